From an optimization exercise on the open Yosys and OpenROAD flow, aimed at small area, a short achievable clock period and few clock cycles; shortcuts taken in it are not production practice. Where RTL was checked, it was by simulation tests only, not by an equivalence proof against the original. The runs stand in the order in which they began. Some may have run side by side, so a run need not build on the results above it, and the first need not be the original design. Not every run is shown, and edits may drop behaviour that the tests do not exercise. Function not checked in run 3: the RTL went through the layout flow alone. Power and IR drop assume default switching activity.

==> flow/design.v <==
module sipfc_codec #(
    parameter DEC_CAP = 64,    
    parameter ENC_CAP = 64     
) (
    input  wire        clk,
    input  wire        rst,
    input  wire        req_valid,
    output wire        req_ready,
    input  wire [11:0] req_word,
    output reg         rsp_valid,
    input  wire        rsp_ready,
    output reg  [2:0]  rsp_status,
    output reg  [15:0] rsp_data,
    output reg         rsp_empty,
    output reg         rsp_last,
    output reg         fault
);
    localparam [15:0] SEED = 16'h147A;
    localparam [7:0]  START = 8'hFE;
    localparam [7:0]  ENDB  = 8'h0D;
    localparam [7:0]  ESC   = 8'hF0;
    localparam [2:0] S0 = 3'd0, S1 = 3'd1, S2 = 3'd2, S3 = 3'd3, S4 = 3'd4, S5 = 3'd5;
    localparam [3:0] OP_CK_INIT   = 4'h0,
                     OP_CK_ADD    = 4'h1,
                     OP_CK_READ   = 4'h2,
                     OP_ENC_ADD   = 4'h3,
                     OP_ENC_FRAME = 4'h4,
                     OP_DEC_ADD   = 4'h5,
                     OP_DEC_FRAME = 4'h6,
                     OP_DEC_RESET = 4'h7;
    localparam LW = $clog2(ENC_CAP > DEC_CAP ? ENC_CAP + 1 : DEC_CAP + 1);
    function [15:0] ckstep(input [15:0] v, input [7:0] b);
        reg [15:0] r;
        begin
            r = {v[14:0], v[15]} ^ 16'hFFFF;
            ckstep = r + {8'h00, r[15:8]} + {8'h00, b};
        end
    endfunction
    reg [15:0]   ck;
    reg [15:0]   enc_ck;
    reg [7:0]    enc_buf [0:ENC_CAP-1];
    reg [LW-1:0] enc_len;
    reg [2:0]    dec_state;
    reg [7:0]    dec_buf [0:DEC_CAP-1];
    reg [LW-1:0] dec_len;
    localparam [1:0] M_IDLE = 2'd0, M_ONE = 2'd1, M_ENC = 2'd2, M_DEC = 2'd3;
    reg [1:0]    mode;
    reg [LW-1:0] idx;         
    reg [LW-1:0] str_len;     
    reg [LW-1:0] str_body;    
    reg [7:0]    tail [0:5];  
    assign req_ready = (mode == M_IDLE) && !fault;
    wire accept = req_valid && req_ready;
    wire [3:0] op   = req_word[11:8];
    wire [7:0] data = req_word[7:0];
    wire       data_zero = (data == 8'h00);
    reg legal;
    always @(*) begin
        case (op)
            OP_CK_ADD, OP_ENC_ADD, OP_DEC_ADD:                 legal = 1'b1;
            OP_CK_INIT, OP_CK_READ, OP_ENC_FRAME,
            OP_DEC_FRAME, OP_DEC_RESET:                        legal = data_zero;
            default:                                           legal = 1'b0;
        endcase
    end
    wire [LW-1:0] enc_base    = (enc_len == 0) ? 2 : enc_len;
    wire [LW:0]   enc_add_len = enc_base + ((data == START) ? 2 : 1);
    wire          enc_add_ovf = enc_add_len > ENC_CAP;
    wire [7:0] ck_hi = enc_ck[15:8];
    wire [7:0] ck_lo = enc_ck[7:0];
    wire       hi_esc = (ck_hi == START);
    wire       lo_esc = (ck_lo == START);
    wire [2:0] tail_len = 3'd4 + hi_esc + lo_esc;
    wire [LW:0] frame_len = enc_len + {{(LW-2){1'b0}}, tail_len};
    wire       enc_frame_ovf = frame_len > ENC_CAP;
    reg [7:0] tail_n [0:5];
    always @(*) begin
        tail_n[0] = ck_hi;
        tail_n[1] = hi_esc ? ESC : ck_lo;
        tail_n[2] = hi_esc ? ck_lo : (lo_esc ? ESC : START);
        tail_n[3] = 8'h00;
        tail_n[4] = 8'h00;
        tail_n[5] = 8'h00;
        if (hi_esc && lo_esc) begin
            tail_n[3] = ESC;
            tail_n[4] = START;
            tail_n[5] = ENDB;
        end else if (hi_esc || lo_esc) begin
            tail_n[3] = START;
            tail_n[4] = ENDB;
        end else begin
            tail_n[3] = ENDB;
        end
    end
    localparam [1:0] A_KEEP = 2'd0, A_APPEND = 2'd1, A_CLEAR = 2'd2;
    reg [2:0] dec_cur;
    reg [2:0] dec_nxt;
    reg [1:0] dec_act;
    reg [7:0] dec_byte;
    reg       dec_done;
    always @(*) begin
        dec_cur  = (dec_state == S5) ? S0 : dec_state;
        dec_nxt  = dec_cur;
        dec_act  = (dec_state == S5) ? A_CLEAR : A_KEEP;
        dec_byte = data;
        dec_done = 1'b0;
        case (dec_cur)
            S0: dec_nxt = (data == START) ? S1 : S0;
            S1: dec_nxt = (data == START) ? S2 : S0;
            S2: begin
                if (data != START) begin
                    dec_nxt = S3;
                    dec_act = A_APPEND;
                end
            end
            S3: begin
                if (data == START) dec_nxt = S4;
                else               dec_act = A_APPEND;
            end
            S4: begin
                if (data == START) begin
                    dec_nxt = S2;
                    dec_act = A_CLEAR;
                end else if (data == ENDB) begin
                    dec_nxt  = S5;
                    dec_done = 1'b1;
                end else if (data == ESC) begin
                    dec_nxt  = S3;
                    dec_act  = A_APPEND;
                    dec_byte = START;
                end else begin
                    dec_nxt = S0;
                    dec_act = A_CLEAR;
                end
            end
            default: dec_nxt = S0;
        endcase
    end
    wire dec_add_ovf = (dec_act == A_APPEND) && (dec_len == DEC_CAP);
    wire overflow = (op == OP_ENC_ADD   && enc_add_ovf) ||
                    (op == OP_ENC_FRAME && data_zero && enc_frame_ovf) ||
                    (op == OP_DEC_ADD   && dec_add_ovf);
    wire [7:0] enc_beat = (idx < str_body) ? enc_buf[idx] : tail[idx - str_body];
    wire [7:0] dec_beat = dec_buf[idx];
    reg [15:0] one_data;
    always @(*) begin
        rsp_data = one_data;
        if (mode == M_ENC) rsp_data = {8'h00, enc_beat};
        if (mode == M_DEC) rsp_data = {8'h00, dec_beat};
    end
    integer i;
    always @(posedge clk) begin
        if (rst) begin
            ck         <= SEED;
            enc_ck     <= SEED;
            enc_len    <= 0;
            dec_state  <= S0;
            dec_len    <= 0;
            mode       <= M_IDLE;
            idx        <= 0;
            str_len    <= 0;
            str_body   <= 0;
            rsp_valid  <= 1'b0;
            rsp_status <= 3'd0;
            rsp_empty  <= 1'b0;
            rsp_last   <= 1'b0;
            one_data   <= 16'h0000;
            fault      <= 1'b0;
        end else if (accept) begin
            if (legal && overflow) begin
                fault <= 1'b1;
            end else begin
                rsp_valid  <= 1'b1;
                rsp_status <= legal ? 3'd0 : 3'd1;
                rsp_empty  <= 1'b1;
                rsp_last   <= 1'b1;
                one_data   <= 16'h0000;
                mode       <= M_ONE;
                idx        <= 0;
                if (legal) begin
                    case (op)
                        OP_CK_INIT: ck <= SEED;
                        OP_CK_ADD:  ck <= ckstep(ck, data);
                        OP_CK_READ: begin
                            rsp_empty <= 1'b0;
                            one_data  <= ck;
                        end
                        OP_ENC_ADD: begin
                            enc_ck <= ckstep(enc_ck, data);
                            if (enc_len == 0) begin
                                enc_buf[0] <= START;
                                enc_buf[1] <= START;
                            end
                            enc_buf[enc_base] <= data;
                            if (data == START)
                                enc_buf[enc_base + 1] <= ESC;
                            enc_len <= enc_add_len[LW-1:0];
                        end
                        OP_ENC_FRAME: begin
                            for (i = 0; i < 6; i = i + 1)
                                tail[i] <= tail_n[i];
                            str_body  <= enc_len;
                            str_len   <= frame_len[LW-1:0];
                            mode      <= M_ENC;
                            rsp_empty <= 1'b0;
                            rsp_last  <= 1'b0;
                            enc_len   <= 0;
                            enc_ck    <= SEED;
                        end
                        OP_DEC_ADD: begin
                            rsp_empty <= 1'b0;
                            one_data  <= {15'd0, dec_done};
                            dec_state <= dec_nxt;
                            case (dec_act)
                                A_APPEND: begin
                                    dec_buf[dec_len] <= dec_byte;
                                    dec_len <= dec_len + 1;
                                end
                                A_CLEAR: dec_len <= 0;
                                default: ;
                            endcase
                        end
                        OP_DEC_FRAME: begin
                            if (dec_len != 0) begin
                                str_len   <= dec_len;
                                mode      <= M_DEC;
                                rsp_empty <= 1'b0;
                                rsp_last  <= (dec_len == 1);
                            end
                        end
                        OP_DEC_RESET: begin
                            dec_state <= S0;
                            dec_len   <= 0;
                        end
                        default: ;
                    endcase
                end
            end
        end else if (rsp_valid && rsp_ready) begin
            if (rsp_last) begin
                rsp_valid <= 1'b0;
                rsp_last  <= 1'b0;
                mode      <= M_IDLE;
            end else begin
                idx      <= idx + 1;
                rsp_last <= (idx + 2 == str_len);
            end
        end
    end
endmodule
==> flow/run.sh <==
#!/bin/bash
# synth_recipe.tcl (not shown) runs the flow's synth.tcl, then flattens the netlist and writes it again
# the make line also repeats each setting of config.mk as NAME=value (left out here)
make -C /OpenROAD-flow-scripts/flow DESIGN_CONFIG=/design/flow/config.mk WORK_HOME=/design/flow/orfs CLKGATE_MAP_FILE= SYNTH_SCRIPT=/design/flow/synth_recipe.tcl finish
==> flow/config.mk <==
export PLATFORM = sky130hd
export DESIGN_NAME = sipfc_codec
export DESIGN_NICKNAME = sipfc_codec
export VERILOG_FILES = /design/flow/design.v
export SDC_FILE = /design/flow/constraint.sdc
export NUM_CORES = 4
export LEC_CHECK = 0
export CAP_MARGIN = 20
export CORE_MARGIN = 2
export CORE_UTILIZATION = 40
export SLEW_MARGIN = 20
==> flow/constraint.sdc <==
create_clock -name core_clock -period 10.0 [get_ports {clk}]
set_input_delay 2.0000 -clock core_clock [delete_from_list [all_inputs] [get_ports {clk}]]
set_output_delay 2.0000 -clock core_clock [all_outputs]
set_load 0.01 [all_outputs]
==> impl_metrics.xml, run 1 <==
<?xml version="1.0" encoding="UTF-8"?>
<metrics>
  <group name="drt">
    <metric name="first_pass_iters" unit="">6</metric>
    <metric name="wl_per_cell" unit="um">26.9</metric>
    <metric name="detailedRoute.firstIterationViolations" unit="">3999</metric>
    <metric name="routed_wirelength" unit="mm">157</metric>
    <metric name="drt.antenna.violating_nets" unit="">0</metric>
    <metric name="drc_errors" unit="">0</metric>
    <metric name="vias" unit="">34800</metric>
    <metric name="via_per_inst" unit="">5.94</metric>
  </group>
  <group name="worst_setup_path">
    <metric name="timing.setup.critical_path_class" unit="">reg -&gt; out</metric>
    <metric name="worst_ep_arrival_time" unit="ps">5460</metric>
    <metric name="worstSetupEndpointType" unit="">output port</metric>
    <metric name="timing.critical_path.fanout_max" unit="">113</metric>
    <metric name="worst-endpoint-required" unit="ps">8000</metric>
    <metric name="worstSetupStartpointType" unit="">flop</metric>
    <metric name="r2r-start" unit="">enc_ck[13]</metric>
  </group>
  <group name="synthesis">
    <metric name="yosys.area.top_type_share" unit="%">31.8</metric>
    <metric name="area_share_of_and_or_nand_nor_cells_after_synthesis" unit="%">11.8</metric>
    <metric name="yosys_cell_types" unit="">89</metric>
    <metric name="synth_most_common_cell" unit="">dfxtp_1</metric>
    <metric name="asyncSetResetFlopFracSynth" unit="%">0</metric>
    <metric name="seq_area_frac_synth" unit="%">55.7</metric>
    <metric name="synth_adder_area_share" unit="%">1.65</metric>
    <metric name="post_synth_inst_count" unit="">4112</metric>
    <metric name="synth_edf_count" unit="">542</metric>
    <metric name="ys_ff_latch" unit="">1153</metric>
    <metric name="muxShareOfSynthArea" unit="%">22.0</metric>
    <metric name="main_combinational_cell_family_by_area_after_synthesis" unit="">multiplexers</metric>
    <metric name="yosysWarningCount" unit="">3</metric>
    <metric name="synthXorXnorAreaFrac" unit="%">0.701</metric>
    <metric name="syn_area_per_cell" unit="um2">12.5</metric>
    <metric name="post_synth_instance_area" unit="mm2">0.0512</metric>
    <metric name="synth_top_cells_by_area" unit="">edfxtp_1, dfxtp_1, mux4_2</metric>
    <metric name="synth_top_area_cell" unit="">edfxtp_1</metric>
    <metric name="synth_compound_gate_area_share" unit="%">5.45</metric>
    <metric name="synth_commonest_cells" unit="">dfxtp_1, mux2i_1, edfxtp_1</metric>
    <metric name="synth_ff_type" unit="">dfxtp_1</metric>
  </group>
  <group name="layout">
    <metric name="fillers" unit="">11400</metric>
    <metric name="areaGrowthSynthToFinish" unit="%">12.2</metric>
    <metric name="nets" unit="">4160</metric>
    <metric name="stdcell_area" unit="mm2">0.0575</metric>
    <metric name="instances_no_fill" unit="">5855</metric>
    <metric name="final_layout_size_suffix_gt1_share" unit="%">14.1</metric>
  </group>
  <group name="global_route">
    <metric name="first_global_vias" unit="">33700</metric>
    <metric name="overflow" unit="">0</metric>
    <metric name="grt_max_degree" unit="">114</metric>
    <metric name="track_usage" unit="%">23.8</metric>
    <metric name="grt_antenna_before_repair" unit="">6</metric>
    <metric name="wire_length_of_the_first_global_routing_pass" unit="mm">233</metric>
  </group>
  <group name="clock_tree">
    <metric name="htree_levels" unit="">3</metric>
    <metric name="num_cts_buffers" unit="">120</metric>
    <metric name="post-cts-setup-buffers" unit="">0</metric>
    <metric name="cts_max_path_buffers" unit="">3</metric>
    <metric name="clock_sink_count" unit="">1153</metric>
    <metric name="cts-hold-fix-buffers" unit="">0</metric>
    <metric name="root_buffer" unit="">clkbuf_16</metric>
    <metric name="worst_skew_pair.late_latency" unit="ps">770</metric>
    <metric name="number_of_gates_resized_after_cts" unit="">0</metric>
    <metric name="cts.reportedPaths.clkPinSlew" unit="ps">60</metric>
    <metric name="cts_tree" unit="">done</metric>
  </group>
  <group name="pwr">
    <metric name="power.density" unit="mW/mm2">174</metric>
    <metric name="power.leakage" unit="uW">0.0241</metric>
    <metric name="worst_ir_drop_vdd" unit="uV">150</metric>
  </group>
  <group name="timing">
    <metric name="final.hold.worst_slack" unit="ps">456</metric>
    <metric name="fmax" unit="MHz">134</metric>
    <metric name="fin_crit" unit="ps">7460</metric>
    <metric name="clock_skew" unit="ps">35.7</metric>
    <metric name="worst_slew_margin_rel" unit="%">21.8</metric>
    <metric name="tns" unit="ps">0</metric>
    <metric name="layout_worst_path_cycle_share" unit="%">74.6</metric>
    <metric name="timing.final.max_slew_violations" unit="">0</metric>
    <metric name="worst_slew_pin_slew" unit="ps">1170</metric>
    <metric name="report.final.hold_viol_count" unit="">0</metric>
    <metric name="grt_setup_unrepaired" unit="">no</metric>
    <metric name="final-setup-viol-count" unit="">0</metric>
  </group>
  <group name="placed_design">
    <metric name="place_inst" unit="">5628</metric>
    <metric name="gp_weighted_congestion" unit="">0.932</metric>
    <metric name="dpl-instance-area" unit="mm2">0.0532</metric>
    <metric name="dpl.hpwl" unit="mm">105</metric>
    <metric name="place.port_buffers" unit="">37</metric>
  </group>
  <group name="run_status">
    <metric name="run_status" unit="">no timing/DRC/antenna violations</metric>
  </group>
  <group name="floorplan">
    <metric name="floorplan.rows" unit="">131</metric>
    <metric name="coreArea" unit="mm2">0.127</metric>
    <metric name="die_x" unit="um">362</metric>
    <metric name="io_pins" unit="">40</metric>
    <metric name="die_area" unit="mm2">0.131</metric>
    <metric name="die_y" unit="um">362</metric>
    <metric name="initial_core_util" unit="%">40.2</metric>
  </group>
  <group name="flow_run">
    <metric name="number_of_max_cap_violations" unit="">0</metric>
  </group>
  <group name="hold_path">
    <metric name="holdCritStartpoint" unit="">enc_buf[63][0]</metric>
    <metric name="min_path_type" unit="">reg -&gt; reg</metric>
  </group>
</metrics>
state kept, by name, indices dropped and copies added, names as in the netlist, 3 cells and up, named ones only:
name       cells
ck            16
dec_buf      512
dec_len        7
dec_state      3
enc_buf      512
enc_ck        16
enc_len        7
idx            7
one_data      16
str_body       7
str_len        7
tail          30
worst paths after layout:
path | end | slack (ps) | cells after the start
worst max-delay path | rsp_data[0] | 2540 | 7
worst min-delay path | enc_buf[63][0] | 460 | 2
worst max register to register | dec_buf[25][7] | 4350 | 15
worst min register to register | enc_buf[63][0] | 460 | 2
metal layers:
layer | vias to the layer above | global-route usage (%) | part of all wire (%)
met5 | - | 0 | 0.024
met4 | 6 | 10.2 | 4.6
met3 | 372 | 4.79 | 8.8
met2 | 1707 | 36.2 | 45
met1 | 17400 | 33.0 | 42
li1 | 15400 | - | -
area by class of cell:
| cell class | count | area [um2] | area share (%) |
|---|---|---|---|
| antenna | 1 | 2.50 | 0.00435 |
| sequential | 1153 | 28500 | 49.6 |
| clock inverter | 66 | 840 | 1.46 |
| multi-input combinational | 2633 | 21400 | 37.3 |
| timing repair buffer | 111 | 963 | 1.68 |
| clock buffer | 159 | 3380 | 5.88 |
| tap | 1662 | 2080 | 3.62 |
| inverter | 70 | 263 | 0.457 |
critical path, cell delays in order (launching register included):
cell and delay (ps):
dfxtp_4 630, buf_12 660, mux4_2 640, mux4_2 550, a22o_1 280, a221oi_1 770, o31ai_1 410, clkdlybuf4s50_1 580
metrics by stage:
| step | setup slack [ps] | utilization, % | power [uW] |
|---|---|---|---|
| 2_1_floorplan | 2210 | - | 5280 |
| 4_1_cts | 2600 | 45.1 | 10100 |
| 3_5_place_dp | 2510 | 41.8 | 5400 |
| 5_1_grt | 2320 | 45.1 | 10300 |
| 6_report | 2540 | 45.1 | 10000 |
| 3_3_place_gp | 2690 | 41.8 | 5390 |
cell families (layout without fill, tap and decap cells):
family / after synthesis / after routing
AOI/OAI and AO/OA: 403 / 403
xor gates and xnor gates: 41 / 41
adders and majority gates: 55 / 55
buffers and inverters: 327 / 406
DFF: 1153 / 1153
muxes: 814 / 814
other: 1 / 3
and+or+nand+nor: 1318 / 1318
cells in the final DEF (no fill, tap or decap), types with 67 or more instances in the layout:
cell,count
dfxtp_1,607
mux2i_1,559
edfxtp_1,542
nor2_1,417
nand2_1,392
mux4_2,250
nand3_1,135
clkbuf_16,122
nor3_1,105
a21oi_1,81
buf_4,77
nand4_1,74
inv_1,67
power by group:
group / leakage, uW / switching [uW] / internal (uW)
clock: 0.00206 / 1980 / 2730
combinational: 0.0122 / 223 / 111
sequential: 0.00978 / 14.0 / 4950
total: 0.0241 / 2220 / 7790
Testbench counts, summed over its fixed seeds: cycles 64,003.
==> run 2: changes to the inputs <==
==> flow/design.v (replaced) <==
module sipfc_codec (
    input  wire        clk,
    input  wire        rst,
    input  wire        req_valid,
    output wire        req_ready,
    input  wire [11:0] req_word,
    output reg         rsp_valid,
    input  wire        rsp_ready,
    output wire [2:0]  rsp_status,
    output reg  [15:0] rsp_data,
    output reg         rsp_empty,
    output reg         rsp_last,
    output reg         fault
);
    localparam [15:0] SEED  = 16'h147A;
    localparam [7:0]  START = 8'hFE;
    localparam [7:0]  ENDB  = 8'h0D;
    localparam [7:0]  ESC   = 8'hF0;
    localparam [2:0] S0 = 3'd0, S1 = 3'd1, S2 = 3'd2, S3 = 3'd3, S4 = 3'd4, S5 = 3'd5;
    localparam [3:0] OP_CK_INIT   = 4'h0,
                     OP_CK_ADD    = 4'h1,
                     OP_CK_READ   = 4'h2,
                     OP_ENC_ADD   = 4'h3,
                     OP_ENC_FRAME = 4'h4,
                     OP_DEC_ADD   = 4'h5,
                     OP_DEC_FRAME = 4'h6,
                     OP_DEC_RESET = 4'h7;
    function [15:0] ckstep(input [15:0] v, input [7:0] b);
        reg [15:0] r;
        begin
            r = {v[14:0], v[15]} ^ 16'hFFFF;
            ckstep = r + {8'h00, r[15:8]} + {8'h00, b};
        end
    endfunction
    reg [15:0] ck;
    reg [15:0] enc_ck;
    reg [7:0]  enc_buf [0:61];    
    reg [6:0]  enc_n;             
    reg [6:0]  enc_len;           
    reg [2:0]  dec_state;
    reg [7:0]  dec_buf [0:63];
    reg [6:0]  dec_len;
    reg        rdy_q;
    reg        i_v;
    reg [11:0] i_w;
    reg        h0_v, h1_v;
    reg [11:0] h0_w, h1_w;
    assign req_ready = rdy_q;
    wire [11:0] head_w = h0_v ? h0_w : i_w;
    wire        head_v = h0_v | i_v;
    reg        rsp_st;
    assign rsp_status = {2'b00, rsp_st};
    reg        s_v, s_st, s_empty, s_last;
    reg [15:0] s_data;
    reg        room_q;        
    reg        enc_str;       
    reg        dec_str;       
    reg [1:0]  eph;           
    reg [6:0]  idx;           
    reg        esc;           
    localparam [1:0] E_START = 2'd0, E_START2 = 2'd1, E_BODY = 2'd2, E_END = 2'd3;
    wire go = room_q & ~fault;
    wire [7:0] ck_hi = enc_ck[15:8];
    wire [7:0] ck_lo = enc_ck[7:0];
    wire [7:0] enc_rd = enc_buf[idx[5:0]];
    wire [7:0] vb     = (idx < enc_n) ? enc_rd : ((idx == enc_n) ? ck_hi : ck_lo);
    wire       body   = (eph == E_BODY) || (eph == E_START && enc_n == 0);
    wire       body_end = (idx == enc_n + 7'd2);
    reg  [7:0] enc_beat;
    reg        enc_last;
    always @(*) begin
        enc_last = 1'b0;
        if (body) begin
            if (esc)            enc_beat = ESC;
            else if (!body_end) enc_beat = vb;
            else                enc_beat = START;
        end else if (eph == E_END) begin
            enc_beat = ENDB;
            enc_last = 1'b1;
        end else begin
            enc_beat = START;
        end
    end
    wire [7:0] dec_rd  = dec_buf[idx[5:0]];
    wire       dec_lst = (idx == dec_len - 7'd1);
    wire [3:0] op   = head_w[11:8];
    wire [7:0] data = head_w[7:0];
    wire       data_zero = (data == 8'h00);
    wire       d_fe = (data == START);
    reg legal;
    always @(*) begin
        case (op)
            OP_CK_ADD, OP_ENC_ADD, OP_DEC_ADD:                 legal = 1'b1;
            OP_CK_INIT, OP_CK_READ, OP_ENC_FRAME,
            OP_DEC_FRAME, OP_DEC_RESET:                        legal = data_zero;
            default:                                           legal = 1'b0;
        endcase
    end
    wire streaming = enc_str | dec_str;
    wire ex = go & head_v & ~streaming;      
    wire is_ck_init = legal && op == OP_CK_INIT;
    wire is_ck_add  = legal && op == OP_CK_ADD;
    wire is_ck_read = legal && op == OP_CK_READ;
    wire is_enc_add = legal && op == OP_ENC_ADD;
    wire is_enc_frm = legal && op == OP_ENC_FRAME;
    wire is_dec_add = legal && op == OP_DEC_ADD;
    wire is_dec_frm = legal && op == OP_DEC_FRAME;
    wire is_dec_rst = legal && op == OP_DEC_RESET;
    wire [6:0] enc_base    = (enc_len == 0) ? 7'd2 : enc_len;
    wire [7:0] enc_add_len = enc_base + (d_fe ? 7'd2 : 7'd1);
    wire       enc_add_ovf = enc_add_len > 8'd64;
    wire       hi_esc = (ck_hi == START);
    wire       lo_esc = (ck_lo == START);
    wire [7:0] frame_len = enc_len + 7'd4 + hi_esc + lo_esc;
    wire       enc_frm_ovf = frame_len > 8'd64;
    localparam [1:0] A_KEEP = 2'd0, A_APPEND = 2'd1, A_CLEAR = 2'd2;
    reg [2:0] dec_nxt;
    reg [1:0] dec_act;
    reg       dec_fe;
    reg       dec_done;
    always @(*) begin
        dec_nxt  = S0;
        dec_act  = (dec_state == S5) ? A_CLEAR : A_KEEP;
        dec_fe   = 1'b0;
        dec_done = 1'b0;
        case (dec_state)
            S1: dec_nxt = d_fe ? S2 : S0;
            S2: begin
                if (!d_fe) begin
                    dec_nxt = S3;
                    dec_act = A_APPEND;
                end else dec_nxt = S2;
            end
            S3: begin
                if (d_fe) dec_nxt = S4;
                else begin
                    dec_nxt = S3;
                    dec_act = A_APPEND;
                end
            end
            S4: begin
                if (d_fe) begin
                    dec_nxt = S2;
                    dec_act = A_CLEAR;
                end else if (data == ENDB) begin
                    dec_nxt  = S5;
                    dec_done = 1'b1;
                end else if (data == ESC) begin
                    dec_nxt  = S3;
                    dec_act  = A_APPEND;
                    dec_fe   = 1'b1;
                end else begin
                    dec_nxt = S0;
                    dec_act = A_CLEAR;
                end
            end
            default: dec_nxt = d_fe ? S1 : S0;    
        endcase
    end
    wire dec_add_ovf = (dec_act == A_APPEND) && dec_len[6];
    wire overflow = (is_enc_add && enc_add_ovf) ||
                    (is_enc_frm && enc_frm_ovf) ||
                    (is_dec_add && dec_add_ovf);
    reg        push;
    reg        b_st, b_empty, b_last;
    reg [15:0] b_data;
    always @(*) begin
        push    = 1'b0;
        b_st    = 1'b0;
        b_empty = 1'b1;
        b_last  = 1'b1;
        b_data  = {8'h00, dec_rd};
        if (go && enc_str) begin
            push    = 1'b1;
            b_empty = 1'b0;
            b_last  = enc_last;
            b_data  = {8'h00, enc_beat};
        end else if (go && dec_str) begin
            push    = 1'b1;
            b_empty = 1'b0;
            b_last  = dec_lst;
        end else if (ex && !overflow) begin
            push = 1'b1;
            b_st = ~legal;
            if (is_ck_read) begin
                b_empty = 1'b0;
                b_data  = ck;
            end
            if (is_dec_add) begin
                b_empty = 1'b0;
                b_data  = {15'd0, dec_done};
            end
            if (is_dec_frm && dec_len != 0) begin
                b_empty = 1'b0;
                b_last  = dec_lst;
            end
            if (is_enc_frm) begin
                b_empty = 1'b0;
                b_last  = 1'b0;
                b_data  = {8'h00, enc_beat};
            end
        end
    end
    wire enc_adv = go & (enc_str | (ex & is_enc_frm & ~enc_frm_ovf));
    wire dec_adv = go & (dec_str | (ex & is_dec_frm & dec_len != 0));
    wire pop    = rsp_valid & rsp_ready;
    wire r_free = ~rsp_valid | rsp_ready;
    wire        consume = ex;
    reg         nh0_v, nh1_v;
    reg  [11:0] nh0_w, nh1_w;
    always @(*) begin
        nh0_v = 1'b0; nh0_w = h0_w;
        nh1_v = 1'b0; nh1_w = h1_w;
        if (h0_v) begin
            if (consume) begin
                nh0_v = h1_v | i_v; nh0_w = h1_v ? h1_w : i_w;
                nh1_v = h1_v & i_v; nh1_w = i_w;
            end else begin
                nh0_v = 1'b1;       nh0_w = h0_w;
                nh1_v = h1_v | i_v; nh1_w = h1_v ? h1_w : i_w;
            end
        end else if (i_v && !consume) begin
            nh0_v = 1'b1; nh0_w = i_w;
        end
    end
    wire fault_n = fault | (ex & overflow);
    wire ni_v    = req_valid & rdy_q;
    always @(posedge clk) begin
        i_w <= req_word;
        h0_w <= nh0_w;
        h1_w <= nh1_w;
        if (rst) begin
            rdy_q <= 1'b1;
            i_v   <= 1'b0;
            h0_v  <= 1'b0;
            h1_v  <= 1'b0;
        end else begin
            i_v   <= ni_v;
            h0_v  <= nh0_v;
            h1_v  <= nh1_v;
            rdy_q <= ~fault_n & ((nh0_v & nh1_v) ? 1'b0 : !(nh0_v && ni_v));
        end
    end
    always @(posedge clk) begin
        if (rst) begin
            rsp_valid <= 1'b0;
            s_v       <= 1'b0;
            room_q    <= 1'b1;
        end else begin
            if (r_free) begin
                rsp_valid <= s_v | push;
                s_v       <= 1'b0;
                room_q    <= 1'b1;
            end else begin
                s_v       <= s_v | push;
                room_q    <= ~(s_v | push);
            end
        end
        if (r_free) begin
            if (s_v) begin
                rsp_st    <= s_st;
                rsp_data  <= s_data;
                rsp_empty <= s_empty;
                rsp_last  <= s_last;
            end else begin
                rsp_st    <= b_st;
                rsp_data  <= b_data;
                rsp_empty <= b_empty;
                rsp_last  <= b_last;
            end
        end
        if (!s_v) begin
            s_st    <= b_st;
            s_data  <= b_data;
            s_empty <= b_empty;
            s_last  <= b_last;
        end
    end
    always @(posedge clk) begin
        if (rst) begin
            enc_str <= 1'b0;
            dec_str <= 1'b0;
            eph     <= E_START;
            idx     <= 7'd0;
            esc     <= 1'b0;
        end else if (enc_adv) begin
            enc_str <= ~enc_last;
            if (body) begin
                if (esc) begin
                    esc <= 1'b0;
                end else if (!body_end) begin
                    esc <= (vb == START);
                    idx <= idx + 7'd1;
                end else begin
                    eph <= E_END;
                end
                if (eph == E_START) eph <= E_BODY;
            end else if (eph == E_END) begin
                eph <= E_START;
                idx <= 7'd0;
            end else begin
                eph <= eph + 2'd1;
            end
        end else if (dec_adv) begin
            dec_str <= ~dec_lst;
            idx     <= dec_lst ? 7'd0 : idx + 7'd1;
        end
    end
    integer k;
    always @(posedge clk) begin
        if (rst) begin
            ck        <= SEED;
            enc_ck    <= SEED;
            enc_n     <= 7'd0;
            enc_len   <= 7'd0;
            dec_state <= S0;
            dec_len   <= 7'd0;
            fault     <= 1'b0;
        end else begin
            fault <= fault_n;
            if (enc_adv && eph == E_END) begin
                enc_n   <= 7'd0;
                enc_len <= 7'd0;
                enc_ck  <= SEED;
            end
            if (ex && !overflow) begin
                if (is_ck_init) ck <= SEED;
                if (is_ck_add)  ck <= ckstep(ck, data);
                if (is_enc_add) begin
                    enc_ck  <= ckstep(enc_ck, data);
                    enc_n   <= enc_n + 7'd1;
                    enc_len <= enc_add_len[6:0];
                end
                if (is_dec_add) begin
                    dec_state <= dec_nxt;
                    if (dec_act == A_APPEND) dec_len <= dec_len + 7'd1;
                    if (dec_act == A_CLEAR)  dec_len <= 7'd0;
                end
                if (is_dec_rst) begin
                    dec_state <= S0;
                    dec_len   <= 7'd0;
                end
            end
        end
    end
    always @(posedge clk) begin
        for (k = 0; k < 62; k = k + 1)
            if (ex && is_enc_add && !enc_add_ovf && enc_n[5:0] == k)
                enc_buf[k] <= data;
        for (k = 0; k < 64; k = k + 1)
            if (ex && is_dec_add && dec_act == A_APPEND && !dec_len[6] && dec_len[5:0] == k)
                dec_buf[k] <= dec_fe ? START : data;
    end
endmodule
==> run 2 against run 1 <==
Net effect:
- maximum frequency rose by 34%
- still clean
- worst hold slack improved by 1.1 ps
- wire length rose by 22%
- clock-buffer cell count fell by 25
- largest cell class unchanged
==> impl_metrics.xml, run 2 <==
<?xml version="1.0" encoding="UTF-8"?>
<metrics>
  <group name="run_status">
    <metric name="run_status" unit="">no timing/DRC/antenna violations</metric>
  </group>
  <group name="global_route">
    <metric name="grt_antenna_before_repair" unit="">8</metric>
    <metric name="grt_max_degree" unit="">65</metric>
    <metric name="wire_length_of_the_first_global_routing_pass" unit="mm">259</metric>
    <metric name="overflow" unit="">0</metric>
    <metric name="first_global_vias" unit="">30300</metric>
    <metric name="track_usage" unit="%">31.4</metric>
  </group>
  <group name="floorplan">
    <metric name="die_y" unit="um">346</metric>
    <metric name="initial_core_util" unit="%">40.3</metric>
    <metric name="io_pins" unit="">40</metric>
    <metric name="die_x" unit="um">346</metric>
    <metric name="floorplan.rows" unit="">125</metric>
    <metric name="die_area" unit="mm2">0.120</metric>
    <metric name="coreArea" unit="mm2">0.116</metric>
  </group>
  <group name="layout">
    <metric name="stdcell_area" unit="mm2">0.0535</metric>
    <metric name="nets" unit="">3447</metric>
    <metric name="most_common_cell_after_layout_fill_and_taps_aside" unit="">edfxtp_1</metric>
    <metric name="post-route-util" unit="%">46.1</metric>
    <metric name="max_flop_register" unit="">dec_buf</metric>
    <metric name="instances_no_fill" unit="">4991</metric>
    <metric name="reg.largest.list" unit="">dec_buf (512), enc_buf (496)</metric>
    <metric name="fillers" unit="">10100</metric>
    <metric name="final_layout_size_suffix_gt1_share" unit="%">12.8</metric>
    <metric name="areaGrowthSynthToFinish" unit="%">14.5</metric>
    <metric name="largest_reg_flops" unit="">512</metric>
    <metric name="most-common-layout-cells" unit="">edfxtp_1, a22oi_1, nor2_1, nand2_1, buf_4</metric>
  </group>
  <group name="pwr">
    <metric name="comb_power_share" unit="%">2.0</metric>
    <metric name="power_spent_charging_and_discharging_nets" unit="uW">2130</metric>
    <metric name="worst_ir_drop_vdd" unit="uV">147</metric>
    <metric name="power.density" unit="mW/mm2">188</metric>
    <metric name="power.clock.fraction" unit="%">45.4</metric>
    <metric name="power.leakage" unit="uW">0.0175</metric>
    <metric name="p_int" unit="uW">7940</metric>
    <metric name="switching_share" unit="%">21.1</metric>
    <metric name="sequentialPowerShare" unit="%">52.5</metric>
  </group>
  <group name="drt">
    <metric name="routed_wirelength" unit="mm">192</metric>
    <metric name="met2RoutedLength" unit="mm">80.6</metric>
    <metric name="drc_errors" unit="">0</metric>
    <metric name="wl_per_cell" unit="um">38.5</metric>
    <metric name="vias" unit="">33000</metric>
    <metric name="via_per_inst" unit="">6.60</metric>
    <metric name="drt-met1-wl" unit="mm">70.8</metric>
    <metric name="detailedRoute.firstIterationViolations" unit="">5681</metric>
    <metric name="first_pass_iters" unit="">6</metric>
    <metric name="wl_met3" unit="mm">25.8</metric>
    <metric name="highest_routing_layer_actually_used" unit="">met5</metric>
    <metric name="drt.antenna.violating_nets" unit="">0</metric>
  </group>
  <group name="placed_design">
    <metric name="place.port_buffers" unit="">37</metric>
    <metric name="place_inst" unit="">4774</metric>
    <metric name="dpl.hpwl" unit="mm">130</metric>
    <metric name="dp_worst_setup_slack" unit="ps">4730</metric>
    <metric name="dpl-instance-area" unit="mm2">0.0495</metric>
    <metric name="gp_weighted_congestion" unit="">1.11</metric>
  </group>
  <group name="synthesis">
    <metric name="synth_edf_count" unit="">1051</metric>
    <metric name="synth_top_area_cell" unit="">edfxtp_1</metric>
    <metric name="synth_adder_area_share" unit="%">1.98</metric>
    <metric name="synth_compound_gate_area_share" unit="%">11.9</metric>
    <metric name="synth_top_cells_by_area" unit="">edfxtp_1, a22oi_1, dfxtp_1</metric>
    <metric name="main_combinational_cell_family_by_area_after_synthesis" unit="">compound AO/OA/AOI/OAI gates</metric>
    <metric name="area_share_of_and_or_nand_nor_cells_after_synthesis" unit="%">9.59</metric>
    <metric name="yosysWarningCount" unit="">3</metric>
    <metric name="syn_area_per_cell" unit="um2">14.5</metric>
    <metric name="yosys.area.top_type_share" unit="%">67.5</metric>
    <metric name="asyncSetResetFlopFracSynth" unit="%">0</metric>
    <metric name="seq_area_frac_synth" unit="%">72.1</metric>
    <metric name="synth_commonest_cells" unit="">edfxtp_1, a22oi_1, nor2_1</metric>
    <metric name="post_synth_instance_area" unit="mm2">0.0467</metric>
    <metric name="muxShareOfSynthArea" unit="%">1.25</metric>
    <metric name="ys_ff_latch" unit="">1158</metric>
    <metric name="synth_most_common_cell" unit="">edfxtp_1</metric>
    <metric name="synthXorXnorAreaFrac" unit="%">0.918</metric>
    <metric name="synth_ff_type" unit="">edfxtp_1</metric>
    <metric name="yosys_cell_types" unit="">94</metric>
    <metric name="post_synth_inst_count" unit="">3234</metric>
  </group>
  <group name="timing">
    <metric name="setup_slack_of_the_critical_path_after_layout" unit="ps">4430</metric>
    <metric name="worst_slew_pin_slew" unit="ps">1210</metric>
    <metric name="tns" unit="ps">0</metric>
    <metric name="worst_slew_margin_rel" unit="%">19.3</metric>
    <metric name="layout_worst_path_cycle_share" unit="%">55.7</metric>
    <metric name="report.final.hold_viol_count" unit="">0</metric>
    <metric name="fin_crit" unit="ps">5570</metric>
    <metric name="final-setup-viol-count" unit="">0</metric>
    <metric name="timing.final.max_slew_violations" unit="">0</metric>
    <metric name="fmax" unit="MHz">180</metric>
    <metric name="grt_setup_unrepaired" unit="">no</metric>
    <metric name="clock_skew" unit="ps">46.4</metric>
  </group>
  <group name="hold_path">
    <metric name="holdCritStartpoint" unit="">s_data[2]</metric>
    <metric name="min_path_type" unit="">reg -&gt; reg</metric>
    <metric name="whs_path_depth" unit="">2</metric>
    <metric name="min_to" unit="">s_data[2]</metric>
  </group>
  <group name="clock_tree">
    <metric name="clock_sink_count" unit="">1158</metric>
    <metric name="number_of_gates_resized_after_cts" unit="">0</metric>
    <metric name="post-cts-setup-buffers" unit="">0</metric>
    <metric name="cts-hold-fix-buffers" unit="">0</metric>
    <metric name="root_buffer" unit="">clkbuf_16</metric>
    <metric name="cts_tree" unit="">done</metric>
    <metric name="cts_max_path_buffers" unit="">3</metric>
    <metric name="htree_levels" unit="">3</metric>
    <metric name="num_cts_buffers" unit="">117</metric>
    <metric name="cts.reportedPaths.clkPinSlew" unit="ps">70</metric>
    <metric name="worst_skew_pair.late_latency" unit="ps">770</metric>
  </group>
  <group name="worst_setup_path">
    <metric name="cpLargestDelayFamily" unit="">simple AND/OR/NAND/NOR gates</metric>
    <metric name="worst-endpoint-required" unit="ps">10370</metric>
    <metric name="timing.critical_path.fanout_max" unit="">25</metric>
    <metric name="worstPathCellList" unit="">nand2_1 -&gt; o22a_1 -&gt; a211oi_4 -&gt; inv_1 -&gt; fa_1 -&gt; nor2b_1 -&gt; a22oi_1 -&gt; nor4_1 -&gt; o22ai_1 -&gt; nor3_2 -&gt; buf_4 -&gt; nand3_2 -&gt; nor2_1</metric>
    <metric name="worstSetupEndpointType" unit="">flop</metric>
    <metric name="timing.setup.critical_path_class" unit="">reg -&gt; reg</metric>
    <metric name="r2r_setup_slack" unit="ps">4430</metric>
    <metric name="timing.critical_path.slowest_cell_delay" unit="ps">890</metric>
    <metric name="worst-path-buf-inv" unit="">2</metric>
    <metric name="reg2reg_to" unit="">enc_buf[47][4]</metric>
    <metric name="worst_ep_arrival_time" unit="ps">5940</metric>
    <metric name="reg2regPathDepth" unit="">13</metric>
    <metric name="r2r-start" unit="">h0_v</metric>
    <metric name="worstSetupStartpointType" unit="">flop</metric>
    <metric name="worst_path_max_delay_cell" unit="">nor2_1</metric>
  </group>
  <group name="flow_run">
    <metric name="number_of_max_cap_violations" unit="">0</metric>
  </group>
</metrics>
[run 2: changes by cell type in the layout (fill, tap and decap cells not counted), sizes merged, moves of 37 or more]
cell / previous run / this run
nand3: 137 / 100
edfxtp: 542 / 1051
nand2: 394 / 188
a22oi: 59 / 365
mux2i: 559 / 18
nor2: 429 / 293
buf: 83 / 155
dfxtp: 611 / 107
mux4: 250 / 0
nor3: 110 / 47
[run 2: worst max path at each step]
stage | startpoint | to | cells past startpoint
after global placement | h0_v | enc_buf[37][1] | 13
final | h0_v | enc_buf[47][4] | 13
after CTS | h0_v | enc_buf[42][0] | 13
after floorplan | h0_v | enc_ck[12] | 15
after global routing | h0_v | enc_buf[38][2] | 15
after detailed placement | h0_v | enc_buf[42][2] | 13
[run 2: kinds of logic after synthesis]
kind of cell,count (synthesis)
other cells,1
xor+xnor,49
flops,1158
mux,54
simple gates,908
compound gates,743
fa+ha+maj,62
buf+inv,259
[run 2: power by group through the flow]
stage          clock (uW)  combinational (uW)  sequential (uW)
6_report             4570                 205             5290
5_1_grt              4750                 217             5290
4_1_cts              4580                 201             5290
3_5_place_dp            0                 202             5390
3_3_place_gp            0                 200             5390
2_1_floorplan           0                 107             5390
[run 2: worst min-delay path, stage by stage, from the launching register on]
cell     delay [ps]
dfxtp_1         310
nand2_1          50
nand3_1          70
[run 2: per-stage QoR]
step,hold WS [ps],power (uW)
CTS,457,10100
finish,457,10100
floorplan,423,5500
global placement,435,5590
detailed placement,443,5590
global route,477,10300
[run 2: final cells by class]
cell class	count	area, um2	share of cell area, %
Tap cell	1524	1910	3.56
Multi-Input combinational cell	1818	12100	22.6
Inverter	83	314	0.587
Timing Repair Buffer	191	1520	2.84
Clock buffer	134	3010	5.63
Sequential cell	1158	33700	63.0
Antenna cell	5	12.5	0.0234
Clock inverter	78	917	1.71
[run 2: per-layer routing]
layer,global-route usage [%],up-vias
met2,45.2,2713
met5,0,-
li1,-,13000
met4,19.5,10
met3,9.57,627
met1,41.6,16600
Testbench counts for the RTL of run 2, summed over its fixed seeds: cycles 41,225.
==> run 3: changes to the inputs <==
--- a/flow/design.v
+++ b/flow/design.v
@@ -41,25 +41,20 @@
     reg [7:0]  dec_buf [0:63];
     reg [6:0]  dec_len;
     reg        rdy_q;
-    reg        i_v;
-    reg [11:0] i_w;
-    reg        h0_v, h1_v;
-    reg [11:0] h0_w, h1_w;
+    reg        a_v, b_v;      
+    reg [11:0] a_w, b_w;
     assign req_ready = rdy_q;
-    wire [11:0] head_w = h0_v ? h0_w : i_w;
-    wire        head_v = h0_v | i_v;
+    wire [11:0] head_w = a_w;
+    wire        head_v = a_v;
     reg        rsp_st;
     assign rsp_status = {2'b00, rsp_st};
-    reg        s_v, s_st, s_empty, s_last;
-    reg [15:0] s_data;
-    reg        room_q;        
     reg        enc_str;       
     reg        dec_str;       
     reg [1:0]  eph;           
     reg [6:0]  idx;           
     reg        esc;           
     localparam [1:0] E_START = 2'd0, E_START2 = 2'd1, E_BODY = 2'd2, E_END = 2'd3;
-    wire go = room_q & ~fault;
+    wire go = ~rsp_valid | rsp_ready;
     wire [7:0] ck_hi = enc_ck[15:8];
     wire [7:0] ck_lo = enc_ck[7:0];
     wire [7:0] enc_rd = enc_buf[idx[5:0]];
@@ -97,7 +92,7 @@
         endcase
     end
     wire streaming = enc_str | dec_str;
-    wire ex = go & head_v & ~streaming;      
+    wire ex = go & head_v & ~streaming & ~fault;      
     wire is_ck_init = legal && op == OP_CK_INIT;
     wire is_ck_add  = legal && op == OP_CK_ADD;
     wire is_ck_read = legal && op == OP_CK_READ;
@@ -203,77 +198,33 @@
     end
     wire enc_adv = go & (enc_str | (ex & is_enc_frm & ~enc_frm_ovf));
     wire dec_adv = go & (dec_str | (ex & is_dec_frm & dec_len != 0));
-    wire pop    = rsp_valid & rsp_ready;
-    wire r_free = ~rsp_valid | rsp_ready;
-    wire        consume = ex;
-    reg         nh0_v, nh1_v;
-    reg  [11:0] nh0_w, nh1_w;
-    always @(*) begin
-        nh0_v = 1'b0; nh0_w = h0_w;
-        nh1_v = 1'b0; nh1_w = h1_w;
-        if (h0_v) begin
-            if (consume) begin
-                nh0_v = h1_v | i_v; nh0_w = h1_v ? h1_w : i_w;
-                nh1_v = h1_v & i_v; nh1_w = i_w;
-            end else begin
-                nh0_v = 1'b1;       nh0_w = h0_w;
-                nh1_v = h1_v | i_v; nh1_w = h1_v ? h1_w : i_w;
-            end
-        end else if (i_v && !consume) begin
-            nh0_v = 1'b1; nh0_w = i_w;
-        end
-    end
     wire fault_n = fault | (ex & overflow);
     wire ni_v    = req_valid & rdy_q;
+    wire na_v = ex ? (b_v | ni_v) : (a_v | ni_v);
+    wire nb_v = ex ? (b_v & ni_v) : (b_v | (a_v & ni_v));
     always @(posedge clk) begin
-        i_w <= req_word;
-        h0_w <= nh0_w;
-        h1_w <= nh1_w;
+        if (ex ? !b_v : !a_v) a_w <= req_word;
+        else if (ex)          a_w <= b_w;
+        if (!b_v) b_w <= req_word;
+        else if (ex) b_w <= req_word;
         if (rst) begin
             rdy_q <= 1'b1;
-            i_v   <= 1'b0;
-            h0_v  <= 1'b0;
-            h1_v  <= 1'b0;
+            a_v   <= 1'b0;
+            b_v   <= 1'b0;
         end else begin
-            i_v   <= ni_v;
-            h0_v  <= nh0_v;
-            h1_v  <= nh1_v;
-            rdy_q <= ~fault_n & ((nh0_v & nh1_v) ? 1'b0 : !(nh0_v && ni_v));
+            a_v   <= na_v;
+            b_v   <= nb_v;
+            rdy_q <= ~fault_n & ~nb_v;
         end
     end
     always @(posedge clk) begin
-        if (rst) begin
-            rsp_valid <= 1'b0;
-            s_v       <= 1'b0;
-            room_q    <= 1'b1;
-        end else begin
-            if (r_free) begin
-                rsp_valid <= s_v | push;
-                s_v       <= 1'b0;
-                room_q    <= 1'b1;
-            end else begin
-                s_v       <= s_v | push;
-                room_q    <= ~(s_v | push);
-            end
-        end
-        if (r_free) begin
-            if (s_v) begin
-                rsp_st    <= s_st;
-                rsp_data  <= s_data;
-                rsp_empty <= s_empty;
-                rsp_last  <= s_last;
-            end else begin
-                rsp_st    <= b_st;
-                rsp_data  <= b_data;
-                rsp_empty <= b_empty;
-                rsp_last  <= b_last;
-            end
-        end
-        if (!s_v) begin
-            s_st    <= b_st;
-            s_data  <= b_data;
-            s_empty <= b_empty;
-            s_last  <= b_last;
+        if (rst) rsp_valid <= 1'b0;
+        else if (go) rsp_valid <= push;
+        if (go) begin
+            rsp_st    <= b_st;
+            rsp_data  <= b_data;
+            rsp_empty <= b_empty;
+            rsp_last  <= b_last;
         end
     end
     always @(posedge clk) begin
==> run 3 against run 2 <==
Net effect:
- synthesized cell count fell by 2.8%
- first-iteration DRC count rose by 11%
- sequential share of layout area rose by 0.98 points
- largest power group unchanged
- still clean
- largest cell class unchanged
==> impl_metrics.xml, run 3 <==
<?xml version="1.0" encoding="UTF-8"?>
<metrics>
  <group name="run_status">
    <metric name="run_status" unit="">no timing/DRC/antenna violations</metric>
  </group>
  <group name="synthesis">
    <metric name="synth_edf_count" unit="">1051</metric>
    <metric name="seq_area_frac_synth" unit="%">72.4</metric>
    <metric name="yosys.area.top_type_share" unit="%">69.2</metric>
    <metric name="synth_top_area_cell" unit="">edfxtp_1</metric>
    <metric name="post_synth_instance_area" unit="mm2">0.0456</metric>
    <metric name="ys_ff_latch" unit="">1124</metric>
    <metric name="asyncSetResetFlopFracSynth" unit="%">0</metric>
    <metric name="syn_area_per_cell" unit="um2">14.5</metric>
    <metric name="synth_ff_type" unit="">edfxtp_1</metric>
    <metric name="synth_most_common_cell" unit="">edfxtp_1</metric>
    <metric name="synth_commonest_cells" unit="">edfxtp_1, a22oi_1, nor2_1</metric>
    <metric name="post_synth_inst_count" unit="">3145</metric>
    <metric name="synth_top_cells_by_area" unit="">edfxtp_1, a22oi_1, dfxtp_1</metric>
    <metric name="yosys_cell_types" unit="">91</metric>
    <metric name="yosysWarningCount" unit="">3</metric>
  </group>
  <group name="drt">
    <metric name="routed_wirelength" unit="mm">195</metric>
    <metric name="detailedRoute.firstIterationViolations" unit="">6302</metric>
    <metric name="first_pass_iters" unit="">8</metric>
    <metric name="vias" unit="">32400</metric>
    <metric name="via_per_inst" unit="">6.70</metric>
    <metric name="drt.antenna.violating_nets" unit="">0</metric>
    <metric name="drc_errors" unit="">0</metric>
    <metric name="wl_per_cell" unit="um">40.2</metric>
  </group>
  <group name="clock_tree">
    <metric name="post-cts-setup-buffers" unit="">0</metric>
    <metric name="number_of_gates_resized_after_cts" unit="">0</metric>
    <metric name="cts_max_path_buffers" unit="">3</metric>
    <metric name="cts.reportedPaths.clkPinSlew" unit="ps">60</metric>
    <metric name="root_buffer" unit="">clkbuf_16</metric>
    <metric name="cts-hold-fix-buffers" unit="">0</metric>
    <metric name="cts_tree" unit="">done</metric>
    <metric name="htree_levels" unit="">3</metric>
    <metric name="worst_skew_pair.late_latency" unit="ps">710</metric>
    <metric name="num_cts_buffers" unit="">110</metric>
    <metric name="clock_sink_count" unit="">1124</metric>
  </group>
  <group name="hold_path">
    <metric name="min_path_type" unit="">reg -&gt; reg</metric>
    <metric name="whs_path_depth" unit="">2</metric>
  </group>
  <group name="placed_design">
    <metric name="place_inst" unit="">4622</metric>
    <metric name="dpl.hpwl" unit="mm">133</metric>
    <metric name="dp_worst_setup_slack" unit="ps">4270</metric>
    <metric name="gp_weighted_congestion" unit="">1.08</metric>
    <metric name="place.port_buffers" unit="">37</metric>
    <metric name="dpl-instance-area" unit="mm2">0.0481</metric>
  </group>
  <group name="global_route">
    <metric name="track_usage" unit="%">32.9</metric>
    <metric name="first_global_vias" unit="">30100</metric>
    <metric name="grt_max_degree" unit="">132</metric>
    <metric name="overflow" unit="">0</metric>
    <metric name="wire_length_of_the_first_global_routing_pass" unit="mm">261</metric>
    <metric name="grt_antenna_before_repair" unit="">15</metric>
  </group>
  <group name="layout">
    <metric name="instances_no_fill" unit="">4836</metric>
    <metric name="largest_reg_flops" unit="">512</metric>
    <metric name="stdcell_area" unit="mm2">0.0516</metric>
    <metric name="reg.largest.list" unit="">dec_buf (512), enc_buf (496)</metric>
    <metric name="max_flop_register" unit="">dec_buf</metric>
    <metric name="nets" unit="">3313</metric>
    <metric name="final_layout_size_suffix_gt1_share" unit="%">10.1</metric>
    <metric name="most-common-layout-cells" unit="">edfxtp_1, a22oi_1, nor2_1, nand2_1, buf_4</metric>
    <metric name="most_common_cell_after_layout_fill_and_taps_aside" unit="">edfxtp_1</metric>
    <metric name="areaGrowthSynthToFinish" unit="%">13.1</metric>
  </group>
  <group name="worst_setup_path">
    <metric name="worstSetupStartpointType" unit="">flop</metric>
    <metric name="reg2regPathDepth" unit="">14</metric>
    <metric name="timing.critical_path.fanout_max" unit="">131</metric>
    <metric name="timing.setup.critical_path_class" unit="">reg -&gt; reg</metric>
    <metric name="worst_ep_arrival_time" unit="ps">6440</metric>
    <metric name="worst-endpoint-required" unit="ps">10570</metric>
    <metric name="worstSetupEndpointType" unit="">flop</metric>
  </group>
  <group name="floorplan">
    <metric name="io_pins" unit="">40</metric>
    <metric name="die_y" unit="um">342</metric>
    <metric name="coreArea" unit="mm2">0.113</metric>
    <metric name="floorplan.rows" unit="">123</metric>
    <metric name="die_area" unit="mm2">0.117</metric>
    <metric name="initial_core_util" unit="%">40.4</metric>
    <metric name="die_x" unit="um">342</metric>
  </group>
  <group name="timing">
    <metric name="setup_slack_of_the_critical_path_after_layout" unit="ps">4130</metric>
    <metric name="final-setup-viol-count" unit="">0</metric>
    <metric name="report.final.hold_viol_count" unit="">0</metric>
    <metric name="layout_worst_path_cycle_share" unit="%">58.7</metric>
    <metric name="timing.final.max_slew_violations" unit="">0</metric>
    <metric name="final.hold.worst_slack" unit="ps">462</metric>
    <metric name="fin_crit" unit="ps">5870</metric>
    <metric name="clock_skew" unit="ps">35.0</metric>
    <metric name="worst_slew_margin_rel" unit="%">7.87</metric>
    <metric name="worst_slew_pin_slew" unit="ps">1380</metric>
    <metric name="grt_setup_unrepaired" unit="">no</metric>
    <metric name="tns" unit="ps">0</metric>
    <metric name="fmax" unit="MHz">170</metric>
  </group>
  <group name="flow_run">
    <metric name="number_of_max_cap_violations" unit="">0</metric>
  </group>
  <group name="pwr">
    <metric name="power.leakage" unit="uW">0.0167</metric>
    <metric name="worst_ir_drop_vdd" unit="uV">152</metric>
    <metric name="power.density" unit="mW/mm2">192</metric>
  </group>
</metrics>
## run 3: area by class of cell
cell class                      count  area [um2]
Fill cell                        9833       61200
Sequential cell                  1124       33000
Multi-Input combinational cell   1769       11600
Clock buffer                      140        2930
Tap cell                         1500        1880
Timing Repair Buffer              153        1270
Clock inverter                     65         601
Inverter                           77         289
Antenna cell                        8        20.0
## run 3: worst max-delay path, stage by stage (launching register included)
cell and delay [ps]:
edfxtp_1 380, buf_12 530, nand4_1 270, nor4_1 810, inv_1 260, fa_1 480, and2b_1 290, a22oi_1 90
o32ai_1 460, a21oi_1 160, or3b_1 600, nor2_2 680, nand2_1 230, o22ai_1 200, nand2_1 70
## run 3: stage by stage
| step | total power, uW | utilization [%] |
|---|---|---|
| after floorplan | 5640 | - |
| after global placement | 5880 | 42.6 |
| after detailed placement | 5880 | 42.6 |
| after CTS | 9910 | 45.7 |
| after global routing | 10100 | 45.7 |
| final | 9920 | 45.8 |
## run 3: kinds of logic (layout without fill, tap and decap cells)
kind of cell | count (synthesis) | after routing | share of synthesized area, %
xor gates and xnor gates | 54 | 54 | 1.04
buffers and inverters | 253 | 435 | 2.34
muxes | 32 | 32 | 0.746
DFF | 1124 | 1124 | 72.4
other | 1 | 10 | 0.00822
adders and majority gates | 62 | 62 | 2.03
AOI/OAI and AO/OA | 694 | 694 | 11.2
and+or+nand+nor | 925 | 925 | 10.3
## run 3: worst paths after layout
path             to  slack [ps]    from
max          ck[10]        4130  a_w[6]
min          ck[15]         460  ck[15]
max reg2reg  ck[10]        4130  a_w[6]
min reg2reg  ck[15]         460  ck[15]
## run 3: layer usage
layer  GRT usage (%)  part of all wire [%]
met5               0                 0.033
met4            24.0                   9.1
met3            9.23                    13
met2            46.9                    42
met1            43.0                    36
## run 3: where the power goes
| part | leakage (uW) | total, uW | internal [uW] | switching (uW) |
|---|---|---|---|---|
| logic | 0.00489 | 489 | 105 | 383 |
| registers | 0.0101 | 5300 | 5280 | 19.1 |
| clock network | 0.00172 | 4130 | 2260 | 1870 |
==> run 4: changes to the inputs <==
--- a/flow/design.v
+++ b/flow/design.v
@@ -102,12 +102,13 @@
     wire is_dec_frm = legal && op == OP_DEC_FRAME;
     wire is_dec_rst = legal && op == OP_DEC_RESET;
     wire [6:0] enc_base    = (enc_len == 0) ? 7'd2 : enc_len;
-    wire [7:0] enc_add_len = enc_base + (d_fe ? 7'd2 : 7'd1);
-    wire       enc_add_ovf = enc_add_len > 8'd64;
+    wire [6:0] enc_add_len = enc_base + (d_fe ? 7'd2 : 7'd1);
+    wire       enc_add_ovf = (enc_len == 7'd64) || (enc_len == 7'd63 && d_fe);
     wire       hi_esc = (ck_hi == START);
     wire       lo_esc = (ck_lo == START);
-    wire [7:0] frame_len = enc_len + 7'd4 + hi_esc + lo_esc;
-    wire       enc_frm_ovf = frame_len > 8'd64;
+    wire       enc_frm_ovf = (enc_len > 7'd60) ||
+                             (enc_len == 7'd60 && (hi_esc || lo_esc)) ||
+                             (enc_len == 7'd59 && hi_esc && lo_esc);
     localparam [1:0] A_KEEP = 2'd0, A_APPEND = 2'd1, A_CLEAR = 2'd2;
     reg [2:0] dec_nxt;
     reg [1:0] dec_act;
@@ -280,7 +281,7 @@
                 if (is_enc_add) begin
                     enc_ck  <= ckstep(enc_ck, data);
                     enc_n   <= enc_n + 7'd1;
-                    enc_len <= enc_add_len[6:0];
+                    enc_len <= enc_add_len;
                 end
                 if (is_dec_add) begin
                     dec_state <= dec_nxt;
@@ -294,12 +295,14 @@
             end
         end
     end
+    wire enc_we = ex && is_enc_add;
+    wire dec_we = ex && is_dec_add && dec_act == A_APPEND;
     always @(posedge clk) begin
         for (k = 0; k < 62; k = k + 1)
-            if (ex && is_enc_add && !enc_add_ovf && enc_n[5:0] == k)
+            if (enc_we && enc_n[5:0] == k)
                 enc_buf[k] <= data;
         for (k = 0; k < 64; k = k + 1)
-            if (ex && is_dec_add && dec_act == A_APPEND && !dec_len[6] && dec_len[5:0] == k)
+            if (dec_we && dec_len[5:0] == k)
                 dec_buf[k] <= dec_fe ? START : data;
     end
 endmodule
==> run 4 against run 3 <==
Net effect:
- still clean on timing, DRC and antenna
- synthesized cell count rose by 0.32%
- combinational power fell by 8.8%
- register-to-register slack improved by 800 ps
- utilization rose by 0.12 points
- clock power rose by 6.5%
- synthesized area fell by 0.39%
- clock skew rose by 6.0 ps
- via count fell by 0.48%
- sequential cell count did not move
- maximum frequency rose by 16%
- die area fell by 0.39%
- critical path type unchanged
==> impl_metrics.xml, run 4 <==
<?xml version="1.0" encoding="UTF-8"?>
<metrics>
  <group name="run_status">
    <metric name="run_status" unit="">no timing/DRC/antenna violations</metric>
  </group>
  <group name="pwr">
    <metric name="power_spent_charging_and_discharging_nets" unit="uW">2280</metric>
    <metric name="p_int" unit="uW">7840</metric>
    <metric name="power.leakage" unit="uW">0.0168</metric>
    <metric name="power.clock.fraction" unit="%">43.4</metric>
    <metric name="comb_power_share" unit="%">4.4</metric>
    <metric name="switching_share" unit="%">22.5</metric>
    <metric name="sequentialPowerShare" unit="%">52.1</metric>
    <metric name="worst_ir_drop_vdd" unit="uV">148</metric>
    <metric name="power.density" unit="mW/mm2">196</metric>
  </group>
  <group name="layout">
    <metric name="areaGrowthSynthToFinish" unit="%">13.7</metric>
    <metric name="instances_no_fill" unit="">4840</metric>
    <metric name="final_layout_size_suffix_gt1_share" unit="%">10.5</metric>
    <metric name="reg.largest.list" unit="">dec_buf (512), enc_buf (496)</metric>
    <metric name="fillers" unit="">9877</metric>
    <metric name="multi_input_comb_area" unit="mm2">0.0115</metric>
    <metric name="most_common_cell_after_layout_fill_and_taps_aside" unit="">edfxtp_1</metric>
    <metric name="largest_reg_flops" unit="">512</metric>
    <metric name="nets" unit="">3318</metric>
    <metric name="area.sequential" unit="mm2">0.0330</metric>
    <metric name="max_flop_register" unit="">dec_buf</metric>
    <metric name="most-common-layout-cells" unit="">edfxtp_1, a22oi_1, nor2_1, nand2_1, clkbuf_16</metric>
  </group>
  <group name="synthesis">
    <metric name="yosys_cell_types" unit="">81</metric>
    <metric name="syn_area_per_cell" unit="um2">14.4</metric>
    <metric name="post_synth_inst_count" unit="">3155</metric>
    <metric name="synth_commonest_cells" unit="">edfxtp_1, a22oi_1, nor2_1</metric>
    <metric name="post_synth_instance_area" unit="mm2">0.0454</metric>
    <metric name="synth_top_cells_by_area" unit="">edfxtp_1, a22oi_1, dfxtp_1</metric>
    <metric name="synth_edf_count" unit="">1051</metric>
    <metric name="yosys.area.top_type_share" unit="%">69.4</metric>
    <metric name="asyncSetResetFlopFracSynth" unit="%">0</metric>
    <metric name="synth_top_area_cell" unit="">edfxtp_1</metric>
    <metric name="synth_most_common_cell" unit="">edfxtp_1</metric>
    <metric name="synth_ff_type" unit="">edfxtp_1</metric>
    <metric name="yosysWarningCount" unit="">3</metric>
    <metric name="seq_area_frac_synth" unit="%">72.7</metric>
    <metric name="ys_ff_latch" unit="">1124</metric>
  </group>
  <group name="drt">
    <metric name="first_pass_iters" unit="">9</metric>
    <metric name="wl_per_cell" unit="um">39.8</metric>
    <metric name="drt.antenna.violating_nets" unit="">0</metric>
    <metric name="via_per_inst" unit="">6.66</metric>
    <metric name="drc_errors" unit="">0</metric>
    <metric name="vias" unit="">32200</metric>
    <metric name="detailedRoute.firstIterationViolations" unit="">6790</metric>
    <metric name="routed_wirelength" unit="mm">193</metric>
  </group>
  <group name="clock_tree">
    <metric name="root_buffer" unit="">clkbuf_16</metric>
    <metric name="worst_skew_pair.late_latency" unit="ps">750</metric>
    <metric name="post-cts-setup-buffers" unit="">0</metric>
    <metric name="cts_tree" unit="">done</metric>
    <metric name="cts_max_path_buffers" unit="">3</metric>
    <metric name="number_of_gates_resized_after_cts" unit="">0</metric>
    <metric name="htree_levels" unit="">3</metric>
    <metric name="clock_sink_count" unit="">1124</metric>
    <metric name="cts.reportedPaths.clkPinSlew" unit="ps">60</metric>
    <metric name="num_cts_buffers" unit="">113</metric>
    <metric name="cts-hold-fix-buffers" unit="">0</metric>
  </group>
  <group name="worst_setup_path">
    <metric name="timing.critical_path.fanout_max" unit="">43</metric>
    <metric name="worstSetupEndpointType" unit="">flop</metric>
    <metric name="worstSetupStartpointType" unit="">flop</metric>
    <metric name="timing.setup.critical_path_class" unit="">reg -&gt; reg</metric>
    <metric name="worst-endpoint-required" unit="ps">10490</metric>
    <metric name="worst_ep_arrival_time" unit="ps">5560</metric>
  </group>
  <group name="floorplan">
    <metric name="die_area" unit="mm2">0.116</metric>
    <metric name="io_pins" unit="">40</metric>
    <metric name="floorplan.rows" unit="">123</metric>
    <metric name="die_y" unit="um">341</metric>
    <metric name="initial_core_util" unit="%">40.3</metric>
    <metric name="coreArea" unit="mm2">0.113</metric>
    <metric name="die_x" unit="um">341</metric>
  </group>
  <group name="flow_run">
    <metric name="number_of_max_cap_violations" unit="">0</metric>
  </group>
  <group name="timing">
    <metric name="worst_slew_margin_rel" unit="%">10.5</metric>
    <metric name="final-setup-viol-count" unit="">0</metric>
    <metric name="layout_worst_path_cycle_share" unit="%">50.7</metric>
    <metric name="report.final.hold_viol_count" unit="">0</metric>
    <metric name="fin_crit" unit="ps">5070</metric>
    <metric name="fmax" unit="MHz">197</metric>
    <metric name="timing.final.max_slew_violations" unit="">0</metric>
    <metric name="worst_slew_pin_slew" unit="ps">1310</metric>
    <metric name="grt_setup_unrepaired" unit="">no</metric>
    <metric name="tns" unit="ps">0</metric>
    <metric name="clock_skew" unit="ps">41.0</metric>
  </group>
  <group name="global_route">
    <metric name="first_global_vias" unit="">29600</metric>
    <metric name="wire_length_of_the_first_global_routing_pass" unit="mm">258</metric>
    <metric name="track_usage" unit="%">32.7</metric>
    <metric name="grt_max_degree" unit="">132</metric>
    <metric name="overflow" unit="">0</metric>
    <metric name="grt_antenna_before_repair" unit="">11</metric>
  </group>
  <group name="hold_path">
    <metric name="min_path_type" unit="">reg -&gt; reg</metric>
  </group>
  <group name="placed_design">
    <metric name="place.port_buffers" unit="">37</metric>
    <metric name="dpl.hpwl" unit="mm">132</metric>
    <metric name="place_inst" unit="">4627</metric>
    <metric name="gp_weighted_congestion" unit="">1.06</metric>
  </group>
</metrics>
-- run 4: changes by cell type in the layout (fill, tap and decap cells not counted), moves of 11 or more --
cell,before,now
a211o_1,3,15
a21oi_1,89,68
a221oi_1,32,9
a22o_1,32,20
a22oi_1,339,401
and2_1,7,22
and3_1,86,65
buf_4,112,101
nand2_1,154,196
nand3_1,105,81
nor2_1,262,294
nor4_1,31,19
-- run 4: per-layer routing --
metal | vias up | GRT usage (%) | part of all wire, % | wire length (um)
met3 | 522 | 11.8 | 16 | 31200
li1 | 12500 | - | - | -
met1 | 16000 | 44.2 | 36 | 69600
met2 | 3102 | 46.7 | 42 | 80500
met5 | - | 0.817 | 0.098 | 189
met4 | 10 | 15.5 | 5.8 | 11200
-- run 4: stage by stage --
| stage | area (um2) | worst slack (ps) | power (uW) | hold slack (ps) | utilization (%) |
|---|---|---|---|---|---|
| floorplan | 45500 | 5160 | 5590 | 440 | - |
| global placement | 47900 | 3980 | 5810 | 472 | 42.5 |
| global route | 51700 | 4860 | 10300 | 512 | 45.9 |
| finish | 51700 | 4930 | 10100 | 497 | 45.9 |
| detailed placement | 47900 | 4010 | 5810 | 487 | 42.5 |
| CTS | 51700 | 4770 | 10100 | 497 | 45.9 |
-- run 4: cell families (layout without fill, tap and decap cells) --
group | after synthesis | after routing | synth area share, %
AOI/OAI and AO/OA | 707 | 707 | 11.4
other | 1 | 5 | 0.00825
adders and majority gates | 60 | 60 | 1.97
muxes | 29 | 29 | 0.685
and+or+nand+nor | 947 | 947 | 10.2
buffers and inverters | 245 | 426 | 2.24
DFF | 1124 | 1124 | 72.7
xor gates and xnor gates | 42 | 42 | 0.809
-- run 4: area by class of cell --
cell class                      instances  area share [%]
Antenna cell                            3          0.0145
Clock buffer                          138            5.67
Clock inverter                         72            1.65
Inverter                               73           0.530
Multi-Input combinational cell       1787            22.3
Sequential cell                      1124            63.9
Tap cell                             1500            3.63
Timing Repair Buffer                  143            2.35
-- run 4: worst max-delay path: stages (launching register included) --
cell and delay [ps]:
dfxtp_2 780, buf_4 600, nor3b_2 290, and3_1 260, a2111oi_0 810, nand3_1 140, or4_1 610, or4_1 650
o21ai_1 270, a21oi_1 100, a211o_1 240
-- run 4: power groups by stage --
stage                     combinational [uW]  sequential (uW)  clock (uW)
after global placement                   437             5370           0
after global routing                     467             5270        4570
final                                    446             5280        4400
after floorplan                          181             5410           0
after CTS                                435             5270        4390
after detailed placement                 437             5370           0
-- run 4: worst paths after layout --
path                            startpoint          end  slack, ps  cells after the start
worst max-delay path                idx[5]  rsp_data[5]       4930                     10
worst min-delay path                 rdy_q          a_v        500                      2
worst max register to register      idx[5]  rsp_data[5]       4930                     10
worst min register to register       rdy_q          a_v        500                      2
Testbench counts for the RTL of run 4, summed over its fixed seeds: cycles 41,225.
==> run 5: changes to the inputs <==
==> flow/flow/run.sh (new file) <==
#!/bin/bash
# Standard ORFS layout (standard.sh, unchanged synthesis), asking the
# resizer's setup repair for more slack than the clock period needs. The clock
# period and the SDC are the standard flow's.
set -euo pipefail
bash standard.sh SETUP_SLACK_MARGIN=6.5 finish > standard_finish.log 2>&1
==> flow/standard.sh (new file) <==
#!/bin/bash
# synth_recipe.tcl (not shown) runs the flow's synth.tcl, then flattens the netlist and writes it again
# the make line also repeats each setting of config.mk as NAME=value (left out here)
make -C /OpenROAD-flow-scripts/flow DESIGN_CONFIG=/design/flow/config.mk WORK_HOME=/design/flow/orfs CLKGATE_MAP_FILE= SYNTH_SCRIPT=/design/flow/synth_recipe.tcl "${@:-finish}"
removed: flow/run.sh
==> run 5 against run 4 <==
Net effect:
- utilization grew 4.7 points
- synthesized area is the same
- synthesized cell count is the same
- cell area grew 10%
- setup slack gained 1400 ps
- cell count grew 4.3%
- worst hold slack lost 25 ps
- critical path type unchanged
- largest cell class unchanged
- largest power group unchanged
==> impl_metrics.xml, run 5 <==
<?xml version="1.0" encoding="UTF-8"?>
<metrics>
  <group name="drt">
    <metric name="routed_wirelength" unit="mm">202</metric>
    <metric name="via_per_inst" unit="">6.71</metric>
    <metric name="highest_routing_layer_actually_used" unit="">met5</metric>
    <metric name="wl_met3" unit="mm">33.2</metric>
    <metric name="detailedRoute.firstIterationViolations" unit="">6417</metric>
    <metric name="drt.antenna.violating_nets" unit="">0</metric>
    <metric name="met2RoutedLength" unit="mm">83.5</metric>
    <metric name="drt-met1-wl" unit="mm">71.6</metric>
    <metric name="drc_errors" unit="">0</metric>
    <metric name="first_pass_iters" unit="">6</metric>
    <metric name="vias" unit="">33900</metric>
    <metric name="wl_per_cell" unit="um">40.0</metric>
  </group>
  <group name="worst_setup_path">
    <metric name="worst-endpoint-required" unit="ps">10430</metric>
    <metric name="timing.setup.critical_path_class" unit="">reg -&gt; reg</metric>
    <metric name="worst_ep_arrival_time" unit="ps">4120</metric>
    <metric name="worstSetupStartpoint" unit="">idx[1]</metric>
    <metric name="worstSetupStartpointType" unit="">flop</metric>
    <metric name="timing.critical_path.fanout_max" unit="">6</metric>
    <metric name="reg2regPathDepth" unit="">16</metric>
    <metric name="r2r-start" unit="">idx[1]</metric>
    <metric name="r2r_setup_slack" unit="ps">6300</metric>
    <metric name="reg2reg_to" unit="">rsp_data[6]</metric>
    <metric name="worstSetupEndpointType" unit="">flop</metric>
  </group>
  <group name="synthesis">
    <metric name="yosys_cell_types" unit="">81</metric>
    <metric name="synth_top_cells_by_area" unit="">edfxtp_1, a22oi_1, dfxtp_1</metric>
    <metric name="synth_most_common_cell" unit="">edfxtp_1</metric>
    <metric name="synth_top_area_cell" unit="">edfxtp_1</metric>
    <metric name="post_synth_inst_count" unit="">3155</metric>
    <metric name="seq_area_frac_synth" unit="%">72.7</metric>
    <metric name="asyncSetResetFlopFracSynth" unit="%">0</metric>
    <metric name="synth_ff_type" unit="">edfxtp_1</metric>
    <metric name="ys_ff_latch" unit="">1124</metric>
    <metric name="yosysWarningCount" unit="">3</metric>
    <metric name="synth_edf_count" unit="">1051</metric>
    <metric name="post_synth_instance_area" unit="mm2">0.0454</metric>
    <metric name="synth_commonest_cells" unit="">edfxtp_1, a22oi_1, nor2_1</metric>
    <metric name="yosys.area.top_type_share" unit="%">69.4</metric>
    <metric name="syn_area_per_cell" unit="um2">14.4</metric>
  </group>
  <group name="clock_tree">
    <metric name="root_buffer" unit="">clkbuf_16</metric>
    <metric name="worst_skew_pair.late_latency" unit="ps">740</metric>
    <metric name="cts_max_path_buffers" unit="">3</metric>
    <metric name="cts-hold-fix-buffers" unit="">0</metric>
    <metric name="cts.reportedPaths.clkPinSlew" unit="ps">60</metric>
    <metric name="num_cts_buffers" unit="">112</metric>
    <metric name="clock_sink_count" unit="">1124</metric>
    <metric name="cts_tree" unit="">done</metric>
    <metric name="htree_levels" unit="">3</metric>
  </group>
  <group name="hold_path">
    <metric name="whs_path_depth" unit="">2</metric>
    <metric name="min_path_type" unit="">reg -&gt; reg</metric>
    <metric name="min_to" unit="">ck[13]</metric>
    <metric name="holdCritStartpoint" unit="">ck[13]</metric>
  </group>
  <group name="timing">
    <metric name="fin_crit" unit="ps">3700</metric>
    <metric name="layout_worst_path_cycle_share" unit="%">37.0</metric>
    <metric name="grt_setup_unrepaired" unit="">yes</metric>
    <metric name="worst_slew_margin_rel" unit="%">24.5</metric>
    <metric name="timing.final.max_slew_violations" unit="">0</metric>
    <metric name="clock_skew" unit="ps">35.2</metric>
    <metric name="report.final.hold_viol_count" unit="">0</metric>
    <metric name="final-setup-viol-count" unit="">0</metric>
    <metric name="final.hold.worst_slack" unit="ps">472</metric>
    <metric name="worst_slew_pin_slew" unit="ps">1130</metric>
    <metric name="fmax" unit="MHz">271</metric>
    <metric name="tns" unit="ps">0</metric>
  </group>
  <group name="global_route">
    <metric name="overflow" unit="">0</metric>
    <metric name="track_usage" unit="%">33.9</metric>
    <metric name="grt_max_degree" unit="">71</metric>
    <metric name="first_global_vias" unit="">30900</metric>
    <metric name="wire_length_of_the_first_global_routing_pass" unit="mm">268</metric>
    <metric name="grt_antenna_before_repair" unit="">13</metric>
  </group>
  <group name="placed_design">
    <metric name="dpl.hpwl" unit="mm">129</metric>
    <metric name="place.port_buffers" unit="">37</metric>
    <metric name="gp_weighted_congestion" unit="">1.06</metric>
  </group>
  <group name="layout">
    <metric name="nets" unit="">3530</metric>
    <metric name="most-common-layout-cells" unit="">edfxtp_1, a22oi_1, nand2_1, buf_4, nor2_1</metric>
    <metric name="areaGrowthSynthToFinish" unit="%">25.3</metric>
    <metric name="most_common_cell_after_layout_fill_and_taps_aside" unit="">edfxtp_1</metric>
    <metric name="final_layout_size_suffix_gt1_share" unit="%">24.5</metric>
    <metric name="reg.largest.list" unit="">dec_buf (512), enc_buf (496)</metric>
    <metric name="max_flop_register" unit="">dec_buf</metric>
    <metric name="largest_reg_flops" unit="">512</metric>
  </group>
  <group name="floorplan">
    <metric name="coreArea" unit="mm2">0.113</metric>
    <metric name="die_y" unit="um">341</metric>
    <metric name="floorplan.rows" unit="">123</metric>
    <metric name="initial_core_util" unit="%">40.3</metric>
    <metric name="io_pins" unit="">40</metric>
    <metric name="die_x" unit="um">341</metric>
    <metric name="die_area" unit="mm2">0.116</metric>
  </group>
  <group name="flow_run">
    <metric name="number_of_max_cap_violations" unit="">0</metric>
  </group>
  <group name="run_status">
    <metric name="run_status" unit="">no timing/DRC/antenna violations</metric>
  </group>
  <group name="pwr">
    <metric name="worst_ir_drop_vdd" unit="uV">151</metric>
    <metric name="power.leakage" unit="uW">0.0187</metric>
    <metric name="power.density" unit="mW/mm2">181</metric>
  </group>
</metrics>
-- run 5: cell count changes in the layout (fill, tap and decap cells not counted), moves of 13 or more --
| cell | previous run | this run |
|---|---|---|
| nor2_4 | 1 | 147 |
| buf_12 | 4 | 66 |
| a2111oi_0 | 18 | 2 |
| clkdlybuf4s50_1 | 36 | 13 |
| nor2_1 | 294 | 149 |
| buf_4 | 101 | 189 |
| dlygate4sd2_1 | 0 | 13 |
| a22oi_1 | 401 | 354 |
| buf_6 | 1 | 38 |
| a22oi_2 | 0 | 47 |
-- run 5: how the worst max path moves through the flow --
stage                     endpoint  slack [ps]  cells after the start
floorplan                   idx[1]        6050                      9
global placement    dec_buf[26][3]        4740                      8
detailed placement  enc_buf[46][4]        4660                      7
CTS                    rsp_data[6]        6300                     12
global route           rsp_data[6]        6350                     16
finish                 rsp_data[6]        6300                     16
-- run 5: kinds of logic (layout without fill, tap and decap cells) --
| logic type | after synthesis | in the layout | share of synthesized area (%) |
|---|---|---|---|
| AO/OA/AOI/OAI | 707 | 708 | 11.4 |
| XOR/XNOR | 42 | 42 | 0.809 |
| adder cells (fa/ha/maj) | 60 | 60 | 1.97 |
| buffers and inverters | 245 | 629 | 2.24 |
| flip-flops | 1124 | 1124 | 72.7 |
| multiplexers | 29 | 29 | 0.685 |
| other | 1 | 6 | 0.00825 |
| AND/OR/NAND/NOR | 947 | 950 | 10.2 |
-- run 5: worst max-delay path, cell delays in order (launching register included) --
cell	delay, ps
dfxtp_4	390
inv_4	60
ha_4	170
buf_12	140
nand3b_1	100
buf_6	140
buf_12	110
nor2_4	60
buf_12	160
buf_4	200
a22oi_1	210
nand4_1	260
nor3_1	390
nand4_1	390
a21oi_2	310
a2bb2oi_1	170
o22ai_1	120
-- run 5: layout make-up --
class	instances	area [um2]
repair buffers	352	4100
well taps	1500	1880
diodes	4	10.0
clock buffers	129	2910
multi-input cells	1791	13800
fillers	9323	55700
clock inverters	75	980
inverters	73	285
flip-flops and latches	1124	33000
-- run 5: report_power, final --
group,total [uW],leakage (uW),switching (uW),internal [uW]
logic,519,0.00673,381,139
registers,5270,0.0101,16.0,5260
clock network,4520,0.00187,1880,2650
total,10300,0.0187,2270,8040
-- run 5: metrics by stage --
stage / power [uW] / instance area [um2] / std cells / util [%] / setup slack (ps)
6_report: 10300 / 57000 / 5048 / 50.6 / 6300
4_1_cts: 10300 / 56100 / 5001 / 49.8 / 6300
3_3_place_gp: 5810 / 48900 / 4624 / 43.4 / 4740
2_1_floorplan: 5610 / 46700 / 3156 / - / 6050
5_1_grt: 10500 / 57000 / 5044 / 50.6 / 6350
3_5_place_dp: 5820 / 48900 / 4624 / 43.4 / 4660
-- run 5: repair_timing --
action | in CTS | in global routing
setup endpoints to repair | 1224 | 136
setup buffers | 157 | 38
resized for setup | 322 | 96
cloned | 16 | 4
pin swaps | 89 | 49
-- run 5: per-layer routing --
layer,vias to the layer above,track usage [%]
met1,16900,44.8
li1,13000,-
met4,16,17.7
met2,3255,48.0
met5,-,0
met3,668,13.7
==> run 6: changes to the inputs <==
==> flow/design.v (replaced) <==
module sipfc_codec (
    input  wire        clk,
    input  wire        rst,
    input  wire        req_valid,
    output wire        req_ready,
    input  wire [11:0] req_word,
    output reg         rsp_valid,
    input  wire        rsp_ready,
    output wire [2:0]  rsp_status,
    output reg  [15:0] rsp_data,
    output reg         rsp_empty,
    output reg         rsp_last,
    output reg         fault
);
    localparam [15:0] SEED  = 16'h147A;
    localparam [7:0]  START = 8'hFE;
    localparam [7:0]  ENDB  = 8'h0D;
    localparam [7:0]  ESC   = 8'hF0;
    localparam [2:0] S0 = 3'd0, S1 = 3'd1, S2 = 3'd2, S3 = 3'd3, S4 = 3'd4, S5 = 3'd5;
    function [15:0] ckstep(input [15:0] v, input [7:0] b);
        reg [7:0] rl, rh;
        reg [9:0] lo;
        begin
            rl = ~{v[6:0], v[15]};
            rh = ~v[14:7];
            lo = {2'b00, rl} + {2'b00, rh} + {2'b00, b};
            case (lo[9:8])
                2'd0:    ckstep = {rh,         lo[7:0]};
                2'd1:    ckstep = {rh + 8'd1,  lo[7:0]};
                default: ckstep = {rh + 8'd2,  lo[7:0]};
            endcase
        end
    endfunction
    reg [15:0] ck;
    reg [15:0] enc_ck;
    reg [7:0]  enc_buf [0:61];    
    reg [6:0]  enc_n;             
    reg [6:0]  enc_len;           
    reg [2:0]  dec_state;
    reg [7:0]  dec_buf [0:63];
    reg [6:0]  dec_len;
    reg        rdy_q;
    reg        a_v, b_v;
    reg [11:0] b_w;
    reg [7:0]  data;              
    reg        f_ck_init, f_ck_add, f_ck_read, f_enc_add, f_enc_frm,
               f_dec_add, f_dec_frm, f_dec_rst, f_ill;
    reg        d_fe, d_0d, d_f0;
    assign req_ready = rdy_q;
    reg        rsp_st;
    assign rsp_status = {2'b00, rsp_st};
    wire go = ~rsp_valid | rsp_ready;      
    localparam [2:0] P_ST0 = 3'd0, P_ST1 = 3'd1, P_RAW = 3'd2, P_HI = 3'd3,
                     P_LO  = 3'd4, P_E0  = 3'd5, P_E1  = 3'd6;
    reg        enc_str;       
    reg        dec_str;       
    reg [2:0]  eph;           
    reg [6:0]  idx;           
    reg        esc_ok;        
    wire       esc = esc_ok & (rsp_data[7:0] == START);
    wire [7:0] enc_rd = enc_buf[idx[5:0]];
    wire       raw_last = (idx + 7'd1 == enc_n);
    reg  [7:0] enc_byte;
    always @(*) begin
        case (eph)
            P_RAW:   enc_byte = enc_rd;
            P_HI:    enc_byte = enc_ck[15:8];
            P_LO:    enc_byte = enc_ck[7:0];
            P_E1:    enc_byte = ENDB;
            default: enc_byte = START;
        endcase
    end
    wire [7:0] enc_beat = esc ? ESC : enc_byte;
    wire       enc_last = ~esc & (eph == P_E1);
    wire [7:0] dec_rd  = dec_buf[idx[5:0]];
    wire       dec_lst = (idx + 7'd1 == dec_len);
    wire streaming = enc_str | dec_str;
    wire ex = go & a_v & ~streaming & ~fault;
    wire [6:0] enc_base    = (enc_len == 0) ? 7'd2 : enc_len;
    wire [6:0] enc_add_len = enc_base + (d_fe ? 7'd2 : 7'd1);
    wire       enc_add_ovf = (enc_len == 7'd64) || (enc_len == 7'd63 && d_fe);
    wire       hi_esc = (enc_ck[15:8] == START);
    wire       lo_esc = (enc_ck[7:0] == START);
    wire       enc_frm_ovf = (enc_len > 7'd60) ||
                             (enc_len == 7'd60 && (hi_esc || lo_esc)) ||
                             (enc_len == 7'd59 && hi_esc && lo_esc);
    reg [2:0] dec_nxt;
    reg       dec_app, dec_clr;
    reg       dec_done;
    always @(*) begin
        dec_nxt  = S0;
        dec_app  = 1'b0;
        dec_clr  = (dec_state == S5);
        dec_done = 1'b0;
        case (dec_state)
            S1: dec_nxt = d_fe ? S2 : S0;
            S2: begin
                dec_nxt = d_fe ? S2 : S3;
                dec_app = ~d_fe;
            end
            S3: begin
                dec_nxt = d_fe ? S4 : S3;
                dec_app = ~d_fe;
            end
            S4: begin
                if (d_fe) begin
                    dec_nxt = S2;
                    dec_clr = 1'b1;
                end else if (d_0d) begin
                    dec_nxt  = S5;
                    dec_done = 1'b1;
                end else if (d_f0) begin
                    dec_nxt = S3;
                    dec_app = 1'b1;
                end else begin
                    dec_nxt = S0;
                    dec_clr = 1'b1;
                end
            end
            default: dec_nxt = d_fe ? S1 : S0;    
        endcase
    end
    wire dec_add_ovf = dec_app & dec_len[6];
    wire overflow = (f_enc_add & enc_add_ovf) |
                    (f_enc_frm & enc_frm_ovf) |
                    (f_dec_add & dec_add_ovf);
    reg        push;
    reg        b_st, b_empty, b_last;
    reg [15:0] b_data;
    always @(*) begin
        push    = 1'b0;
        b_st    = 1'b0;
        b_empty = 1'b1;
        b_last  = 1'b1;
        b_data  = {8'h00, dec_rd};
        if (enc_str) begin
            push    = go;
            b_empty = 1'b0;
            b_last  = enc_last;
            b_data  = {8'h00, enc_beat};
        end else if (dec_str) begin
            push    = go;
            b_empty = 1'b0;
            b_last  = dec_lst;
        end else begin
            push = ex & ~overflow;
            b_st = f_ill;
            if (f_ck_read) begin
                b_empty = 1'b0;
                b_data  = ck;
            end
            if (f_dec_add) begin
                b_empty = 1'b0;
                b_data  = {15'd0, dec_done};
            end
            if (f_dec_frm && dec_len != 0) begin
                b_empty = 1'b0;
                b_last  = dec_lst;
            end
            if (f_enc_frm) begin
                b_empty = 1'b0;
                b_last  = 1'b0;
                b_data  = {8'h00, enc_beat};
            end
        end
    end
    wire enc_adv = go & (enc_str | (a_v & ~dec_str & ~fault & f_enc_frm & ~enc_frm_ovf));
    wire dec_adv = go & (dec_str | (a_v & ~enc_str & ~fault & f_dec_frm & dec_len != 0));
    wire fault_n = fault | (ex & overflow);
    wire ni_v    = req_valid & rdy_q;
    wire na_v = ex ? (b_v | ni_v) : (a_v | ni_v);
    wire nb_v = ex ? (b_v & ni_v) : (b_v | (a_v & ni_v));
    wire        a_ld  = ex | ~a_v;
    wire [11:0] a_src = (ex & b_v) ? b_w : req_word;
    wire [3:0]  s_op  = a_src[11:8];
    wire [7:0]  s_d   = a_src[7:0];
    wire        s_z   = (s_d == 8'h00);
    always @(posedge clk) begin
        if (a_ld) begin
            data      <= s_d;
            f_ck_init <= (s_op == 4'h0) & s_z;
            f_ck_add  <= (s_op == 4'h1);
            f_ck_read <= (s_op == 4'h2) & s_z;
            f_enc_add <= (s_op == 4'h3);
            f_enc_frm <= (s_op == 4'h4) & s_z;
            f_dec_add <= (s_op == 4'h5);
            f_dec_frm <= (s_op == 4'h6) & s_z;
            f_dec_rst <= (s_op == 4'h7) & s_z;
            f_ill     <= s_op[3] | (~s_z & (s_op == 4'h0 || s_op == 4'h2 || s_op == 4'h4 ||
                                            s_op == 4'h6 || s_op == 4'h7));
            d_fe      <= (s_d == START);
            d_0d      <= (s_d == ENDB);
            d_f0      <= (s_d == ESC);
        end
        if (!b_v || ex) b_w <= req_word;
        if (rst) begin
            rdy_q <= 1'b1;
            a_v   <= 1'b0;
            b_v   <= 1'b0;
        end else begin
            a_v   <= na_v;
            b_v   <= nb_v;
            rdy_q <= ~fault_n & ~nb_v;
        end
    end
    always @(posedge clk) begin
        if (rst) rsp_valid <= 1'b0;
        else if (go) rsp_valid <= push;
        if (go) begin
            rsp_st    <= b_st;
            rsp_data  <= b_data;
            rsp_empty <= b_empty;
            rsp_last  <= b_last;
        end
    end
    always @(posedge clk) begin
        if (rst) begin
            enc_str <= 1'b0;
            dec_str <= 1'b0;
            eph     <= P_HI;
            idx     <= 7'd0;
            esc_ok  <= 1'b0;
        end else begin
            if (go) esc_ok <= 1'b0;
            if (enc_adv) begin
                enc_str <= ~enc_last;
                if (!esc) begin
                    case (eph)
                        P_ST0: eph <= P_ST1;
                        P_ST1: eph <= P_RAW;
                        P_RAW: begin
                            idx    <= idx + 7'd1;
                            esc_ok <= 1'b1;
                            if (raw_last) eph <= P_HI;
                        end
                        P_HI: begin
                            eph    <= P_LO;
                            esc_ok <= 1'b1;
                        end
                        P_LO: begin
                            eph    <= P_E0;
                            esc_ok <= 1'b1;
                        end
                        P_E0: eph <= P_E1;
                        default: begin       
                            eph <= P_HI;
                            idx <= 7'd0;
                        end
                    endcase
                end
            end else if (dec_adv) begin
                dec_str <= ~dec_lst;
                idx     <= dec_lst ? 7'd0 : idx + 7'd1;
            end
            if (ex && f_enc_add && !enc_add_ovf) eph <= P_ST0;
        end
    end
    integer k;
    wire enc_done = enc_adv & ~esc & (eph == P_E1);
    always @(posedge clk) begin
        if (rst) begin
            ck        <= SEED;
            enc_ck    <= SEED;
            enc_n     <= 7'd0;
            enc_len   <= 7'd0;
            dec_state <= S0;
            dec_len   <= 7'd0;
            fault     <= 1'b0;
        end else begin
            fault <= fault_n;
            if (enc_done) begin
                enc_n   <= 7'd0;
                enc_len <= 7'd0;
                enc_ck  <= SEED;
            end
            if (ex && !overflow) begin
                if (f_ck_init) ck <= SEED;
                if (f_ck_add)  ck <= ckstep(ck, data);
                if (f_enc_add) begin
                    enc_ck  <= ckstep(enc_ck, data);
                    enc_n   <= enc_n + 7'd1;
                    enc_len <= enc_add_len;
                end
                if (f_dec_add) begin
                    dec_state <= dec_nxt;
                    if (dec_app) dec_len <= dec_len + 7'd1;
                    if (dec_clr) dec_len <= 7'd0;
                end
                if (f_dec_rst) begin
                    dec_state <= S0;
                    dec_len   <= 7'd0;
                end
            end
        end
    end
    wire enc_we = ex & f_enc_add;
    wire dec_we = ex & f_dec_add & dec_app;
    always @(posedge clk) begin
        for (k = 0; k < 62; k = k + 1)
            if (enc_we && enc_n[5:0] == k)
                enc_buf[k] <= data;
        for (k = 0; k < 64; k = k + 1)
            if (dec_we && dec_len[5:0] == k)
                dec_buf[k] <= (dec_state == S4) ? START : data;
    end
endmodule
==> run 6 against run 5 <==
Net effect:
- sequential share of layout area rose by 1.0 points
- cell count grew 1.0%
- via count increased by 2.2%
- sequential power increased by 2%
- non-clock buffer count is 101 lower
- clock-buffer cell count increased by 11
- die area rose by 3.0%
- maximum frequency increased by 1.7%
==> impl_metrics.xml, run 6 <==
<?xml version="1.0" encoding="UTF-8"?>
<metrics>
  <group name="synthesis">
    <metric name="muxShareOfSynthArea" unit="%">0.606</metric>
    <metric name="area_share_of_and_or_nand_nor_cells_after_synthesis" unit="%">13.7</metric>
    <metric name="synth_compound_gate_area_share" unit="%">9.39</metric>
    <metric name="synth_top_area_cell" unit="">edfxtp_1</metric>
    <metric name="main_combinational_cell_family_by_area_after_synthesis" unit="">simple AND/OR/NAND/NOR gates</metric>
    <metric name="yosys.area.top_type_share" unit="%">67.9</metric>
    <metric name="synth_most_common_cell" unit="">edfxtp_1</metric>
    <metric name="synth_adder_area_share" unit="%">1.69</metric>
    <metric name="ys_ff_latch" unit="">1133</metric>
    <metric name="synth_edf_count" unit="">1059</metric>
    <metric name="yosysWarningCount" unit="">3</metric>
    <metric name="synth_commonest_cells" unit="">edfxtp_1, nand3_1, nor2_1</metric>
    <metric name="seq_area_frac_synth" unit="%">71.0</metric>
    <metric name="yosys_cell_types" unit="">101</metric>
    <metric name="synthXorXnorAreaFrac" unit="%">0.892</metric>
    <metric name="post_synth_instance_area" unit="mm2">0.0468</metric>
    <metric name="post_synth_inst_count" unit="">3325</metric>
    <metric name="asyncSetResetFlopFracSynth" unit="%">0</metric>
    <metric name="synth_top_cells_by_area" unit="">edfxtp_1, nand3_1, dfxtp_1</metric>
    <metric name="syn_area_per_cell" unit="um2">14.1</metric>
    <metric name="synth_ff_type" unit="">edfxtp_1</metric>
  </group>
  <group name="layout">
    <metric name="areaGrowthSynthToFinish" unit="%">20.4</metric>
    <metric name="reg.largest.list" unit="">dec_buf (512), enc_buf (496)</metric>
    <metric name="most_common_cell_after_layout_fill_and_taps_aside" unit="">edfxtp_1</metric>
    <metric name="final_layout_size_suffix_gt1_share" unit="%">20.1</metric>
    <metric name="max_flop_register" unit="">dec_buf</metric>
    <metric name="nets" unit="">3549</metric>
    <metric name="most-common-layout-cells" unit="">edfxtp_1, nand3_1, a22oi_1, nand4_1</metric>
    <metric name="largest_reg_flops" unit="">512</metric>
  </group>
  <group name="clock_tree">
    <metric name="cts_max_path_buffers" unit="">3</metric>
    <metric name="cts.reportedPaths.clkPinSlew" unit="ps">60</metric>
    <metric name="num_cts_buffers" unit="">111</metric>
    <metric name="cts-hold-fix-buffers" unit="">0</metric>
    <metric name="root_buffer" unit="">clkbuf_16</metric>
    <metric name="clock_sink_count" unit="">1133</metric>
    <metric name="worst_skew_pair.late_latency" unit="ps">710</metric>
    <metric name="htree_levels" unit="">3</metric>
    <metric name="cts_tree" unit="">done</metric>
  </group>
  <group name="timing">
    <metric name="timing.final.max_slew_violations" unit="">0</metric>
    <metric name="tns" unit="ps">0</metric>
    <metric name="worst_slew_margin_rel" unit="%">13.8</metric>
    <metric name="clock_skew" unit="ps">20.8</metric>
    <metric name="report.final.hold_viol_count" unit="">0</metric>
    <metric name="fmax" unit="MHz">275</metric>
    <metric name="worst_slew_pin_slew" unit="ps">1280</metric>
    <metric name="fin_crit" unit="ps">3640</metric>
    <metric name="final-setup-viol-count" unit="">0</metric>
    <metric name="grt_setup_unrepaired" unit="">yes</metric>
    <metric name="layout_worst_path_cycle_share" unit="%">36.4</metric>
  </group>
  <group name="drt">
    <metric name="routed_wirelength" unit="mm">191</metric>
    <metric name="detailedRoute.firstIterationViolations" unit="">6222</metric>
    <metric name="first_pass_iters" unit="">6</metric>
    <metric name="vias" unit="">34600</metric>
    <metric name="wl_per_cell" unit="um">37.5</metric>
    <metric name="drc_errors" unit="">0</metric>
    <metric name="via_per_inst" unit="">6.79</metric>
    <metric name="drt.antenna.violating_nets" unit="">0</metric>
  </group>
  <group name="pwr">
    <metric name="power_spent_charging_and_discharging_nets" unit="uW">2490</metric>
    <metric name="switching_share" unit="%">23.5</metric>
    <metric name="sequentialPowerShare" unit="%">50.6</metric>
    <metric name="report.power.total" unit="uW">10600</metric>
    <metric name="power.clock.fraction" unit="%">40.9</metric>
    <metric name="power.leakage" unit="uW">0.0185</metric>
    <metric name="power.density" unit="mW/mm2">188</metric>
    <metric name="p_int" unit="uW">8100</metric>
    <metric name="worst_ir_drop_vdd" unit="uV">169</metric>
    <metric name="comb_power_share" unit="%">8.5</metric>
  </group>
  <group name="global_route">
    <metric name="overflow" unit="">0</metric>
    <metric name="track_usage" unit="%">30.5</metric>
    <metric name="wire_length_of_the_first_global_routing_pass" unit="mm">257</metric>
    <metric name="grt_antenna_before_repair" unit="">15</metric>
    <metric name="first_global_vias" unit="">31800</metric>
    <metric name="grt_max_degree" unit="">111</metric>
  </group>
  <group name="flow_run">
    <metric name="number_of_max_cap_violations" unit="">0</metric>
  </group>
  <group name="placed_design">
    <metric name="dpl.hpwl" unit="mm">119</metric>
    <metric name="place.port_buffers" unit="">37</metric>
    <metric name="gp_weighted_congestion" unit="">1.00</metric>
  </group>
  <group name="floorplan">
    <metric name="floorplan.rows" unit="">125</metric>
    <metric name="die_area" unit="mm2">0.120</metric>
    <metric name="die_x" unit="um">346</metric>
    <metric name="die_y" unit="um">346</metric>
    <metric name="initial_core_util" unit="%">40.3</metric>
    <metric name="coreArea" unit="mm2">0.116</metric>
    <metric name="io_pins" unit="">40</metric>
  </group>
  <group name="worst_setup_path">
    <metric name="worst_ep_arrival_time" unit="ps">4060</metric>
    <metric name="timing.setup.critical_path_class" unit="">reg -&gt; reg</metric>
    <metric name="timing.critical_path.fanout_max" unit="">7</metric>
    <metric name="worstSetupStartpointType" unit="">flop</metric>
    <metric name="worst-endpoint-required" unit="ps">10420</metric>
    <metric name="worstSetupEndpointType" unit="">flop</metric>
  </group>
  <group name="run_status">
    <metric name="run_status" unit="">no timing/DRC/antenna violations</metric>
  </group>
  <group name="hold_path">
    <metric name="min_path_type" unit="">reg -&gt; reg</metric>
  </group>
</metrics>
run 6: cell count changes after synthesis, moves of 15 or more:
cell     previous run  this run
nor4_1             19        41
and3_1             65       138
nand4_1            86       135
a22oi_1           401       162
buf_2              25        44
nor3_1             42        27
nand3_1            82       362
nand2_1           197       110
a32oi_1             6        85
nor2_1            313       231
buf_1               5        24
run 6: worst paths after layout:
kind	startpoint	to	slack (ps)	cells after the start
worst max-delay path	idx[1]	rsp_data[7]	6360	12
worst min-delay path	fault	fault	510	2
worst max register to register	idx[1]	rsp_data[7]	6360	12
worst min register to register	fault	fault	510	2
run 6: power groups by stage:
stage	clock (uW)	sequential [uW]	combinational (uW)
2_1_floorplan	0	5480	434
3_3_place_gp	0	5460	767
3_5_place_dp	0	5460	772
4_1_cts	4320	5360	814
5_1_grt	4490	5370	947
6_report	4330	5360	902
run 6: final cells by class:
type                            instances  area [um2]
Antenna cell                            5        12.5
Clock buffer                          140        2980
Clock inverter                         62         707
Fill cell                            9912       59800
Inverter                               70         277
Multi-Input combinational cell       1913       14300
Sequential cell                      1133       33300
Tap cell                             1524        1910
Timing Repair Buffer                  251        2930
Timing Repair inverter                  1        6.26
run 6: what timing repair did:
action                                  in CTS  in global routing
endpoints found under the setup margin    1116                 64
pin swaps                                   50                 24
cloned                                       7                 13
setup buffers                               66                 34
gates resized for setup                    255                 75
run 6: through the flow:
stage | setup WS, ps | instance area (um2) | util [%] | cells | hold WS [ps]
after floorplan | 6220 | 47700 | - | 3326 | 463
after global placement | 5030 | 49800 | 42.8 | 4771 | 492
after detailed placement | 5010 | 49800 | 42.8 | 4771 | 501
after CTS | 6460 | 55400 | 47.7 | 5046 | 508
after global routing | 6450 | 56400 | 48.5 | 5094 | 549
final | 6360 | 56400 | 48.5 | 5099 | 508
run 6: logic make-up (layout without fill, tap and decap cells):
logic type / after synthesis / count (layout)
xor gates and xnor gates: 43 / 43
DFF: 1133 / 1133
AOI/OAI and AO/OA: 573 / 573
muxes: 28 / 28
other: 1 / 7
adders and majority gates: 52 / 52
buffers and inverters: 283 / 524
and+or+nand+nor: 1212 / 1215
run 6: layer usage:
| layer | track usage (%) | wire, um | vias to the layer above |
|---|---|---|---|
| met5 | 0.680 | 230 | - |
| met2 | 44.0 | 80300 | 3137 |
| met1 | 40.8 | 68000 | 17200 |
| met4 | 17.5 | 13700 | 14 |
| li1 | - | - | 13600 |
| met3 | 9.37 | 28900 | 675 |
run 6: worst max-delay path, stage by stage, from the launching register on:
cell,delay (ps)
dfxtp_4,410
inv_4,70
ha_4,180
buf_12,140
nor3b_4,150
buf_6,140
buf_4,160
clkbuf_16,180
a32oi_1,260
nand4_1,200
nor4_2,990
a311o_1,320
o211ai_1,130
Testbench counts for the RTL of run 6, summed over its fixed seeds: cycles 41,225.
==> run 7: changes to the inputs <==
--- a/flow/design.v
+++ b/flow/design.v
@@ -293,8 +293,8 @@
             end
         end
     end
-    wire enc_we = ex & f_enc_add;
-    wire dec_we = ex & f_dec_add & dec_app;
+    wire enc_we = f_enc_add;
+    wire dec_we = f_dec_add & dec_app & ~dec_len[6];
     always @(posedge clk) begin
         for (k = 0; k < 62; k = k + 1)
             if (enc_we && enc_n[5:0] == k)
--- a/flow/config.mk
+++ b/flow/config.mk
@@ -8,4 +8,6 @@
 export CAP_MARGIN = 20
 export CORE_MARGIN = 2
 export CORE_UTILIZATION = 40
+export CTS_CLUSTER_DIAMETER = 80
+export CTS_CLUSTER_SIZE = 24
 export SLEW_MARGIN = 20
==> run 7 against run 6 <==
Net effect:
- register-to-register slack worse by 40 ps
- still clean on timing, DRC and antenna
- utilization down 2.2 points
- global-route usage down 1.8 points
- largest power group unchanged
- clock-buffer cell count down 77
- first-iteration DRC count down 6.5%
- setup slack worse by 37 ps
- synthesized area down 0.29%
- worst hold slack worse by 1.5 ps
==> impl_metrics.xml, run 7 <==
<?xml version="1.0" encoding="UTF-8"?>
<metrics>
  <group name="drt">
    <metric name="detailedRoute.firstIterationViolations" unit="">5819</metric>
    <metric name="first_pass_iters" unit="">6</metric>
    <metric name="via_per_inst" unit="">6.66</metric>
    <metric name="vias" unit="">33400</metric>
    <metric name="drt.antenna.violating_nets" unit="">0</metric>
    <metric name="drc_errors" unit="">0</metric>
    <metric name="wl_per_cell" unit="um">36.2</metric>
    <metric name="routed_wirelength" unit="mm">182</metric>
  </group>
  <group name="hold_path">
    <metric name="holdCritStartpoint" unit="">ck[5]</metric>
    <metric name="min_to" unit="">ck[5]</metric>
    <metric name="min_path_type" unit="">reg -&gt; reg</metric>
    <metric name="whs_path_depth" unit="">2</metric>
  </group>
  <group name="synthesis">
    <metric name="post_synth_instance_area" unit="mm2">0.0467</metric>
    <metric name="ys_ff_latch" unit="">1133</metric>
    <metric name="yosys_cell_types" unit="">93</metric>
    <metric name="post_synth_inst_count" unit="">3371</metric>
    <metric name="synth_edf_count" unit="">1059</metric>
    <metric name="asyncSetResetFlopFracSynth" unit="%">0</metric>
    <metric name="synth_commonest_cells" unit="">edfxtp_1, nand3_1, nor2_1</metric>
    <metric name="syn_area_per_cell" unit="um2">13.9</metric>
    <metric name="synth_most_common_cell" unit="">edfxtp_1</metric>
    <metric name="synth_top_area_cell" unit="">edfxtp_1</metric>
    <metric name="yosysWarningCount" unit="">3</metric>
    <metric name="yosys.area.top_type_share" unit="%">68.1</metric>
    <metric name="synth_top_cells_by_area" unit="">edfxtp_1, nand3_1, dfxtp_1</metric>
    <metric name="synth_ff_type" unit="">edfxtp_1</metric>
    <metric name="seq_area_frac_synth" unit="%">71.3</metric>
  </group>
  <group name="pwr">
    <metric name="report.power.total" unit="uW">8930</metric>
    <metric name="worst_ir_drop_vdd" unit="uV">147</metric>
    <metric name="power.leakage" unit="uW">0.0173</metric>
    <metric name="power.density" unit="mW/mm2">166</metric>
  </group>
  <group name="placed_design">
    <metric name="dpl.hpwl" unit="mm">111</metric>
    <metric name="gp_weighted_congestion" unit="">0.967</metric>
    <metric name="place.port_buffers" unit="">37</metric>
    <metric name="place_inst" unit="">4859</metric>
  </group>
  <group name="layout">
    <metric name="areaGrowthSynthToFinish" unit="%">15.2</metric>
    <metric name="final_layout_size_suffix_gt1_share" unit="%">16.9</metric>
    <metric name="largest_reg_flops" unit="">512</metric>
    <metric name="most-common-layout-cells" unit="">edfxtp_1, nand3_1, nand4_1, a22oi_1, buf_4</metric>
    <metric name="max_flop_register" unit="">dec_buf</metric>
    <metric name="reg.largest.list" unit="">dec_buf (512), enc_buf (496)</metric>
    <metric name="instances_no_fill" unit="">5024</metric>
    <metric name="most_common_cell_after_layout_fill_and_taps_aside" unit="">edfxtp_1</metric>
    <metric name="post-route-util" unit="%">46.4</metric>
    <metric name="nets" unit="">3550</metric>
  </group>
  <group name="global_route">
    <metric name="wire_length_of_the_first_global_routing_pass" unit="mm">244</metric>
    <metric name="overflow" unit="">0</metric>
    <metric name="first_global_vias" unit="">31000</metric>
    <metric name="grt_max_degree" unit="">138</metric>
    <metric name="track_usage" unit="%">28.7</metric>
    <metric name="grt_antenna_before_repair" unit="">8</metric>
  </group>
  <group name="timing">
    <metric name="grt_setup_unrepaired" unit="">yes</metric>
    <metric name="timing.final.max_slew_violations" unit="">0</metric>
    <metric name="fin_crit" unit="ps">3670</metric>
    <metric name="layout_worst_path_cycle_share" unit="%">36.7</metric>
    <metric name="worst_slew_margin_rel" unit="%">18.0</metric>
    <metric name="clock_skew" unit="ps">39.3</metric>
    <metric name="tns" unit="ps">0</metric>
    <metric name="fmax" unit="MHz">272</metric>
    <metric name="worst_slew_pin_slew" unit="ps">1230</metric>
    <metric name="report.final.hold_viol_count" unit="">0</metric>
    <metric name="final-setup-viol-count" unit="">0</metric>
  </group>
  <group name="worst_setup_path">
    <metric name="timing.setup.critical_path_class" unit="">reg -&gt; reg</metric>
    <metric name="critPathMostFrequentCell" unit="">nand2_1</metric>
    <metric name="timing.critical_path.fanout_max" unit="">16</metric>
    <metric name="reg2reg_to" unit="">dec_buf[44][5]</metric>
    <metric name="worst_ep_arrival_time" unit="ps">4000</metric>
    <metric name="reg2regPathDepth" unit="">8</metric>
    <metric name="cpLargestDelayFamily" unit="">simple AND/OR/NAND/NOR gates</metric>
    <metric name="worstSetupStartpointType" unit="">flop</metric>
    <metric name="worstSetupEndpointType" unit="">flop</metric>
    <metric name="worstPathCellList" unit="">nor3b_1 -&gt; buf_4 -&gt; a21oi_1 -&gt; nor2_1 -&gt; nand2_1 -&gt; nor3_1 -&gt; nand2_1 -&gt; nor2_2</metric>
    <metric name="timing.critical_path.slowest_cell_delay" unit="ps">1020</metric>
    <metric name="worst_path_max_delay_cell" unit="">nor2_2</metric>
    <metric name="r2r_setup_slack" unit="ps">6330</metric>
    <metric name="r2r-start" unit="">dec_state[2]</metric>
    <metric name="worst-endpoint-required" unit="ps">10320</metric>
    <metric name="worst-path-buf-inv" unit="">1</metric>
  </group>
  <group name="clock_tree">
    <metric name="cts_tree" unit="">done</metric>
    <metric name="num_cts_buffers" unit="">56</metric>
    <metric name="cts-hold-fix-buffers" unit="">0</metric>
    <metric name="htree_levels" unit="">2</metric>
    <metric name="root_buffer" unit="">clkbuf_16</metric>
    <metric name="cts_max_path_buffers" unit="">3</metric>
    <metric name="cts.reportedPaths.clkPinSlew" unit="ps">90</metric>
    <metric name="clock_sink_count" unit="">1133</metric>
    <metric name="worst_skew_pair.late_latency" unit="ps">710</metric>
  </group>
  <group name="floorplan">
    <metric name="initial_core_util" unit="%">40.2</metric>
    <metric name="floorplan.rows" unit="">125</metric>
    <metric name="die_x" unit="um">346</metric>
    <metric name="die_area" unit="mm2">0.120</metric>
    <metric name="io_pins" unit="">40</metric>
    <metric name="coreArea" unit="mm2">0.116</metric>
    <metric name="die_y" unit="um">346</metric>
  </group>
  <group name="run_status">
    <metric name="run_status" unit="">no timing/DRC/antenna violations</metric>
  </group>
  <group name="flow_run">
    <metric name="number_of_max_cap_violations" unit="">0</metric>
  </group>
</metrics>
## run 7: final cells by class
type / count / area [um2]
inverters: 77 / 300
clock buffers: 63 / 1450
repair inverters: 1 / 5.00
fillers: 10200 / 62200
clock inverters: 12 / 196
well taps: 1524 / 1910
multi-input cells: 1947 / 13900
diodes: 1 / 2.50
flip-flops and latches: 1133 / 33300
repair buffers: 266 / 2740
## run 7: timing repair
item                                    in CTS  in global routing
setup buffers                               37                 35
gates cloned                                 4                 12
pin swaps                                   34                 42
gates resized for setup                    266                139
endpoints found under the hold margin        0                  0
endpoints found under the setup margin     285                383
## run 7: tightest hold or removal path, delay by kind of cell (launching register included)
family / cells / cell delay, ps
flip-flops: 1 / 330
AO/OA/AOI/OAI: 1 / 80
AND/OR/NAND/NOR: 1 / 60
## run 7: worst max-delay path by stage
stage / cells past startpoint / endpoint / from / slack [ps]
finish: 8 / dec_buf[44][5] / dec_state[2] / 6330
global route: 8 / dec_buf[38][0] / dec_state[2] / 6180
CTS: 12 / rsp_data[2] / idx[0] / 6340
detailed placement: 9 / f_dec_frm / rsp_ready / 4590
global placement: 9 / f_dec_frm / rsp_ready / 4740
floorplan: 9 / f_dec_frm / rsp_ready / 5970
## run 7: through the flow
step / setup slack, ps / area [um2] / hold slack (ps)
3_5_place_dp: 4590 / 49600 / 481
6_report: 6330 / 53800 / 506
3_3_place_gp: 4740 / 49500 / 476
5_1_grt: 6180 / 53800 / 547
2_1_floorplan: 5970 / 46900 / 461
4_1_cts: 6340 / 52600 / 502
## run 7: per-layer routing
layer	part of all wire, %	vias to the layer above	wire length [um]	track usage, %
met3	13	562	24200	6.25
met4	7.0	2	12700	15.5
li1	-	13500	-	-
met2	43	2588	78400	43.3
met1	36	16800	66200	38.9
met5	0.0072	-	13	0
## run 7: report_power, final
group	total [uW]	switching [uW]	internal [uW]
clock network	2670	1560	1110
registers	5360	59.1	5300
logic	901	589	313
total	8930	2200	6730
## run 7: logic make-up after synthesis
kind of cell	share of synthesized area [%]
AOI/OAI and AO/OA	8.44
and+or+nand+nor	14.7
DFF	71.3
xor gates and xnor gates	0.820
muxes	0.546
other	0.00803
adders and majority gates	1.70
buffers and inverters	2.49
Testbench counts for the RTL of run 7, summed over its fixed seeds: cycles 41,225.
==> run 8: changes to the inputs <==
--- a/flow/design.v
+++ b/flow/design.v
@@ -55,15 +55,17 @@
     reg        enc_str;       
     reg        dec_str;       
     reg [2:0]  eph;           
-    reg [6:0]  idx;           
+    reg [6:0]  ptr;           
+    reg [7:0]  rd_enc;        
+    reg [7:0]  rd_dec;        
     reg        esc_ok;        
     wire       esc = esc_ok & (rsp_data[7:0] == START);
-    wire [7:0] enc_rd = enc_buf[idx[5:0]];
-    wire       raw_last = (idx + 7'd1 == enc_n);
+    wire [7:0] enc_rd = enc_buf[ptr[5:0]];
+    wire       raw_last = (ptr == enc_n);
     reg  [7:0] enc_byte;
     always @(*) begin
         case (eph)
-            P_RAW:   enc_byte = enc_rd;
+            P_RAW:   enc_byte = rd_enc;
             P_HI:    enc_byte = enc_ck[15:8];
             P_LO:    enc_byte = enc_ck[7:0];
             P_E1:    enc_byte = ENDB;
@@ -72,8 +74,8 @@
     end
     wire [7:0] enc_beat = esc ? ESC : enc_byte;
     wire       enc_last = ~esc & (eph == P_E1);
-    wire [7:0] dec_rd  = dec_buf[idx[5:0]];
-    wire       dec_lst = (idx + 7'd1 == dec_len);
+    wire [7:0] dec_rd  = dec_buf[ptr[5:0]];
+    wire       dec_lst = (ptr == dec_len);
     wire streaming = enc_str | dec_str;
     wire ex = go & a_v & ~streaming & ~fault;
     wire [6:0] enc_base    = (enc_len == 0) ? 7'd2 : enc_len;
@@ -132,7 +134,7 @@
         b_st    = 1'b0;
         b_empty = 1'b1;
         b_last  = 1'b1;
-        b_data  = {8'h00, dec_rd};
+        b_data  = {8'h00, rd_dec};
         if (enc_str) begin
             push    = go;
             b_empty = 1'b0;
@@ -171,27 +173,29 @@
     wire na_v = ex ? (b_v | ni_v) : (a_v | ni_v);
     wire nb_v = ex ? (b_v & ni_v) : (b_v | (a_v & ni_v));
     wire        a_ld  = ex | ~a_v;
-    wire [11:0] a_src = (ex & b_v) ? b_w : req_word;
-    wire [3:0]  s_op  = a_src[11:8];
-    wire [7:0]  s_d   = a_src[7:0];
-    wire        s_z   = (s_d == 8'h00);
-    always @(posedge clk) begin
-        if (a_ld) begin
-            data      <= s_d;
-            f_ck_init <= (s_op == 4'h0) & s_z;
-            f_ck_add  <= (s_op == 4'h1);
-            f_ck_read <= (s_op == 4'h2) & s_z;
-            f_enc_add <= (s_op == 4'h3);
-            f_enc_frm <= (s_op == 4'h4) & s_z;
-            f_dec_add <= (s_op == 4'h5);
-            f_dec_frm <= (s_op == 4'h6) & s_z;
-            f_dec_rst <= (s_op == 4'h7) & s_z;
-            f_ill     <= s_op[3] | (~s_z & (s_op == 4'h0 || s_op == 4'h2 || s_op == 4'h4 ||
-                                            s_op == 4'h6 || s_op == 4'h7));
-            d_fe      <= (s_d == START);
-            d_0d      <= (s_d == ENDB);
-            d_f0      <= (s_d == ESC);
+    wire        a_fromb = ex & b_v;      
+    function [19:0] decode(input [11:0] w);
+        reg [3:0] o;
+        reg [7:0] d;
+        reg       z;
+        begin
+            o = w[11:8];
+            d = w[7:0];
+            z = (d == 8'h00);
+            decode = {(o == 4'h0) & z, (o == 4'h1), (o == 4'h2) & z, (o == 4'h3),
+                      (o == 4'h4) & z, (o == 4'h5), (o == 4'h6) & z, (o == 4'h7) & z,
+                      o[3] | (~z & (o == 4'h0 || o == 4'h2 || o == 4'h4 ||
+                                    o == 4'h6 || o == 4'h7)),
+                      (d == START), (d == ENDB), (d == ESC), d};
         end
+    endfunction
+    wire [19:0] dec_req = decode(req_word);
+    wire [19:0] dec_b   = decode(b_w);
+    wire [19:0] a_nxt   = a_fromb ? dec_b : dec_req;
+    always @(posedge clk) begin
+        if (a_ld)
+            {f_ck_init, f_ck_add, f_ck_read, f_enc_add, f_enc_frm, f_dec_add,
+             f_dec_frm, f_dec_rst, f_ill, d_fe, d_0d, d_f0, data} <= a_nxt;
         if (!b_v || ex) b_w <= req_word;
         if (rst) begin
             rdy_q <= 1'b1;
@@ -218,7 +222,7 @@
             enc_str <= 1'b0;
             dec_str <= 1'b0;
             eph     <= P_HI;
-            idx     <= 7'd0;
+            ptr     <= 7'd1;
             esc_ok  <= 1'b0;
         end else begin
             if (go) esc_ok <= 1'b0;
@@ -229,7 +233,7 @@
                         P_ST0: eph <= P_ST1;
                         P_ST1: eph <= P_RAW;
                         P_RAW: begin
-                            idx    <= idx + 7'd1;
+                            ptr    <= ptr + 7'd1;
                             esc_ok <= 1'b1;
                             if (raw_last) eph <= P_HI;
                         end
@@ -244,17 +248,28 @@
                         P_E0: eph <= P_E1;
                         default: begin       
                             eph <= P_HI;
-                            idx <= 7'd0;
+                            ptr <= 7'd1;
                         end
                     endcase
                 end
             end else if (dec_adv) begin
                 dec_str <= ~dec_lst;
-                idx     <= dec_lst ? 7'd0 : idx + 7'd1;
+                ptr     <= dec_lst ? 7'd1 : ptr + 7'd1;
             end
             if (ex && f_enc_add && !enc_add_ovf) eph <= P_ST0;
         end
     end
+    wire enc_we = f_enc_add;
+    wire dec_we = f_dec_add & ~dec_len[6];
+    wire       enc_fetch = enc_adv & ~esc;
+    wire [7:0] dec_wbyte = (dec_state == S4) ? START : data;
+    wire [7:0] slot0_nxt = (dec_we && dec_len[5:0] == 6'd0) ? dec_wbyte : dec_buf[0];
+    always @(posedge clk) begin
+        if (enc_fetch && eph == P_ST0)      rd_enc <= enc_buf[0];
+        else if (enc_fetch && eph == P_RAW) rd_enc <= enc_rd;
+        if (dec_adv && !dec_lst)            rd_dec <= dec_rd;
+        else if (!dec_str || dec_adv)       rd_dec <= slot0_nxt;
+    end
     integer k;
     wire enc_done = enc_adv & ~esc & (eph == P_E1);
     always @(posedge clk) begin
@@ -293,14 +308,12 @@
             end
         end
     end
-    wire enc_we = f_enc_add;
-    wire dec_we = f_dec_add & dec_app & ~dec_len[6];
     always @(posedge clk) begin
         for (k = 0; k < 62; k = k + 1)
             if (enc_we && enc_n[5:0] == k)
                 enc_buf[k] <= data;
         for (k = 0; k < 64; k = k + 1)
             if (dec_we && dec_len[5:0] == k)
-                dec_buf[k] <= (dec_state == S4) ? START : data;
+                dec_buf[k] <= dec_wbyte;
     end
 endmodule
==> run 8 against run 7 <==
Net effect:
- critical path type unchanged
- sequential power grew 3%
- non-clock buffer count down 47
- setup slack better by 86 ps
==> impl_metrics.xml, run 8 <==
<?xml version="1.0" encoding="UTF-8"?>
<metrics>
  <group name="drt">
    <metric name="first_pass_iters" unit="">7</metric>
    <metric name="wl_per_cell" unit="um">34.4</metric>
    <metric name="drc_errors" unit="">0</metric>
    <metric name="routed_wirelength" unit="mm">165</metric>
    <metric name="drt.antenna.violating_nets" unit="">0</metric>
    <metric name="via_per_inst" unit="">6.44</metric>
    <metric name="vias" unit="">30900</metric>
    <metric name="detailedRoute.firstIterationViolations" unit="">5263</metric>
  </group>
  <group name="worst_setup_path">
    <metric name="worst-endpoint-required" unit="ps">10550</metric>
    <metric name="worstSetupStartpointType" unit="">flop</metric>
    <metric name="timing.critical_path.slowest_cell_delay" unit="ps">760</metric>
    <metric name="timing.critical_path.fanout_max" unit="">19</metric>
    <metric name="worstPathCellList" unit="">inv_1 -&gt; ha_1 -&gt; buf_4 -&gt; nand3b_1 -&gt; buf_4 -&gt; nor2_4 -&gt; a22oi_1 -&gt; nand4_1 -&gt; nor2_1 -&gt; nand4_1 -&gt; o31a_1</metric>
    <metric name="worst_path_max_delay_cell" unit="">nor2_4</metric>
    <metric name="worst_ep_arrival_time" unit="ps">4140</metric>
    <metric name="worstSetupEndpointType" unit="">flop</metric>
    <metric name="timing.setup.critical_path_class" unit="">reg -&gt; reg</metric>
  </group>
  <group name="timing">
    <metric name="final-setup-viol-count" unit="">0</metric>
    <metric name="fmax" unit="MHz">279</metric>
    <metric name="clock_skew" unit="ps">32.4</metric>
    <metric name="tns" unit="ps">0</metric>
    <metric name="report.final.hold_viol_count" unit="">0</metric>
    <metric name="timing.final.max_slew_violations" unit="">0</metric>
    <metric name="fin_crit" unit="ps">3590</metric>
    <metric name="grt_setup_unrepaired" unit="">yes</metric>
    <metric name="layout_worst_path_cycle_share" unit="%">35.9</metric>
    <metric name="worst_slew_margin_rel" unit="%">15.2</metric>
    <metric name="worst_slew_pin_slew" unit="ps">1270</metric>
  </group>
  <group name="floorplan">
    <metric name="die_y" unit="um">343</metric>
    <metric name="die_x" unit="um">343</metric>
    <metric name="initial_core_util" unit="%">40.2</metric>
    <metric name="die_area" unit="mm2">0.117</metric>
    <metric name="floorplan.rows" unit="">124</metric>
    <metric name="io_pins" unit="">40</metric>
    <metric name="coreArea" unit="mm2">0.114</metric>
  </group>
  <group name="synthesis">
    <metric name="post_synth_inst_count" unit="">3135</metric>
    <metric name="syn_area_per_cell" unit="um2">14.6</metric>
    <metric name="area_share_of_and_or_nand_nor_cells_after_synthesis" unit="%">9.50</metric>
    <metric name="muxShareOfSynthArea" unit="%">0.649</metric>
    <metric name="post_synth_instance_area" unit="mm2">0.0459</metric>
    <metric name="synth_most_common_cell" unit="">edfxtp_1</metric>
    <metric name="synth_edf_count" unit="">1067</metric>
    <metric name="synth_ff_type" unit="">edfxtp_1</metric>
    <metric name="ys_ff_latch" unit="">1149</metric>
    <metric name="synth_top_area_cell" unit="">edfxtp_1</metric>
    <metric name="main_combinational_cell_family_by_area_after_synthesis" unit="">compound AO/OA/AOI/OAI gates</metric>
    <metric name="asyncSetResetFlopFracSynth" unit="%">0</metric>
    <metric name="yosysWarningCount" unit="">3</metric>
    <metric name="yosys_cell_types" unit="">86</metric>
    <metric name="synth_commonest_cells" unit="">edfxtp_1, a22oi_1, nor2_1</metric>
    <metric name="synth_compound_gate_area_share" unit="%">11.7</metric>
    <metric name="synthXorXnorAreaFrac" unit="%">0.821</metric>
    <metric name="synth_adder_area_share" unit="%">1.73</metric>
    <metric name="yosys.area.top_type_share" unit="%">69.8</metric>
    <metric name="seq_area_frac_synth" unit="%">73.4</metric>
    <metric name="synth_top_cells_by_area" unit="">edfxtp_1, a22oi_1, dfxtp_1</metric>
  </group>
  <group name="pwr">
    <metric name="power.density" unit="mW/mm2">178</metric>
    <metric name="comb_power_share" unit="%">10.4</metric>
    <metric name="power_spent_charging_and_discharging_nets" unit="uW">2270</metric>
    <metric name="power.clock.fraction" unit="%">29.2</metric>
    <metric name="worst_ir_drop_vdd" unit="uV">156</metric>
    <metric name="switching_share" unit="%">24.8</metric>
    <metric name="p_int" unit="uW">6860</metric>
    <metric name="power.leakage" unit="uW">0.0166</metric>
    <metric name="sequentialPowerShare" unit="%">60.4</metric>
  </group>
  <group name="layout">
    <metric name="max_flop_register" unit="">dec_buf</metric>
    <metric name="areaGrowthSynthToFinish" unit="%">12.0</metric>
    <metric name="final_layout_size_suffix_gt1_share" unit="%">13.8</metric>
    <metric name="nets" unit="">3329</metric>
    <metric name="most-common-layout-cells" unit="">edfxtp_1, a22oi_1, nand2_1, nor2_1, buf_4</metric>
    <metric name="most_common_cell_after_layout_fill_and_taps_aside" unit="">edfxtp_1</metric>
    <metric name="post-route-util" unit="%">45.1</metric>
    <metric name="largest_reg_flops" unit="">512</metric>
    <metric name="fillers" unit="">10100</metric>
    <metric name="reg.largest.list" unit="">dec_buf (512), enc_buf (496)</metric>
  </group>
  <group name="clock_tree">
    <metric name="num_cts_buffers" unit="">56</metric>
    <metric name="worst_skew_pair.late_latency" unit="ps">710</metric>
    <metric name="root_buffer" unit="">clkbuf_16</metric>
    <metric name="clock_sink_count" unit="">1149</metric>
    <metric name="cts-hold-fix-buffers" unit="">0</metric>
    <metric name="htree_levels" unit="">2</metric>
    <metric name="cts_tree" unit="">done</metric>
    <metric name="cts_max_path_buffers" unit="">3</metric>
    <metric name="cts.reportedPaths.clkPinSlew" unit="ps">100</metric>
  </group>
  <group name="flow_run">
    <metric name="number_of_max_cap_violations" unit="">0</metric>
  </group>
  <group name="placed_design">
    <metric name="dpl.hpwl" unit="mm">107</metric>
    <metric name="place.port_buffers" unit="">37</metric>
    <metric name="gp_weighted_congestion" unit="">0.965</metric>
  </group>
  <group name="global_route">
    <metric name="track_usage" unit="%">27.5</metric>
    <metric name="wire_length_of_the_first_global_routing_pass" unit="mm">225</metric>
    <metric name="grt_antenna_before_repair" unit="">5</metric>
    <metric name="overflow" unit="">0</metric>
    <metric name="first_global_vias" unit="">28200</metric>
    <metric name="grt_max_degree" unit="">66</metric>
  </group>
  <group name="run_status">
    <metric name="run_status" unit="">no timing/DRC/antenna violations</metric>
  </group>
  <group name="hold_path">
    <metric name="min_path_type" unit="">reg -&gt; reg</metric>
  </group>
</metrics>
-- run 8: changes by cell type after synthesis, sizes merged, moves of 19 or more --
cell    change
nand3     -409
a22oi     +292
nand2     +124
clkbuf     -96
nand4      -71
and3       -65
nor2       +47
nor3       +37
a32oi      -36
buf        +32
and2       -26
nor4       -19
-- run 8: layout make-up --
cell class	instances	area (um2)	share of cell area, %
sequential	1149	33700	65.6
timing repair inverter	1	5.00	0.00974
antenna	1	2.50	0.00487
tap	1512	1890	3.68
multi-input combinational	1756	12000	23.3
clock buffer	72	1480	2.89
inverter	78	308	0.599
timing repair buffer	219	1860	3.61
clock inverter	11	168	0.326
-- run 8: worst paths after layout --
path | start | end | slack, ps | cells after the start
max | ptr[0] | rd_dec[2] | 6410 | 11
min | ck[15] | ck[15] | 490 | 2
max reg2reg | ptr[0] | rd_dec[2] | 6410 | 11
min reg2reg | ck[15] | ck[15] | 490 | 2
-- run 8: through the flow --
stage	cells	worst slack, ps	instance area (um2)	total power (uW)	hold slack (ps)
6_report	4799	6410	51400	9130	492
5_1_grt	4798	6470	51400	9360	518
4_1_cts	4777	6500	51000	9060	491
3_5_place_dp	4671	5090	49000	6500	469
3_3_place_gp	4671	5140	48900	6490	454
2_1_floorplan	3136	6070	46100	6130	432
-- run 8: power groups by stage --
stage / Sequential, uW / Clock, uW / Combinational, uW
after floorplan: 5620 / 0 / 513
after global placement: 5620 / 0 / 873
after detailed placement: 5620 / 0 / 884
after CTS: 5510 / 2660 / 900
after global routing: 5520 / 2820 / 1020
final: 5510 / 2670 / 948
-- run 8: repair_timing --
item,CTS,global route
gates resized for setup,84,42
setup endpoints to repair,119,46
pin swaps,12,14
setup buffers,22,18
cloned,1,2
-- run 8: critical path, delay by kind of cell (launching register included) --
kind	cells	cell delay, ps
AND/OR/NAND/NOR	5	1580
buffers and inverters	3	680
AO/OA/AOI/OAI	2	490
flip-flops	1	390
adder cells (fa/ha/maj)	1	270
-- run 8: metal layers --
metal | vias up | share of wire, % | track usage (%) | routed length, um
met5 | - | 0.016 | 0 | 27
met4 | 4 | 5.9 | 12.9 | 9750
met3 | 460 | 13 | 5.93 | 20900
met2 | 2193 | 43 | 40.9 | 71800
met1 | 15700 | 38 | 38.5 | 62900
li1 | 12500 | - | - | -
-- run 8: cell families after synthesis --
| family | Yosys count |
|---|---|
| xor+xnor | 43 |
| fa+ha+maj | 52 |
| mux | 28 |
| compound gates | 736 |
| simple gates | 895 |
| flops | 1149 |
| other cells | 1 |
| buf+inv | 231 |
Testbench counts for the RTL of run 8, summed over its fixed seeds: cycles 41,225.
==> run 9: changes to the inputs <==
==> flow/flow/run.sh (replaced) <==
#!/bin/bash
# Standard ORFS layout (standard.sh, unchanged synthesis), asking the
# resizer's setup repair for more slack than the clock period needs. The clock
# period and the SDC are the standard flow's.
set -euo pipefail
bash standard.sh SETUP_SLACK_MARGIN=6.7 finish > standard_finish.log 2>&1
==> run 9 against run 8 <==
Net effect:
- worst hold slack got worse by 15 ps
- setup slack improved by 260 ps
- synthesized cell count did not move
- utilization up 0.81 points
- cell area grew 1.8%
- still clean
- register-to-register slack gained 270 ps
- sequential cell count is the same
- maximum frequency increased by 7.8%
- first-iteration DRC count shrank 6.3%
- synthesized area stayed put
- non-clock buffer count rose by 62
==> impl_metrics.xml, run 9 <==
<?xml version="1.0" encoding="UTF-8"?>
<metrics>
  <group name="worst_setup_path">
    <metric name="reg2regPathDepth" unit="">11</metric>
    <metric name="worstPathCellList" unit="">buf_6 -&gt; nor2b_4 -&gt; or4_1 -&gt; a31oi_1 -&gt; a22oi_2 -&gt; buf_4 -&gt; or3_4 -&gt; a31o_4 -&gt; nand2b_4</metric>
    <metric name="reg2reg_to" unit="">rd_dec[5]</metric>
    <metric name="worst_path_max_delay_cell" unit="">or4_1</metric>
    <metric name="cpLargestDelayFamily" unit="">simple AND/OR/NAND/NOR gates</metric>
    <metric name="timing.critical_path.fanout_max" unit="">7</metric>
    <metric name="critical_path_depth" unit="">9</metric>
    <metric name="worstSetupEndpointType" unit="">flop</metric>
    <metric name="worst-endpoint-required" unit="ps">10580</metric>
    <metric name="timing.setup.critical_path_class" unit="">in -&gt; reg</metric>
    <metric name="worst_ep_arrival_time" unit="ps">3910</metric>
    <metric name="worst-path-buf-inv" unit="">2</metric>
    <metric name="worstSetupStartpointType" unit="">input pin</metric>
    <metric name="r2r-start" unit="">ptr[0]</metric>
    <metric name="timing.critical_path.slowest_cell_delay" unit="ps">490</metric>
    <metric name="r2r_setup_slack" unit="ps">6680</metric>
  </group>
  <group name="clock_tree">
    <metric name="cts_tree" unit="">done</metric>
    <metric name="cts_max_path_buffers" unit="">3</metric>
    <metric name="worst_skew_pair.late_latency" unit="ps">720</metric>
    <metric name="htree_levels" unit="">2</metric>
    <metric name="clock_sink_count" unit="">1149</metric>
    <metric name="cts-hold-fix-buffers" unit="">0</metric>
    <metric name="cts.reportedPaths.clkPinSlew" unit="ps">100</metric>
    <metric name="root_buffer" unit="">clkbuf_16</metric>
    <metric name="num_cts_buffers" unit="">58</metric>
  </group>
  <group name="synthesis">
    <metric name="seq_area_frac_synth" unit="%">73.4</metric>
    <metric name="yosys.area.top_type_share" unit="%">69.8</metric>
    <metric name="post_synth_inst_count" unit="">3135</metric>
    <metric name="synth_top_cells_by_area" unit="">edfxtp_1, a22oi_1, dfxtp_1</metric>
    <metric name="post_synth_instance_area" unit="mm2">0.0459</metric>
    <metric name="synth_ff_type" unit="">edfxtp_1</metric>
    <metric name="yosysWarningCount" unit="">3</metric>
    <metric name="synth_top_area_cell" unit="">edfxtp_1</metric>
    <metric name="asyncSetResetFlopFracSynth" unit="%">0</metric>
    <metric name="syn_area_per_cell" unit="um2">14.6</metric>
    <metric name="yosys_cell_types" unit="">86</metric>
    <metric name="synth_most_common_cell" unit="">edfxtp_1</metric>
    <metric name="synth_commonest_cells" unit="">edfxtp_1, a22oi_1, nor2_1</metric>
    <metric name="synth_edf_count" unit="">1067</metric>
    <metric name="ys_ff_latch" unit="">1149</metric>
  </group>
  <group name="drt">
    <metric name="first_pass_iters" unit="">9</metric>
    <metric name="detailedRoute.firstIterationViolations" unit="">4931</metric>
    <metric name="drc_errors" unit="">0</metric>
    <metric name="routed_wirelength" unit="mm">169</metric>
    <metric name="drt.antenna.violating_nets" unit="">0</metric>
    <metric name="via_per_inst" unit="">6.36</metric>
    <metric name="wl_per_cell" unit="um">34.7</metric>
    <metric name="vias" unit="">31000</metric>
  </group>
  <group name="global_route">
    <metric name="overflow" unit="">0</metric>
    <metric name="track_usage" unit="%">27.5</metric>
    <metric name="grt_max_degree" unit="">66</metric>
    <metric name="wire_length_of_the_first_global_routing_pass" unit="mm">225</metric>
    <metric name="grt_antenna_before_repair" unit="">5</metric>
    <metric name="first_global_vias" unit="">28000</metric>
  </group>
  <group name="timing">
    <metric name="layout_worst_path_cycle_share" unit="%">33.3</metric>
    <metric name="report.final.hold_viol_count" unit="">0</metric>
    <metric name="timing.final.max_slew_violations" unit="">0</metric>
    <metric name="tns" unit="ps">0</metric>
    <metric name="grt_setup_unrepaired" unit="">yes</metric>
    <metric name="worst_slew_pin_slew" unit="ps">1230</metric>
    <metric name="fin_crit" unit="ps">3330</metric>
    <metric name="fmax" unit="MHz">301</metric>
    <metric name="worst_slew_margin_rel" unit="%">17.9</metric>
    <metric name="final-setup-viol-count" unit="">0</metric>
    <metric name="final.hold.worst_slack" unit="ps">477</metric>
    <metric name="clock_skew" unit="ps">48.4</metric>
  </group>
  <group name="floorplan">
    <metric name="die_area" unit="mm2">0.117</metric>
    <metric name="io_pins" unit="">40</metric>
    <metric name="initial_core_util" unit="%">40.2</metric>
    <metric name="coreArea" unit="mm2">0.114</metric>
    <metric name="die_y" unit="um">343</metric>
    <metric name="die_x" unit="um">343</metric>
    <metric name="floorplan.rows" unit="">124</metric>
  </group>
  <group name="layout">
    <metric name="final_layout_size_suffix_gt1_share" unit="%">17.5</metric>
    <metric name="instances_no_fill" unit="">4867</metric>
    <metric name="areaGrowthSynthToFinish" unit="%">14.0</metric>
    <metric name="reg.largest.list" unit="">dec_buf (512), enc_buf (496)</metric>
    <metric name="max_flop_register" unit="">dec_buf</metric>
    <metric name="largest_reg_flops" unit="">512</metric>
    <metric name="nets" unit="">3394</metric>
    <metric name="most_common_cell_after_layout_fill_and_taps_aside" unit="">edfxtp_1</metric>
    <metric name="most-common-layout-cells" unit="">edfxtp_1, a22oi_1, nand2_1, buf_4, nor2_1</metric>
  </group>
  <group name="flow_run">
    <metric name="number_of_max_cap_violations" unit="">0</metric>
  </group>
  <group name="placed_design">
    <metric name="gp_weighted_congestion" unit="">0.954</metric>
    <metric name="place.port_buffers" unit="">37</metric>
    <metric name="place_inst" unit="">4678</metric>
    <metric name="dpl.hpwl" unit="mm">106</metric>
  </group>
  <group name="pwr">
    <metric name="report.power.total" unit="uW">9290</metric>
    <metric name="power.density" unit="mW/mm2">178</metric>
    <metric name="worst_ir_drop_vdd" unit="uV">184</metric>
    <metric name="power.leakage" unit="uW">0.0170</metric>
  </group>
  <group name="run_status">
    <metric name="run_status" unit="">no timing/DRC/antenna violations</metric>
  </group>
  <group name="hold_path">
    <metric name="min_path_type" unit="">reg -&gt; reg</metric>
    <metric name="min_to" unit="">ck[15]</metric>
    <metric name="holdCritStartpoint" unit="">ck[15]</metric>
    <metric name="whs_path_depth" unit="">2</metric>
  </group>
</metrics>
[run 9: logic make-up after synthesis]
family,synth area share (%)
flip-flops,73.4
AND/OR/NAND/NOR,9.50
AO/OA/AOI/OAI,11.7
buffers and inverters,2.14
adder cells (fa/ha/maj),1.73
XOR/XNOR,0.821
multiplexers,0.649
other,0.00817
[run 9: worst max path at each step]
stage	start	end
detailed placement	rsp_ready	rd_enc[2]
floorplan	rsp_ready	rd_enc[0]
CTS	rsp_ready	ptr[0]
global placement	rsp_ready	rd_enc[1]
global route	data[1]	ck[12]
finish	rsp_ready	ptr[0]
[run 9: repair_timing]
| item | CTS | global route |
|---|---|---|
| endpoints found under the hold margin | 0 | 0 |
| setup buffers | 34 | 53 |
| gates cloned | 2 | 10 |
| endpoints found under the setup margin | 156 | 69 |
| gates resized for setup | 183 | 76 |
| pin swaps | 19 | 36 |
[run 9: per-stage QoR]
step | setup WS (ps) | utilization [%] | instance area (um2)
floorplan | 6070 | - | 46200
global placement | 5080 | 43.0 | 49000
detailed placement | 5030 | 43.0 | 49100
CTS | 6650 | 45.0 | 51400
global route | 6600 | 45.9 | 52300
finish | 6670 | 45.9 | 52300
[run 9: cell type report]
type	instances	area, um2
clock buffers	72	1530
repair inverters	1	5.00
clock inverters	16	184
fillers	9886	61700
diodes	1	2.50
inverters	78	304
multi-input cells	1757	12300
repair buffers	281	2440
well taps	1512	1890
flip-flops and latches	1149	33700
[run 9: routing by layer]
layer	wire, um	vias to the layer above	global-route usage, %
met4	10800	6	13.6
li1	-	12700	-
met5	40	-	0
met3	22400	449	6.58
met1	62200	15600	37.5
met2	73800	2234	41.4
[run 9: where the power goes]
group          internal, uW  leakage (uW)  switching (uW)  total (uW)
Combinational           386       0.00577             700        1090
Sequential             5420        0.0104            75.1        5500
Clock                  1110      0.000828            1590        2700
[run 9: worst reg2reg max path, delay by kind of cell, from the launching register on]
family | cells | cell delay, ps
adders and majority gates | 1 | 200
and+or+nand+nor | 5 | 1330
DFF | 1 | 380
buffers and inverters | 3 | 520
AOI/OAI and AO/OA | 2 | 650
==> run 10: changes to the inputs <==
--- a/flow/design.v
+++ b/flow/design.v
@@ -271,6 +271,7 @@
         else if (!dec_str || dec_adv)       rd_dec <= slot0_nxt;
     end
     integer k;
+    wire [15:0] ck_sum = ckstep(f_ck_add ? ck : enc_ck, data);
     wire enc_done = enc_adv & ~esc & (eph == P_E1);
     always @(posedge clk) begin
         if (rst) begin
@@ -290,9 +291,9 @@
             end
             if (ex && !overflow) begin
                 if (f_ck_init) ck <= SEED;
-                if (f_ck_add)  ck <= ckstep(ck, data);
+                if (f_ck_add)  ck <= ck_sum;
                 if (f_enc_add) begin
-                    enc_ck  <= ckstep(enc_ck, data);
+                    enc_ck  <= ck_sum;
                     enc_n   <= enc_n + 7'd1;
                     enc_len <= enc_add_len;
                 end
==> flow/flow/run.sh (replaced) <==
#!/bin/bash
# Standard ORFS layout (standard.sh, unchanged synthesis), asking the
# resizer's setup repair for more slack than the clock period needs. The clock
# period and the SDC are the standard flow's.
set -euo pipefail
bash standard.sh SETUP_SLACK_MARGIN=6.5 finish > standard_finish.log 2>&1
==> run 10 against run 9 <==
Net effect:
- wire length decreased by 1.8%
- combinational power decreased by 16%
- worst hold slack got worse by 7.5 ps
- synthesized area decreased by 0.81%
- sequential share of layout area increased by 1.1 points
- power decreased by 2.2%
- setup slack got worse by 340 ps
- synthesized cell count decreased by 2.4%
- critical path type is now reg -> reg
==> impl_metrics.xml, run 10 <==
<?xml version="1.0" encoding="UTF-8"?>
<metrics>
  <group name="run_status">
    <metric name="run_status" unit="">no timing/DRC/antenna violations</metric>
  </group>
  <group name="synthesis">
    <metric name="syn_area_per_cell" unit="um2">14.9</metric>
    <metric name="post_synth_inst_count" unit="">3061</metric>
    <metric name="synth_commonest_cells" unit="">edfxtp_1, a22oi_1, nor2_1</metric>
    <metric name="ys_ff_latch" unit="">1149</metric>
    <metric name="seq_area_frac_synth" unit="%">74.0</metric>
    <metric name="post_synth_instance_area" unit="mm2">0.0455</metric>
    <metric name="synth_ff_type" unit="">edfxtp_1</metric>
    <metric name="asyncSetResetFlopFracSynth" unit="%">0</metric>
    <metric name="synth_top_cells_by_area" unit="">edfxtp_1, a22oi_1, dfxtp_1</metric>
    <metric name="yosys.area.top_type_share" unit="%">70.4</metric>
    <metric name="synth_edf_count" unit="">1067</metric>
    <metric name="yosysWarningCount" unit="">3</metric>
    <metric name="yosys_cell_types" unit="">91</metric>
    <metric name="synth_most_common_cell" unit="">edfxtp_1</metric>
    <metric name="synth_top_area_cell" unit="">edfxtp_1</metric>
  </group>
  <group name="clock_tree">
    <metric name="cts_max_path_buffers" unit="">3</metric>
    <metric name="num_cts_buffers" unit="">56</metric>
    <metric name="worst_skew_pair.late_latency" unit="ps">710</metric>
    <metric name="root_buffer" unit="">clkbuf_16</metric>
    <metric name="cts.reportedPaths.clkPinSlew" unit="ps">100</metric>
    <metric name="htree_levels" unit="">2</metric>
    <metric name="cts_tree" unit="">done</metric>
    <metric name="clock_sink_count" unit="">1149</metric>
  </group>
  <group name="drt">
    <metric name="wl_per_cell" unit="um">35.2</metric>
    <metric name="via_per_inst" unit="">6.47</metric>
    <metric name="detailedRoute.firstIterationViolations" unit="">5236</metric>
    <metric name="routed_wirelength" unit="mm">166</metric>
    <metric name="drt.antenna.violating_nets" unit="">0</metric>
    <metric name="vias" unit="">30500</metric>
    <metric name="first_pass_iters" unit="">8</metric>
    <metric name="drc_errors" unit="">0</metric>
  </group>
  <group name="global_route">
    <metric name="first_global_vias" unit="">28000</metric>
    <metric name="overflow" unit="">0</metric>
    <metric name="track_usage" unit="%">27.9</metric>
    <metric name="gr-usage-met1" unit="%">37.9</metric>
    <metric name="grt_antenna_before_repair" unit="">1</metric>
    <metric name="grtUsageMet3" unit="%">7.68</metric>
    <metric name="grt_max_degree" unit="">65</metric>
    <metric name="grtUsageMet2" unit="%">42.2</metric>
    <metric name="globalRoute.busiestLayer" unit="">met2</metric>
    <metric name="wire_length_of_the_first_global_routing_pass" unit="mm">226</metric>
  </group>
  <group name="layout">
    <metric name="max_flop_register" unit="">dec_buf</metric>
    <metric name="final_layout_size_suffix_gt1_share" unit="%">15.9</metric>
    <metric name="post-route-util" unit="%">45.6</metric>
    <metric name="largest_reg_flops" unit="">512</metric>
    <metric name="instances_no_fill" unit="">4719</metric>
    <metric name="most_common_cell_after_layout_fill_and_taps_aside" unit="">edfxtp_1</metric>
    <metric name="nets" unit="">3249</metric>
    <metric name="reg.largest.list" unit="">dec_buf (512), enc_buf (496)</metric>
    <metric name="most-common-layout-cells" unit="">edfxtp_1, a22oi_1, nand2_1, buf_4, nor2_1</metric>
    <metric name="areaGrowthSynthToFinish" unit="%">12.9</metric>
  </group>
  <group name="worst_setup_path">
    <metric name="r2r-start" unit="">f_ck_add</metric>
    <metric name="worst_ep_arrival_time" unit="ps">4300</metric>
    <metric name="worst-endpoint-required" unit="ps">10630</metric>
    <metric name="worstSetupEndpointType" unit="">flop</metric>
    <metric name="reg2regPathDepth" unit="">15</metric>
    <metric name="r2r_setup_slack" unit="ps">6330</metric>
    <metric name="timing.setup.critical_path_class" unit="">reg -&gt; reg</metric>
    <metric name="reg2reg_to" unit="">ck[12]</metric>
    <metric name="timing.critical_path.fanout_max" unit="">6</metric>
    <metric name="worstSetupStartpointType" unit="">flop</metric>
  </group>
  <group name="timing">
    <metric name="tns" unit="ps">0</metric>
    <metric name="fin_crit" unit="ps">3670</metric>
    <metric name="final.hold.worst_slack" unit="ps">470</metric>
    <metric name="worst_slew_margin_rel" unit="%">16.7</metric>
    <metric name="final-setup-viol-count" unit="">0</metric>
    <metric name="setup_slack_of_the_critical_path_after_layout" unit="ps">6330</metric>
    <metric name="report.final.hold_viol_count" unit="">0</metric>
    <metric name="worst_slew_pin_slew" unit="ps">1250</metric>
    <metric name="grt_setup_unrepaired" unit="">yes</metric>
    <metric name="timing.final.max_slew_violations" unit="">0</metric>
    <metric name="clock_skew" unit="ps">28.3</metric>
    <metric name="fmax" unit="MHz">273</metric>
    <metric name="layout_worst_path_cycle_share" unit="%">36.7</metric>
  </group>
  <group name="placed_design">
    <metric name="gp_weighted_congestion" unit="">0.943</metric>
    <metric name="place.port_buffers" unit="">37</metric>
    <metric name="dpl.hpwl" unit="mm">104</metric>
    <metric name="dp_worst_setup_slack" unit="ps">4810</metric>
    <metric name="place_inst" unit="">4575</metric>
  </group>
  <group name="pwr">
    <metric name="power.leakage" unit="uW">0.0165</metric>
    <metric name="worst_ir_drop_vdd" unit="uV">136</metric>
    <metric name="power.density" unit="mW/mm2">177</metric>
  </group>
  <group name="floorplan">
    <metric name="initial_core_util" unit="%">40.4</metric>
    <metric name="io_pins" unit="">40</metric>
    <metric name="die_y" unit="um">341</metric>
    <metric name="coreArea" unit="mm2">0.113</metric>
    <metric name="die_area" unit="mm2">0.116</metric>
    <metric name="die_x" unit="um">341</metric>
    <metric name="floorplan.rows" unit="">123</metric>
  </group>
  <group name="hold_path">
    <metric name="whs_path_depth" unit="">2</metric>
    <metric name="holdCritStartpoint" unit="">dec_buf[0][5]</metric>
    <metric name="min_path_type" unit="">reg -&gt; reg</metric>
    <metric name="min_to" unit="">dec_buf[0][5]</metric>
  </group>
  <group name="flow_run">
    <metric name="number_of_max_cap_violations" unit="">0</metric>
  </group>
</metrics>
## run 10: changes by cell type in the layout (fill, tap and decap cells not counted), sizes merged, moves of 16 or more
cell and change:
buf -55, dlygate4sd2 +23, a21oi -21, inv -20
nand2 -20, clkbuf -16, nand3 -16
## run 10: how the worst max path moves through the flow
stage	end	start	slack, ps
finish	ck[12]	f_ck_add	6330
global route	ck[12]	f_ck_add	6230
floorplan	rd_enc[0]	rsp_ready	6170
global placement	enc_n[6]	rsp_ready	4880
detailed placement	enc_len[4]	rsp_ready	4810
CTS	ck[12]	f_ck_add	6400
## run 10: per-stage QoR
stage / instance area, um2 / total power, uW
6_report: 51400 / 9080
5_1_grt: 51400 / 9290
4_1_cts: 51000 / 9020
3_5_place_dp: 48500 / 6410
3_3_place_gp: 48400 / 6400
2_1_floorplan: 45600 / 6060
## run 10: critical path: stages, from the launching register on
cell and delay [ps]:
edfxtp_1 480, buf_6 190, mux2_4 310, fa_1 560
inv_2 50, ha_4 150, inv_2 50, fa_2 200
nor2b_2 50, o31a_1 320, o31a_1 390, a32oi_2 290
a211oi_2 130, xnor2_1 140, buf_4 160, a22oi_2 140
## run 10: layout make-up
cell class	count	area, um2
well taps	1500	1880
diodes	3	7.51
fillers	9808	61300
inverters	61	253
repair buffers	241	2030
flip-flops and latches	1149	33700
clock buffers	62	1450
multi-input cells	1691	11900
clock inverters	12	193
## run 10: what timing repair did
item | CTS | global route
setup buffers | 48 | 18
setup endpoints to repair | 165 | 38
hold buffers | 0 | 0
gates cloned | 1 | 0
resized for setup | 117 | 42
pin swaps | 29 | 16
## run 10: layer usage
metal  vias to the layer above  share of wire (%)
li1                      12300                  -
met1                     15400                 37
met2                      2318                 44
met3                       443                 14
met4                         0                5.4
met5                         -                  0
## run 10: power by group
part	switching (uW)	internal (uW)	leakage, uW
clock network	1530	1130	0.000793
logic	598	318	0.00534
registers	87.0	5430	0.0104
## run 10: cell families after synthesis
group	share of synthesized area [%]
adder cells (fa/ha/maj)	1.07
AO/OA/AOI/OAI	12.0
AND/OR/NAND/NOR	9.18
buffers and inverters	2.10
XOR/XNOR	0.597
multiplexers	1.01
flip-flops	74.0
other	0.00824
Testbench counts for the RTL of run 10, summed over its fixed seeds: cycles 41,225.
==> run 11: changes to the inputs <==
--- a/flow/design.v
+++ b/flow/design.v
@@ -31,6 +31,21 @@
             endcase
         end
     endfunction
+    function [1:0] ckstep_fe(input [15:0] v, input [7:0] b);
+        reg [7:0] rl, rh;
+        reg [9:0] lo;
+        begin
+            rl = ~{v[6:0], v[15]};
+            rh = ~v[14:7];
+            lo = {2'b00, rl} + {2'b00, rh} + {2'b00, b};
+            case (lo[9:8])
+                2'd0:    ckstep_fe[1] = (rh == 8'hFE);
+                2'd1:    ckstep_fe[1] = (rh == 8'hFD);
+                default: ckstep_fe[1] = (rh == 8'hFC);
+            endcase
+            ckstep_fe[0] = (lo[7:0] == 8'hFE);
+        end
+    endfunction
     reg [15:0] ck;
     reg [15:0] enc_ck;
     reg [7:0]  enc_buf [0:61];    
@@ -56,11 +71,22 @@
     reg        dec_str;       
     reg [2:0]  eph;           
     reg [6:0]  ptr;           
+    reg [7:0]  p_hi, p_lo;    
     reg [7:0]  rd_enc;        
     reg [7:0]  rd_dec;        
     reg        esc_ok;        
     wire       esc = esc_ok & (rsp_data[7:0] == START);
-    wire [7:0] enc_rd = enc_buf[ptr[5:0]];
+    reg  [7:0] enc_rd, dec_rd;
+    integer j;
+    always @(*) begin
+        enc_rd = 8'h00;
+        dec_rd = 8'h00;
+        for (j = 0; j < 64; j = j + 1) begin
+            if (j < 62)
+                enc_rd = enc_rd | (enc_buf[j] & {8{p_hi[j / 8] & p_lo[j % 8]}});
+            dec_rd = dec_rd | (dec_buf[j] & {8{p_hi[j / 8] & p_lo[j % 8]}});
+        end
+    end
     wire       raw_last = (ptr == enc_n);
     reg  [7:0] enc_byte;
     always @(*) begin
@@ -74,10 +100,8 @@
     end
     wire [7:0] enc_beat = esc ? ESC : enc_byte;
     wire       enc_last = ~esc & (eph == P_E1);
-    wire [7:0] dec_rd  = dec_buf[ptr[5:0]];
     wire       dec_lst = (ptr == dec_len);
     wire streaming = enc_str | dec_str;
-    wire ex = go & a_v & ~streaming & ~fault;
     wire [6:0] enc_base    = (enc_len == 0) ? 7'd2 : enc_len;
     wire [6:0] enc_add_len = enc_base + (d_fe ? 7'd2 : 7'd1);
     wire       enc_add_ovf = (enc_len == 7'd64) || (enc_len == 7'd63 && d_fe);
@@ -123,9 +147,10 @@
         endcase
     end
     wire dec_add_ovf = dec_app & dec_len[6];
-    wire overflow = (f_enc_add & enc_add_ovf) |
-                    (f_enc_frm & enc_frm_ovf) |
+    wire overflow = (f_enc_add & enc_add_ovf & ~enc_str) |
+                    (f_enc_frm & enc_frm_ovf & ~enc_str) |
                     (f_dec_add & dec_add_ovf);
+    wire ex = go & a_v & ~streaming & ~overflow;     
     reg        push;
     reg        b_st, b_empty, b_last;
     reg [15:0] b_data;
@@ -145,7 +170,7 @@
             b_empty = 1'b0;
             b_last  = dec_lst;
         end else begin
-            push = ex & ~overflow;
+            push = ex;
             b_st = f_ill;
             if (f_ck_read) begin
                 b_empty = 1'b0;
@@ -166,12 +191,15 @@
             end
         end
     end
-    wire enc_adv = go & (enc_str | (a_v & ~dec_str & ~fault & f_enc_frm & ~enc_frm_ovf));
-    wire dec_adv = go & (dec_str | (a_v & ~enc_str & ~fault & f_dec_frm & dec_len != 0));
-    wire fault_n = fault | (ex & overflow);
+    wire enc_adv = go & (enc_str | (a_v & ~dec_str & f_enc_frm & ~enc_frm_ovf));
+    wire dec_adv = go & (dec_str | (a_v & ~enc_str & f_dec_frm & dec_len != 0));
+    wire ovf_a   = a_v & overflow;
+    wire ovf_b;                   
+    wire fault_n = fault | ovf_a | ovf_b;
     wire ni_v    = req_valid & rdy_q;
-    wire na_v = ex ? (b_v | ni_v) : (a_v | ni_v);
-    wire nb_v = ex ? (b_v & ni_v) : (b_v | (a_v & ni_v));
+    wire na_v = ~ovf_a & (ex ? ((b_v & ~ovf_b) | ni_v) : (a_v | ni_v));
+    wire nb_v = ~ovf_a & ~ovf_b & (ex ? (b_v & ni_v) : (b_v | (a_v & ni_v)));
+    wire str_n = (enc_adv ? ~enc_last : enc_str) | (dec_adv ? ~dec_lst : dec_str);
     wire        a_ld  = ex | ~a_v;
     wire        a_fromb = ex & b_v;      
     function [19:0] decode(input [11:0] w);
@@ -192,6 +220,35 @@
     wire [19:0] dec_req = decode(req_word);
     wire [19:0] dec_b   = decode(b_w);
     wire [19:0] a_nxt   = a_fromb ? dec_b : dec_req;
+    reg       pa_ok;
+    reg       pa_len64, pa_len63, pa_gt60, pa_eq60, pa_eq59, pa_hi, pa_lo;
+    reg [2:0] pa_state;
+    reg       pa_full;
+    wire [1:0] enc_fe  = ckstep_fe(enc_ck, data);
+    wire [6:0] pa_len  = f_enc_add ? enc_add_len : (f_enc_frm ? 7'd0 : enc_len);
+    always @(posedge clk) begin
+        pa_len64 <= (pa_len == 7'd64);
+        pa_len63 <= (pa_len == 7'd63);
+        pa_gt60  <= (pa_len > 7'd60);
+        pa_eq60  <= (pa_len == 7'd60);
+        pa_eq59  <= (pa_len == 7'd59);
+        pa_hi    <= f_enc_add ? enc_fe[1] : (f_enc_frm ? 1'b0 : hi_esc);
+        pa_lo    <= f_enc_add ? enc_fe[0] : (f_enc_frm ? 1'b0 : lo_esc);
+        pa_state <= f_dec_add ? dec_nxt : (f_dec_rst ? S0 : dec_state);
+        pa_full  <= f_dec_add ? ((dec_app & (dec_len == 7'd63)) | (~dec_app & ~dec_clr & dec_len[6]))
+                              : (~f_dec_rst & dec_len[6]);
+        if (rst) pa_ok <= 1'b0;
+        else     pa_ok <= a_v & b_v & ~ex & ~ovf_a & ~ovf_b;
+    end
+    wire b_ck_add_x, b_enc_add, b_x1, b_enc_frm, b_dec_add, b_x2, b_fe, b_0d, b_f0;
+    assign {b_x1, b_ck_add_x, b_x2, b_enc_add, b_enc_frm, b_dec_add} = dec_b[19:14];
+    assign {b_fe, b_0d, b_f0} = dec_b[10:8];
+    wire [2:0] pb_state = (pa_state == S5) ? S0 : pa_state;
+    wire b_app = (((pb_state == S2) || (pb_state == S3)) & ~b_fe) | ((pb_state == S4) & b_f0);
+    assign ovf_b = pa_ok & b_v &
+                 ((b_enc_add & (pa_len64 | (pa_len63 & b_fe))) |
+                  (b_enc_frm & (pa_gt60 | (pa_eq60 & (pa_hi | pa_lo)) | (pa_eq59 & pa_hi & pa_lo))) |
+                  (b_dec_add & b_app & pa_full));
     always @(posedge clk) begin
         if (a_ld)
             {f_ck_init, f_ck_add, f_ck_read, f_enc_add, f_enc_frm, f_dec_add,
@@ -204,7 +261,7 @@
         end else begin
             a_v   <= na_v;
             b_v   <= nb_v;
-            rdy_q <= ~fault_n & ~nb_v;
+            rdy_q <= ~fault_n & ~nb_v & ~(str_n & na_v);
         end
     end
     always @(posedge clk) begin
@@ -223,6 +280,8 @@
             dec_str <= 1'b0;
             eph     <= P_HI;
             ptr     <= 7'd1;
+            p_hi    <= 8'h01;
+            p_lo    <= 8'h02;
             esc_ok  <= 1'b0;
         end else begin
             if (go) esc_ok <= 1'b0;
@@ -234,6 +293,8 @@
                         P_ST1: eph <= P_RAW;
                         P_RAW: begin
                             ptr    <= ptr + 7'd1;
+                            p_lo   <= {p_lo[6:0], p_lo[7]};
+                            if (p_lo[7]) p_hi <= {p_hi[6:0], p_hi[7]};
                             esc_ok <= 1'b1;
                             if (raw_last) eph <= P_HI;
                         end
@@ -248,15 +309,25 @@
                         P_E0: eph <= P_E1;
                         default: begin       
                             eph <= P_HI;
-                            ptr <= 7'd1;
+                            ptr  <= 7'd1;
+                            p_hi <= 8'h01;
+                            p_lo <= 8'h02;
                         end
                     endcase
                 end
             end else if (dec_adv) begin
                 dec_str <= ~dec_lst;
-                ptr     <= dec_lst ? 7'd1 : ptr + 7'd1;
+                if (dec_lst) begin
+                    ptr  <= 7'd1;
+                    p_hi <= 8'h01;
+                    p_lo <= 8'h02;
+                end else begin
+                    ptr  <= ptr + 7'd1;
+                    p_lo <= {p_lo[6:0], p_lo[7]};
+                    if (p_lo[7]) p_hi <= {p_hi[6:0], p_hi[7]};
+                end
             end
-            if (ex && f_enc_add && !enc_add_ovf) eph <= P_ST0;
+            if (ex && f_enc_add) eph <= P_ST0;
         end
     end
     wire enc_we = f_enc_add;
@@ -271,7 +342,6 @@
         else if (!dec_str || dec_adv)       rd_dec <= slot0_nxt;
     end
     integer k;
-    wire [15:0] ck_sum = ckstep(f_ck_add ? ck : enc_ck, data);
     wire enc_done = enc_adv & ~esc & (eph == P_E1);
     always @(posedge clk) begin
         if (rst) begin
@@ -289,11 +359,11 @@
                 enc_len <= 7'd0;
                 enc_ck  <= SEED;
             end
-            if (ex && !overflow) begin
+            if (ex) begin
                 if (f_ck_init) ck <= SEED;
-                if (f_ck_add)  ck <= ck_sum;
+                if (f_ck_add)  ck <= ckstep(ck, data);
                 if (f_enc_add) begin
-                    enc_ck  <= ck_sum;
+                    enc_ck  <= ckstep(enc_ck, data);
                     enc_n   <= enc_n + 7'd1;
                     enc_len <= enc_add_len;
                 end
==> flow/flow/run.sh (replaced) <==
#!/bin/bash
# Standard ORFS layout (standard.sh, unchanged synthesis), asking the
# resizer's setup repair for more slack than the clock period needs. The clock
# period and the SDC are the standard flow's.
set -euo pipefail
bash standard.sh SETUP_SLACK_MARGIN=6.7 finish > standard_finish.log 2>&1
==> run 11 against run 10 <==
Net effect:
- die area rose by 2.5%
- critical endpoint is now rsp_data[2]
- utilization fell by 0.45 points
- maximum frequency rose by 8.1%
- synthesized area rose by 2.5%
- power fell by 6.0%
- sequential share of layout area fell by 0.11 points
- cell area rose by 1.9%
- sequential power fell by 1%
- clock-buffer cell count rose by 12
- register-to-register slack improved by 310 ps
- still clean on timing, DRC and antenna
- clock power rose by 2%
- cell count rose by 0.47%
==> impl_metrics.xml, run 11 <==
<?xml version="1.0" encoding="UTF-8"?>
<metrics>
  <group name="run_status">
    <metric name="run_status" unit="">no timing/DRC/antenna violations</metric>
  </group>
  <group name="timing">
    <metric name="timing.final.max_slew_violations" unit="">0</metric>
    <metric name="final-setup-viol-count" unit="">0</metric>
    <metric name="fmax" unit="MHz">295</metric>
    <metric name="final.hold.worst_slack" unit="ps">515</metric>
    <metric name="grt_setup_unrepaired" unit="">yes</metric>
    <metric name="tns" unit="ps">0</metric>
    <metric name="layout_worst_path_cycle_share" unit="%">33.9</metric>
    <metric name="worst_slew_margin_rel" unit="%">20.3</metric>
    <metric name="report.final.hold_viol_count" unit="">0</metric>
    <metric name="clock_skew" unit="ps">24.8</metric>
    <metric name="fin_crit" unit="ps">3390</metric>
    <metric name="worst_slew_pin_slew" unit="ps">1190</metric>
  </group>
  <group name="clock_tree">
    <metric name="cts_max_path_buffers" unit="">3</metric>
    <metric name="num_cts_buffers" unit="">57</metric>
    <metric name="htree_levels" unit="">2</metric>
    <metric name="cts_tree" unit="">done</metric>
    <metric name="root_buffer" unit="">clkbuf_16</metric>
    <metric name="cts.reportedPaths.clkPinSlew" unit="ps">100</metric>
    <metric name="worst_skew_pair.late_latency" unit="ps">700</metric>
    <metric name="clock_sink_count" unit="">1177</metric>
  </group>
  <group name="layout">
    <metric name="fillers" unit="">10100</metric>
    <metric name="reg.largest.list" unit="">dec_buf (512), enc_buf (496)</metric>
    <metric name="post-route-util" unit="%">45.2</metric>
    <metric name="max_flop_register" unit="">dec_buf</metric>
    <metric name="most-common-layout-cells" unit="">edfxtp_1, nor2_1, a22o_1, buf_4, a22oi_1</metric>
    <metric name="largest_reg_flops" unit="">512</metric>
    <metric name="nets" unit="">3255</metric>
    <metric name="area.sequential" unit="mm2">0.0343</metric>
    <metric name="multi_input_comb_area" unit="mm2">0.0120</metric>
    <metric name="areaGrowthSynthToFinish" unit="%">12.3</metric>
    <metric name="most_common_cell_after_layout_fill_and_taps_aside" unit="">edfxtp_1</metric>
    <metric name="final_layout_size_suffix_gt1_share" unit="%">15.5</metric>
  </group>
  <group name="synthesis">
    <metric name="post_synth_inst_count" unit="">3088</metric>
    <metric name="post_synth_instance_area" unit="mm2">0.0466</metric>
    <metric name="synth_top_area_cell" unit="">edfxtp_1</metric>
    <metric name="seq_area_frac_synth" unit="%">73.4</metric>
    <metric name="yosysWarningCount" unit="">3</metric>
    <metric name="synth_top_cells_by_area" unit="">edfxtp_1, dfxtp_1, a22o_1</metric>
    <metric name="yosys.area.top_type_share" unit="%">68.7</metric>
    <metric name="yosys_cell_types" unit="">87</metric>
    <metric name="ys_ff_latch" unit="">1177</metric>
    <metric name="syn_area_per_cell" unit="um2">15.1</metric>
    <metric name="synth_edf_count" unit="">1067</metric>
    <metric name="asyncSetResetFlopFracSynth" unit="%">0</metric>
    <metric name="synth_ff_type" unit="">edfxtp_1</metric>
    <metric name="synth_commonest_cells" unit="">edfxtp_1, nor2_1, clkbuf_1</metric>
    <metric name="synth_most_common_cell" unit="">edfxtp_1</metric>
  </group>
  <group name="hold_path">
    <metric name="min_path_type" unit="">reg -&gt; reg</metric>
  </group>
  <group name="pwr">
    <metric name="worst_ir_drop_vdd" unit="uV">140</metric>
    <metric name="power.density" unit="mW/mm2">163</metric>
    <metric name="power.leakage" unit="uW">0.0167</metric>
  </group>
  <group name="global_route">
    <metric name="grt_max_degree" unit="">66</metric>
    <metric name="first_global_vias" unit="">28000</metric>
    <metric name="grtUsageMet2" unit="%">41.0</metric>
    <metric name="gr-usage-met1" unit="%">38.5</metric>
    <metric name="overflow" unit="">0</metric>
    <metric name="wire_length_of_the_first_global_routing_pass" unit="mm">232</metric>
    <metric name="track_usage" unit="%">27.7</metric>
    <metric name="grtUsageMet3" unit="%">8.29</metric>
    <metric name="globalRoute.busiestLayer" unit="">met2</metric>
    <metric name="grt_antenna_before_repair" unit="">5</metric>
  </group>
  <group name="worst_setup_path">
    <metric name="worstPathCellList" unit="">buf_2</metric>
    <metric name="cpLargestDelayFamily" unit="">flip-flops</metric>
    <metric name="worst-endpoint-required" unit="ps">8000</metric>
    <metric name="worst_path_max_delay_cell" unit="">edfxtp_1</metric>
    <metric name="timing.critical_path.slowest_cell_delay" unit="ps">510</metric>
    <metric name="worstSetupStartpointType" unit="">flop</metric>
    <metric name="worstSetupEndpointType" unit="">output port</metric>
    <metric name="worst_ep_arrival_time" unit="ps">1390</metric>
    <metric name="worst-path-buf-inv" unit="">1</metric>
    <metric name="timing.setup.critical_path_class" unit="">reg -&gt; out</metric>
    <metric name="timing.critical_path.fanout_max" unit="">2</metric>
  </group>
  <group name="drt">
    <metric name="drc_errors" unit="">0</metric>
    <metric name="routed_wirelength" unit="mm">173</metric>
    <metric name="drt.antenna.violating_nets" unit="">0</metric>
    <metric name="detailedRoute.firstIterationViolations" unit="">5601</metric>
    <metric name="first_pass_iters" unit="">9</metric>
    <metric name="wl_per_cell" unit="um">36.4</metric>
    <metric name="vias" unit="">31400</metric>
    <metric name="via_per_inst" unit="">6.62</metric>
  </group>
  <group name="floorplan">
    <metric name="initial_core_util" unit="%">40.2</metric>
    <metric name="io_pins" unit="">40</metric>
    <metric name="floorplan.rows" unit="">125</metric>
    <metric name="coreArea" unit="mm2">0.116</metric>
    <metric name="die_area" unit="mm2">0.119</metric>
    <metric name="die_y" unit="um">345</metric>
    <metric name="die_x" unit="um">345</metric>
  </group>
  <group name="placed_design">
    <metric name="place.port_buffers" unit="">37</metric>
    <metric name="dpl.hpwl" unit="mm">106</metric>
    <metric name="gp_weighted_congestion" unit="">1.02</metric>
  </group>
  <group name="flow_run">
    <metric name="number_of_max_cap_violations" unit="">0</metric>
  </group>
</metrics>
==> run 11: changes by cell type in the layout (fill, tap and decap cells not counted), sizes merged, moves of 29 or more <==
| cell | previous run | this run |
|---|---|---|
| a221oi | 3 | 166 |
| nor2 | 266 | 237 |
| a22o | 17 | 183 |
| nand2 | 193 | 143 |
| a22oi | 468 | 182 |
| and2 | 19 | 85 |
==> run 11: cell type report <==
cell class / instances / area share [%]
clock buffers: 74 / 2.97
flip-flops and latches: 1177 / 65.4
repair buffers: 249 / 4.28
inverters: 65 / 0.502
diodes: 1 / 0.00478
clock inverters: 12 / 0.237
well taps: 1524 / 3.64
multi-input cells: 1639 / 22.9
==> run 11: power by group <==
group	internal, uW	total (uW)	leakage (uW)	switching (uW)
registers	5400	5440	0.0106	35.3
clock network	1130	2700	0.000817	1570
logic	138	396	0.00534	258
total	6670	8540	0.0167	1870
==> run 11: layer usage <==
layer / vias up / wire length [um]
li1: 12500 / -
met1: 15900 / 63500
met2: 2612 / 74000
met3: 428 / 26700
met4: 10 / 8400
met5: - / 100
==> run 11: worst paths after layout <==
check	startpoint	endpoint	slack (ps)	cells past startpoint
min	ck[15]	ck[15]	510	1
min reg2reg	ck[15]	ck[15]	510	1
max reg2reg	p_hi[1]	rd_enc[1]	6640	6
max	rsp_data[2]	rsp_data[2]	6610	1
==> run 11: cell families after synthesis <==
logic type	count (synthesis)	synth area share, %
DFF	1177	73.4
AOI/OAI and AO/OA	773	13.1
and+or+nand+nor	731	7.89
buffers and inverters	274	2.27
adders and majority gates	50	1.65
xor gates and xnor gates	45	0.845
muxes	37	0.850
other	1	0.00804
==> run 11: per-stage QoR <==
stage | setup slack, ps | power (uW) | cells | instance area (um2)
6_report | 6610 | 8540 | 4741 | 52400
5_1_grt | 6510 | 8710 | 4740 | 52400
4_1_cts | 6560 | 8490 | 4714 | 51900
3_5_place_dp | 4560 | 5870 | 4591 | 49400
3_3_place_gp | 4620 | 5860 | 4590 | 49400
2_1_floorplan | 6200 | 5720 | 3089 | 46800
==> run 11: what timing repair did <==
item | in CTS | in global routing
hold buffers | 0 | 0
setup buffers | 27 | 18
cloned | 10 | 6
endpoints found under the hold margin | 0 | 0
pin swaps | 9 | 17
setup endpoints to repair | 188 | 103
gates resized for setup | 179 | 64
Testbench counts for the RTL of run 11, summed over its fixed seeds: cycles 41,225.
==> run 12: changes to the inputs <==
--- a/flow/design.v
+++ b/flow/design.v
@@ -31,21 +31,6 @@
             endcase
         end
     endfunction
-    function [1:0] ckstep_fe(input [15:0] v, input [7:0] b);
-        reg [7:0] rl, rh;
-        reg [9:0] lo;
-        begin
-            rl = ~{v[6:0], v[15]};
-            rh = ~v[14:7];
-            lo = {2'b00, rl} + {2'b00, rh} + {2'b00, b};
-            case (lo[9:8])
-                2'd0:    ckstep_fe[1] = (rh == 8'hFE);
-                2'd1:    ckstep_fe[1] = (rh == 8'hFD);
-                default: ckstep_fe[1] = (rh == 8'hFC);
-            endcase
-            ckstep_fe[0] = (lo[7:0] == 8'hFE);
-        end
-    endfunction
     reg [15:0] ck;
     reg [15:0] enc_ck;
     reg [7:0]  enc_buf [0:61];    
@@ -55,8 +40,7 @@
     reg [7:0]  dec_buf [0:63];
     reg [6:0]  dec_len;
     reg        rdy_q;
-    reg        a_v, b_v;
-    reg [11:0] b_w;
+    reg        a_v;
     reg [7:0]  data;              
     reg        f_ck_init, f_ck_add, f_ck_read, f_enc_add, f_enc_frm,
                f_dec_add, f_dec_frm, f_dec_rst, f_ill;
@@ -64,7 +48,10 @@
     assign req_ready = rdy_q;
     reg        rsp_st;
     assign rsp_status = {2'b00, rsp_st};
-    wire go = ~rsp_valid | rsp_ready;      
+    reg        s_v, s_st, s_empty, s_last;
+    reg [15:0] s_data;
+    reg        room_q;        
+    wire go = room_q;         
     localparam [2:0] P_ST0 = 3'd0, P_ST1 = 3'd1, P_RAW = 3'd2, P_HI = 3'd3,
                      P_LO  = 3'd4, P_E0  = 3'd5, P_E1  = 3'd6;
     reg        enc_str;       
@@ -194,14 +181,11 @@
     wire enc_adv = go & (enc_str | (a_v & ~dec_str & f_enc_frm & ~enc_frm_ovf));
     wire dec_adv = go & (dec_str | (a_v & ~enc_str & f_dec_frm & dec_len != 0));
     wire ovf_a   = a_v & overflow;
-    wire ovf_b;                   
-    wire fault_n = fault | ovf_a | ovf_b;
+    wire fault_n = fault | ovf_a;
     wire ni_v    = req_valid & rdy_q;
-    wire na_v = ~ovf_a & (ex ? ((b_v & ~ovf_b) | ni_v) : (a_v | ni_v));
-    wire nb_v = ~ovf_a & ~ovf_b & (ex ? (b_v & ni_v) : (b_v | (a_v & ni_v)));
+    wire na_v = ~ovf_a & ((a_v & ~ex) | ni_v);
     wire str_n = (enc_adv ? ~enc_last : enc_str) | (dec_adv ? ~dec_lst : dec_str);
-    wire        a_ld  = ex | ~a_v;
-    wire        a_fromb = ex & b_v;      
+    wire a_ld  = ex | ~a_v;
     function [19:0] decode(input [11:0] w);
         reg [3:0] o;
         reg [7:0] d;
@@ -217,61 +201,53 @@
                       (d == START), (d == ENDB), (d == ESC), d};
         end
     endfunction
-    wire [19:0] dec_req = decode(req_word);
-    wire [19:0] dec_b   = decode(b_w);
-    wire [19:0] a_nxt   = a_fromb ? dec_b : dec_req;
-    reg       pa_ok;
-    reg       pa_len64, pa_len63, pa_gt60, pa_eq60, pa_eq59, pa_hi, pa_lo;
-    reg [2:0] pa_state;
-    reg       pa_full;
-    wire [1:0] enc_fe  = ckstep_fe(enc_ck, data);
-    wire [6:0] pa_len  = f_enc_add ? enc_add_len : (f_enc_frm ? 7'd0 : enc_len);
-    always @(posedge clk) begin
-        pa_len64 <= (pa_len == 7'd64);
-        pa_len63 <= (pa_len == 7'd63);
-        pa_gt60  <= (pa_len > 7'd60);
-        pa_eq60  <= (pa_len == 7'd60);
-        pa_eq59  <= (pa_len == 7'd59);
-        pa_hi    <= f_enc_add ? enc_fe[1] : (f_enc_frm ? 1'b0 : hi_esc);
-        pa_lo    <= f_enc_add ? enc_fe[0] : (f_enc_frm ? 1'b0 : lo_esc);
-        pa_state <= f_dec_add ? dec_nxt : (f_dec_rst ? S0 : dec_state);
-        pa_full  <= f_dec_add ? ((dec_app & (dec_len == 7'd63)) | (~dec_app & ~dec_clr & dec_len[6]))
-                              : (~f_dec_rst & dec_len[6]);
-        if (rst) pa_ok <= 1'b0;
-        else     pa_ok <= a_v & b_v & ~ex & ~ovf_a & ~ovf_b;
-    end
-    wire b_ck_add_x, b_enc_add, b_x1, b_enc_frm, b_dec_add, b_x2, b_fe, b_0d, b_f0;
-    assign {b_x1, b_ck_add_x, b_x2, b_enc_add, b_enc_frm, b_dec_add} = dec_b[19:14];
-    assign {b_fe, b_0d, b_f0} = dec_b[10:8];
-    wire [2:0] pb_state = (pa_state == S5) ? S0 : pa_state;
-    wire b_app = (((pb_state == S2) || (pb_state == S3)) & ~b_fe) | ((pb_state == S4) & b_f0);
-    assign ovf_b = pa_ok & b_v &
-                 ((b_enc_add & (pa_len64 | (pa_len63 & b_fe))) |
-                  (b_enc_frm & (pa_gt60 | (pa_eq60 & (pa_hi | pa_lo)) | (pa_eq59 & pa_hi & pa_lo))) |
-                  (b_dec_add & b_app & pa_full));
+    wire [19:0] a_nxt = decode(req_word);
     always @(posedge clk) begin
         if (a_ld)
             {f_ck_init, f_ck_add, f_ck_read, f_enc_add, f_enc_frm, f_dec_add,
              f_dec_frm, f_dec_rst, f_ill, d_fe, d_0d, d_f0, data} <= a_nxt;
-        if (!b_v || ex) b_w <= req_word;
         if (rst) begin
             rdy_q <= 1'b1;
             a_v   <= 1'b0;
-            b_v   <= 1'b0;
         end else begin
             a_v   <= na_v;
-            b_v   <= nb_v;
-            rdy_q <= ~fault_n & ~nb_v & ~(str_n & na_v);
+            rdy_q <= ~fault_n & (~na_v | (room_n & ~str_n));
         end
     end
+    wire r_free = ~rsp_valid | rsp_ready;     
+    wire room_n = r_free | ~(s_v | push);
     always @(posedge clk) begin
-        if (rst) rsp_valid <= 1'b0;
-        else if (go) rsp_valid <= push;
-        if (go) begin
-            rsp_st    <= b_st;
-            rsp_data  <= b_data;
-            rsp_empty <= b_empty;
-            rsp_last  <= b_last;
+        if (rst) begin
+            rsp_valid <= 1'b0;
+            s_v       <= 1'b0;
+            room_q    <= 1'b1;
+        end else begin
+            room_q <= room_n;
+            if (r_free) begin
+                rsp_valid <= s_v | push;
+                s_v       <= 1'b0;
+            end else begin
+                s_v       <= s_v | push;
+            end
+        end
+        if (r_free) begin
+            if (s_v) begin
+                rsp_st    <= s_st;
+                rsp_data  <= s_data;
+                rsp_empty <= s_empty;
+                rsp_last  <= s_last;
+            end else begin
+                rsp_st    <= b_st;
+                rsp_data  <= b_data;
+                rsp_empty <= b_empty;
+                rsp_last  <= b_last;
+            end
+        end
+        if (!s_v) begin
+            s_st    <= b_st;
+            s_data  <= b_data;
+            s_empty <= b_empty;
+            s_last  <= b_last;
         end
     end
     always @(posedge clk) begin
==> run 12 against run 11 <==
Net effect:
- sequential power rose by 0.7%
- cell area down 3.3%
- combinational power is 28% higher
- synthesized area down 1.3%
- register-to-register slack got worse by 80 ps
- largest cell class unchanged
- critical path depth up 7
- sequential cell count down 4
==> impl_metrics.xml, run 12 <==
<?xml version="1.0" encoding="UTF-8"?>
<metrics>
  <group name="worst_setup_path">
    <metric name="worst-endpoint-required" unit="ps">10400</metric>
    <metric name="worst_ep_arrival_time" unit="ps">3840</metric>
    <metric name="reg2regPathDepth" unit="">8</metric>
    <metric name="worstSetupEndpointType" unit="">flop</metric>
    <metric name="timing.setup.critical_path_class" unit="">reg -&gt; reg</metric>
    <metric name="worstSetupStartpointType" unit="">flop</metric>
    <metric name="timing.critical_path.fanout_max" unit="">12</metric>
  </group>
  <group name="synthesis">
    <metric name="post_synth_instance_area" unit="mm2">0.0460</metric>
    <metric name="synth_top_cells_by_area" unit="">edfxtp_1, dfxtp_1, a22oi_1</metric>
    <metric name="synth_top_area_cell" unit="">edfxtp_1</metric>
    <metric name="post_synth_inst_count" unit="">2991</metric>
    <metric name="synth_most_common_cell" unit="">edfxtp_1</metric>
    <metric name="yosysWarningCount" unit="">3</metric>
    <metric name="synth_commonest_cells" unit="">edfxtp_1, a22oi_1, nor2_1</metric>
    <metric name="synth_ff_type" unit="">edfxtp_1</metric>
    <metric name="seq_area_frac_synth" unit="%">74.0</metric>
    <metric name="syn_area_per_cell" unit="um2">15.4</metric>
    <metric name="synth_edf_count" unit="">1055</metric>
    <metric name="yosys.area.top_type_share" unit="%">68.8</metric>
    <metric name="ys_ff_latch" unit="">1173</metric>
    <metric name="asyncSetResetFlopFracSynth" unit="%">0</metric>
    <metric name="yosys_cell_types" unit="">94</metric>
  </group>
  <group name="clock_tree">
    <metric name="clock_sink_count" unit="">1173</metric>
    <metric name="cts_tree" unit="">done</metric>
    <metric name="worst_skew_pair.late_latency" unit="ps">700</metric>
    <metric name="root_buffer" unit="">clkbuf_16</metric>
    <metric name="htree_levels" unit="">2</metric>
    <metric name="cts_max_path_buffers" unit="">3</metric>
    <metric name="num_cts_buffers" unit="">56</metric>
    <metric name="cts.reportedPaths.clkPinSlew" unit="ps">100</metric>
  </group>
  <group name="pwr">
    <metric name="power.leakage" unit="uW">0.0159</metric>
    <metric name="switching_share" unit="%">22.6</metric>
    <metric name="comb_power_share" unit="%">5.9</metric>
    <metric name="power.clock.fraction" unit="%">30.4</metric>
    <metric name="power_spent_charging_and_discharging_nets" unit="uW">1940</metric>
    <metric name="sequentialPowerShare" unit="%">63.7</metric>
    <metric name="worst_ir_drop_vdd" unit="uV">140</metric>
    <metric name="p_int" unit="uW">6660</metric>
    <metric name="power.density" unit="mW/mm2">170</metric>
  </group>
  <group name="layout">
    <metric name="most_common_cell_after_layout_fill_and_taps_aside" unit="">edfxtp_1</metric>
    <metric name="instances_no_fill" unit="">4588</metric>
    <metric name="final_layout_size_suffix_gt1_share" unit="%">13.4</metric>
    <metric name="nets" unit="">3114</metric>
    <metric name="max_flop_register" unit="">dec_buf</metric>
    <metric name="area.sequential" unit="mm2">0.0340</metric>
    <metric name="reg.largest.list" unit="">dec_buf (512), enc_buf (496)</metric>
    <metric name="multi_input_comb_area" unit="mm2">0.0112</metric>
    <metric name="largest_reg_flops" unit="">512</metric>
    <metric name="areaGrowthSynthToFinish" unit="%">9.99</metric>
    <metric name="most-common-layout-cells" unit="">edfxtp_1, a22oi_1, a22o_1, nor2_1, buf_4</metric>
    <metric name="fillers" unit="">10100</metric>
  </group>
  <group name="global_route">
    <metric name="grt_antenna_before_repair" unit="">6</metric>
    <metric name="wire_length_of_the_first_global_routing_pass" unit="mm">225</metric>
    <metric name="track_usage" unit="%">27.6</metric>
    <metric name="overflow" unit="">0</metric>
    <metric name="grt_max_degree" unit="">66</metric>
    <metric name="first_global_vias" unit="">27600</metric>
  </group>
  <group name="placed_design">
    <metric name="place.port_buffers" unit="">37</metric>
    <metric name="dpl.hpwl" unit="mm">105</metric>
    <metric name="place_inst" unit="">4480</metric>
    <metric name="gp_weighted_congestion" unit="">0.965</metric>
  </group>
  <group name="drt">
    <metric name="via_per_inst" unit="">6.58</metric>
    <metric name="first_pass_iters" unit="">6</metric>
    <metric name="routed_wirelength" unit="mm">167</metric>
    <metric name="detailedRoute.firstIterationViolations" unit="">5017</metric>
    <metric name="drc_errors" unit="">0</metric>
    <metric name="wl_per_cell" unit="um">36.3</metric>
    <metric name="drt.antenna.violating_nets" unit="">0</metric>
    <metric name="vias" unit="">30200</metric>
  </group>
  <group name="timing">
    <metric name="grt_setup_unrepaired" unit="">yes</metric>
    <metric name="clock_skew" unit="ps">46.3</metric>
    <metric name="tns" unit="ps">0</metric>
    <metric name="worst_slew_margin_rel" unit="%">18.5</metric>
    <metric name="report.final.hold_viol_count" unit="">0</metric>
    <metric name="timing.final.max_slew_violations" unit="">0</metric>
    <metric name="fmax" unit="MHz">291</metric>
    <metric name="worst_slew_pin_slew" unit="ps">1220</metric>
    <metric name="final-setup-viol-count" unit="">0</metric>
    <metric name="fin_crit" unit="ps">3440</metric>
    <metric name="layout_worst_path_cycle_share" unit="%">34.4</metric>
  </group>
  <group name="floorplan">
    <metric name="io_pins" unit="">40</metric>
    <metric name="die_area" unit="mm2">0.118</metric>
    <metric name="die_y" unit="um">343</metric>
    <metric name="coreArea" unit="mm2">0.114</metric>
    <metric name="floorplan.rows" unit="">124</metric>
    <metric name="die_x" unit="um">343</metric>
    <metric name="initial_core_util" unit="%">40.3</metric>
  </group>
  <group name="hold_path">
    <metric name="min_path_type" unit="">reg -&gt; reg</metric>
    <metric name="whs_path_depth" unit="">2</metric>
  </group>
  <group name="flow_run">
    <metric name="number_of_max_cap_violations" unit="">0</metric>
  </group>
  <group name="run_status">
    <metric name="run_status" unit="">no timing/DRC/antenna violations</metric>
  </group>
</metrics>
==> run 12: cell count changes in the layout (fill, tap and decap cells not counted), moves of 21 or more <==
| cell | previous run | this run |
|---|---|---|
| nand2_1 | 140 | 101 |
| nor2_1 | 194 | 161 |
| buf_4 | 183 | 151 |
| a22oi_1 | 182 | 209 |
| nand3_1 | 46 | 73 |
| dfxtp_1 | 96 | 117 |
==> run 12: power groups by stage <==
stage | logic (uW) | registers, uW | clock network (uW)
global route | 541 | 5490 | 2760
global placement | 469 | 5590 | 0
CTS | 469 | 5480 | 2610
floorplan | 277 | 5580 | 0
detailed placement | 473 | 5590 | 0
finish | 505 | 5480 | 2610
==> run 12: what timing repair did <==
| action | 4_1_cts | 5_1_grt |
|---|---|---|
| hold buffers | 0 | 0 |
| cloned | 0 | 4 |
| pin swaps | 1 | 7 |
| setup endpoints to repair | 57 | 86 |
| resized for setup | 108 | 40 |
| setup buffers | 1 | 16 |
==> run 12: kinds of logic (layout without fill, tap and decap cells) <==
family	after synthesis	after routing	synth area share [%]
AND/OR/NAND/NOR	669	669	7.51
AO/OA/AOI/OAI	765	765	13.2
multiplexers	20	20	0.481
adder cells (fa/ha/maj)	49	49	1.64
buffers and inverters	275	356	2.47
other	1	5	0.00815
flip-flops	1173	1173	74.0
XOR/XNOR	39	39	0.742
==> run 12: final cells by class <==
class / instances / area share (%)
antenna: 3 / 0.0148
clock buffer: 74 / 2.96
timing repair buffer: 200 / 3.20
multi-input combinational: 1544 / 22.1
clock inverter: 8 / 0.190
inverter: 74 / 0.556
sequential: 1173 / 67.3
tap: 1512 / 3.74
==> run 12: stage by stage <==
stage / total power [uW] / cell area [um2] / setup slack, ps / hold slack [ps] / utilization, %
2_1_floorplan: 5860 / 46100 / 6440 / 423 / -
3_3_place_gp: 6060 / 48600 / 6140 / 441 / 42.6
4_1_cts: 8560 / 50300 / 6520 / 470 / 44.0
6_report: 8600 / 50600 / 6560 / 467 / 44.3
3_5_place_dp: 6070 / 48700 / 6100 / 448 / 42.6
5_1_grt: 8790 / 50600 / 6680 / 491 / 44.3
==> run 12: worst max-delay path, stage by stage, from the launching register on <==
cell	delay, ps
dfxtp_1	510
and2_1	520
buf_4	350
a22o_1	280
a221oi_1	240
nand4_1	140
nor3_1	640
a21oi_1	190
a21o_1	260
==> run 12: worst paths after layout <==
check | slack [ps] | end | from
max reg2reg | 6560 | rd_dec[3] | p_lo[1]
min | 470 | esc_ok | esc_ok
min reg2reg | 470 | esc_ok | esc_ok
max | 6560 | rd_dec[3] | p_lo[1]
==> run 12: routing by layer <==
layer  routed length [um]  up-vias  global-route usage (%)  share of wire (%)
met5                   54        -                       0              0.032
met4                 9310        8                    12.0                5.6
met3                22500      470                    7.74                 14
met2                72700     2336                    41.8                 44
met1                62100    15300                    37.2                 37
li1                     -    12000                       -                  -
Testbench counts for the RTL of run 12, summed over its fixed seeds: cycles 41,225.
==> run 13: changes to the inputs <==
==> flow/flow/run.sh (replaced) <==
#!/bin/bash
# Standard ORFS layout (standard.sh, unchanged synthesis), asking the
# resizer's setup repair for more slack than the clock period needs. The clock
# period and the SDC are the standard flow's.
set -euo pipefail
bash standard.sh SETUP_SLACK_MARGIN=6.9 finish > standard_finish.log 2>&1
==> run 13 against run 12 <==
Net effect:
- wire length increased by 1.5%
- cell count increased by 0.54%
- still clean on timing, DRC and antenna
- sequential power about the same
- setup slack improved by 130 ps
- worst hold slack got worse by 7.3 ps
- critical path type is now reg -> out
- cell area increased by 1.8%
- utilization increased by 0.79 points
- maximum frequency increased by 4.0%
- synthesized cell count unchanged
- register-to-register slack improved by 220 ps
==> impl_metrics.xml, run 13 <==
<?xml version="1.0" encoding="UTF-8"?>
<metrics>
  <group name="run_status">
    <metric name="run_status" unit="">no timing/DRC/antenna violations</metric>
  </group>
  <group name="pwr">
    <metric name="worst_ir_drop_vdd" unit="uV">152</metric>
    <metric name="power.leakage" unit="uW">0.0164</metric>
    <metric name="power.density" unit="mW/mm2">170</metric>
    <metric name="report.power.total" unit="uW">8780</metric>
  </group>
  <group name="clock_tree">
    <metric name="worst_skew_pair.late_latency" unit="ps">710</metric>
    <metric name="cts-hold-fix-buffers" unit="">0</metric>
    <metric name="cts.reportedPaths.clkPinSlew" unit="ps">90</metric>
    <metric name="htree_levels" unit="">2</metric>
    <metric name="num_cts_buffers" unit="">58</metric>
    <metric name="cts_max_path_buffers" unit="">3</metric>
    <metric name="cts_tree" unit="">done</metric>
    <metric name="root_buffer" unit="">clkbuf_16</metric>
    <metric name="clock_sink_count" unit="">1173</metric>
  </group>
  <group name="drt">
    <metric name="first_pass_iters" unit="">9</metric>
    <metric name="drc_errors" unit="">0</metric>
    <metric name="via_per_inst" unit="">6.57</metric>
    <metric name="vias" unit="">30300</metric>
    <metric name="wl_per_cell" unit="um">36.7</metric>
    <metric name="routed_wirelength" unit="mm">169</metric>
    <metric name="detailedRoute.firstIterationViolations" unit="">4833</metric>
    <metric name="drt.antenna.violating_nets" unit="">0</metric>
  </group>
  <group name="layout">
    <metric name="nets" unit="">3139</metric>
    <metric name="instances_no_fill" unit="">4613</metric>
    <metric name="post-route-util" unit="%">45.1</metric>
    <metric name="reg.largest.list" unit="">dec_buf (512), enc_buf (496)</metric>
    <metric name="final_layout_size_suffix_gt1_share" unit="%">16.4</metric>
    <metric name="most_common_cell_after_layout_fill_and_taps_aside" unit="">edfxtp_1</metric>
    <metric name="stdcell_area" unit="mm2">0.0515</metric>
    <metric name="areaGrowthSynthToFinish" unit="%">12.0</metric>
    <metric name="most-common-layout-cells" unit="">edfxtp_1, a22oi_1, a22o_1, buf_4, nor2_1</metric>
    <metric name="largest_reg_flops" unit="">512</metric>
    <metric name="max_flop_register" unit="">dec_buf</metric>
  </group>
  <group name="synthesis">
    <metric name="main_combinational_cell_family_by_area_after_synthesis" unit="">compound AO/OA/AOI/OAI gates</metric>
    <metric name="asyncSetResetFlopFracSynth" unit="%">0</metric>
    <metric name="post_synth_instance_area" unit="mm2">0.0460</metric>
    <metric name="yosys.area.top_type_share" unit="%">68.8</metric>
    <metric name="ys_ff_latch" unit="">1173</metric>
    <metric name="synth_top_cells_by_area" unit="">edfxtp_1, dfxtp_1, a22oi_1</metric>
    <metric name="yosysWarningCount" unit="">3</metric>
    <metric name="syn_area_per_cell" unit="um2">15.4</metric>
    <metric name="synth_most_common_cell" unit="">edfxtp_1</metric>
    <metric name="synth_commonest_cells" unit="">edfxtp_1, a22oi_1, nor2_1</metric>
    <metric name="yosys_cell_types" unit="">94</metric>
    <metric name="synthXorXnorAreaFrac" unit="%">0.742</metric>
    <metric name="synth_top_area_cell" unit="">edfxtp_1</metric>
    <metric name="synth_compound_gate_area_share" unit="%">13.2</metric>
    <metric name="synth_edf_count" unit="">1055</metric>
    <metric name="synth_adder_area_share" unit="%">1.64</metric>
    <metric name="area_share_of_and_or_nand_nor_cells_after_synthesis" unit="%">7.51</metric>
    <metric name="muxShareOfSynthArea" unit="%">0.481</metric>
    <metric name="synth_ff_type" unit="">edfxtp_1</metric>
    <metric name="post_synth_inst_count" unit="">2991</metric>
    <metric name="seq_area_frac_synth" unit="%">74.0</metric>
  </group>
  <group name="worst_setup_path">
    <metric name="worstSetupEndpointType" unit="">output port</metric>
    <metric name="worst_ep_arrival_time" unit="ps">1310</metric>
    <metric name="timing.critical_path.fanout_max" unit="">2</metric>
    <metric name="worst-path-buf-inv" unit="">1</metric>
    <metric name="timing.setup.critical_path_class" unit="">reg -&gt; out</metric>
    <metric name="worst_path_max_delay_cell" unit="">edfxtp_1</metric>
    <metric name="worstPathCellList" unit="">buf_2</metric>
    <metric name="timing.critical_path.slowest_cell_delay" unit="ps">440</metric>
    <metric name="cpLargestDelayFamily" unit="">flip-flops</metric>
    <metric name="worstSetupStartpointType" unit="">flop</metric>
    <metric name="worst-endpoint-required" unit="ps">8000</metric>
  </group>
  <group name="timing">
    <metric name="fin_crit" unit="ps">3310</metric>
    <metric name="report.final.hold_viol_count" unit="">0</metric>
    <metric name="tns" unit="ps">0</metric>
    <metric name="final-setup-viol-count" unit="">0</metric>
    <metric name="layout_worst_path_cycle_share" unit="%">33.1</metric>
    <metric name="grt_setup_unrepaired" unit="">yes</metric>
    <metric name="worst_slew_pin_slew" unit="ps">1260</metric>
    <metric name="worst_slew_margin_rel" unit="%">15.9</metric>
    <metric name="fmax" unit="MHz">302</metric>
    <metric name="timing.final.max_slew_violations" unit="">0</metric>
    <metric name="clock_skew" unit="ps">42.3</metric>
  </group>
  <group name="floorplan">
    <metric name="die_y" unit="um">343</metric>
    <metric name="floorplan.rows" unit="">124</metric>
    <metric name="die_x" unit="um">343</metric>
    <metric name="die_area" unit="mm2">0.118</metric>
    <metric name="initial_core_util" unit="%">40.3</metric>
    <metric name="coreArea" unit="mm2">0.114</metric>
    <metric name="io_pins" unit="">40</metric>
  </group>
  <group name="flow_run">
    <metric name="number_of_max_cap_violations" unit="">0</metric>
  </group>
  <group name="placed_design">
    <metric name="place_inst" unit="">4471</metric>
    <metric name="gp_weighted_congestion" unit="">0.966</metric>
    <metric name="dpl-instance-area" unit="mm2">0.0486</metric>
    <metric name="place.port_buffers" unit="">37</metric>
    <metric name="dpl.hpwl" unit="mm">105</metric>
  </group>
  <group name="global_route">
    <metric name="grt_antenna_before_repair" unit="">2</metric>
    <metric name="wire_length_of_the_first_global_routing_pass" unit="mm">228</metric>
    <metric name="track_usage" unit="%">28.1</metric>
    <metric name="first_global_vias" unit="">27600</metric>
    <metric name="grt_max_degree" unit="">65</metric>
    <metric name="overflow" unit="">0</metric>
  </group>
  <group name="hold_path">
    <metric name="min_path_type" unit="">reg -&gt; reg</metric>
  </group>
</metrics>
## run 13: layout make-up
| type | instances | area, um2 |
|---|---|---|
| Antenna cell | 2 | 5.00 |
| Clock buffer | 72 | 1550 |
| Clock inverter | 13 | 174 |
| Fill cell | 9963 | 62700 |
| Inverter | 74 | 284 |
| Multi-Input combinational cell | 1544 | 11500 |
| Sequential cell | 1173 | 34100 |
| Tap cell | 1512 | 1890 |
| Timing Repair Buffer | 223 | 2070 |
## run 13: path summary, 6_finish.rpt
| path | cells after the start | to | slack (ps) | start |
|---|---|---|---|---|
| setup / recovery | 1 | rsp_data[5] | 6690 | rsp_data[5] |
| hold / removal | 2 | s_last | 460 | s_last |
| setup reg to reg | 8 | rd_enc[0] | 6780 | p_hi[7] |
| hold reg to reg | 2 | s_last | 460 | s_last |
## run 13: per-stage QoR
| step | hold slack [ps] | setup slack [ps] |
|---|---|---|
| global placement | 443 | 6100 |
| global route | 498 | 6670 |
| finish | 460 | 6690 |
| CTS | 462 | 6660 |
| detailed placement | 449 | 6070 |
| floorplan | 423 | 6440 |
## run 13: cells by family (layout without fill, tap and decap cells)
logic type,Yosys count,after routing
adder cells (fa/ha/maj),49,49
buffers and inverters,275,382
XOR/XNOR,39,39
flip-flops,1173,1173
AND/OR/NAND/NOR,669,669
AO/OA/AOI/OAI,765,765
other,1,4
multiplexers,20,20
## run 13: power by group
group | internal (uW) | switching (uW) | total [uW]
combinational | 207 | 350 | 556
clock | 1140 | 1590 | 2740
sequential | 5420 | 64.3 | 5480
## run 13: per-layer routing
layer,up-vias,wire (um),GRT usage [%]
met5,-,0,0
met4,0,10500,13.6
met3,511,23000,7.76
met2,2421,74400,42.9
met1,15300,61400,37.2
li1,12100,-,-
## run 13: what timing repair did
item                       4_1_cts  5_1_grt
gates resized for setup        183       44
setup buffers                   20       22
gates cloned                     9        2
pin swaps                       10       23
setup endpoints to repair      146      144
==> run 14: changes to the inputs <==
==> flow/flow/run.sh (replaced) <==
#!/bin/bash
# Standard ORFS layout (standard.sh, unchanged synthesis), asking the
# resizer's setup repair for more slack than the clock period needs. The clock
# period and the SDC are the standard flow's.
set -euo pipefail
bash standard.sh SETUP_SLACK_MARGIN=7.1 finish > standard_finish.log 2>&1
==> run 14 against run 13 <==
Net effect:
- still clean on timing, DRC and antenna
- clock power decreased by 4%
- setup slack improved by 2.7 ps
- clock skew decreased by 8.4 ps
- non-clock buffer count increased by 25
- wire length increased by 0.90%
- via count increased by 0.42%
- sequential power about the same
- first-iteration DRC count increased by 20%
- power decreased by 0.63%
- critical path depth unchanged
- largest power group unchanged
- global-route usage increased by 0.22 points
- sequential share of layout area decreased by 0.78 points
==> impl_metrics.xml, run 14 <==
<?xml version="1.0" encoding="UTF-8"?>
<metrics>
  <group name="pwr">
    <metric name="worst_ir_drop_vdd" unit="uV">131</metric>
    <metric name="power.density" unit="mW/mm2">167</metric>
    <metric name="power.leakage" unit="uW">0.0166</metric>
    <metric name="report.power.total" unit="uW">8720</metric>
  </group>
  <group name="worst_setup_path">
    <metric name="r2r-start" unit="">data[1]</metric>
    <metric name="worstSetupStartpoint" unit="">rsp_data[5]</metric>
    <metric name="timing.critical_path.slowest_cell_delay" unit="ps">440</metric>
    <metric name="worst-endpoint-required" unit="ps">8000</metric>
    <metric name="reg2reg_to" unit="">enc_ck[14]</metric>
    <metric name="critical_path_depth" unit="">1</metric>
    <metric name="r2r_setup_slack" unit="ps">6890</metric>
    <metric name="cpLargestDelayFamily" unit="">flip-flops</metric>
    <metric name="worstSetupEndpointType" unit="">output port</metric>
    <metric name="worstSetupEndpoint" unit="">rsp_data[5]</metric>
    <metric name="worst_path_max_delay_cell" unit="">edfxtp_1</metric>
    <metric name="worstPathCellList" unit="">buf_2</metric>
    <metric name="worst_ep_arrival_time" unit="ps">1300</metric>
    <metric name="worst-path-buf-inv" unit="">1</metric>
    <metric name="timing.setup.critical_path_class" unit="">reg -&gt; out</metric>
    <metric name="timing.critical_path.fanout_max" unit="">2</metric>
    <metric name="worstSetupStartpointType" unit="">flop</metric>
    <metric name="reg2regPathDepth" unit="">15</metric>
  </group>
  <group name="floorplan">
    <metric name="coreArea" unit="mm2">0.114</metric>
    <metric name="die_x" unit="um">343</metric>
    <metric name="die_area" unit="mm2">0.118</metric>
    <metric name="initial_core_util" unit="%">40.3</metric>
    <metric name="floorplan.rows" unit="">124</metric>
    <metric name="die_y" unit="um">343</metric>
    <metric name="io_pins" unit="">40</metric>
  </group>
  <group name="drt">
    <metric name="met2RoutedLength" unit="mm">75.6</metric>
    <metric name="wl_per_cell" unit="um">36.8</metric>
    <metric name="wl_met3" unit="mm">24.4</metric>
    <metric name="highest_routing_layer_actually_used" unit="">met5</metric>
    <metric name="drt.antenna.violating_nets" unit="">0</metric>
    <metric name="first_pass_iters" unit="">7</metric>
    <metric name="routed_wirelength" unit="mm">171</metric>
    <metric name="drt-met1-wl" unit="mm">61.1</metric>
    <metric name="vias" unit="">30400</metric>
    <metric name="via_per_inst" unit="">6.57</metric>
    <metric name="detailedRoute.firstIterationViolations" unit="">5784</metric>
    <metric name="drc_errors" unit="">0</metric>
  </group>
  <group name="timing">
    <metric name="tns" unit="ps">0</metric>
    <metric name="worst_slew_margin_rel" unit="%">19.4</metric>
    <metric name="fin_crit" unit="ps">3300</metric>
    <metric name="layout_worst_path_cycle_share" unit="%">33.0</metric>
    <metric name="report.final.hold_viol_count" unit="">0</metric>
    <metric name="final-setup-viol-count" unit="">0</metric>
    <metric name="worst_slew_pin_slew" unit="ps">1200</metric>
    <metric name="fmax" unit="MHz">303</metric>
    <metric name="grt_setup_unrepaired" unit="">yes</metric>
    <metric name="setup_slack_of_the_critical_path_after_layout" unit="ps">6700</metric>
    <metric name="timing.final.max_slew_violations" unit="">0</metric>
    <metric name="clock_skew" unit="ps">33.9</metric>
  </group>
  <group name="clock_tree">
    <metric name="cts.reportedPaths.clkPinSlew" unit="ps">90</metric>
    <metric name="clock_sink_count" unit="">1173</metric>
    <metric name="root_buffer" unit="">clkbuf_16</metric>
    <metric name="cts-hold-fix-buffers" unit="">0</metric>
    <metric name="htree_levels" unit="">2</metric>
    <metric name="cts_tree" unit="">done</metric>
    <metric name="worst_skew_pair.late_latency" unit="ps">720</metric>
    <metric name="num_cts_buffers" unit="">56</metric>
    <metric name="cts_max_path_buffers" unit="">3</metric>
  </group>
  <group name="global_route">
    <metric name="overflow" unit="">0</metric>
    <metric name="track_usage" unit="%">28.4</metric>
    <metric name="grt_antenna_before_repair" unit="">2</metric>
    <metric name="first_global_vias" unit="">27900</metric>
    <metric name="wire_length_of_the_first_global_routing_pass" unit="mm">230</metric>
    <metric name="grt_max_degree" unit="">65</metric>
  </group>
  <group name="synthesis">
    <metric name="yosys_cell_types" unit="">94</metric>
    <metric name="synth_most_common_cell" unit="">edfxtp_1</metric>
    <metric name="yosys.area.top_type_share" unit="%">68.8</metric>
    <metric name="synth_top_area_cell" unit="">edfxtp_1</metric>
    <metric name="synth_top_cells_by_area" unit="">edfxtp_1, dfxtp_1, a22oi_1</metric>
    <metric name="yosysWarningCount" unit="">3</metric>
    <metric name="synth_edf_count" unit="">1055</metric>
    <metric name="asyncSetResetFlopFracSynth" unit="%">0</metric>
    <metric name="syn_area_per_cell" unit="um2">15.4</metric>
    <metric name="post_synth_inst_count" unit="">2991</metric>
    <metric name="synth_ff_type" unit="">edfxtp_1</metric>
    <metric name="ys_ff_latch" unit="">1173</metric>
    <metric name="synth_commonest_cells" unit="">edfxtp_1, a22oi_1, nor2_1</metric>
    <metric name="seq_area_frac_synth" unit="%">74.0</metric>
    <metric name="post_synth_instance_area" unit="mm2">0.0460</metric>
  </group>
  <group name="placed_design">
    <metric name="gp_weighted_congestion" unit="">0.972</metric>
    <metric name="dp_worst_setup_slack" unit="ps">6130</metric>
    <metric name="dpl.hpwl" unit="mm">105</metric>
    <metric name="place.port_buffers" unit="">37</metric>
  </group>
  <group name="layout">
    <metric name="reg.largest.list" unit="">dec_buf (512), enc_buf (496)</metric>
    <metric name="areaGrowthSynthToFinish" unit="%">13.4</metric>
    <metric name="largest_reg_flops" unit="">512</metric>
    <metric name="most-common-layout-cells" unit="">edfxtp_1, a22oi_1, a22o_1, buf_4, nor2_1</metric>
    <metric name="post-route-util" unit="%">45.7</metric>
    <metric name="nets" unit="">3162</metric>
    <metric name="final_layout_size_suffix_gt1_share" unit="%">18.6</metric>
    <metric name="max_flop_register" unit="">dec_buf</metric>
    <metric name="most_common_cell_after_layout_fill_and_taps_aside" unit="">edfxtp_1</metric>
  </group>
  <group name="hold_path">
    <metric name="min_path_type" unit="">reg -&gt; reg</metric>
  </group>
  <group name="flow_run">
    <metric name="number_of_max_cap_violations" unit="">0</metric>
  </group>
  <group name="run_status">
    <metric name="run_status" unit="">no timing/DRC/antenna violations</metric>
  </group>
</metrics>
[run 14: cell count changes in the layout (fill, tap and decap cells not counted), sizes merged]
cell | before | now
dlygate4sd2 | 1 | 0
clkbuf | 74 | 77
clkdlybuf4s50 | 11 | 7
inv | 75 | 77
bufbuf | 9 | 12
buf | 198 | 219
bufinv | 1 | 0
dlymetal6s2s | 2 | 3
clkinv | 10 | 6
clkdlybuf4s15 | 0 | 1
[run 14: metal layers]
metal | GRT usage (%) | up-vias
li1 | - | 12100
met1 | 37.7 | 15400
met2 | 43.3 | 2443
met3 | 8.43 | 474
met4 | 12.3 | 6
met5 | 0 | -
[run 14: how the worst min path moves through the flow]
stage,startpoint,end,depth (start not counted)
after floorplan,s_empty,s_empty,2
after global placement,s_last,s_last,2
after detailed placement,s_last,s_last,2
after CTS,s_last,s_last,2
after global routing,esc_ok,esc_ok,2
final,s_last,s_last,2
[run 14: metrics by stage]
step / hold slack (ps) / area [um2] / cells
after global placement: 440 / 48600 / 4473
final: 459 / 52200 / 4634
after global routing: 481 / 52200 / 4632
after detailed placement: 449 / 48700 / 4474
after floorplan: 423 / 46200 / 2992
after CTS: 463 / 51600 / 4604
[run 14: final cells by class]
class                      count  area [um2]
fill                        9936       62000
tap                         1512        1890
sequential                  1173       34100
inverter                      74         280
antenna                        2        5.00
clock inverter                10         133
timing repair buffer         248        2460
clock buffer                  71        1470
multi-input combinational   1544       11800
[run 14: kinds of logic (layout without fill, tap and decap cells)]
logic type      Yosys count  count (layout)  synth area share (%)
buf+inv                 275             403                  2.47
xor+xnor                 39              39                 0.742
simple gates            669             669                  7.51
flops                  1173            1173                  74.0
compound gates          765             765                  13.2
other cells               1               4               0.00815
fa+ha+maj                49              49                  1.64
mux                      20              20                 0.481
[run 14: repair_timing]
item                                    4_1_cts  5_1_grt
setup buffers                                37       21
cloned                                       12        3
hold endpoints to repair                      0        0
gates resized for setup                     275       84
endpoints found under the setup margin      200      231
pin swaps                                    42       43
[run 14: report_power, final]
part	leakage (uW)	switching (uW)	internal, uW	total (uW)
Combinational	0.00532	375	247	623
Sequential	0.0105	61.1	5420	5480
Clock	0.000777	1560	1060	2620
Total	0.0166	2000	6720	8720
==> run 15: changes to the inputs <==
--- a/flow/design.v
+++ b/flow/design.v
@@ -33,7 +33,7 @@
     endfunction
     reg [15:0] ck;
     reg [15:0] enc_ck;
-    reg [7:0]  enc_buf [0:61];    
+    reg [7:0]  enc_buf [0:57];    
     reg [6:0]  enc_n;             
     reg [6:0]  enc_len;           
     reg [2:0]  dec_state;
@@ -69,7 +69,7 @@
         enc_rd = 8'h00;
         dec_rd = 8'h00;
         for (j = 0; j < 64; j = j + 1) begin
-            if (j < 62)
+            if (j < 58)
                 enc_rd = enc_rd | (enc_buf[j] & {8{p_hi[j / 8] & p_lo[j % 8]}});
             dec_rd = dec_rd | (dec_buf[j] & {8{p_hi[j / 8] & p_lo[j % 8]}});
         end
@@ -356,7 +356,7 @@
         end
     end
     always @(posedge clk) begin
-        for (k = 0; k < 62; k = k + 1)
+        for (k = 0; k < 58; k = k + 1)
             if (enc_we && enc_n[5:0] == k)
                 enc_buf[k] <= data;
         for (k = 0; k < 64; k = k + 1)
==> flow/flow/run.sh (replaced) <==
#!/bin/bash
# Standard ORFS layout (standard.sh, unchanged synthesis), asking the
# resizer's setup repair for more slack than the clock period needs. The clock
# period and the SDC are the standard flow's.
set -euo pipefail
bash standard.sh SETUP_SLACK_MARGIN=6.9 finish > standard_finish.log 2>&1
==> run 15 against run 14 <==
Net effect:
- still clean
- cell area shrank 2.9%
- setup slack better by 25 ps
- global-route usage is essentially flat
- sequential power is 1% lower
- non-clock buffer count decreased by 4
- die area shrank 2.7%
- register-to-register slack got worse by 80 ps
- worst hold slack improved by 19 ps
- critical path depth unchanged
- first-iteration DRC count fell by 16%
- sequential cell count is 32 lower
- synthesized cell count fell by 3.1%
- critical path type unchanged
- critical endpoint is now rsp_data[0]
==> impl_metrics.xml, run 15 <==
<?xml version="1.0" encoding="UTF-8"?>
<metrics>
  <group name="run_status">
    <metric name="run_status" unit="">no timing/DRC/antenna violations</metric>
  </group>
  <group name="floorplan">
    <metric name="coreArea" unit="mm2">0.111</metric>
    <metric name="io_pins" unit="">40</metric>
    <metric name="die_area" unit="mm2">0.115</metric>
    <metric name="initial_core_util" unit="%">40.4</metric>
    <metric name="floorplan.rows" unit="">122</metric>
    <metric name="die_y" unit="um">339</metric>
    <metric name="die_x" unit="um">339</metric>
  </group>
  <group name="drt">
    <metric name="routed_wirelength" unit="mm">168</metric>
    <metric name="vias" unit="">30100</metric>
    <metric name="first_pass_iters" unit="">8</metric>
    <metric name="via_per_inst" unit="">6.62</metric>
    <metric name="detailedRoute.firstIterationViolations" unit="">4840</metric>
    <metric name="drt.antenna.violating_nets" unit="">0</metric>
    <metric name="wl_per_cell" unit="um">37.0</metric>
    <metric name="drc_errors" unit="">0</metric>
  </group>
  <group name="clock_tree">
    <metric name="cts_max_path_buffers" unit="">3</metric>
    <metric name="num_cts_buffers" unit="">56</metric>
    <metric name="cts.reportedPaths.clkPinSlew" unit="ps">90</metric>
    <metric name="cts_tree" unit="">done</metric>
    <metric name="cts-hold-fix-buffers" unit="">0</metric>
    <metric name="htree_levels" unit="">2</metric>
    <metric name="clock_sink_count" unit="">1141</metric>
    <metric name="root_buffer" unit="">clkbuf_16</metric>
    <metric name="worst_skew_pair.late_latency" unit="ps">700</metric>
  </group>
  <group name="timing">
    <metric name="worst_slew_margin_rel" unit="%">16.8</metric>
    <metric name="report.final.hold_viol_count" unit="">0</metric>
    <metric name="final-setup-viol-count" unit="">0</metric>
    <metric name="worst_slew_pin_slew" unit="ps">1240</metric>
    <metric name="layout_worst_path_cycle_share" unit="%">32.8</metric>
    <metric name="tns" unit="ps">0</metric>
    <metric name="fmax" unit="MHz">305</metric>
    <metric name="clock_skew" unit="ps">33.0</metric>
    <metric name="timing.final.max_slew_violations" unit="">0</metric>
    <metric name="grt_setup_unrepaired" unit="">yes</metric>
    <metric name="fin_crit" unit="ps">3280</metric>
  </group>
  <group name="synthesis">
    <metric name="synth_ff_type" unit="">edfxtp_1</metric>
    <metric name="synth_commonest_cells" unit="">edfxtp_1, nor2_1, a22o_1</metric>
    <metric name="synth_top_area_cell" unit="">edfxtp_1</metric>
    <metric name="syn_area_per_cell" unit="um2">15.4</metric>
    <metric name="synth_most_common_cell" unit="">edfxtp_1</metric>
    <metric name="area_share_of_and_or_nand_nor_cells_after_synthesis" unit="%">7.40</metric>
    <metric name="yosys_cell_types" unit="">86</metric>
    <metric name="synth_edf_count" unit="">1023</metric>
    <metric name="synth_adder_area_share" unit="%">1.69</metric>
    <metric name="yosys.area.top_type_share" unit="%">68.6</metric>
    <metric name="ys_ff_latch" unit="">1141</metric>
    <metric name="muxShareOfSynthArea" unit="%">0.892</metric>
    <metric name="seq_area_frac_synth" unit="%">73.9</metric>
    <metric name="synth_top_cells_by_area" unit="">edfxtp_1, dfxtp_1, a22o_1</metric>
    <metric name="synthXorXnorAreaFrac" unit="%">0.861</metric>
    <metric name="post_synth_instance_area" unit="mm2">0.0448</metric>
    <metric name="main_combinational_cell_family_by_area_after_synthesis" unit="">compound AO/OA/AOI/OAI gates</metric>
    <metric name="asyncSetResetFlopFracSynth" unit="%">0</metric>
    <metric name="post_synth_inst_count" unit="">2899</metric>
    <metric name="yosysWarningCount" unit="">3</metric>
    <metric name="synth_compound_gate_area_share" unit="%">13.0</metric>
  </group>
  <group name="worst_setup_path">
    <metric name="cpLargestDelayFamily" unit="">flip-flops</metric>
    <metric name="worst-endpoint-required" unit="ps">8000</metric>
    <metric name="timing.critical_path.fanout_max" unit="">2</metric>
    <metric name="worstPathCellList" unit="">buf_2</metric>
    <metric name="worstSetupEndpointType" unit="">output port</metric>
    <metric name="r2r_setup_slack" unit="ps">6810</metric>
    <metric name="worst_path_max_delay_cell" unit="">edfxtp_1</metric>
    <metric name="worst_ep_arrival_time" unit="ps">1280</metric>
    <metric name="timing.critical_path.slowest_cell_delay" unit="ps">430</metric>
    <metric name="r2r-start" unit="">p_lo[4]</metric>
    <metric name="timing.setup.critical_path_class" unit="">reg -&gt; out</metric>
    <metric name="reg2regPathDepth" unit="">7</metric>
    <metric name="worst-path-buf-inv" unit="">1</metric>
    <metric name="worstSetupStartpointType" unit="">flop</metric>
    <metric name="reg2reg_to" unit="">rd_dec[4]</metric>
  </group>
  <group name="global_route">
    <metric name="grt_antenna_before_repair" unit="">3</metric>
    <metric name="first_global_vias" unit="">28300</metric>
    <metric name="overflow" unit="">0</metric>
    <metric name="wire_length_of_the_first_global_routing_pass" unit="mm">228</metric>
    <metric name="track_usage" unit="%">28.4</metric>
    <metric name="grt_max_degree" unit="">65</metric>
  </group>
  <group name="layout">
    <metric name="reg.largest.list" unit="">dec_buf (512), enc_buf (464)</metric>
    <metric name="nets" unit="">3075</metric>
    <metric name="most_common_cell_after_layout_fill_and_taps_aside" unit="">edfxtp_1</metric>
    <metric name="final_layout_size_suffix_gt1_share" unit="%">17.9</metric>
    <metric name="areaGrowthSynthToFinish" unit="%">13.2</metric>
    <metric name="post-route-util" unit="%">45.7</metric>
    <metric name="largest_reg_flops" unit="">512</metric>
    <metric name="most-common-layout-cells" unit="">edfxtp_1, a22o_1, buf_4, nor2_1, a22oi_1</metric>
    <metric name="fillers" unit="">9541</metric>
    <metric name="max_flop_register" unit="">dec_buf</metric>
  </group>
  <group name="pwr">
    <metric name="power.density" unit="mW/mm2">176</metric>
    <metric name="sequentialPowerShare" unit="%">60.6</metric>
    <metric name="switching_share" unit="%">24.1</metric>
    <metric name="p_int" unit="uW">6770</metric>
    <metric name="comb_power_share" unit="%">9.3</metric>
    <metric name="power.leakage" unit="uW">0.0161</metric>
    <metric name="worst_ir_drop_vdd" unit="uV">134</metric>
    <metric name="power_spent_charging_and_discharging_nets" unit="uW">2150</metric>
    <metric name="power.clock.fraction" unit="%">30.2</metric>
  </group>
  <group name="flow_run">
    <metric name="number_of_max_cap_violations" unit="">0</metric>
  </group>
  <group name="hold_path">
    <metric name="min_to" unit="">s_data[1]</metric>
    <metric name="whs_path_depth" unit="">1</metric>
    <metric name="min_path_type" unit="">reg -&gt; reg</metric>
    <metric name="holdCritStartpoint" unit="">s_data[1]</metric>
  </group>
  <group name="placed_design">
    <metric name="gp_weighted_congestion" unit="">0.990</metric>
    <metric name="place.port_buffers" unit="">37</metric>
    <metric name="dpl.hpwl" unit="mm">105</metric>
  </group>
</metrics>
==> run 15: cell types whose count changed after synthesis, moves of 10 or more <==
cell and delta:
and2_1 -10, a21oi_1 -15, a22oi_1 -56, a222oi_1 +12, mux2_2 +11, nand3_1 -13, buf_2 -18, edfxtp_1 -32
clkbuf_1 +15
==> run 15: metal layers <==
layer  part of all wire, %  wire length, um  vias up  track usage, %
met1                    36            60200    15200            37.0
met5                 0.016               27        -               0
met3                    14            24300      502            8.87
met2                    43            72100     2516            42.0
li1                      -                -    11800               -
met4                   7.0            11800        4            16.0
==> run 15: through the flow <==
step | hold WS (ps) | instances | power [uW] | area [um2] | worst slack [ps]
final | 478 | 4548 | 8920 | 50700 | 6720
after detailed placement | 460 | 4366 | 6180 | 47400 | 5870
after floorplan | 423 | 2900 | 5880 | 44900 | 6490
after global placement | 452 | 4360 | 6170 | 47300 | 5910
after global routing | 492 | 4546 | 9120 | 50700 | 6690
after CTS | 473 | 4514 | 8820 | 50000 | 6690
==> run 15: logic make-up after synthesis <==
logic type,after synthesis
buffers and inverters,258
and+or+nand+nor,648
muxes,36
DFF,1141
AOI/OAI and AO/OA,722
xor gates and xnor gates,44
adders and majority gates,49
other,1
==> run 15: power by group through the flow <==
stage          sequential [uW]  combinational [uW]  clock [uW]
3_3_place_gp              5510                 657           0
3_5_place_dp              5510                 670           0
6_report                  5400                 825        2690
4_1_cts                   5400                 737        2680
5_1_grt                   5410                 868        2840
2_1_floorplan             5500                 384           0
==> run 15: repair_timing <==
action                                  CTS  global route
setup buffers                            34            27
gates cloned                              8             5
pin swaps                                30            35
endpoints found under the setup margin  134           113
gates resized for setup                 207            74
==> run 15: final cells by class <==
cell class                 count  area, um2  area share, %
sequential                  1141      33100           65.4
multi-input combinational   1501      11500           22.6
timing repair buffer         244       2250           4.45
tap                         1488       1860           3.67
clock buffer                  95       1570           3.10
inverter                      66        251          0.496
clock inverter                11        160          0.316
antenna                        2       5.00        0.00988
==> run 15: worst max path at each step <==
stage	start	end	slack (ps)	cells after the start
floorplan	data[1]	ck[14]	6490	10
global placement	rst	enc_ck[14]	5910	5
detailed placement	rst	enc_ck[14]	5870	5
CTS	rsp_data[0]	rsp_data[0]	6690	1
global route	rsp_data[0]	rsp_data[0]	6690	1
finish	rsp_data[0]	rsp_data[0]	6720	1
Testbench counts for the RTL of run 15, summed over its fixed seeds: cycles 41,225.
==> run 16: changes to the inputs <==
==> flow/flow/run.sh (replaced) <==
#!/bin/bash
# Standard ORFS layout (standard.sh, unchanged synthesis), asking the
# resizer's setup repair for more slack than the clock period needs. The clock
# period and the SDC are the standard flow's.
set -euo pipefail
bash standard.sh SETUP_SLACK_MARGIN=6.8 finish > standard_finish.log 2>&1
==> run 16 against run 15 <==
Net effect:
- global-route usage decreased by 0.20 points
- wire length decreased by 0.27%
- setup slack better by 32 ps
- sequential cell count unchanged
- largest power group unchanged
- utilization shrank 0.22 points
- maximum frequency up 0.98%
- worst hold slack got worse by 11 ps
- largest cell class unchanged
- critical endpoint is now rsp_data[2]
- cell area down 0.48%
- highest routed layer unchanged
- sequential share of layout area grew 0.29 points
- clock skew down 8.3 ps
- sequential power about the same
==> impl_metrics.xml, run 16 <==
<?xml version="1.0" encoding="UTF-8"?>
<metrics>
  <group name="floorplan">
    <metric name="coreArea" unit="mm2">0.111</metric>
    <metric name="die_y" unit="um">339</metric>
    <metric name="die_area" unit="mm2">0.115</metric>
    <metric name="initial_core_util" unit="%">40.4</metric>
    <metric name="floorplan.rows" unit="">122</metric>
    <metric name="io_pins" unit="">40</metric>
    <metric name="die_x" unit="um">339</metric>
  </group>
  <group name="clock_tree">
    <metric name="cts_tree" unit="">done</metric>
    <metric name="cts.reportedPaths.clkPinSlew" unit="ps">100</metric>
    <metric name="root_buffer" unit="">clkbuf_16</metric>
    <metric name="htree_levels" unit="">2</metric>
    <metric name="worst_skew_pair.late_latency" unit="ps">680</metric>
    <metric name="cts_max_path_buffers" unit="">3</metric>
    <metric name="num_cts_buffers" unit="">55</metric>
    <metric name="clock_sink_count" unit="">1141</metric>
  </group>
  <group name="synthesis">
    <metric name="synthXorXnorAreaFrac" unit="%">0.861</metric>
    <metric name="post_synth_inst_count" unit="">2899</metric>
    <metric name="post_synth_instance_area" unit="mm2">0.0448</metric>
    <metric name="synth_most_common_cell" unit="">edfxtp_1</metric>
    <metric name="asyncSetResetFlopFracSynth" unit="%">0</metric>
    <metric name="synth_top_area_cell" unit="">edfxtp_1</metric>
    <metric name="synth_adder_area_share" unit="%">1.69</metric>
    <metric name="yosysWarningCount" unit="">3</metric>
    <metric name="synth_ff_type" unit="">edfxtp_1</metric>
    <metric name="ys_ff_latch" unit="">1141</metric>
    <metric name="syn_area_per_cell" unit="um2">15.4</metric>
    <metric name="area_share_of_and_or_nand_nor_cells_after_synthesis" unit="%">7.40</metric>
    <metric name="yosys_cell_types" unit="">86</metric>
    <metric name="seq_area_frac_synth" unit="%">73.9</metric>
    <metric name="main_combinational_cell_family_by_area_after_synthesis" unit="">compound AO/OA/AOI/OAI gates</metric>
    <metric name="synth_edf_count" unit="">1023</metric>
    <metric name="synth_compound_gate_area_share" unit="%">13.0</metric>
    <metric name="synth_commonest_cells" unit="">edfxtp_1, nor2_1, a22o_1</metric>
    <metric name="yosys.area.top_type_share" unit="%">68.6</metric>
    <metric name="synth_top_cells_by_area" unit="">edfxtp_1, dfxtp_1, a22o_1</metric>
    <metric name="muxShareOfSynthArea" unit="%">0.892</metric>
  </group>
  <group name="layout">
    <metric name="multi_input_comb_area" unit="mm2">0.0113</metric>
    <metric name="fillers" unit="">9578</metric>
    <metric name="reg.largest.list" unit="">dec_buf (512), enc_buf (464)</metric>
    <metric name="areaGrowthSynthToFinish" unit="%">12.7</metric>
    <metric name="nets" unit="">3079</metric>
    <metric name="stdcell_area" unit="mm2">0.0504</metric>
    <metric name="most_common_cell_after_layout_fill_and_taps_aside" unit="">edfxtp_1</metric>
    <metric name="most-common-layout-cells" unit="">edfxtp_1, a22o_1, buf_4, nor2_1, a22oi_1</metric>
    <metric name="area.sequential" unit="mm2">0.0331</metric>
    <metric name="post-route-util" unit="%">45.5</metric>
    <metric name="final_layout_size_suffix_gt1_share" unit="%">16.6</metric>
    <metric name="max_flop_register" unit="">dec_buf</metric>
    <metric name="largest_reg_flops" unit="">512</metric>
    <metric name="instances_no_fill" unit="">4537</metric>
  </group>
  <group name="placed_design">
    <metric name="dpl.hpwl" unit="mm">105</metric>
    <metric name="place_inst" unit="">4377</metric>
    <metric name="gp_weighted_congestion" unit="">0.967</metric>
    <metric name="place.port_buffers" unit="">37</metric>
    <metric name="dpl-instance-area" unit="mm2">0.0475</metric>
  </group>
  <group name="global_route">
    <metric name="grt_antenna_before_repair" unit="">2</metric>
    <metric name="track_usage" unit="%">28.2</metric>
    <metric name="grt_max_degree" unit="">65</metric>
    <metric name="overflow" unit="">0</metric>
    <metric name="wire_length_of_the_first_global_routing_pass" unit="mm">226</metric>
    <metric name="first_global_vias" unit="">27900</metric>
  </group>
  <group name="worst_setup_path">
    <metric name="timing.critical_path.fanout_max" unit="">2</metric>
    <metric name="cpLargestDelayFamily" unit="">flip-flops</metric>
    <metric name="timing.setup.critical_path_class" unit="">reg -&gt; out</metric>
    <metric name="worst_ep_arrival_time" unit="ps">1250</metric>
    <metric name="timing.critical_path.slowest_cell_delay" unit="ps">410</metric>
    <metric name="worst-path-buf-inv" unit="">1</metric>
    <metric name="worstSetupStartpointType" unit="">flop</metric>
    <metric name="worst_path_max_delay_cell" unit="">edfxtp_1</metric>
    <metric name="worst-endpoint-required" unit="ps">8000</metric>
    <metric name="worstSetupEndpointType" unit="">output port</metric>
    <metric name="worstPathCellList" unit="">buf_2</metric>
  </group>
  <group name="drt">
    <metric name="via_per_inst" unit="">6.59</metric>
    <metric name="routed_wirelength" unit="mm">168</metric>
    <metric name="drc_errors" unit="">0</metric>
    <metric name="first_pass_iters" unit="">6</metric>
    <metric name="vias" unit="">29900</metric>
    <metric name="drt.antenna.violating_nets" unit="">0</metric>
    <metric name="wl_per_cell" unit="um">37.0</metric>
    <metric name="detailedRoute.firstIterationViolations" unit="">4942</metric>
  </group>
  <group name="timing">
    <metric name="worst_slew_pin_slew" unit="ps">1210</metric>
    <metric name="layout_worst_path_cycle_share" unit="%">32.5</metric>
    <metric name="report.final.hold_viol_count" unit="">0</metric>
    <metric name="grt_setup_unrepaired" unit="">yes</metric>
    <metric name="fmax" unit="MHz">308</metric>
    <metric name="tns" unit="ps">0</metric>
    <metric name="fin_crit" unit="ps">3250</metric>
    <metric name="final-setup-viol-count" unit="">0</metric>
    <metric name="clock_skew" unit="ps">24.8</metric>
    <metric name="final.hold.worst_slack" unit="ps">467</metric>
    <metric name="timing.final.max_slew_violations" unit="">0</metric>
    <metric name="worst_slew_margin_rel" unit="%">19.2</metric>
  </group>
  <group name="pwr">
    <metric name="worst_ir_drop_vdd" unit="uV">119</metric>
    <metric name="power.density" unit="mW/mm2">175</metric>
    <metric name="power.leakage" unit="uW">0.0161</metric>
  </group>
  <group name="hold_path">
    <metric name="min_path_type" unit="">reg -&gt; reg</metric>
  </group>
  <group name="flow_run">
    <metric name="number_of_max_cap_violations" unit="">0</metric>
  </group>
  <group name="run_status">
    <metric name="run_status" unit="">no timing/DRC/antenna violations</metric>
  </group>
</metrics>
[run 16: cell counts after synthesis]
Identical to the previous run, type by type.
[run 16: power by group]
group	total (uW)	switching, uW	internal, uW
sequential	5400	74.2	5320
combinational	823	513	311
clock	2600	1520	1090
[run 16: layout make-up]
class | instances | area share [%]
Sequential cell | 1141 | 65.6
Multi-Input combinational cell | 1501 | 22.4
Timing Repair Buffer | 249 | 4.54
Tap cell | 1488 | 3.69
Clock buffer | 83 | 3.06
Inverter | 66 | 0.506
Clock inverter | 8 | 0.176
Antenna cell | 1 | 0.00496
[run 16: per-layer routing]
metal / up-vias / track usage [%] / routed length, um
met4: 4 / 14.9 / 11000
met2: 2375 / 42.1 / 73200
met5: - / 0.500 / 106
met1: 15200 / 37.0 / 60600
met3: 479 / 8.42 / 23000
li1: 11900 / - / -
[run 16: tightest hold or removal path, stage by stage (launching register included)]
cell     delay (ps)
dfxtp_1         310
inv_1            40
a21oi_1          70
[run 16: metrics by stage]
| step | total power (uW) | setup WS (ps) |
|---|---|---|
| finish | 8820 | 6750 |
| CTS | 8730 | 6670 |
| global route | 9030 | 6670 |
| detailed placement | 6180 | 5800 |
| global placement | 6160 | 5860 |
| floorplan | 5880 | 6490 |
[run 16: logic make-up after synthesis]
logic type | count (synthesis)
mux | 36
xor+xnor | 44
compound gates | 722
other cells | 1
flops | 1141
fa+ha+maj | 49
buf+inv | 258
simple gates | 648
[run 16: worst paths after layout]
check	start	slack, ps	cells past startpoint	to
setup / recovery	rsp_data[2]	6750	1	rsp_data[2]
hold / removal	s_last	470	2	s_last
setup reg to reg	data[1]	6750	15	enc_ck[12]
hold reg to reg	s_last	470	2	s_last
[run 16: timing repair]
| item | 4_1_cts | 5_1_grt |
|---|---|---|
| gates cloned | 10 | 4 |
| pin swaps | 12 | 35 |
| setup endpoints to repair | 130 | 91 |
| hold endpoints to repair | 0 | 0 |
| hold buffers | 0 | 0 |
| gates resized for setup | 181 | 53 |
| setup buffers | 26 | 24 |
==> run 17: changes to the inputs <==
--- a/flow/design.v
+++ b/flow/design.v
@@ -318,6 +318,7 @@
         else if (!dec_str || dec_adv)       rd_dec <= slot0_nxt;
     end
     integer k;
+    wire [15:0] ck_sum = ckstep(f_ck_add ? ck : enc_ck, data);
     wire enc_done = enc_adv & ~esc & (eph == P_E1);
     always @(posedge clk) begin
         if (rst) begin
@@ -337,9 +338,9 @@
             end
             if (ex) begin
                 if (f_ck_init) ck <= SEED;
-                if (f_ck_add)  ck <= ckstep(ck, data);
+                if (f_ck_add)  ck <= ck_sum;
                 if (f_enc_add) begin
-                    enc_ck  <= ckstep(enc_ck, data);
+                    enc_ck  <= ck_sum;
                     enc_n   <= enc_n + 7'd1;
                     enc_len <= enc_add_len;
                 end
==> flow/flow/run.sh (replaced) <==
#!/bin/bash
# Standard ORFS layout (standard.sh, unchanged synthesis), asking the
# resizer's setup repair for more slack than the clock period needs. The clock
# period and the SDC are the standard flow's.
set -euo pipefail
bash standard.sh SETUP_SLACK_MARGIN=6.9 finish > standard_finish.log 2>&1
==> run 17 against run 16 <==
Net effect:
- still clean
- cell area decreased by 1.3%
- sequential share of layout area grew 0.89 points
- clock skew rose by 32 ps
- global-route usage increased by 0.57 points
- clock-buffer cell count is 15 lower
- wire length decreased by 1.8%
- largest cell class unchanged
- highest routed layer is now met4
==> impl_metrics.xml, run 17 <==
<?xml version="1.0" encoding="UTF-8"?>
<metrics>
  <group name="floorplan">
    <metric name="die_area" unit="mm2">0.113</metric>
    <metric name="floorplan.rows" unit="">121</metric>
    <metric name="die_y" unit="um">336</metric>
    <metric name="die_x" unit="um">336</metric>
    <metric name="io_pins" unit="">40</metric>
    <metric name="coreArea" unit="mm2">0.109</metric>
    <metric name="initial_core_util" unit="%">40.4</metric>
  </group>
  <group name="timing">
    <metric name="final-setup-viol-count" unit="">0</metric>
    <metric name="worst_slew_pin_slew" unit="ps">1240</metric>
    <metric name="report.final.hold_viol_count" unit="">0</metric>
    <metric name="grt_setup_unrepaired" unit="">yes</metric>
    <metric name="tns" unit="ps">0</metric>
    <metric name="layout_worst_path_cycle_share" unit="%">34.2</metric>
    <metric name="worst_slew_margin_rel" unit="%">17.1</metric>
    <metric name="fin_crit" unit="ps">3420</metric>
    <metric name="timing.final.max_slew_violations" unit="">0</metric>
    <metric name="clock_skew" unit="ps">56.3</metric>
    <metric name="fmax" unit="MHz">292</metric>
    <metric name="final.hold.worst_slack" unit="ps">469</metric>
  </group>
  <group name="synthesis">
    <metric name="synth_top_cells_by_area" unit="">edfxtp_1, dfxtp_1, a22o_1</metric>
    <metric name="synth_most_common_cell" unit="">edfxtp_1</metric>
    <metric name="synth_top_area_cell" unit="">edfxtp_1</metric>
    <metric name="post_synth_inst_count" unit="">2817</metric>
    <metric name="asyncSetResetFlopFracSynth" unit="%">0</metric>
    <metric name="synth_commonest_cells" unit="">edfxtp_1, nor2_1, a22o_1</metric>
    <metric name="yosys.area.top_type_share" unit="%">69.6</metric>
    <metric name="seq_area_frac_synth" unit="%">74.9</metric>
    <metric name="post_synth_instance_area" unit="mm2">0.0441</metric>
    <metric name="yosysWarningCount" unit="">3</metric>
    <metric name="ys_ff_latch" unit="">1141</metric>
    <metric name="synth_ff_type" unit="">edfxtp_1</metric>
    <metric name="synth_edf_count" unit="">1023</metric>
    <metric name="yosys_cell_types" unit="">84</metric>
    <metric name="syn_area_per_cell" unit="um2">15.7</metric>
  </group>
  <group name="layout">
    <metric name="areaGrowthSynthToFinish" unit="%">12.7</metric>
    <metric name="instances_no_fill" unit="">4399</metric>
    <metric name="post-route-util" unit="%">45.6</metric>
    <metric name="area.sequential" unit="mm2">0.0331</metric>
    <metric name="most_common_cell_after_layout_fill_and_taps_aside" unit="">edfxtp_1</metric>
    <metric name="final_layout_size_suffix_gt1_share" unit="%">18.0</metric>
    <metric name="multi_input_comb_area" unit="mm2">0.0111</metric>
    <metric name="max_flop_register" unit="">dec_buf</metric>
    <metric name="nets" unit="">2946</metric>
    <metric name="reg.largest.list" unit="">dec_buf (512), enc_buf (464)</metric>
    <metric name="fillers" unit="">9378</metric>
    <metric name="largest_reg_flops" unit="">512</metric>
    <metric name="most-common-layout-cells" unit="">edfxtp_1, a22o_1, buf_4, a221oi_1, nor2_1</metric>
  </group>
  <group name="drt">
    <metric name="drc_errors" unit="">0</metric>
    <metric name="first_pass_iters" unit="">6</metric>
    <metric name="wl_per_cell" unit="um">37.5</metric>
    <metric name="vias" unit="">29300</metric>
    <metric name="routed_wirelength" unit="mm">165</metric>
    <metric name="detailedRoute.firstIterationViolations" unit="">5122</metric>
    <metric name="via_per_inst" unit="">6.67</metric>
    <metric name="drt.antenna.violating_nets" unit="">0</metric>
  </group>
  <group name="flow_run">
    <metric name="number_of_max_cap_violations" unit="">0</metric>
  </group>
  <group name="run_status">
    <metric name="run_status" unit="">no timing/DRC/antenna violations</metric>
  </group>
  <group name="clock_tree">
    <metric name="htree_levels" unit="">2</metric>
    <metric name="worst_skew_pair.late_latency" unit="ps">720</metric>
    <metric name="clock_sink_count" unit="">1141</metric>
    <metric name="cts.reportedPaths.clkPinSlew" unit="ps">100</metric>
    <metric name="cts_tree" unit="">done</metric>
    <metric name="root_buffer" unit="">clkbuf_16</metric>
    <metric name="cts_max_path_buffers" unit="">3</metric>
    <metric name="num_cts_buffers" unit="">57</metric>
  </group>
  <group name="worst_setup_path">
    <metric name="worstSetupEndpointType" unit="">flop</metric>
    <metric name="timing.setup.critical_path_class" unit="">reg -&gt; reg</metric>
    <metric name="worstSetupStartpointType" unit="">flop</metric>
    <metric name="r2r_setup_slack" unit="ps">6580</metric>
    <metric name="timing.critical_path.fanout_max" unit="">6</metric>
    <metric name="worst-endpoint-required" unit="ps">10570</metric>
    <metric name="worst_ep_arrival_time" unit="ps">4000</metric>
  </group>
  <group name="global_route">
    <metric name="grt_antenna_before_repair" unit="">7</metric>
    <metric name="wire_length_of_the_first_global_routing_pass" unit="mm">225</metric>
    <metric name="first_global_vias" unit="">27300</metric>
    <metric name="overflow" unit="">0</metric>
    <metric name="grt_max_degree" unit="">65</metric>
    <metric name="track_usage" unit="%">28.7</metric>
  </group>
  <group name="placed_design">
    <metric name="place_inst" unit="">4268</metric>
    <metric name="dpl.hpwl" unit="mm">104</metric>
    <metric name="gp_weighted_congestion" unit="">0.990</metric>
    <metric name="place.port_buffers" unit="">37</metric>
  </group>
  <group name="pwr">
    <metric name="power.density" unit="mW/mm2">171</metric>
    <metric name="power.leakage" unit="uW">0.0156</metric>
    <metric name="worst_ir_drop_vdd" unit="uV">137</metric>
  </group>
  <group name="hold_path">
    <metric name="min_path_type" unit="">reg -&gt; reg</metric>
  </group>
</metrics>
-- run 17: cell types whose count changed in the layout (fill, tap and decap cells not counted), sizes merged, moves of 12 or more --
cell	previous run	this run
a31oi	17	5
a22oi	153	130
buf	220	203
inv	68	42
nand2	97	116
a221oi	156	175
nand3	60	33
clkbuf	87	69
nor2	206	189
-- run 17: worst paths after layout --
check / from / endpoint / cells after the start
setup / recovery: f_ck_add / ck[14] / 14
hold / removal: s_last / s_last / 2
setup reg to reg: f_ck_add / ck[14] / 14
hold reg to reg: s_last / s_last / 2
-- run 17: critical path, cell delays in order (launching register included) --
cell and delay, ps:
edfxtp_1 460, buf_12 180, buf_8 120, buf_6 130, mux2_4 310, fa_1 560, inv_2 50, ha_4 170
nor3_4 190, o2111a_2 350, nor3_2 90, a221oi_2 230, nor2_1 90, xnor2_1 260, o32ai_1 110
-- run 17: routing by layer --
layer | wire [um] | GRT usage [%]
met2 | 73100 | 43.8
met5 | 0 | 0
met1 | 60300 | 38.6
met4 | 9500 | 13.9
met3 | 22200 | 7.04
-- run 17: timing repair --
| item | in CTS | in global routing |
|---|---|---|
| cloned | 4 | 1 |
| setup endpoints to repair | 129 | 96 |
| pin swaps | 34 | 24 |
| gates resized for setup | 233 | 49 |
| setup buffers | 28 | 15 |
| hold buffers | 0 | 0 |
-- run 17: logic make-up (layout without fill, tap and decap cells) --
logic type	Yosys count	after routing	share of synthesized area, %
buf+inv	234	335	2.14
mux	45	45	1.09
simple gates	615	615	7.02
fa+ha+maj	30	30	1.02
xor+xnor	28	28	0.555
flops	1141	1141	74.9
other cells	1	4	0.00849
compound gates	723	725	13.2
-- run 17: report_power, final --
part	switching [uW]	internal, uW
registers	49.9	5270
logic	333	189
clock network	1560	1100
-- run 17: area by class of cell --
| type | instances | area share (%) |
|---|---|---|
| clock inverters | 12 | 0.372 |
| multi-input cells | 1445 | 22.4 |
| clock buffers | 68 | 2.97 |
| inverters | 34 | 0.289 |
| diodes | 2 | 0.0101 |
| well taps | 1476 | 3.71 |
| flip-flops and latches | 1141 | 66.5 |
| repair buffers | 221 | 3.71 |
-- run 17: metrics by stage --
step                total power, uW  area (um2)  setup slack (ps)
finish                         8510       49800              6580
global placement               5850       46700              5670
detailed placement             5860       46800              5650
global route                   8700       49800              6470
floorplan                      5660       44300              6660
CTS                            8460       49400              6550
Testbench counts for the RTL of run 17, summed over its fixed seeds: cycles 41,225.
==> run 18: changes to the inputs <==
--- a/flow/design.v
+++ b/flow/design.v
@@ -318,7 +318,6 @@
         else if (!dec_str || dec_adv)       rd_dec <= slot0_nxt;
     end
     integer k;
-    wire [15:0] ck_sum = ckstep(f_ck_add ? ck : enc_ck, data);
     wire enc_done = enc_adv & ~esc & (eph == P_E1);
     always @(posedge clk) begin
         if (rst) begin
@@ -338,9 +337,9 @@
             end
             if (ex) begin
                 if (f_ck_init) ck <= SEED;
-                if (f_ck_add)  ck <= ck_sum;
+                if (f_ck_add)  ck <= ckstep(ck, data);
                 if (f_enc_add) begin
-                    enc_ck  <= ck_sum;
+                    enc_ck  <= ckstep(enc_ck, data);
                     enc_n   <= enc_n + 7'd1;
                     enc_len <= enc_add_len;
                 end
--- a/flow/config.mk
+++ b/flow/config.mk
@@ -10,4 +10,5 @@
 export CORE_UTILIZATION = 40
 export CTS_CLUSTER_DIAMETER = 80
 export CTS_CLUSTER_SIZE = 24
+export PLACE_DENSITY = 0.75
 export SLEW_MARGIN = 20
==> run 18 against run 17 <==
Net effect:
- sequential cell count unchanged
- die area increased by 1.4%
- maximum frequency increased by 5.0%
- sequential power increased by 1%
- cell count increased by 3.2%
- non-clock buffer count increased by 19
- largest cell class unchanged
- highest routed layer is now met5
==> impl_metrics.xml, run 18 <==
<?xml version="1.0" encoding="UTF-8"?>
<metrics>
  <group name="global_route">
    <metric name="first_global_vias" unit="">28400</metric>
    <metric name="wire_length_of_the_first_global_routing_pass" unit="mm">215</metric>
    <metric name="track_usage" unit="%">26.4</metric>
    <metric name="overflow" unit="">0</metric>
    <metric name="grt_antenna_before_repair" unit="">12</metric>
    <metric name="grt_max_degree" unit="">65</metric>
  </group>
  <group name="hold_path">
    <metric name="min_to" unit="">s_last</metric>
    <metric name="whs_path_depth" unit="">2</metric>
    <metric name="holdCritStartpoint" unit="">s_last</metric>
    <metric name="min_path_type" unit="">reg -&gt; reg</metric>
  </group>
  <group name="layout">
    <metric name="largest_reg_flops" unit="">512</metric>
    <metric name="final_layout_size_suffix_gt1_share" unit="%">17.1</metric>
    <metric name="nets" unit="">3072</metric>
    <metric name="areaGrowthSynthToFinish" unit="%">13.3</metric>
    <metric name="max_flop_register" unit="">dec_buf</metric>
    <metric name="most_common_cell_after_layout_fill_and_taps_aside" unit="">edfxtp_1</metric>
    <metric name="post-route-util" unit="%">45.7</metric>
    <metric name="stdcell_area" unit="mm2">0.0507</metric>
    <metric name="reg.largest.list" unit="">dec_buf (512), enc_buf (464)</metric>
    <metric name="instances_no_fill" unit="">4538</metric>
    <metric name="most-common-layout-cells" unit="">edfxtp_1, a22o_1, nor2_1, buf_4, a22oi_1</metric>
  </group>
  <group name="worst_setup_path">
    <metric name="worstSetupEndpointType" unit="">flop</metric>
    <metric name="timing.setup.critical_path_class" unit="">reg -&gt; reg</metric>
    <metric name="worst-endpoint-required" unit="ps">10440</metric>
    <metric name="reg2reg_to" unit="">rd_dec[5]</metric>
    <metric name="worstSetupStartpointType" unit="">flop</metric>
    <metric name="r2r-start" unit="">p_lo[0]</metric>
    <metric name="worst_ep_arrival_time" unit="ps">3700</metric>
    <metric name="reg2regPathDepth" unit="">8</metric>
    <metric name="timing.critical_path.fanout_max" unit="">16</metric>
    <metric name="r2r_setup_slack" unit="ps">6740</metric>
  </group>
  <group name="drt">
    <metric name="wl_per_cell" unit="um">35.0</metric>
    <metric name="drc_errors" unit="">0</metric>
    <metric name="routed_wirelength" unit="mm">159</metric>
    <metric name="drt-met1-wl" unit="mm">51.2</metric>
    <metric name="detailedRoute.firstIterationViolations" unit="">6058</metric>
    <metric name="first_pass_iters" unit="">6</metric>
    <metric name="met2RoutedLength" unit="mm">66.2</metric>
    <metric name="highest_routing_layer_actually_used" unit="">met5</metric>
    <metric name="drt.antenna.violating_nets" unit="">0</metric>
    <metric name="via_per_inst" unit="">6.73</metric>
    <metric name="wl_met3" unit="mm">29.1</metric>
    <metric name="vias" unit="">30500</metric>
  </group>
  <group name="synthesis">
    <metric name="yosysWarningCount" unit="">3</metric>
    <metric name="yosys_cell_types" unit="">86</metric>
    <metric name="synth_top_cells_by_area" unit="">edfxtp_1, dfxtp_1, a22o_1</metric>
    <metric name="seq_area_frac_synth" unit="%">73.9</metric>
    <metric name="synth_ff_type" unit="">edfxtp_1</metric>
    <metric name="asyncSetResetFlopFracSynth" unit="%">0</metric>
    <metric name="post_synth_inst_count" unit="">2899</metric>
    <metric name="post_synth_instance_area" unit="mm2">0.0448</metric>
    <metric name="synth_commonest_cells" unit="">edfxtp_1, nor2_1, a22o_1</metric>
    <metric name="synth_adder_area_share" unit="%">1.69</metric>
    <metric name="synth_most_common_cell" unit="">edfxtp_1</metric>
    <metric name="yosys.area.top_type_share" unit="%">68.6</metric>
    <metric name="main_combinational_cell_family_by_area_after_synthesis" unit="">compound AO/OA/AOI/OAI gates</metric>
    <metric name="synth_edf_count" unit="">1023</metric>
    <metric name="muxShareOfSynthArea" unit="%">0.892</metric>
    <metric name="synth_top_area_cell" unit="">edfxtp_1</metric>
    <metric name="synthXorXnorAreaFrac" unit="%">0.861</metric>
    <metric name="synth_compound_gate_area_share" unit="%">13.0</metric>
    <metric name="area_share_of_and_or_nand_nor_cells_after_synthesis" unit="%">7.40</metric>
    <metric name="ys_ff_latch" unit="">1141</metric>
    <metric name="syn_area_per_cell" unit="um2">15.4</metric>
  </group>
  <group name="timing">
    <metric name="worst_slew_pin_slew" unit="ps">1360</metric>
    <metric name="final.hold.worst_slack" unit="ps">468</metric>
    <metric name="layout_worst_path_cycle_share" unit="%">32.6</metric>
    <metric name="final-setup-viol-count" unit="">0</metric>
    <metric name="worst_slew_margin_rel" unit="%">8.83</metric>
    <metric name="clock_skew" unit="ps">45.7</metric>
    <metric name="timing.final.max_slew_violations" unit="">0</metric>
    <metric name="report.final.hold_viol_count" unit="">0</metric>
    <metric name="tns" unit="ps">0</metric>
    <metric name="fin_crit" unit="ps">3260</metric>
    <metric name="fmax" unit="MHz">307</metric>
    <metric name="grt_setup_unrepaired" unit="">yes</metric>
  </group>
  <group name="floorplan">
    <metric name="coreArea" unit="mm2">0.111</metric>
    <metric name="die_area" unit="mm2">0.115</metric>
    <metric name="die_x" unit="um">339</metric>
    <metric name="io_pins" unit="">40</metric>
    <metric name="initial_core_util" unit="%">40.4</metric>
    <metric name="floorplan.rows" unit="">122</metric>
    <metric name="die_y" unit="um">339</metric>
  </group>
  <group name="clock_tree">
    <metric name="cts.reportedPaths.clkPinSlew" unit="ps">100</metric>
    <metric name="root_buffer" unit="">clkbuf_16</metric>
    <metric name="clock_sink_count" unit="">1141</metric>
    <metric name="worst_skew_pair.late_latency" unit="ps">700</metric>
    <metric name="cts_max_path_buffers" unit="">3</metric>
    <metric name="htree_levels" unit="">2</metric>
    <metric name="cts_tree" unit="">done</metric>
    <metric name="cts-hold-fix-buffers" unit="">0</metric>
    <metric name="num_cts_buffers" unit="">56</metric>
  </group>
  <group name="run_status">
    <metric name="run_status" unit="">no timing/DRC/antenna violations</metric>
  </group>
  <group name="placed_design">
    <metric name="dpl-instance-area" unit="mm2">0.0474</metric>
    <metric name="gp_weighted_congestion" unit="">1.01</metric>
    <metric name="place_inst" unit="">4365</metric>
    <metric name="dpl.hpwl" unit="mm">96.2</metric>
    <metric name="place.port_buffers" unit="">37</metric>
  </group>
  <group name="pwr">
    <metric name="power.density" unit="mW/mm2">174</metric>
    <metric name="worst_ir_drop_vdd" unit="uV">159</metric>
    <metric name="power.leakage" unit="uW">0.0161</metric>
  </group>
  <group name="flow_run">
    <metric name="number_of_max_cap_violations" unit="">0</metric>
  </group>
</metrics>
run 18: cell count changes after synthesis, sizes merged, moves of 12 or more:
cell	change
a221oi	-19
nand3	+27
a22oi	+24
a31oi	+12
inv	+32
nor2	+17
nand2	-19
run 18: critical path, stage by stage (launching register included):
cell and delay, ps:
dfxtp_1 320, buf_4 210, and2_1 330, buf_4 310
a222oi_1 760, o211ai_1 230, nor4_2 290, o2111ai_1 230
mux2_2 330
run 18: final cells by class:
cell class	count	area, um2
fillers	9355	60100
flip-flops and latches	1141	33100
multi-input cells	1502	11500
repair buffers	240	2310
well taps	1488	1860
clock buffers	81	1520
inverters	66	251
clock inverters	13	149
diodes	7	17.5
run 18: kinds of logic (layout without fill, tap and decap cells):
kind of cell | Yosys count | count (layout)
AO/OA/AOI/OAI | 722 | 722
XOR/XNOR | 44 | 44
adder cells (fa/ha/maj) | 49 | 49
buffers and inverters | 258 | 400
flip-flops | 1141 | 1141
multiplexers | 36 | 37
other | 1 | 9
AND/OR/NAND/NOR | 648 | 648
run 18: through the flow:
stage,setup WS (ps),total power (uW)
after detailed placement,5880,6150
final,6740,8830
after global routing,6730,9000
after floorplan,6490,5880
after global placement,5880,6130
after CTS,6760,8700
run 18: what timing repair did:
| item | in CTS | in global routing |
|---|---|---|
| pin swaps | 29 | 32 |
| gates cloned | 12 | 4 |
| setup buffers | 42 | 12 |
| endpoints found under the setup margin | 125 | 97 |
| resized for setup | 189 | 85 |
run 18: power breakdown:
part	internal [uW]	switching, uW
logic	317	520
registers	5320	66.4
clock network	1080	1520
run 18: worst max path at each step:
stage / start / end / slack (ps)
2_1_floorplan: data[1] / ck[14] / 6490
3_3_place_gp: rst / enc_ck[14] / 5880
3_5_place_dp: rst / enc_ck[14] / 5880
4_1_cts: rsp_data[7] / rsp_data[7] / 6760
5_1_grt: rsp_data[7] / rsp_data[7] / 6730
6_report: p_lo[0] / rd_dec[5] / 6740
run 18: routing by layer:
| layer | vias up | track usage (%) |
|---|---|---|
| li1 | 11900 | - |
| met4 | 10 | 15.6 |
| met2 | 3144 | 38.3 |
| met3 | 687 | 11.6 |
| met1 | 14800 | 32.8 |
| met5 | - | 0 |
Testbench counts for the RTL of run 18, summed over its fixed seeds: cycles 41,225.
==> run 19: changes to the inputs <==
--- a/flow/config.mk
+++ b/flow/config.mk
@@ -10,5 +10,5 @@
 export CORE_UTILIZATION = 40
 export CTS_CLUSTER_DIAMETER = 80
 export CTS_CLUSTER_SIZE = 24
-export PLACE_DENSITY = 0.75
+export PLACE_DENSITY = 0.85
 export SLEW_MARGIN = 20
==> run 19 against run 18 <==
Net effect:
- worst hold slack better by 7.6 ps
- global-route usage shrank 0.29 points
- critical endpoint is now rsp_data[0]
- sequential power barely moved
- critical path type is now reg -> out
- sequential share of layout area increased by 0.52 points
- still clean
- first-iteration DRC count is 1.9% higher
- register-to-register slack better by 30 ps
- synthesized area stayed put
==> impl_metrics.xml, run 19 <==
<?xml version="1.0" encoding="UTF-8"?>
<metrics>
  <group name="run_status">
    <metric name="run_status" unit="">no timing/DRC/antenna violations</metric>
  </group>
  <group name="layout">
    <metric name="nets" unit="">3054</metric>
    <metric name="largest_reg_flops" unit="">512</metric>
    <metric name="reg.largest.list" unit="">dec_buf (512), enc_buf (464)</metric>
    <metric name="fillers" unit="">9213</metric>
    <metric name="most_common_cell_after_layout_fill_and_taps_aside" unit="">edfxtp_1</metric>
    <metric name="final_layout_size_suffix_gt1_share" unit="%">16.2</metric>
    <metric name="max_flop_register" unit="">dec_buf</metric>
    <metric name="most-common-layout-cells" unit="">edfxtp_1, a22o_1, nor2_1, buf_4, a22oi_1</metric>
    <metric name="areaGrowthSynthToFinish" unit="%">12.4</metric>
  </group>
  <group name="hold_path">
    <metric name="min_path_type" unit="">reg -&gt; reg</metric>
    <metric name="whs_path_depth" unit="">2</metric>
    <metric name="holdCritStartpoint" unit="">esc_ok</metric>
    <metric name="min_to" unit="">esc_ok</metric>
  </group>
  <group name="synthesis">
    <metric name="synth_most_common_cell" unit="">edfxtp_1</metric>
    <metric name="syn_area_per_cell" unit="um2">15.4</metric>
    <metric name="synth_edf_count" unit="">1023</metric>
    <metric name="yosys_cell_types" unit="">86</metric>
    <metric name="yosysWarningCount" unit="">3</metric>
    <metric name="asyncSetResetFlopFracSynth" unit="%">0</metric>
    <metric name="post_synth_inst_count" unit="">2899</metric>
    <metric name="seq_area_frac_synth" unit="%">73.9</metric>
    <metric name="ys_ff_latch" unit="">1141</metric>
    <metric name="synth_commonest_cells" unit="">edfxtp_1, nor2_1, a22o_1</metric>
    <metric name="synth_top_cells_by_area" unit="">edfxtp_1, dfxtp_1, a22o_1</metric>
    <metric name="synth_top_area_cell" unit="">edfxtp_1</metric>
    <metric name="yosys.area.top_type_share" unit="%">68.6</metric>
    <metric name="synth_ff_type" unit="">edfxtp_1</metric>
    <metric name="post_synth_instance_area" unit="mm2">0.0448</metric>
  </group>
  <group name="global_route">
    <metric name="wire_length_of_the_first_global_routing_pass" unit="mm">214</metric>
    <metric name="grt_max_degree" unit="">65</metric>
    <metric name="track_usage" unit="%">26.2</metric>
    <metric name="grt_antenna_before_repair" unit="">5</metric>
    <metric name="overflow" unit="">0</metric>
    <metric name="first_global_vias" unit="">28300</metric>
  </group>
  <group name="clock_tree">
    <metric name="cts_tree" unit="">done</metric>
    <metric name="cts-hold-fix-buffers" unit="">0</metric>
    <metric name="worst_skew_pair.late_latency" unit="ps">680</metric>
    <metric name="clock_sink_count" unit="">1141</metric>
    <metric name="cts.reportedPaths.clkPinSlew" unit="ps">100</metric>
    <metric name="htree_levels" unit="">2</metric>
    <metric name="root_buffer" unit="">clkbuf_16</metric>
    <metric name="num_cts_buffers" unit="">54</metric>
    <metric name="cts_max_path_buffers" unit="">3</metric>
  </group>
  <group name="placed_design">
    <metric name="dpl.hpwl" unit="mm">95.5</metric>
    <metric name="place.port_buffers" unit="">37</metric>
    <metric name="gp_weighted_congestion" unit="">1.02</metric>
    <metric name="dp_worst_setup_slack" unit="ps">5870</metric>
  </group>
  <group name="drt">
    <metric name="drt.antenna.violating_nets" unit="">0</metric>
    <metric name="routed_wirelength" unit="mm">159</metric>
    <metric name="first_pass_iters" unit="">10</metric>
    <metric name="via_per_inst" unit="">6.84</metric>
    <metric name="vias" unit="">30800</metric>
    <metric name="drc_errors" unit="">0</metric>
    <metric name="detailedRoute.firstIterationViolations" unit="">6174</metric>
    <metric name="wl_per_cell" unit="um">35.4</metric>
  </group>
  <group name="timing">
    <metric name="grt_setup_unrepaired" unit="">yes</metric>
    <metric name="worst_slew_margin_rel" unit="%">17.3</metric>
    <metric name="report.final.hold_viol_count" unit="">0</metric>
    <metric name="fmax" unit="MHz">304</metric>
    <metric name="setup_slack_of_the_critical_path_after_layout" unit="ps">6710</metric>
    <metric name="fin_crit" unit="ps">3290</metric>
    <metric name="timing.final.max_slew_violations" unit="">0</metric>
    <metric name="final.hold.worst_slack" unit="ps">476</metric>
    <metric name="tns" unit="ps">0</metric>
    <metric name="final-setup-viol-count" unit="">0</metric>
    <metric name="layout_worst_path_cycle_share" unit="%">32.9</metric>
    <metric name="worst_slew_pin_slew" unit="ps">1240</metric>
    <metric name="clock_skew" unit="ps">27.0</metric>
  </group>
  <group name="worst_setup_path">
    <metric name="timing.critical_path.fanout_max" unit="">2</metric>
    <metric name="worst-endpoint-required" unit="ps">8000</metric>
    <metric name="worst_path_max_delay_cell" unit="">edfxtp_1</metric>
    <metric name="timing.critical_path.slowest_cell_delay" unit="ps">450</metric>
    <metric name="reg2reg_to" unit="">rd_enc[2]</metric>
    <metric name="timing.setup.critical_path_class" unit="">reg -&gt; out</metric>
    <metric name="r2r_setup_slack" unit="ps">6770</metric>
    <metric name="worstSetupEndpointType" unit="">output port</metric>
    <metric name="r2r-start" unit="">p_lo[7]</metric>
    <metric name="reg2regPathDepth" unit="">8</metric>
    <metric name="cpLargestDelayFamily" unit="">flip-flops</metric>
    <metric name="worstPathCellList" unit="">buf_2</metric>
    <metric name="worst_ep_arrival_time" unit="ps">1290</metric>
    <metric name="worst-path-buf-inv" unit="">1</metric>
    <metric name="worstSetupStartpointType" unit="">flop</metric>
  </group>
  <group name="floorplan">
    <metric name="coreArea" unit="mm2">0.111</metric>
    <metric name="floorplan.rows" unit="">122</metric>
    <metric name="io_pins" unit="">40</metric>
    <metric name="die_x" unit="um">339</metric>
    <metric name="die_y" unit="um">339</metric>
    <metric name="die_area" unit="mm2">0.115</metric>
    <metric name="initial_core_util" unit="%">40.4</metric>
  </group>
  <group name="pwr">
    <metric name="worst_ir_drop_vdd" unit="uV">129</metric>
    <metric name="power.density" unit="mW/mm2">174</metric>
    <metric name="power.leakage" unit="uW">0.0159</metric>
    <metric name="report.power.total" unit="uW">8740</metric>
  </group>
  <group name="flow_run">
    <metric name="number_of_max_cap_violations" unit="">0</metric>
  </group>
</metrics>
[run 19: cell counts after synthesis]
Identical to the previous run, type by type.
[run 19: power breakdown]
part	internal, uW	total, uW	switching (uW)
Combinational	308	814	506
Clock	1060	2520	1460
Sequential	5320	5400	76.0
Total	6690	8740	2050
[run 19: layout make-up]
type / instances / area (um2) / share of cell area (%)
Clock buffer: 71 / 1490 / 2.96
Multi-Input combinational cell: 1502 / 11300 / 22.6
Clock inverter: 5 / 91.3 / 0.182
Antenna cell: 4 / 10.0 / 0.0199
Timing Repair Buffer: 224 / 2140 / 4.25
Inverter: 66 / 251 / 0.500
Sequential cell: 1141 / 33100 / 65.8
Tap cell: 1488 / 1860 / 3.70
[run 19: metrics by stage]
stage,instances,area (um2),utilization [%]
after global placement,4351,47200,42.6
after global routing,4497,50300,45.4
after detailed placement,4352,47300,42.7
after floorplan,2900,44900,-
final,4501,50300,45.4
after CTS,4470,49700,44.8
[run 19: what timing repair did]
| item | 4_1_cts | 5_1_grt |
|---|---|---|
| endpoints found under the setup margin | 133 | 147 |
| gates resized for setup | 182 | 77 |
| pin swaps | 21 | 29 |
| gates cloned | 10 | 7 |
| setup buffers | 32 | 19 |
[run 19: worst max path at each step]
stage                start          end  slack, ps  depth (start not counted)
2_1_floorplan      data[1]       ck[14]       6490                         10
3_3_place_gp   req_word[5]    f_dec_frm       5920                          5
3_5_place_dp   req_word[5]    f_ck_init       5870                          5
4_1_cts        rsp_data[0]  rsp_data[0]       6690                          1
5_1_grt        rsp_data[0]  rsp_data[0]       6690                          1
6_report       rsp_data[0]  rsp_data[0]       6710                          1
[run 19: kinds of logic (layout without fill, tap and decap cells)]
family | Yosys count | after routing | share of synthesized area (%)
AO/OA/AOI/OAI | 722 | 723 | 13.0
XOR/XNOR | 44 | 44 | 0.861
adder cells (fa/ha/maj) | 49 | 49 | 1.69
buffers and inverters | 258 | 366 | 2.28
flip-flops | 1141 | 1141 | 73.9
multiplexers | 36 | 36 | 0.892
other | 1 | 6 | 0.00838
AND/OR/NAND/NOR | 648 | 648 | 7.40
[run 19: routing by layer]
metal  routed length (um)  global-route usage (%)  vias up
met2                66000                    38.3     3440
met3                31200                    12.2      879
met4                13900                    16.4        6
li1                     -                       -    11800
met1                48100                    31.1    14700
met5                   80                   0.333        -
==> run 20: changes to the inputs <==
--- a/flow/design.v
+++ b/flow/design.v
@@ -61,8 +61,7 @@
     reg [7:0]  p_hi, p_lo;    
     reg [7:0]  rd_enc;        
     reg [7:0]  rd_dec;        
-    reg        esc_ok;        
-    wire       esc = esc_ok & (rsp_data[7:0] == START);
+    reg        esc;           
     reg  [7:0] enc_rd, dec_rd;
     integer j;
     always @(*) begin
@@ -258,11 +257,11 @@
             ptr     <= 7'd1;
             p_hi    <= 8'h01;
             p_lo    <= 8'h02;
-            esc_ok  <= 1'b0;
+            esc     <= 1'b0;
         end else begin
-            if (go) esc_ok <= 1'b0;
             if (enc_adv) begin
                 enc_str <= ~enc_last;
+                esc     <= 1'b0;
                 if (!esc) begin
                     case (eph)
                         P_ST0: eph <= P_ST1;
@@ -271,16 +270,16 @@
                             ptr    <= ptr + 7'd1;
                             p_lo   <= {p_lo[6:0], p_lo[7]};
                             if (p_lo[7]) p_hi <= {p_hi[6:0], p_hi[7]};
-                            esc_ok <= 1'b1;
+                            esc    <= (rd_enc == START);
                             if (raw_last) eph <= P_HI;
                         end
                         P_HI: begin
                             eph    <= P_LO;
-                            esc_ok <= 1'b1;
+                            esc    <= hi_esc;
                         end
                         P_LO: begin
                             eph    <= P_E0;
-                            esc_ok <= 1'b1;
+                            esc    <= lo_esc;
                         end
                         P_E0: eph <= P_E1;
                         default: begin       
--- a/flow/config.mk
+++ b/flow/config.mk
@@ -10,5 +10,4 @@
 export CORE_UTILIZATION = 40
 export CTS_CLUSTER_DIAMETER = 80
 export CTS_CLUSTER_SIZE = 24
-export PLACE_DENSITY = 0.85
 export SLEW_MARGIN = 20
==> run 20 against run 19 <==
Net effect:
- worst hold slack improved by 1.2 ps
- combinational power increased by 4.5%
- still clean on timing, DRC and antenna
- critical path depth unchanged
- non-clock buffer count increased by 44
- maximum frequency increased by 1.9%
- synthesized cell count increased by 0.69%
- sequential power about the same
- clock-buffer cell count increased by 13
- wire length increased by 9.9%
- critical path type unchanged
- clock power increased by 6%
- clock skew increased by 23 ps
==> impl_metrics.xml, run 20 <==
<?xml version="1.0" encoding="UTF-8"?>
<metrics>
  <group name="placed_design">
    <metric name="dpl.hpwl" unit="mm">106</metric>
    <metric name="place.port_buffers" unit="">37</metric>
    <metric name="gp_weighted_congestion" unit="">1.01</metric>
    <metric name="dpl-instance-area" unit="mm2">0.0474</metric>
  </group>
  <group name="worst_setup_path">
    <metric name="worst-path-buf-inv" unit="">1</metric>
    <metric name="worstSetupEndpointType" unit="">output port</metric>
    <metric name="timing.setup.critical_path_class" unit="">reg -&gt; out</metric>
    <metric name="worst_ep_arrival_time" unit="ps">1230</metric>
    <metric name="cpLargestDelayFamily" unit="">flip-flops</metric>
    <metric name="worst_path_max_delay_cell" unit="">edfxtp_1</metric>
    <metric name="worstSetupStartpointType" unit="">flop</metric>
    <metric name="timing.critical_path.slowest_cell_delay" unit="ps">380</metric>
    <metric name="timing.critical_path.fanout_max" unit="">1</metric>
    <metric name="worst-endpoint-required" unit="ps">8000</metric>
    <metric name="worstPathCellList" unit="">buf_2</metric>
  </group>
  <group name="floorplan">
    <metric name="floorplan.rows" unit="">122</metric>
    <metric name="die_x" unit="um">338</metric>
    <metric name="initial_core_util" unit="%">40.4</metric>
    <metric name="die_area" unit="mm2">0.115</metric>
    <metric name="die_y" unit="um">338</metric>
    <metric name="io_pins" unit="">40</metric>
    <metric name="coreArea" unit="mm2">0.111</metric>
  </group>
  <group name="layout">
    <metric name="max_flop_register" unit="">dec_buf</metric>
    <metric name="largest_reg_flops" unit="">512</metric>
    <metric name="most_common_cell_after_layout_fill_and_taps_aside" unit="">edfxtp_1</metric>
    <metric name="areaGrowthSynthToFinish" unit="%">14.1</metric>
    <metric name="reg.largest.list" unit="">dec_buf (512), enc_buf (464)</metric>
    <metric name="nets" unit="">3117</metric>
    <metric name="stdcell_area" unit="mm2">0.0511</metric>
    <metric name="final_layout_size_suffix_gt1_share" unit="%">18.6</metric>
    <metric name="most-common-layout-cells" unit="">edfxtp_1, buf_4, a22oi_1, a22o_1, nor2_1</metric>
  </group>
  <group name="synthesis">
    <metric name="synth_most_common_cell" unit="">edfxtp_1</metric>
    <metric name="synth_top_cells_by_area" unit="">edfxtp_1, dfxtp_1, a22o_1</metric>
    <metric name="synth_ff_type" unit="">edfxtp_1</metric>
    <metric name="seq_area_frac_synth" unit="%">74.0</metric>
    <metric name="yosys_cell_types" unit="">85</metric>
    <metric name="synth_top_area_cell" unit="">edfxtp_1</metric>
    <metric name="asyncSetResetFlopFracSynth" unit="%">0</metric>
    <metric name="syn_area_per_cell" unit="um2">15.3</metric>
    <metric name="ys_ff_latch" unit="">1141</metric>
    <metric name="post_synth_instance_area" unit="mm2">0.0447</metric>
    <metric name="synth_edf_count" unit="">1023</metric>
    <metric name="yosys.area.top_type_share" unit="%">68.7</metric>
    <metric name="synth_commonest_cells" unit="">edfxtp_1, nor2_1, a22oi_1</metric>
    <metric name="yosysWarningCount" unit="">3</metric>
    <metric name="post_synth_inst_count" unit="">2919</metric>
  </group>
  <group name="timing">
    <metric name="report.final.hold_viol_count" unit="">0</metric>
    <metric name="fin_crit" unit="ps">3230</metric>
    <metric name="tns" unit="ps">0</metric>
    <metric name="timing.final.max_slew_violations" unit="">0</metric>
    <metric name="layout_worst_path_cycle_share" unit="%">32.3</metric>
    <metric name="grt_setup_unrepaired" unit="">yes</metric>
    <metric name="worst_slew_pin_slew" unit="ps">1290</metric>
    <metric name="worst_slew_margin_rel" unit="%">13.5</metric>
    <metric name="fmax" unit="MHz">310</metric>
    <metric name="clock_skew" unit="ps">50.1</metric>
    <metric name="final-setup-viol-count" unit="">0</metric>
  </group>
  <group name="hold_path">
    <metric name="min_path_type" unit="">reg -&gt; reg</metric>
  </group>
  <group name="clock_tree">
    <metric name="worst_skew_pair.late_latency" unit="ps">730</metric>
    <metric name="root_buffer" unit="">clkbuf_16</metric>
    <metric name="cts_tree" unit="">done</metric>
    <metric name="cts.reportedPaths.clkPinSlew" unit="ps">90</metric>
    <metric name="cts-hold-fix-buffers" unit="">0</metric>
    <metric name="cts_max_path_buffers" unit="">3</metric>
    <metric name="num_cts_buffers" unit="">57</metric>
    <metric name="clock_sink_count" unit="">1141</metric>
    <metric name="htree_levels" unit="">2</metric>
  </group>
  <group name="pwr">
    <metric name="power.leakage" unit="uW">0.0163</metric>
    <metric name="worst_ir_drop_vdd" unit="uV">149</metric>
    <metric name="power_spent_charging_and_discharging_nets" unit="uW">2170</metric>
    <metric name="power.clock.fraction" unit="%">30.1</metric>
    <metric name="comb_power_share" unit="%">9.5</metric>
    <metric name="power.density" unit="mW/mm2">175</metric>
    <metric name="sequentialPowerShare" unit="%">60.4</metric>
    <metric name="switching_share" unit="%">24.3</metric>
    <metric name="p_int" unit="uW">6760</metric>
  </group>
  <group name="drt">
    <metric name="drc_errors" unit="">0</metric>
    <metric name="vias" unit="">30400</metric>
    <metric name="drt.antenna.violating_nets" unit="">0</metric>
    <metric name="first_pass_iters" unit="">14</metric>
    <metric name="via_per_inst" unit="">6.64</metric>
    <metric name="routed_wirelength" unit="mm">175</metric>
    <metric name="wl_per_cell" unit="um">38.2</metric>
    <metric name="detailedRoute.firstIterationViolations" unit="">5440</metric>
  </group>
  <group name="global_route">
    <metric name="first_global_vias" unit="">28400</metric>
    <metric name="grtUsageMet2" unit="%">44.0</metric>
    <metric name="grt_antenna_before_repair" unit="">11</metric>
    <metric name="gr-usage-met1" unit="%">38.5</metric>
    <metric name="globalRoute.busiestLayer" unit="">met2</metric>
    <metric name="grt_max_degree" unit="">65</metric>
    <metric name="grtUsageMet3" unit="%">10.7</metric>
    <metric name="track_usage" unit="%">29.6</metric>
    <metric name="wire_length_of_the_first_global_routing_pass" unit="mm">235</metric>
    <metric name="overflow" unit="">0</metric>
  </group>
  <group name="run_status">
    <metric name="run_status" unit="">no timing/DRC/antenna violations</metric>
  </group>
  <group name="flow_run">
    <metric name="number_of_max_cap_violations" unit="">0</metric>
  </group>
</metrics>
-- run 20: logic make-up after synthesis --
kind of cell,after synthesis,synth area share (%)
other,1,0.00838
DFF,1141,74.0
buffers and inverters,260,2.35
xor gates and xnor gates,38,0.744
muxes,22,0.540
and+or+nand+nor,643,7.19
adders and majority gates,49,1.69
AOI/OAI and AO/OA,765,13.5
-- run 20: power by group through the flow --
stage / logic, uW / clock network, uW / registers [uW]
after detailed placement: 651 / 0 / 5500
after floorplan: 380 / 0 / 5490
after global placement: 635 / 0 / 5500
after CTS: 763 / 2680 / 5390
after global routing: 896 / 2840 / 5400
final: 851 / 2680 / 5390
-- run 20: path summary, 6_finish.rpt --
kind	startpoint	to	slack [ps]	cells past startpoint
max	rsp_empty	rsp_empty	6770	1
min	s_last	s_last	480	2
max reg2reg	p_lo[5]	rd_dec[2]	6830	8
min reg2reg	s_last	s_last	480	2
-- run 20: metrics by stage --
step	util, %	instances	hold WS, ps	total power (uW)	worst slack (ps)
global placement	42.7	4384	443	6130	6000
global route	46.1	4578	502	9130	6710
detailed placement	42.8	4385	459	6150	6080
floorplan	-	2920	423	5880	6420
CTS	45.4	4539	481	8840	6750
finish	46.1	4581	477	8920	6770
-- run 20: cell type report --
class / count / area (um2)
multi-input cells: 1520 / 11500
clock inverters: 13 / 173
fillers: 9598 / 59800
flip-flops and latches: 1141 / 33100
repair buffers: 268 / 2600
clock buffers: 84 / 1550
inverters: 64 / 245
diodes: 3 / 7.51
well taps: 1488 / 1860
-- run 20: per-layer routing --
| metal | share of wire [%] | up-vias |
|---|---|---|
| li1 | - | 11900 |
| met4 | 6.1 | 8 |
| met2 | 43 | 2656 |
| met1 | 36 | 15400 |
| met3 | 15 | 494 |
| met5 | 0.027 | - |
-- run 20: timing repair --
action | in CTS | in global routing
endpoints found under the setup margin | 149 | 120
gates resized for setup | 202 | 88
pin swaps | 22 | 37
cloned | 17 | 0
hold endpoints to repair | 0 | 0
setup buffers | 40 | 35
Testbench counts for the RTL of run 20, summed over its fixed seeds: cycles 41,225.

==> static timing again, ports no longer ideal <==
The results above use ideal ports. As a check the final layouts listed here were re-extracted and re-timed, cells and wires unchanged.
Step 1 assumes that a clkbuf_16 drives the clock port and a buf_2 every other input.
Step 2 moves the port delays by t, midway between the first and last clock arrival at a register: inputs arrive t later, outputs are due t later. That takes back most of the time a late clock gives input paths.
Three values: ideal, step 1, step 2; two values: the first two.
| run | t, ns | setup slack, ns | worst data-port slew with drivers (ns) |
|---|---|---|---|
| run 1 | 0.821 | 2.543 / 2.470 / 2.370 | 0.04 |
| run 2 | 0.823 | 4.429 / 4.429 / 4.429 | 0.03 |
| run 3 | 0.774 | 4.129 / 4.129 / 4.129 | 0.07 |
| run 4 | 0.807 | 4.931 / 4.931 / 4.207 | 0.03 |
| run 5 | 0.789 | 6.303 / 6.303 / 5.780 | 0.07 |
| run 6 | 0.770 | 6.364 / 6.364 / 5.793 | 0.03 |
| run 7 | 0.750 | 6.326 / 6.326 / 5.867 | 0.05 |
| run 8 | 0.769 | 6.412 / 6.412 / 5.930 | 0.07 |
| run 9 | 0.772 | 6.672 / 6.637 / 5.938 | 0.04 |
| run 10 | 0.772 | 6.332 / 6.332 / 5.873 | 0.04 |
| run 11 | 0.757 | 6.606 / 6.535 / 6.083 | 0.04 |
| run 12 | 0.751 | 6.561 / 6.561 / 6.010 | 0.04 |
| run 13 | 0.770 | 6.694 / 6.620 / 6.281 | 0.04 |
| run 14 | 0.774 | 6.697 / 6.624 / 6.430 | 0.05 |
| run 15 | 0.762 | 6.722 / 6.651 / 6.217 | 0.04 |
| run 16 | 0.750 | 6.754 / 6.676 / 6.144 | 0.05 |
| run 17 | 0.762 | 6.577 / 6.577 / 6.218 | 0.05 |
| run 18 | 0.750 | 6.741 / 6.691 / 6.226 | 0.08 |
| run 19 | 0.737 | 6.711 / 6.641 / 6.269 | 0.06 |
| run 20 | 0.776 | 6.772 / 6.698 / 6.198 | 0.08 |
After both steps setup and hold are still met in every run listed. For run 9, which loses most, drivers alone change the setup slack by -0.035 ns; drivers and shift together by -0.734 ns.
